This design comes from an exercise in tuning for small area on the open sky130 flow, not from production work.
The RTL was checked by simulation tests, not by an equivalence proof against the original design.
The runs stand in the order in which they began. Some may have run side by side, so a run need not build on the results above it, and the first need not be the original design.
Some runs may be left out. An edit can pass the tests and still lose a function that they never use.
Power and IR drop assume default switching activity.

### run.sh
#!/bin/bash
# synth_recipe.tcl (not shown) runs the flow's synth.tcl, then flattens the netlist and writes it again
# the make line also repeats each setting of config.mk as NAME=value (left out here)
make -C /OpenROAD-flow-scripts/flow DESIGN_CONFIG=/design/flow/config.mk WORK_HOME=/design/flow/orfs CLKGATE_MAP_FILE= SYNTH_SCRIPT=/design/flow/synth_recipe.tcl finish
### config.mk
export PLATFORM = sky130hd
export DESIGN_NAME = nos64_ptw
export DESIGN_NICKNAME = nos64_ptw
export VERILOG_FILES = /design/flow/design.v
export SDC_FILE = /design/flow/constraint.sdc
export NUM_CORES = 4
export LEC_CHECK = 0
export CAP_MARGIN = 20
export CORE_MARGIN = 2
export CORE_UTILIZATION = 40
export PLACE_DENSITY = 0.6
export SLEW_MARGIN = 20
### constraint.sdc
create_clock -name core_clock -period 6.0 [get_ports {clk}]
set_input_delay 1.2000 -clock core_clock [delete_from_list [all_inputs] [get_ports {clk}]]
set_output_delay 1.2000 -clock core_clock [all_outputs]
set_load 0.01 [all_outputs]
### design.v
module nos64_ptw (
    input  wire        clk,
    input  wire        rst,             
    input  wire        cmd_valid,
    output wire        cmd_ready,
    input  wire [71:0] cmd_word,        
    input  wire [3:0]  rd_addr,
    output reg  [63:0] rd_data,
    output wire        tgt_req_valid,
    input  wire        tgt_req_ready,
    output wire        tgt_req_reg,     
    output wire [63:0] tgt_req_addr,
    input  wire        tgt_resp_valid,
    input  wire        tgt_resp_ok,
    input  wire [63:0] tgt_resp_data,
    output wire        diag_valid,
    output wire [1:0]  diag_level,
    output wire [9:0]  diag_flags,
    output wire [63:0] diag_value
);
    localparam [63:0] CR3_BASE_MASK = 64'hFFFF_FFFF_FFFF_F000;
    localparam [63:0] FRAME_MASK    = 64'h000F_FFFF_FFFF_F000;
    localparam [1:0] ST_IDLE = 2'd0, ST_BUSY = 2'd1, ST_OK = 2'd2, ST_ERR = 2'd3;
    localparam [1:0] OP_NONE = 2'd0, OP_TRANSLATE = 2'd1, OP_DECODE = 2'd2, OP_ILLEGAL = 2'd3;
    localparam [2:0] E_NONE = 3'd0, E_REGUNAVAIL = 3'd2, E_MEMUNREAD = 3'd3,
                     E_NOTMAPPED = 3'd4, E_ILLEGAL = 3'd5;
    localparam [2:0] PH_REG_REQ  = 3'd0,   
                     PH_REG_WAIT = 3'd1,   
                     PH_MEM_REQ  = 3'd2,   
                     PH_MEM_WAIT = 3'd3,   
                     PH_DEC      = 3'd4,   
                     PH_DECODE   = 3'd5;   
    reg [1:0]  state;
    reg [1:0]  op;
    reg [63:0] operand;
    reg [63:0] paddr;
    reg [63:0] faddr;
    reg [2:0]  err;
    reg [1:0]  err_level;
    reg [2:0]  nrec;
    reg [2:0]  nrd;
    reg        regrd;
    reg [63:0] diag_val [0:3];
    reg [15:0] diag_flg [0:3];
    reg [1:0]  label;
    reg [1:0]  lvl;
    reg [2:0]  phase;
    reg [63:0] base;
    reg [63:0] entry;
    integer i;
    function [9:0] flags_of(input [63:0] e);
        flags_of = {e[63], e[8:0]};
    endfunction
    wire [7:0]  cw     = cmd_word[71:64];
    wire [63:0] cw_opd = cmd_word[63:0];
    wire is_translate  = (cw == 8'h10);
    wire is_decode     = (cw[7:2] == 6'b0010_00);
    wire accept        = cmd_valid && cmd_ready;
    assign cmd_ready = (state != ST_BUSY);
    reg [8:0] index;
    always @(*) begin
        case (lvl)
            2'd0: index = operand[47:39];
            2'd1: index = operand[38:30];
            2'd2: index = operand[29:21];
            default: index = operand[20:12];
        endcase
    end
    wire [63:0] entry_addr = base | {52'd0, index, 3'b000};
    assign tgt_req_valid = (state == ST_BUSY) &&
                           (phase == PH_REG_REQ || phase == PH_MEM_REQ);
    assign tgt_req_reg   = (phase == PH_REG_REQ);
    assign tgt_req_addr  = (phase == PH_MEM_REQ) ? entry_addr : 64'd0;
    wire   req_fire      = tgt_req_valid && tgt_req_ready;
    wire in_dec    = (state == ST_BUSY) && (phase == PH_DEC);
    wire in_decode = (state == ST_BUSY) && (phase == PH_DECODE);
    assign diag_valid = in_dec || in_decode;
    assign diag_level = in_decode ? label : lvl;
    assign diag_value = in_decode ? operand : entry;
    assign diag_flags = flags_of(diag_value);
    always @(posedge clk) begin
        if (rst) begin
            state     <= ST_IDLE;
            op        <= OP_NONE;
            operand   <= 64'd0;
            paddr     <= 64'd0;
            faddr     <= 64'd0;
            err       <= E_NONE;
            err_level <= 2'd0;
            nrec      <= 3'd0;
            nrd       <= 3'd0;
            regrd     <= 1'b0;
            for (i = 0; i < 4; i = i + 1) begin
                diag_val[i] <= 64'd0;
                diag_flg[i] <= 16'd0;
            end
        end else if (accept) begin
            operand   <= cw_opd;
            paddr     <= 64'd0;
            faddr     <= 64'd0;
            err       <= E_NONE;
            err_level <= 2'd0;
            nrec      <= 3'd0;
            nrd       <= 3'd0;
            regrd     <= 1'b0;
            for (i = 0; i < 4; i = i + 1) begin
                diag_val[i] <= 64'd0;
                diag_flg[i] <= 16'd0;
            end
            label <= cw[1:0];
            lvl   <= 2'd0;
            if (is_translate) begin
                op    <= OP_TRANSLATE;
                state <= ST_BUSY;
                phase <= PH_REG_REQ;
            end else if (is_decode) begin
                op    <= OP_DECODE;
                state <= ST_BUSY;
                phase <= PH_DECODE;
            end else begin
                op    <= OP_ILLEGAL;
                state <= ST_ERR;
                err   <= E_ILLEGAL;
            end
        end else if (state == ST_BUSY) begin
            case (phase)
                PH_REG_REQ: begin
                    if (req_fire) begin
                        regrd <= 1'b1;
                        phase <= PH_REG_WAIT;
                    end
                end
                PH_REG_WAIT: begin
                    if (tgt_resp_valid) begin
                        if (!tgt_resp_ok) begin
                            err   <= E_REGUNAVAIL;
                            state <= ST_ERR;
                        end else begin
                            base  <= tgt_resp_data & CR3_BASE_MASK;
                            lvl   <= 2'd0;
                            phase <= PH_MEM_REQ;
                        end
                    end
                end
                PH_MEM_REQ: begin
                    if (req_fire) begin
                        faddr <= entry_addr;
                        nrd   <= nrd + 3'd1;
                        phase <= PH_MEM_WAIT;
                    end
                end
                PH_MEM_WAIT: begin
                    if (tgt_resp_valid) begin
                        if (!tgt_resp_ok) begin
                            err       <= E_MEMUNREAD;
                            err_level <= lvl;
                            state     <= ST_ERR;
                        end else begin
                            entry <= tgt_resp_data;
                            phase <= PH_DEC;
                        end
                    end
                end
                PH_DEC: begin
                    diag_val[nrec[1:0]] <= entry;
                    diag_flg[nrec[1:0]] <= {1'b1, 3'b000, lvl, flags_of(entry)};
                    nrec <= nrec + 3'd1;
                    if (!entry[0]) begin
                        err       <= E_NOTMAPPED;
                        err_level <= lvl;
                        state     <= ST_ERR;
                    end else if (lvl == 2'd3) begin
                        paddr <= (entry & FRAME_MASK) | {52'd0, operand[11:0]};
                        state <= ST_OK;
                    end else begin
                        base  <= entry & FRAME_MASK;
                        lvl   <= lvl + 2'd1;
                        phase <= PH_MEM_REQ;
                    end
                end
                PH_DECODE: begin
                    diag_val[0] <= operand;
                    diag_flg[0] <= {1'b1, 3'b000, label, flags_of(operand)};
                    nrec  <= 3'd1;
                    state <= ST_OK;
                end
                default: state <= ST_ERR;
            endcase
        end
    end
    wire [63:0] status = {48'd0, op, regrd, nrd, nrec, err_level, err, state};
    always @(*) begin
        case (rd_addr)
            4'd0:  rd_data = status;
            4'd1:  rd_data = paddr;
            4'd2:  rd_data = faddr;
            4'd3:  rd_data = operand;
            4'd4:  rd_data = diag_val[0];
            4'd5:  rd_data = diag_val[1];
            4'd6:  rd_data = diag_val[2];
            4'd7:  rd_data = diag_val[3];
            4'd8:  rd_data = {48'd0, diag_flg[0]};
            4'd9:  rd_data = {48'd0, diag_flg[1]};
            4'd10: rd_data = {48'd0, diag_flg[2]};
            4'd11: rd_data = {48'd0, diag_flg[3]};
            default: rd_data = 64'd0;
        endcase
    end
endmodule
==> impl_summary.log, run 1 <==
[metrics] Critical Path Fanout Max: 12
[metrics] largest net degree at the start of global routing: 82
[metrics] cell at the root of the clock tree: sky130_fd_sc_hd__clkbuf_16
[metrics] crit-path cells: clkdlybuf4s50_1 > buf_4 > xor2_1 > nor3b_2 > a22oi_1 > nand4_1 > clkdlybuf4s50_1
[metrics] unrepaired setup endpoints after global routing: no
[metrics] Die X-Extent: 259.7 um
[metrics] class of the tightest hold or removal check: reg2reg
[metrics] cell type with the highest aggregate area in the netlist: sky130_fd_sc_hd__edfxtp_1
[metrics] final setup vio count: 0
[metrics] vias in the first global route: 21070
[metrics] clock input transition at the sequential cells of the worst setup and hold paths: 0.06 ns
[metrics] worst-margin pin slew: 1.115 ns
[metrics] beginning of the critical path: rd_addr[3]
[metrics] number of cell rows: 93
[metrics] origin of the critical flop-to-flop path: phase[0]$_DFFE_PP_
[metrics] time the final worst path needs with I/O delays and setup: 5.378 ns
[metrics] Top-Level Pins: 354
[metrics] run status: timing/DRC/antenna clean
[metrics] starting density of the core: 40.50%
[metrics] count of mapped cells out of synthesis: 2348
[metrics] Total Negative Setup Slacks: 0 ns
[metrics] share of flip-flops with an asynchronous set or reset: 0%
[metrics] Crit path top cell by count: sky130_fd_sc_hd__clkdlybuf4s50_1
[metrics] Crit. End Element: output pin
[metrics] core utilization of the finished layout: 50.60%
[metrics] end of the worst register-to-register path: faddr[8]$_SDFFE_PN0P_
[metrics] maximum capacitance violations: 0
[metrics] count of cell types in the netlist: 69
[metrics] share of the synthesized area in the top cell type: 45.58%
[metrics] Max Slew Vio Count: 0
[metrics] Final nets: 2765
[metrics] maximum count of clock buffers along a single path: 3
[metrics] antenna violations before repair: 6
[metrics] post-route DRC violation count: 0
[metrics] capturing instance or port of the critical path: rd_data[0]
[metrics] most frequent cells in the layout: sky130_fd_sc_hd__nand2_1, sky130_fd_sc_hd__edfxtp_1, sky130_fd_sc_hd__clkdlybuf4s50_1
[metrics] headroom to the max-slew limit: 25.68%
[metrics] Area growth syn-to-layout: 24.94%
[metrics] number of gates resized after cts: 0
[metrics] worst-skew pair later-pin latency: 0.60 ns
[metrics] Floorplan Core Area: 64580 um^2
[metrics] launching element type of the critical path: input pin
[metrics] Seq/Total Area, Yosys: 60.66%
[metrics] WL/cell: 26.35 um
[metrics] DP HPWL: 55520 um
[metrics] R2R setup slack: 2.23 ns
[metrics] length in cells of the worst reg-to-reg path: 5
[metrics] # port buffers: 350
[metrics] per-cell via count in the routed design: 5.975
[metrics] share of final-layout standard cells stronger than drive strength 1: 10.18%
[metrics] leakage: 12.39 nW
[metrics] FF+latch count, synth: 594
[metrics] cell with the biggest individual delay on the critical path: sky130_fd_sc_hd__nor3b_2
[metrics] top cells by area, synth: sky130_fd_sc_hd__edfxtp_1, sky130_fd_sc_hd__dfxtp_1, sky130_fd_sc_hd__nand2_1
[metrics] data required time at the worst endpoint: 4.80 ns
[metrics] drt total wl: 92780 um
[metrics] critical path type: in2out
[metrics] clock tree from TritonCTS: built
[metrics] number of warnings issued by yosys: 1
[metrics] ys flop type: sky130_fd_sc_hd__edfxtp_1
[metrics] Overall Global Routing Usage: 26.92%
[metrics] vias after detailed routing: 21040
[metrics] routability cong.: 0.9121
[metrics] Chip Height: 259.7 um
[metrics] TritonCTS Buffers: 67
[metrics] Total Die Area: 67450 um^2
[metrics] Peak supply drop: 170.6 uV
[metrics] Max Freq: 186.0 MHz
[metrics] P per Cell Area: 287.5 nW/um^2
[metrics] netlist area before placement: 26160 um^2
[metrics] CTS sink cnt: 594
[metrics] first-pass GRT wire length: 134900 um
[metrics] critical path's largest stage delay: 0.81 ns
[metrics] sum of overflow across all layers after global routing: 0
[metrics] Critical Path AT: 4.18 ns
[metrics] most common library cell in the layout ignoring fill and taps: sky130_fd_sc_hd__nand2_1
[metrics] first-pass iteration count of the detailed router: 8
[metrics] hold_buf cts: 0
[metrics] hold violation count in the final report: 0
[metrics] remaining antenna violation count: 0
[metrics] post-CTS setup-driven buffer insertion count: 0
[metrics] final critical-path share of the clock period: 89.63%
[metrics] First DRT Iteration DRCs: 2517
[metrics] Mean Syn Cell Area: 11.14 um^2
[metrics] post-route clock skew: 0.02686 ns
[metrics] H-tree depth: 3
[metrics] number of synthesized flops with an enable pin: 397
==> worst max-delay path: cells and delay by family <==
| family | cells | cell delay, ns |
|---|---|---|
| buffers and inverters | 3 | 1.60 |
| AND/OR/NAND/NOR | 2 | 1.03 |
| XOR/XNOR | 1 | 0.20 |
| AO/OA/AOI/OAI | 1 | 0.14 |
==> metal layers <==
| metal | global-route usage [%] | share of wire (%) | up-vias |
|---|---|---|---|
| met5 | 0 | 0 | - |
| met4 | 11.02 | 3.6 | 0 |
| met3 | 4.961 | 9.4 | 197 |
| met2 | 43.33 | 47 | 1160 |
| met1 | 35.85 | 40 | 10430 |
| li1 | - | - | 9252 |
==> cell type report <==
| type | instances | area, um^2 |
|---|---|---|
| antenna | 5 | 12.51 |
| clock buffer | 91 | 1929 |
| clock inverter | 30 | 312.8 |
| fill | 5644 | 31900 |
| inverter | 12 | 45.04 |
| multi-input combinational | 1527 | 9389 |
| sequential | 594 | 15870 |
| tap | 855 | 1070 |
| timing repair buffer | 407 | 4054 |
==> worst min path at each step <==
stage,start,endpoint,slack [ns],cells after the start
after CTS,diag_flg[3][15]$_SDFFE_PN1P_,diag_flg[3][15]$_SDFFE_PN1P_,0.45,1
after global placement,diag_flg[1][15]$_SDFFE_PP1P_,diag_flg[1][15]$_SDFFE_PP1P_,0.44,1
after floorplan,diag_flg[1][15]$_SDFFE_PP1P_,diag_flg[1][15]$_SDFFE_PP1P_,0.42,1
after global routing,diag_flg[3][15]$_SDFFE_PN1P_,diag_flg[3][15]$_SDFFE_PN1P_,0.47,1
final,diag_flg[3][15]$_SDFFE_PN1P_,diag_flg[3][15]$_SDFFE_PN1P_,0.45,1
after detailed placement,diag_flg[3][15]$_SDFFE_PN1P_,diag_flg[3][15]$_SDFFE_PN1P_,0.44,1
==> state kept, by name, summed over array words and instances, names as in the netlist, 3 cells and up <==
signal	count
base	52
diag_flg	34
diag_val	244
entry	64
err	3
faddr	61
nrd	3
nrec	3
operand	64
paddr	52
phase	3
==> Yosys cell counts (all sizes together) (3+ instances only) <==
cell type	number
nor2	20
dfxtp	197
edfxtp	397
nor4bb	4
nand3b	5
mux2	69
nor4	3
clkbuf	136
nand2	486
a222oi	57
a21o	5
nor2b	8
nor3	9
a21boi	3
mux2i	4
ha	10
nand4	8
inv	11
o21ai	11
a221oi	9
a22oi	132
and2	69
nor3b	6
a22o	76
nor4b	5
a32o	9
and3	224
nand2b	13
buf	81
a21oi	178
nand3	66
==> power breakdown <==
part	total, W	switching [W]	leakage (nW)	internal (W)
registers	0.00461	0.000100	5.71	0.00451
logic	0.000608	0.000369	5.57	0.000239
clock network	0.00418	0.00166	1.11	0.00251
==> kinds of logic after synthesis <==
logic type,after synthesis,synth area share (%)
other,1,0.01434
AO/OA/AOI/OAI,503,13.75
multiplexers,73,3.124
adder cells (fa/ha/maj),10,0.4784
AND/OR/NAND/NOR,934,17.67
flip-flops,594,60.66
XOR/XNOR,4,0.1340
buffers and inverters,229,4.167
==> per-stage QoR <==
step | power, W | worst slack [ns] | hold slack (ns) | area (um^2) | instances
final | 0.009394 | 0.6224 | 0.4513 | 32680 | 3521
after global routing | 0.009643 | 0.5618 | 0.4719 | 32670 | 3518
after CTS | 0.009433 | 0.7029 | 0.4523 | 32670 | 3516
after detailed placement | 0.005296 | 0.7014 | 0.4384 | 30420 | 3395
after global placement | 0.005287 | 0.7629 | 0.4370 | 30420 | 3395
after floorplan | 0.004924 | 0.2776 | 0.4202 | 26180 | 2350
==> inputs of run 2 (changes only) <==
==> design.v (replaced) <==
module nos64_ptw (
    input  wire        clk,
    input  wire        rst,             
    input  wire        cmd_valid,
    output wire        cmd_ready,
    input  wire [71:0] cmd_word,        
    input  wire [3:0]  rd_addr,
    output reg  [63:0] rd_data,
    output wire        tgt_req_valid,
    input  wire        tgt_req_ready,
    output wire        tgt_req_reg,     
    output wire [63:0] tgt_req_addr,
    input  wire        tgt_resp_valid,
    input  wire        tgt_resp_ok,
    input  wire [63:0] tgt_resp_data,
    output wire        diag_valid,
    output wire [1:0]  diag_level,
    output wire [9:0]  diag_flags,
    output wire [63:0] diag_value
);
    reg        busy;      
    reg [1:0]  op;        
    reg        dec_now;   
    reg        req;       
    reg        regph;     
    reg        memfail;   
    reg [1:0]  lvl;       
    reg [63:0] operand;
    reg [63:0] r0, r1, r2, r3;
    wire [7:0] cw = cmd_word[71:64];
    wire is_translate = (cw == 8'h10);
    wire is_decode    = (cw[7:2] == 6'b0010_00);
    wire accept       = cmd_valid && !busy;
    wire take         = tgt_resp_valid && tgt_resp_ok;
    assign cmd_ready = !busy;
    reg [8:0] idx;
    always @(*) begin
        case (lvl)
            2'd0: idx = operand[47:39];
            2'd1: idx = operand[38:30];
            2'd2: idx = operand[29:21];
            default: idx = operand[20:12];
        endcase
    end
    wire lvl0 = (lvl == 2'd0);
    assign tgt_req_valid = busy && req;
    assign tgt_req_reg   = regph;
    assign tgt_req_addr  = {r0[63:52] & {12{lvl0}}, r0[51:12], idx, 3'b000};
    assign diag_valid = dec_now || (take && !regph);
    assign diag_level = lvl;
    assign diag_value = dec_now ? operand : tgt_resp_data;
    assign diag_flags = {diag_value[63], diag_value[8:0]};
    always @(posedge clk) begin
        if (rst) begin
            busy    <= 1'b0;
            op      <= 2'd0;
            dec_now <= 1'b0;
        end else begin
            dec_now <= accept && is_decode;
            if (accept) begin
                op      <= is_translate ? 2'd1 : is_decode ? 2'd2 : 2'd3;
                busy    <= is_translate;
            end else if (tgt_resp_valid) begin
                if (!tgt_resp_ok || (!regph && (!tgt_resp_data[0] || lvl == 2'd3)))
                    busy <= 1'b0;
            end
        end
    end
    always @(posedge clk) begin
        if (accept) begin
            operand <= cmd_word[63:0];
            req     <= 1'b1;
            regph   <= 1'b1;
            memfail <= 1'b0;
            lvl     <= cw[1:0];
        end else begin
            if (tgt_req_valid && tgt_req_ready)
                req <= 1'b0;
            if (tgt_resp_valid) begin
                if (regph) begin
                    if (tgt_resp_ok) begin
                        regph <= 1'b0;
                        req   <= 1'b1;
                    end
                end else if (!tgt_resp_ok) begin
                    memfail <= 1'b1;
                end else if (tgt_resp_data[0] && lvl != 2'd3) begin
                    lvl <= lvl + 2'd1;
                    req <= 1'b1;
                end
            end
        end
    end
    always @(posedge clk) begin
        if (take) begin
            r0 <= tgt_resp_data;
            r1 <= r0;
            r2 <= r1;
            r3 <= r2;
        end
    end
    wire tr = (op == 2'd1);
    wire dc = (op == 2'd2);
    wire walked = tr && !regph;                  
    wire ok_end = walked && !memfail && r0[0];   
    wire [2:0] nrd  = walked ? {1'b0, lvl} + 3'd1 : 3'd0;
    wire [2:0] nrec = walked ? {1'b0, lvl} + {2'd0, !memfail} : {2'd0, dc};
    wire err_any = (tr && (regph || memfail || !r0[0])) || (op == 2'd3);
    wire [2:0] err = !tr ? ((op == 2'd3) ? 3'd5 : 3'd0) :
                     regph ? 3'd2 : memfail ? 3'd3 : !r0[0] ? 3'd4 : 3'd0;
    wire [1:0] err_level = (walked && (memfail || !r0[0])) ? lvl : 2'd0;
    wire [1:0] state = (op == 2'd0) ? 2'd0 : {1'b1, err_any};
    wire [15:0] status = {op, tr, nrd, nrec, err_level, err, state};
    wire [3:0] a = rd_addr;
    wire [1:0] ai = a[1:0];
    wire is_dv = (a[3:2] == 2'd1);
    wire is_fl = (a[3:2] == 2'd2);
    wire is_slot = is_dv || is_fl;
    wire slot_ok = tr ? ({1'b0, ai} < nrec) : (dc && ai == 2'd0);
    wire [1:0] k = nrec[1:0] - 2'd1 - ai;        
    wire sel_op = ((a == 4'd3) && (op != 2'd0)) || (is_slot && dc && ai == 2'd0);
    wire sl_tr  = is_slot && tr && slot_ok;
    wire fa_src0 = memfail;                      
    wire sel0 = (sl_tr && k == 2'd0) || (a == 4'd1 && ok_end) || (a == 4'd2 && walked && fa_src0);
    wire sel1 = (sl_tr && k == 2'd1) || (a == 4'd2 && walked && !fa_src0);
    wire sel2 = (sl_tr && k == 2'd2);
    wire sel3 = (sl_tr && k == 2'd3);
    wire [63:0] word = ({64{sel_op}} & operand) | ({64{sel0}} & r0) | ({64{sel1}} & r1) |
                       ({64{sel2}} & r2) | ({64{sel3}} & r3);
    wire hi_keep = (a == 4'd3) || is_dv || (a == 4'd2 && lvl0);
    wire [1:0] fl_level = tr ? ai : lvl;
    always @(*) begin
        rd_data[63:52] = word[63:52] & {12{hi_keep}};
        rd_data[51:16] = word[51:16] & {36{!is_fl}};
        if (a == 4'd0)
            rd_data[15:0] = status;
        else if (is_fl)
            rd_data[15:0] = {slot_ok, 3'b000, fl_level & {2{slot_ok}}, word[63], word[8:0]};
        else if (a == 4'd1)
            rd_data[15:0] = {word[15:12], operand[11:0] & {12{ok_end}}};
        else if (a == 4'd2)
            rd_data[15:0] = {word[15:12], idx & {9{walked}}, 3'b000};
        else
            rd_data[15:0] = word[15:0];
    end
endmodule
==> run 2 against run 1 <==
  * Wire length down 54%
  * Critical path type is now reg2out
  * Cell area down 42%
  * First-iteration DRC count is 50% lower
  * Largest cell class unchanged
  * Die area shrank 45%
  * Core utilization grew 3.4 points
==> impl_summary.log, run 2 <==
[metrics] Max Freq: 173.8 MHz (-6.5%)
[metrics] per-cell via count in the routed design: 5.670 (-5.1%)
[metrics] antenna violations before repair: 1 (-5)
[metrics] P per Cell Area: 289.4 nW/um^2 (+0.66%)
[metrics] Area growth syn-to-layout: 33.97%
[metrics] post-CTS setup-driven buffer insertion count: 0 (unchanged)
[metrics] Top-Level Pins: 354 (unchanged)
[metrics] cell type with the highest aggregate area in the netlist: sky130_fd_sc_hd__edfxtp_1
[metrics] FF+latch count, synth: 329 (-45%)
[metrics] share of the synthesized area in the top cell type: 67.94% (+22 points)
[metrics] worst-margin pin slew: 1.005 ns (-0.1099 ns)
[metrics] Seq/Total Area, Yosys: 68.92% (+8.3 points)
[metrics] netlist area before placement: 14230 um^2 (-46%)
[metrics] first-pass GRT wire length: 62390 um (-54%)
[metrics] post-route clock skew: 0.02113 ns (-0.005723 ns)
[metrics] number of cell rows: 69 (-26%)
[metrics] count of mapped cells out of synthesis: 926 (-61%)
[metrics] Max Slew Vio Count: 0 (unchanged)
[metrics] most frequent cells in the layout: sky130_fd_sc_hd__clkdlybuf4s50_1, sky130_fd_sc_hd__edfxtp_1, sky130_fd_sc_hd__mux2_2
[metrics] Mean Syn Cell Area: 15.37 um^2 (+38%)
[metrics] vias after detailed routing: 9753 (-54%)
[metrics] routability cong.: 0.9439 (+3.5%)
[metrics] Floorplan Core Area: 35310 um^2 (-45%)
[metrics] final setup vio count: 0 (unchanged)
[metrics] starting density of the core: 40.31% (-0.19 points)
[metrics] H-tree depth: 2 (-1)
[metrics] share of flip-flops with an asynchronous set or reset: 0% (unchanged)
[metrics] Post-Layout Inst Area: 19070 um^2 (-42%)
[metrics] First DRT Iteration DRCs: 1258 (-50%)
[metrics] most frequent cells after synthesis: sky130_fd_sc_hd__edfxtp_1, sky130_fd_sc_hd__mux2_2, sky130_fd_sc_hd__a21oi_1
[metrics] leakage: 6.260 nW (-49%)
[metrics] CTS sink cnt: 329 (-45%)
[metrics] data required time at the worst endpoint: 4.80 ns (about the same)
[metrics] cell with the most instances after synthesis: sky130_fd_sc_hd__edfxtp_1
[metrics] unrepaired setup endpoints after global routing: no
[metrics] remaining antenna violation count: 0 (unchanged)
[metrics] most common library cell in the layout ignoring fill and taps: sky130_fd_sc_hd__clkdlybuf4s50_1
[metrics] class of the tightest hold or removal check: reg2reg
[metrics] count of cell types in the netlist: 63 (-8.7%)
[metrics] Critical Path AT: 4.55 ns (+0.37 ns)
[metrics] TritonCTS Buffers: 38 (-43%)
[metrics] Total Negative Setup Slacks: 0 ns (unchanged)
[metrics] top cells by area, synth: sky130_fd_sc_hd__edfxtp_1, sky130_fd_sc_hd__mux2_2, sky130_fd_sc_hd__a222oi_1
[metrics] DP HPWL: 29190 um (-47%)
[metrics] Crit. End Element: output pin
[metrics] largest net degree at the start of global routing: 107 (+30%)
[metrics] ys flop type: sky130_fd_sc_hd__edfxtp_1
[metrics] hold violation count in the final report: 0 (unchanged)
[metrics] # port buffers: 350 (unchanged)
[metrics] Overall Global Routing Usage: 22.64% (-4.3 points)
[metrics] maximum count of clock buffers along a single path: 3 (unchanged)
[metrics] share of final-layout standard cells stronger than drive strength 1: 13.59% (+3.4 points)
[metrics] critical path type: reg2out
[metrics] Die X-Extent: 192.6 um (-26%)
[metrics] cell at the root of the clock tree: sky130_fd_sc_hd__clkbuf_16
[metrics] headroom to the max-slew limit: 32.30% (+6.6 points)
[metrics] Final nets: 1388 (-50%)
[metrics] standard cell area after detailed placement: 17880 um^2 (-41%)
[metrics] first-pass iteration count of the detailed router: 6 (-2)
[metrics] time the final worst path needs with I/O delays and setup: 5.754 ns (+0.3768 ns)
[metrics] final critical-path share of the clock period: 95.91% (+6.3 points)
[metrics] Total Die Area: 37110 um^2 (-45%)
[metrics] Peak supply drop: 215.3 uV (+26%)
[metrics] Critical Path Fanout Max: 28 (+16)
[metrics] number of warnings issued by yosys: 1 (unchanged)
[metrics] clock input transition at the sequential cells of the worst setup and hold paths: 0.06 ns (about the same)
[metrics] sum of overflow across all layers after global routing: 0 (unchanged)
[metrics] launching element type of the critical path: flop
[metrics] run status: timing/DRC/antenna clean
[metrics] Chip Height: 192.6 um (-26%)
[metrics] clock tree from TritonCTS: built
[metrics] number of synthesized flops with an enable pin: 322 (-19%)
[metrics] post-route DRC violation count: 0 (unchanged)
[metrics] maximum capacitance violations: 0 (unchanged)
[metrics] vias in the first global route: 9751 (-54%)
[metrics] WL/cell: 25.07 um (-4.9%)
[metrics] drt total wl: 43120 um (-54%)
[metrics] worst-skew pair later-pin latency: 0.53 ns (-0.07 ns)
[run 2: cell count changes after synthesis, sizes merged, moves of 52 or more]
cell    delta
dfxtp    -190
a21oi    -111
clkbuf   -109
nand2    -462
a22oi     -75
nand3     -52
and3     -221
a22o      -65
edfxtp    -75
[run 2: layout make-up]
type / instances / area (um^2)
antenna: 1 / 2.502
clock buffer: 50 / 1060
clock inverter: 17 / 117.6
fill: 2923 / 16240
inverter: 21 / 82.58
multi-input combinational: 465 / 3637
sequential: 329 / 9813
tap: 461 / 576.8
timing repair buffer: 376 / 3777
[run 2: worst paths after layout]
| check | end | slack, ns | cells past startpoint | from |
|---|---|---|---|---|
| setup reg to reg | busy$_SDFFE_PP0P_ | 4.01 | 6 | lvl[1]$_DFFE_PP_ |
| setup / recovery | rd_data[32] | 0.25 | 13 | memfail$_SDFFE_PP0P_ |
| hold / removal | r2[55]$_DFFE_PP_ | 0.44 | 0 | r1[55]$_DFFE_PP_ |
| hold reg to reg | r2[55]$_DFFE_PP_ | 0.44 | 0 | r1[55]$_DFFE_PP_ |
[run 2: kinds of logic after synthesis]
| logic type | synth area share (%) |
|---|---|
| AND/OR/NAND/NOR | 4.774 |
| XOR/XNOR | 0.1846 |
| flip-flops | 68.92 |
| buffers and inverters | 5.732 |
| other | 0.02635 |
| AO/OA/AOI/OAI | 13.22 |
| multiplexers | 6.171 |
| adder cells (fa/ha/maj) | 0.9670 |
[run 2: through the flow]
step / util (%) / setup slack, ns / power [W] / cells / hold WS [ns]
2_1_floorplan: - / 0.4383 / 0.003008 / 928 / 0.4207
3_3_place_gp: 50.63 / 0.4799 / 0.003363 / 1652 / 0.4268
3_5_place_dp: 50.63 / 0.3770 / 0.003366 / 1652 / 0.4331
4_1_cts: 53.97 / 0.1434 / 0.005563 / 1719 / 0.4451
5_1_grt: 54.00 / 0.01282 / 0.005694 / 1720 / 0.4503
6_report: 54.00 / 0.2456 / 0.005518 / 1720 / 0.4437
[run 2: metal layers]
layer | vias to the layer above | share of wire (%) | track usage (%)
met4 | 0 | 2.6 | 6.841
met2 | 462 | 48 | 36.44
met5 | - | 0 | 0
met3 | 67 | 7.7 | 5.128
met1 | 4898 | 42 | 30.63
li1 | 4326 | - | -
[run 2: critical path, stage by stage (launching register included)]
cell and delay [ns]:
sky130_fd_sc_hd__dfxtp_1 0.56, sky130_fd_sc_hd__inv_1 0.16, sky130_fd_sc_hd__ha_1 0.22, sky130_fd_sc_hd__ha_1 0.27
sky130_fd_sc_hd__nand3_1 0.11, sky130_fd_sc_hd__ha_1 0.35, sky130_fd_sc_hd__and2b_1 0.21, sky130_fd_sc_hd__a2bb2oi_1 0.15
sky130_fd_sc_hd__nor4_1 0.36, sky130_fd_sc_hd__or2_2 0.32, sky130_fd_sc_hd__buf_6 0.31, sky130_fd_sc_hd__a22oi_1 0.16
sky130_fd_sc_hd__a21oi_1 0.25, sky130_fd_sc_hd__clkdlybuf4s50_1 0.59
[run 2: power by group]
group	internal, W	switching, W
registers	0.00264	0.0000830
logic	0.000311	0.000287
clock network	0.00129	0.000910
[run 2: timing repair]
action	4_1_cts	5_1_grt
resized for setup	0	1
setup endpoints to repair	0	14
hold buffers	0	0
==> inputs of run 3 (changes only) <==
==> flow/run.sh (new file) <==
#!/bin/bash
# Standard ORFS layout, with small cells for the port buffers and the clock tree.
set -euo pipefail
export BUFFER_PORTS_ARGS="-buffer_cell sky130_fd_sc_hd__buf_1"
export CTS_ARGS="-sink_clustering_enable -repair_clock_nets -dont_use_dummy_load -buf_list sky130_fd_sc_hd__clkbuf_4"
bash standard.sh > standard.log 2>&1
==> standard.sh (new file) <==
#!/bin/bash
# synth_recipe.tcl (not shown) runs the flow's synth.tcl, then flattens the netlist and writes it again
# the make line also repeats each setting of config.mk as NAME=value (left out here)
make -C /OpenROAD-flow-scripts/flow DESIGN_CONFIG=/design/flow/config.mk WORK_HOME=/design/flow/orfs CLKGATE_MAP_FILE= SYNTH_SCRIPT=/design/flow/synth_recipe.tcl "${@:-finish}"
removed: run.sh
==> run 3 against run 2 <==
  * Still clean
  * Global-route usage fell by 0.64 points
  * Sequential share of layout area increased by 8.8 points
  * Final cell count grew 0.70%
  * Total power shrank 16%
  * First-iteration DRC count fell by 13%
  * Fmax grew 2.7%
  * Register-to-register slack worse by 0.08 ns
  * Synthesized cell count is the same
  * Wire length down 3.0%
  * Clock skew up 0.041 ns
  * Hold slack worse by 0.021 ns
  * Die area unchanged
  * Critical endpoint is now rd_data[47]
==> impl_summary.log, run 3 <==
[metrics] First DRT Iteration DRCs: 1099 (-13%)
[metrics] FF+latch count, synth: 329 (unchanged)
[metrics] antenna violations before repair: 3 (+2)
[metrics] Floorplan Core Area: 35310 um^2 (unchanged)
[metrics] most frequent cells in the layout: sky130_fd_sc_hd__buf_1, sky130_fd_sc_hd__edfxtp_1, sky130_fd_sc_hd__clkbuf_4
[metrics] share of the synthesized area in the top cell type: 67.94% (unchanged)
[metrics] Seq/Total Area, Yosys: 68.92% (unchanged)
[metrics] length in cells of the worst reg-to-reg path: 6 (unchanged)
[metrics] routability cong.: 0.9020 (-4.4%)
[metrics] first-pass GRT wire length: 59360 um (-4.9%)
[metrics] data required time at the worst endpoint: 4.80 ns (about the same)
[metrics] class of the tightest hold or removal check: reg2reg
[metrics] number of synthesized flops with an enable pin: 322 (unchanged)
[metrics] post-route DRC violation count: 0 (unchanged)
[metrics] number of cells in the design after placement: 1641 (-0.67%)
[metrics] number of warnings issued by yosys: 1 (unchanged)
[metrics] maximum count of clock buffers along a single path: 3 (unchanged)
[metrics] drt total wl: 41820 um (-3.0%)
[metrics] Critical Path Fanout Max: 25 (-11%)
[metrics] run status: timing/DRC/antenna clean
[metrics] number of stages on the worst hold path: 0 (unchanged)
[metrics] area occupied by registers: 9813 um^2 (unchanged)
[metrics] worst hold endpoint: r3[9]$_DFFE_PP_
[metrics] P per Cell Area: 283.7 nW/um^2 (-2.0%)
[metrics] Area growth syn-to-layout: 14.50%
[metrics] cell type with the highest aggregate area in the netlist: sky130_fd_sc_hd__edfxtp_1
[metrics] Mean Syn Cell Area: 15.37 um^2 (unchanged)
[metrics] fillcell total: 3250 (+11%)
[metrics] most common library cell in the layout ignoring fill and taps: sky130_fd_sc_hd__buf_1
[metrics] origin of the critical flop-to-flop path: lvl[0]$_DFFE_PP_
[metrics] maximum capacitance violations: 0 (unchanged)
[metrics] worst-skew pair later-pin latency: 0.71 ns (+0.18 ns)
[metrics] unrepaired setup endpoints after global routing: no
[metrics] hold violation count in the final report: 0 (unchanged)
[metrics] netlist area before placement: 14230 um^2 (unchanged)
[metrics] clock input transition at the sequential cells of the worst setup and hold paths: 0.06 ns (about the same)
[metrics] # port buffers: 350 (unchanged)
[metrics] WL/cell: 24.15 um (-3.7%)
[metrics] vias after detailed routing: 9865 (+1.1%)
[metrics] clock tree from TritonCTS: built
[metrics] standard cell area after detailed placement: 15620 um^2 (-13%)
[metrics] count of mapped cells out of synthesis: 926 (unchanged)
[metrics] end of the worst register-to-register path: busy$_SDFFE_PP0P_
[metrics] Crit. End Element: output pin
[metrics] Total Negative Setup Slacks: 0 ns (unchanged)
[metrics] Max Slew Vio Count: 0 (unchanged)
[metrics] worst slack at placement: 0.7457 ns (+0.3687 ns)
[metrics] starting density of the core: 40.31% (unchanged)
[metrics] share of final-layout standard cells stronger than drive strength 1: 15.52% (+1.9 points)
[metrics] per-cell via count in the routed design: 5.696 (+0.45%)
[metrics] origin of the worst min-delay path: r2[9]$_DFFE_PP_
[metrics] Chip Height: 192.6 um (unchanged)
[metrics] critical path type: reg2out
[metrics] Total Die Area: 37110 um^2 (unchanged)
[metrics] cell at the root of the clock tree: sky130_fd_sc_hd__clkbuf_4
[metrics] TritonCTS Buffers: 89 (+130%)
[metrics] most frequent cells after synthesis: sky130_fd_sc_hd__edfxtp_1, sky130_fd_sc_hd__mux2_2, sky130_fd_sc_hd__a21oi_1
[metrics] remaining antenna violation count: 0 (unchanged)
[metrics] count of cell types in the netlist: 63 (unchanged)
[metrics] headroom to the max-slew limit: 28.80% (-3.5 points)
[metrics] DP HPWL: 28200 um (-3.4%)
[metrics] post-CTS setup-driven buffer insertion count: 0 (unchanged)
[metrics] largest net degree at the start of global routing: 106 (-0.93%)
[metrics] Max Freq: 178.5 MHz (+2.7%)
[metrics] first-pass iteration count of the detailed router: 7 (+1)
[metrics] total design power: 0.004623 W (-16%)
[metrics] worst-margin pin slew: 1.064 ns (+0.05925 ns)
[metrics] final setup vio count: 0 (unchanged)
[metrics] Post-Layout Inst Area: 16300 um^2 (-15%)
[metrics] number of cell rows: 69 (unchanged)
[metrics] area of the multi-input gates: 3649 um^2 (+0.31%)
[metrics] sum of overflow across all layers after global routing: 0 (unchanged)
[metrics] share of flip-flops with an asynchronous set or reset: 0% (unchanged)
[metrics] H-tree depth: 3 (+1)
[metrics] worst setup slack after layout: 0.3983 ns (+0.1526 ns)
[metrics] time the final worst path needs with I/O delays and setup: 5.602 ns (-0.1526 ns)
[metrics] leakage: 5.131 nW (-18%)
[metrics] Top-Level Pins: 354 (unchanged)
[metrics] R2R setup slack: 3.93 ns (-0.08 ns)
[metrics] final critical-path share of the clock period: 93.36% (-2.5 points)
[metrics] cell with the most instances after synthesis: sky130_fd_sc_hd__edfxtp_1
[metrics] ys flop type: sky130_fd_sc_hd__edfxtp_1
[metrics] top cells by area, synth: sky130_fd_sc_hd__edfxtp_1, sky130_fd_sc_hd__mux2_2, sky130_fd_sc_hd__a222oi_1
[metrics] Overall Global Routing Usage: 22.00% (-0.64 points)
[metrics] Peak supply drop: 160.9 uV (-25%)
[metrics] hold_buf cts: 0 (unchanged)
[metrics] vias in the first global route: 9604 (-1.5%)
[metrics] Critical Path AT: 4.40 ns (-0.15 ns)
[metrics] Die X-Extent: 192.6 um (unchanged)
[metrics] launching element type of the critical path: flop
[metrics] Final nets: 1428 (+2.9%)
[metrics] CTS sink cnt: 329 (unchanged)
[metrics] post-route clock skew: 0.06188 ns (+0.04075 ns)
[metrics] non-filler cells in the finished layout: 1732 (+0.70%)
-- run 3: cell types whose count changed in the layout (fill, tap and decap cells not counted), moves of 3 or more --
cell / before / now
sky130_fd_sc_hd__buf_1: 0 / 350
sky130_fd_sc_hd__clkbuf_1: 9 / 0
sky130_fd_sc_hd__clkbuf_4: 0 / 89
sky130_fd_sc_hd__clkdlybuf4s50_1: 350 / 0
sky130_fd_sc_hd__clkinvlp_4: 4 / 1
sky130_fd_sc_hd__buf_4: 19 / 9
sky130_fd_sc_hd__clkbuf_16: 41 / 0
sky130_fd_sc_hd__clkinv_1: 6 / 0
sky130_fd_sc_hd__clkinv_2: 5 / 0
-- run 3: how the worst max path moves through the flow --
stage / start / to / slack (ns) / cells past startpoint
finish: memfail$_SDFFE_PP0P_ / rd_data[47] / 0.40 / 13
global route: memfail$_SDFFE_PP0P_ / rd_data[36] / 0.06 / 13
CTS: memfail$_SDFFE_PP0P_ / rd_data[47] / 0.20 / 13
detailed placement: rd_addr[1] / rd_data[47] / 0.75 / 10
global placement: rd_addr[1] / rd_data[47] / 0.88 / 10
floorplan: tgt_resp_ok / r0[0]$_DFFE_PP_ / 0.44 / 2
-- run 3: metal layers --
layer  part of all wire, %  track usage, %  vias up
li1                      -               -     4403
met1                    41           29.61     4836
met4                   2.5           8.162        0
met5                     0               0        -
met3                   9.2           6.128       71
met2                    47           34.01      555
-- run 3: final cells by class --
| cell class | instances | share of cell area, % |
|---|---|---|
| diodes | 2 | 0.03071 |
| clock buffers | 89 | 4.100 |
| multi-input cells | 465 | 22.39 |
| inverters | 21 | 0.5068 |
| repair buffers | 365 | 9.214 |
| flip-flops and latches | 329 | 60.22 |
| well taps | 461 | 3.540 |
-- run 3: kinds of logic (layout without fill, tap and decap cells) --
logic type	Yosys count	in the layout	share of synthesized area, %
flip-flops	329	329	68.92
AO/OA/AOI/OAI	250	250	13.22
buffers and inverters	134	475	5.732
AND/OR/NAND/NOR	120	120	4.774
multiplexers	78	78	6.171
adder cells (fa/ha/maj)	11	11	0.9670
XOR/XNOR	3	3	0.1846
other	1	5	0.02635
-- run 3: power by group --
group / internal (W) / switching [W] / total, W
Combinational: 0.000145 / 0.000279 / 0.000423
Clock: 0.000670 / 0.000803 / 0.00147
Sequential: 0.00264 / 0.0000846 / 0.00273
-- run 3: timing repair --
item / 4_1_cts / 5_1_grt
endpoints found under the setup margin: 0 / 23
resized for setup: 0 / 2
endpoints found under the hold margin: 0 / 0
-- run 3: through the flow --
step	hold slack, ns	util, %
floorplan	0.4207	-
global placement	0.4255	44.22
detailed placement	0.4333	44.22
CTS	0.4222	46.11
global route	0.4244	46.15
finish	0.4231	46.15
-- run 3: critical path, stage by stage (launching register included) --
cell and delay (ns):
sky130_fd_sc_hd__dfxtp_1 0.55, sky130_fd_sc_hd__inv_1 0.15, sky130_fd_sc_hd__ha_1 0.21, sky130_fd_sc_hd__ha_1 0.27
sky130_fd_sc_hd__nand3_1 0.11, sky130_fd_sc_hd__ha_1 0.38, sky130_fd_sc_hd__and2b_1 0.21, sky130_fd_sc_hd__a2bb2oi_1 0.18
sky130_fd_sc_hd__nor4_1 0.38, sky130_fd_sc_hd__or2_4 0.36, sky130_fd_sc_hd__buf_12 0.22, sky130_fd_sc_hd__a22oi_1 0.12
sky130_fd_sc_hd__a21oi_1 0.34, sky130_fd_sc_hd__buf_1 0.20
==> inputs of run 4 (changes only) <==
==> flow/run.sh (replaced) <==
#!/bin/bash
# Standard ORFS layout, with small cells for the port buffers and a clock tree of few, large clusters.
set -euo pipefail
export BUFFER_PORTS_ARGS="-buffer_cell sky130_fd_sc_hd__buf_1"
export CTS_ARGS="-sink_clustering_enable -repair_clock_nets -dont_use_dummy_load -sink_clustering_size 20 -sink_clustering_max_diameter 60 -buf_list sky130_fd_sc_hd__clkbuf_8"
bash standard.sh > standard.log 2>&1
--- a/config.mk
+++ b/config.mk
@@ -9,4 +9,4 @@
 export CORE_MARGIN = 2
-export CORE_UTILIZATION = 40
-export PLACE_DENSITY = 0.6
+export CORE_UTILIZATION = 65
+export PLACE_DENSITY = 0.8
 export SLEW_MARGIN = 20
==> run 4 against run 3 <==
  * Die area shrank 38%
  * Wire length shrank 11%
  * Sequential share of layout area grew 2.2 points
  * Clock skew shrank 0.0046 ns
  * Global-route usage grew 9.7 points
  * Clock power shrank 31%
  * Area after synthesis is the same
  * Register-to-register slack gained 0.09 ns
  * Worst setup slack gained 0.12 ns
  * First-iteration DRC count grew 38%
  * Critical path type unchanged
  * Critical endpoint is now rd_data[60]
==> impl_summary.log, run 4 <==
[metrics] cell at the root of the clock tree: sky130_fd_sc_hd__clkbuf_8
[metrics] drt total wl: 37390 um (-11%)
[metrics] worst-margin pin slew: 1.103 ns (+0.03878 ns)
[metrics] area of the multi-input gates: 3637 um^2 (-0.31%)
[metrics] maximum count of clock buffers along a single path: 3 (unchanged)
[metrics] worst slack at placement: 0.6402 ns (-0.1055 ns)
[metrics] share of final-layout standard cells stronger than drive strength 1: 11.10% (-4.4 points)
[metrics] critical path type: reg2out
[metrics] critical path's largest stage delay: 0.54 ns (about the same)
[metrics] first-pass iteration count of the detailed router: 9 (+2)
[metrics] number of synthesized flops with an enable pin: 322 (unchanged)
[metrics] P per Cell Area: 264.5 nW/um^2 (-6.8%)
[metrics] per-cell via count in the routed design: 6.559 (+15%)
[metrics] post-route DRC violation count: 0 (unchanged)
[metrics] headroom to the max-slew limit: 26.47% (-2.3 points)
[metrics] Chip Height: 152.0 um (-21%)
[metrics] Mean Syn Cell Area: 15.37 um^2 (unchanged)
[metrics] TritonCTS Buffers: 24 (-73%)
[metrics] Peak supply drop: 222.5 uV (+38%)
[metrics] class of the tightest hold or removal check: reg2reg
[metrics] share of flip-flops with an asynchronous set or reset: 0% (unchanged)
[metrics] # port buffers: 350 (unchanged)
[metrics] starting density of the core: 65.62% (+25 points)
[metrics] clock input transition at the sequential cells of the worst setup and hold paths: 0.12 ns (+0.06 ns)
[metrics] DP HPWL: 25750 um (-8.7%)
[metrics] total design power: 0.004157 W (-10%)
[metrics] sum of overflow across all layers after global routing: 0 (unchanged)
[metrics] hold violation count in the final report: 0 (unchanged)
[metrics] clock tree from TritonCTS: built
[metrics] Crit path top cell by count: sky130_fd_sc_hd__ha_1
[metrics] leakage: 4.898 nW (-4.5%)
[metrics] Seq/Total Area, Yosys: 68.92% (unchanged)
[metrics] Top-Level Pins: 354 (unchanged)
[metrics] CTS sink cnt: 329 (unchanged)
[metrics] remaining antenna violation count: 0 (unchanged)
[metrics] most frequent cells after synthesis: sky130_fd_sc_hd__edfxtp_1, sky130_fd_sc_hd__mux2_2, sky130_fd_sc_hd__a21oi_1
[metrics] first-pass GRT wire length: 56660 um (-4.6%)
[metrics] final setup vio count: 0 (unchanged)
[metrics] worst-skew pair later-pin latency: 0.58 ns (-0.13 ns)
[metrics] routability cong.: 0.9395 (+4.2%)
[metrics] most common library cell in the layout ignoring fill and taps: sky130_fd_sc_hd__buf_1
[metrics] Floorplan Core Area: 21690 um^2 (-39%)
[metrics] number of cell rows: 54 (-22%)
[metrics] final critical-path share of the clock period: 91.29% (-2.1 points)
[metrics] share of the synthesized area in the top cell type: 67.94% (unchanged)
[metrics] vias after detailed routing: 9767 (-0.99%)
[metrics] crit path buf inv count: 3 (unchanged)
[metrics] Crit. End Element: output pin
[metrics] crit-path cells: inv_1 > ha_1 > ha_1 > nand3_1 > ha_1 > and2b_1 > a2bb2oi_1 > nor4_1 > or2_4 > buf_4 > a22oi_1 > a21oi_1 > buf_1
[metrics] Switching Share: 24.42% (-0.81 points)
[metrics] unrepaired setup endpoints after global routing: no
[metrics] FF+latch count, synth: 329 (unchanged)
[metrics] Critical Path AT: 4.28 ns (-0.12 ns)
[metrics] count of mapped cells out of synthesis: 926 (unchanged)
[metrics] Critical Path Fanout Max: 33 (+32%)
[metrics] maximum capacitance violations: 0 (unchanged)
[metrics] most frequent cells in the layout: sky130_fd_sc_hd__buf_1, sky130_fd_sc_hd__edfxtp_1, sky130_fd_sc_hd__mux2_2
[metrics] Power Internal: 0.003142 W (-9.1%)
[metrics] fillcell total: 1453 (-55%)
[metrics] hold_buf cts: 0 (unchanged)
[metrics] ys flop type: sky130_fd_sc_hd__edfxtp_1
[metrics] number of cells in the design after placement: 1463 (-11%)
[metrics] Max Freq: 182.6 MHz (+2.3%)
[metrics] First DRT Iteration DRCs: 1517 (+38%)
[metrics] post-CTS setup-driven buffer insertion count: 0 (unchanged)
[metrics] WL/cell: 25.11 um (+4.0%)
[metrics] post-route clock skew: 0.05730 ns (-0.004586 ns)
[metrics] power share of the combinational group: 10.0% (+0.8 points)
[metrics] count of cell types in the netlist: 63 (unchanged)
[metrics] largest net degree at the start of global routing: 185 (+75%)
[metrics] vias in the first global route: 9506 (-1.0%)
[metrics] launching element type of the critical path: flop
[metrics] kind of cell adding the most delay to the critical path: simple AND/OR/NAND/NOR gates
[metrics] data required time at the worst endpoint: 4.80 ns (about the same)
[metrics] number of warnings issued by yosys: 1 (unchanged)
[metrics] Overall Global Routing Usage: 31.72% (+9.7 points)
[metrics] time the final worst path needs with I/O delays and setup: 5.477 ns (-0.1246 ns)
[metrics] Die X-Extent: 152.0 um (-21%)
[metrics] Area growth syn-to-layout: 10.44%
[metrics] H-tree depth: 1 (-2)
[metrics] Total Die Area: 23090 um^2 (-38%)
[metrics] area occupied by registers: 9813 um^2 (unchanged)
[metrics] Max Slew Vio Count: 0 (unchanged)
[metrics] run status: timing/DRC/antenna clean
[metrics] Total Negative Setup Slacks: 0 ns (unchanged)
[metrics] antenna violations before repair: 1 (-2)
[metrics] Final nets: 1366 (-4.3%)
[metrics] non-filler cells in the finished layout: 1489 (-14%)
[metrics] cell with the most instances after synthesis: sky130_fd_sc_hd__edfxtp_1
[metrics] number of gates resized after cts: 0 (unchanged)
[metrics] sequential power share: 65.5% (+6.5 points)
[metrics] Switch Pwr: 0.001015 W (-13%)
[metrics] worst setup slack after layout: 0.5228 ns (+0.1246 ns)
[metrics] top cells by area, synth: sky130_fd_sc_hd__edfxtp_1, sky130_fd_sc_hd__mux2_2, sky130_fd_sc_hd__a222oi_1
[metrics] clock network power share: 24.5% (-7.4 points)
[metrics] cell type with the highest aggregate area in the netlist: sky130_fd_sc_hd__edfxtp_1
[metrics] cell with the biggest individual delay on the critical path: sky130_fd_sc_hd__dfxtp_1
[metrics] netlist area before placement: 14230 um^2 (unchanged)
## run 4: cell count changes in the layout (fill, tap and decap cells not counted), moves of 2 or more
cell	delta
sky130_fd_sc_hd__clkbuf_4	-89
sky130_fd_sc_hd__clkbuf_8	+24
sky130_fd_sc_hd__buf_4	+5
sky130_fd_sc_hd__buf_12	-2
## run 4: per-layer routing
layer / routed length, um / part of all wire (%) / global-route usage (%) / up-vias
met3: 4050 / 11 / 5.733 / 97
met4: 1470 / 3.9 / 11.88 / 0
li1: - / - / - / 4243
met1: 13640 / 36 / 43.20 / 4699
met2: 18230 / 49 / 51.91 / 728
met5: 0 / 0 / 0 / -
## run 4: stage by stage
| step | hold slack (ns) | instance area (um^2) | utilization, % |
|---|---|---|---|
| final | 0.4366 | 15720 | 72.47 |
| after global routing | 0.4438 | 15710 | 72.45 |
| after CTS | 0.4358 | 15710 | 72.42 |
| after detailed placement | 0.4339 | 15380 | 70.90 |
| after global placement | 0.4251 | 15380 | 70.90 |
| after floorplan | 0.4207 | 14240 | - |
## run 4: layout make-up
cell class                      count  share of cell area [%]
Clock buffer                       24                   2.102
Timing Repair Buffer              368                   9.537
Sequential cell                   329                   62.43
Antenna cell                        2                 0.03184
Inverter                           21                  0.5254
Multi-Input combinational cell    465                   23.14
Tap cell                          280                   2.229
## run 4: worst register-to-register path, cell delays in order, from the launching register on
cell and delay (ns):
sky130_fd_sc_hd__dfxtp_1 0.37, sky130_fd_sc_hd__nor2b_4 0.13, sky130_fd_sc_hd__buf_4 0.57, sky130_fd_sc_hd__nand2_1 0.18
sky130_fd_sc_hd__nor4_1 0.46, sky130_fd_sc_hd__nor3_1 0.09
## run 4: power by group through the flow
stage	logic [W]	clock network [W]	registers [W]
finish	0.000416	0.00102	0.00272
global route	0.000449	0.00111	0.00273
CTS	0.000413	0.00104	0.00272
detailed placement	0.000411	0	0.00277
global placement	0.000405	0	0.00276
floorplan	0.000270	0	0.00274
## run 4: cells by family (layout without fill, tap and decap cells)
family,after synthesis,after routing,share of synthesized area [%]
flip-flops,329,329,68.92
AO/OA/AOI/OAI,250,250,13.22
buffers and inverters,134,413,5.732
AND/OR/NAND/NOR,120,120,4.774
multiplexers,78,78,6.171
adder cells (fa/ha/maj),11,11,0.9670
XOR/XNOR,3,3,0.1846
other,1,5,0.02635
## run 4: worst paths after layout
check / from / slack (ns) / endpoint / cells after the start
setup reg to reg: busy$_SDFFE_PP0P_ / 4.02 / op[1]$_SDFFE_PP0P_ / 5
hold reg to reg: r2[32]$_DFFE_PP_ / 0.44 / r3[32]$_DFFE_PP_ / 0
setup / recovery: memfail$_SDFFE_PP0P_ / 0.52 / rd_data[60] / 13
hold / removal: r2[32]$_DFFE_PP_ / 0.44 / r3[32]$_DFFE_PP_ / 0
==> inputs of run 5 (changes only) <==
==> flow/run.sh (replaced) <==
#!/bin/bash
# Standard ORFS layout, with small cells for the port buffers and a clock tree of few, large clusters.
set -euo pipefail
export BUFFER_PORTS_ARGS="-buffer_cell sky130_fd_sc_hd__buf_1"
export CTS_ARGS="-sink_clustering_enable -repair_clock_nets -dont_use_dummy_load -sink_clustering_size 30 -sink_clustering_max_diameter 60 -buf_list sky130_fd_sc_hd__clkbuf_16"
bash standard.sh > standard.log 2>&1
==> run 5 against run 4 <==
  * Count of clock-buffer cells in the layout shrank 3
  * Total power is 7.0% higher
  * Sequential share of layout area down 0.75 points
  * Die area unchanged
  * Largest cell class unchanged
  * Critical path depth stayed put
  * Combinational power about the same
  * Still clean
  * Area after synthesis stayed put
  * Clock skew shrank 0.0097 ns
  * Via count down 0.42%
  * Cell area grew 1.2%
  * Worst setup slack got worse by 0.22 ns
==> impl_summary.log, run 5 <==
[metrics] unrepaired setup endpoints after global routing: no
[metrics] worst setup slack after layout: 0.3036 ns (-0.2193 ns)
[metrics] first-pass GRT wire length: 56600 um (about the same)
[metrics] TritonCTS Buffers: 21 (-13%)
[metrics] Max Slew Vio Count: 0 (unchanged)
[metrics] cell with the most instances after synthesis: sky130_fd_sc_hd__edfxtp_1
[metrics] run status: timing/DRC/antenna clean
[metrics] data required time at the worst endpoint: 4.80 ns (about the same)
[metrics] per-cell via count in the routed design: 6.549 (-0.15%)
[metrics] Hold Worst Slack: 0.4242 ns (-0.01241 ns)
[metrics] FF+latch count, synth: 329 (unchanged)
[metrics] Chip Height: 152.0 um (unchanged)
[metrics] most common library cell in the layout ignoring fill and taps: sky130_fd_sc_hd__buf_1
[metrics] vias after detailed routing: 9726 (-0.42%)
[metrics] P per Cell Area: 279.6 nW/um^2 (+5.7%)
[metrics] time the final worst path needs with I/O delays and setup: 5.696 ns (+0.2193 ns)
[metrics] hold_buf cts: 0 (unchanged)
[metrics] post-route DRC violation count: 0 (unchanged)
[metrics] Adder-Cell Fraction of Synth Area: 0.9670% (unchanged)
[metrics] starting density of the core: 65.62% (unchanged)
[metrics] number of gates resized after cts: 0 (unchanged)
[metrics] leakage: 4.986 nW (+1.8%)
[metrics] # port buffers: 350 (unchanged)
[metrics] ys flop type: sky130_fd_sc_hd__edfxtp_1
[metrics] xor and xnor fraction of the mapped netlist area: 0.1846% (unchanged)
[metrics] Floorplan Core Area: 21690 um^2 (unchanged)
[metrics] WL/cell: 25.22 um (+0.42%)
[metrics] worst slack at placement: 0.6402 ns (unchanged)
[metrics] area share of and/or/nand/nor cells after synthesis: 4.774% (unchanged)
[metrics] share of final-layout standard cells stronger than drive strength 1: 10.88% (-0.22 points)
[metrics] Max Freq: 175.5 MHz (-3.8%)
[metrics] count of cell types in the netlist: 63 (unchanged)
[metrics] non-filler cells in the finished layout: 1485 (-0.27%)
[metrics] drt total wl: 37450 um (+0.15%)
[metrics] worst-skew pair later-pin latency: 0.53 ns (-0.05 ns)
[metrics] share of flip-flops with an asynchronous set or reset: 0% (unchanged)
[metrics] beginning of the critical path: memfail$_SDFFE_PP0P_
[metrics] Peak supply drop: 251.7 uV (+13%)
[metrics] clock tree from TritonCTS: built
[metrics] number of cell rows: 54 (unchanged)
[metrics] Crit. End Element: output pin
[metrics] Mean Syn Cell Area: 15.37 um^2 (unchanged)
[metrics] Die X-Extent: 152.0 um (unchanged)
[metrics] maximum count of clock buffers along a single path: 3 (unchanged)
[metrics] Area growth syn-to-layout: 11.77%
[metrics] Top-Level Pins: 354 (unchanged)
[metrics] Total Negative Setup Slacks: 0 ns (unchanged)
[metrics] mux contribution to synthesized area: 6.171% (unchanged)
[metrics] number of synthesized flops with an enable pin: 322 (unchanged)
[metrics] origin of the worst min-delay path: r2[2]$_DFFE_PP_
[metrics] Overall Global Routing Usage: 31.73% (about the same)
[metrics] class of the tightest hold or removal check: reg2reg
[metrics] antenna violations before repair: 1 (unchanged)
[metrics] clock input transition at the sequential cells of the worst setup and hold paths: 0.09 ns (-0.03 ns)
[metrics] largest net degree at the start of global routing: 185 (unchanged)
[metrics] share of the synthesized area in the top cell type: 67.94% (unchanged)
[metrics] H-tree depth: 1 (unchanged)
[metrics] Critical Path Fanout Max: 33 (unchanged)
[metrics] maximum capacitance violations: 0 (unchanged)
[metrics] sum of overflow across all layers after global routing: 0 (unchanged)
[metrics] number of cells in the design after placement: 1463 (unchanged)
[metrics] final critical-path share of the clock period: 94.94% (+3.7 points)
[metrics] most frequent cells after synthesis: sky130_fd_sc_hd__edfxtp_1, sky130_fd_sc_hd__mux2_2, sky130_fd_sc_hd__a21oi_1
[metrics] DP HPWL: 25750 um (unchanged)
[metrics] number of warnings issued by yosys: 1 (unchanged)
[metrics] origin of the critical flop-to-flop path: busy$_SDFFE_PP0P_
[metrics] post-route clock skew: 0.04764 ns (-0.009658 ns)
[metrics] fillcell total: 1432 (-1.4%)
[metrics] netlist area before placement: 14230 um^2 (unchanged)
[metrics] first-pass iteration count of the detailed router: 12 (+3)
[metrics] cell type with the highest aggregate area in the netlist: sky130_fd_sc_hd__edfxtp_1
[metrics] most frequent cells in the layout: sky130_fd_sc_hd__buf_1, sky130_fd_sc_hd__edfxtp_1, sky130_fd_sc_hd__mux2_2
[metrics] vias in the first global route: 9498 (-0.084%)
[metrics] compound-cell area share of the yosys netlist: 13.22% (unchanged)
[metrics] final setup vio count: 0 (unchanged)
[metrics] top cells by area, synth: sky130_fd_sc_hd__edfxtp_1, sky130_fd_sc_hd__mux2_2, sky130_fd_sc_hd__a222oi_1
[metrics] routability cong.: 0.9395 (unchanged)
[metrics] First DRT Iteration DRCs: 1482 (-2.3%)
[metrics] launching element type of the critical path: flop
[metrics] post-CTS setup-driven buffer insertion count: 0 (unchanged)
[metrics] remaining antenna violation count: 0 (unchanged)
[metrics] critical path type: reg2out
[metrics] count of mapped cells out of synthesis: 926 (unchanged)
[metrics] worst-margin pin slew: 1.087 ns (-0.01556 ns)
[metrics] largest family of logic cells by synthesized area: compound AO/OA/AOI/OAI gates
[metrics] CTS sink cnt: 329 (unchanged)
[metrics] cell at the root of the clock tree: sky130_fd_sc_hd__clkbuf_16
[metrics] Total Die Area: 23090 um^2 (unchanged)
[metrics] hold violation count in the final report: 0 (unchanged)
[metrics] headroom to the max-slew limit: 27.51% (+1.0 points)
[metrics] Final nets: 1363 (-0.22%)
[metrics] Critical Path AT: 4.50 ns (+0.22 ns)
[metrics] Seq/Total Area, Yosys: 68.92% (unchanged)
run 5: changes by cell type in the layout (fill, tap and decap cells not counted), sizes merged:
cell | before | now
clkbuf | 24 | 21
diode | 2 | 1
run 5: cell type report:
type                            instances  area, um^2  area share [%]
Antenna cell                            1       2.502         0.01573
Clock buffer                           21       525.5           3.303
Inverter                               21       82.58          0.5191
Multi-Input combinational cell        465        3635           22.85
Sequential cell                       329        9813           61.69
Tap cell                              280       350.3           2.202
Timing Repair Buffer                  368        1499           9.423
run 5: path summary, 6_finish.rpt:
| check | end | cells past startpoint | slack, ns |
|---|---|---|---|
| max | rd_data[20] | 13 | 0.30 |
| min | r3[2]$_DFFE_PP_ | 0 | 0.42 |
| max reg2reg | op[1]$_SDFFE_PP0P_ | 5 | 4.04 |
| min reg2reg | r3[2]$_DFFE_PP_ | 0 | 0.42 |
run 5: metal layers:
layer  share of wire [%]  track usage [%]
met1                  37            42.66
met2                  49            52.81
met3                  10            5.305
met4                 4.0            11.97
met5                   0                0
run 5: metrics by stage:
stage               total power, W  util (%)  instance area (um^2)
finish                    0.004447     73.35                 15910
global route              0.004564     73.34                 15910
CTS                       0.004459     73.32                 15900
detailed placement        0.003180     70.90                 15380
global placement          0.003169     70.90                 15380
floorplan                 0.003008         -                 14240
run 5: worst max-delay path, cell delays in order (launching register included):
cell                        delay (ns)
sky130_fd_sc_hd__dfxtp_1          0.53
sky130_fd_sc_hd__inv_1            0.15
sky130_fd_sc_hd__ha_1             0.21
sky130_fd_sc_hd__ha_1             0.27
sky130_fd_sc_hd__nand3_1          0.13
sky130_fd_sc_hd__ha_1             0.38
sky130_fd_sc_hd__and2b_1          0.20
sky130_fd_sc_hd__a2bb2oi_1        0.18
sky130_fd_sc_hd__nor4_1           0.29
sky130_fd_sc_hd__or2_2            0.75
sky130_fd_sc_hd__buf_4            0.36
sky130_fd_sc_hd__a22oi_1          0.12
sky130_fd_sc_hd__a21oi_1          0.21
sky130_fd_sc_hd__buf_1            0.22
run 5: cells by family after synthesis:
group                    count (synthesis)
other                                    1
multiplexers                            78
XOR/XNOR                                 3
buffers and inverters                  134
AND/OR/NAND/NOR                        120
flip-flops                             329
adder cells (fa/ha/maj)                 11
AO/OA/AOI/OAI                          250
run 5: where the power goes:
part           switching [W]  leakage, nW  internal [W]
sequential         0.0000834         3.11       0.00264
combinational       0.000271         1.62      0.000145
clock               0.000688        0.259      0.000621
==> inputs of run 6 (changes only) <==
==> flow/run.sh (replaced) <==
#!/bin/bash
# Standard ORFS layout, with small cells for the port buffers and a clock tree of few, large clusters.
set -euo pipefail
export BUFFER_PORTS_ARGS="-buffer_cell sky130_fd_sc_hd__buf_1"
export CTS_ARGS="-sink_clustering_enable -repair_clock_nets -dont_use_dummy_load -sink_clustering_size 16 -sink_clustering_max_diameter 50 -buf_list sky130_fd_sc_hd__clkbuf_8"
bash standard.sh > standard.log 2>&1
==> run 6 against run 5 <==
  * Still clean
  * Final cell count rose by 0.61%
  * Cell area decreased by 0.69%
  * Count of clock-buffer cells in the layout up 9
  * Sequential power is essentially flat
  * Combinational power about the same
  * Via count up 0.51%
  * Flip-flop and latch count unchanged
  * Sequential share of layout area increased by 0.43 points
  * Clock skew rose by 0.016 ns
  * Area after synthesis is the same
  * Core utilization down 0.51 points
  * Critical path type unchanged
  * Largest power group unchanged
==> impl_summary.log, run 6 <==
[metrics] worst-skew pair later-pin latency: 0.60 ns (+0.07 ns)
[metrics] WL/cell: 25.06 um (-0.64%)
[metrics] Crit. End Element: output pin
[metrics] final critical-path share of the clock period: 91.54% (-3.4 points)
[metrics] count of mapped cells out of synthesis: 926 (unchanged)
[metrics] worst hold endpoint: r3[49]$_DFFE_PP_
[metrics] end of the worst register-to-register path: op[1]$_SDFFE_PP0P_
[metrics] hold violation count in the final report: 0 (unchanged)
[metrics] cell at the root of the clock tree: sky130_fd_sc_hd__clkbuf_8
[metrics] top cells by area, synth: sky130_fd_sc_hd__edfxtp_1, sky130_fd_sc_hd__mux2_2, sky130_fd_sc_hd__a222oi_1
[metrics] DP HPWL: 25750 um (unchanged)
[metrics] origin of the worst min-delay path: r2[49]$_DFFE_PP_
[metrics] met2 WL post-DR: 18190 um (-1.4%)
[metrics] critical path type: reg2out
[metrics] ys flop type: sky130_fd_sc_hd__edfxtp_1
[metrics] launching element type of the critical path: flop
[metrics] per-cell via count in the routed design: 6.544 (about the same)
[metrics] class of the tightest hold or removal check: reg2reg
[metrics] routability cong.: 0.9395 (unchanged)
[metrics] sequential power share: 63.8% (+2.6 points)
[metrics] share of final-layout standard cells stronger than drive strength 1: 11.54% (+0.66 points)
[metrics] Die X-Extent: 152.0 um (unchanged)
[metrics] Crit path top cell by count: sky130_fd_sc_hd__ha_1
[metrics] detailed route wirelength on metal3: 4322 um (+15%)
[metrics] largest net degree at the start of global routing: 185 (unchanged)
[metrics] run status: timing/DRC/antenna clean
[metrics] most frequent cells after synthesis: sky130_fd_sc_hd__edfxtp_1, sky130_fd_sc_hd__mux2_2, sky130_fd_sc_hd__a21oi_1
[metrics] cell with the biggest individual delay on the critical path: sky130_fd_sc_hd__dfxtp_1
[metrics] critical path's largest stage delay: 0.54 ns (-0.21 ns)
[metrics] post-route clock skew: 0.06365 ns (+0.01601 ns)
[metrics] worst-margin pin slew: 1.094 ns (+0.006820 ns)
[metrics] remaining antenna violation count: 0 (unchanged)
[metrics] Max Slew Vio Count: 0 (unchanged)
[metrics] P per Cell Area: 269.9 nW/um^2 (-3.5%)
[metrics] Chip Height: 152.0 um (unchanged)
[metrics] Top-Level Pins: 354 (unchanged)
[metrics] headroom to the max-slew limit: 27.06% (-0.45 points)
[metrics] number of cell rows: 54 (unchanged)
[metrics] Floorplan Core Area: 21690 um^2 (unchanged)
[metrics] Mean Syn Cell Area: 15.37 um^2 (unchanged)
[metrics] Final nets: 1372 (+0.66%)
[metrics] Switch Pwr: 0.001037 W (-0.50%)
[metrics] length in cells of the worst reg-to-reg path: 5 (unchanged)
[metrics] maximum capacitance violations: 0 (unchanged)
[metrics] origin of the critical flop-to-flop path: busy$_SDFFE_PP0P_
[metrics] leakage: 4.941 nW (-0.89%)
[metrics] antenna violations before repair: 2 (+1)
[metrics] clock network power share: 26.4% (-3.0 points)
[metrics] post-route DRC violation count: 0 (unchanged)
[metrics] TritonCTS Buffers: 30 (+43%)
[metrics] share of the synthesized area in the top cell type: 67.94% (unchanged)
[metrics] mux contribution to synthesized area: 6.171% (unchanged)
[metrics] Adder-Cell Fraction of Synth Area: 0.9670% (unchanged)
[metrics] first-pass GRT wire length: 56620 um (about the same)
[metrics] post-CTS setup-driven buffer insertion count: 0 (unchanged)
[metrics] share of flip-flops with an asynchronous set or reset: 0% (unchanged)
[metrics] FF+latch count, synth: 329 (unchanged)
[metrics] Power Internal: 0.003226 W (-5.2%)
[metrics] area share of and/or/nand/nor cells after synthesis: 4.774% (unchanged)
[metrics] vias after detailed routing: 9776 (+0.51%)
[metrics] xor and xnor fraction of the mapped netlist area: 0.1846% (unchanged)
[metrics] starting density of the core: 65.62% (unchanged)
[metrics] maximum count of clock buffers along a single path: 3 (unchanged)
[metrics] unrepaired setup endpoints after global routing: no
[metrics] number of stages on the worst hold path: 0 (unchanged)
[metrics] time the final worst path needs with I/O delays and setup: 5.493 ns (-0.2038 ns)
[metrics] count of cell types in the netlist: 63 (unchanged)
[metrics] largest family of logic cells by synthesized area: compound AO/OA/AOI/OAI gates
[metrics] CTS sink cnt: 329 (unchanged)
[metrics] power share of the combinational group: 9.8% (+0.4 points)
[metrics] total design power: 0.004264 W (-4.1%)
[metrics] netlist area before placement: 14230 um^2 (unchanged)
[metrics] crit-path cells: inv_1 > ha_1 > ha_1 > nand3_1 > ha_1 > and2b_1 > a2bb2oi_1 > nor4_1 > or2_4 > buf_4 > a22oi_1 > a21oi_1 > buf_1
[metrics] number of synthesized flops with an enable pin: 322 (unchanged)
[metrics] H-tree depth: 1 (unchanged)
[metrics] # port buffers: 350 (unchanged)
[metrics] DR top layer: met4
[metrics] first-pass iteration count of the detailed router: 11 (-1)
[metrics] First DRT Iteration DRCs: 1481 (-0.067%)
[metrics] final setup vio count: 0 (unchanged)
[metrics] Peak supply drop: 203.8 uV (-19%)
[metrics] compound-cell area share of the yosys netlist: 13.22% (unchanged)
[metrics] drt total wl: 37440 um (about the same)
[metrics] cell type with the highest aggregate area in the netlist: sky130_fd_sc_hd__edfxtp_1
[metrics] R2R setup slack: 4.03 ns (about the same)
[metrics] clock tree from TritonCTS: built
[metrics] Total Die Area: 23090 um^2 (unchanged)
[metrics] Seq/Total Area, Yosys: 68.92% (unchanged)
[metrics] clock input transition at the sequential cells of the worst setup and hold paths: 0.10 ns (about the same)
[metrics] Total Negative Setup Slacks: 0 ns (unchanged)
[metrics] number of warnings issued by yosys: 1 (unchanged)
[metrics] Critical Path Fanout Max: 33 (unchanged)
[metrics] vias in the first global route: 9546 (+0.51%)
[metrics] Area growth syn-to-layout: 11.00%
[metrics] Critical Path AT: 4.29 ns (-0.21 ns)
[metrics] sum of overflow across all layers after global routing: 0 (unchanged)
[metrics] cell with the most instances after synthesis: sky130_fd_sc_hd__edfxtp_1
[metrics] Overall Global Routing Usage: 31.67% (-0.065 points)
[metrics] data required time at the worst endpoint: 4.80 ns (about the same)
[metrics] met1 wire length: 13430 um (-2.3%)
[metrics] Max Freq: 182.1 MHz (+3.7%)
[metrics] Switching Share: 24.33% (+0.89 points)
[metrics] most common library cell in the layout ignoring fill and taps: sky130_fd_sc_hd__buf_1
[metrics] most frequent cells in the layout: sky130_fd_sc_hd__buf_1, sky130_fd_sc_hd__edfxtp_1, sky130_fd_sc_hd__mux2_2
-- run 6: stage by stage --
stage	worst slack, ns	hold slack (ns)	cells	instance area, um^2	utilization [%]
6_report	0.5074	0.4263	1494	15800	72.84
5_1_grt	0.2102	0.4370	1494	15800	72.84
4_1_cts	0.3448	0.4260	1493	15790	72.80
3_5_place_dp	0.6402	0.4339	1463	15380	70.90
3_3_place_gp	0.7424	0.4251	1463	15380	70.90
2_1_floorplan	0.4383	0.4207	928	14240	-
-- run 6: area by class of cell --
class	count	area, um^2
fillers	1453	5891
well taps	280	350.3
multi-input cells	465	3637
flip-flops and latches	329	9813
inverters	21	82.58
clock buffers	30	412.9
diodes	1	2.502
repair buffers	368	1499
-- run 6: power by group through the flow --
stage / logic, W / clock network (W) / registers, W
after detailed placement: 0.000411 / 0 / 0.00277
after global routing: 0.000449 / 0.00122 / 0.00273
after floorplan: 0.000270 / 0 / 0.00274
final: 0.000416 / 0.00113 / 0.00272
after global placement: 0.000405 / 0 / 0.00276
after CTS: 0.000413 / 0.00114 / 0.00272
-- run 6: worst max-delay path: cells and delay by family (launching register included) --
| family | cells | cell delay (ns) |
|---|---|---|
| AND/OR/NAND/NOR | 4 | 1.18 |
| adder cells (fa/ha/maj) | 3 | 0.86 |
| buffers and inverters | 3 | 0.68 |
| flip-flops | 1 | 0.54 |
| AO/OA/AOI/OAI | 3 | 0.48 |
-- run 6: layer usage --
layer / GRT usage (%) / up-vias
li1: - / 4246
met1: 42.94 / 4709
met2: 51.39 / 732
met3: 5.933 / 89
met4: 12.86 / 0
met5: 0 / -
-- run 6: what timing repair did --
item | in CTS | in global routing
endpoints found under the setup margin | 0 | 8
gates resized for setup | 0 | 1
hold buffers | 0 | 0
-- run 6: how the worst max path moves through the flow --
stage                              start               to  slack, ns
floorplan                    tgt_resp_ok  r0[0]$_DFFE_PP_       0.44
global placement              rd_addr[1]       rd_data[9]       0.74
detailed placement            rd_addr[1]       rd_data[1]       0.64
CTS                 memfail$_SDFFE_PP0P_       rd_data[1]       0.34
global route            lvl[0]$_DFFE_PP_      rd_data[60]       0.21
finish              memfail$_SDFFE_PP0P_      rd_data[20]       0.51
-- run 6: cell families (layout without fill, tap and decap cells) --
family,count (synthesis),after routing
AOI/OAI and AO/OA,250,250
xor gates and xnor gates,3,3
adders and majority gates,11,11
buffers and inverters,134,419
DFF,329,329
muxes,78,78
other,1,4
and+or+nand+nor,120,120
==> inputs of run 7 (changes only) <==
==> flow/run.sh (replaced) <==
#!/bin/bash
# Standard ORFS layout with three changes:
#  1. after the standard synthesis, the combinational logic is mapped again by ABC with an
#     area-oriented script (flow/area.abc); every flip-flop is kept as the standard synthesis
#     made it (same instances, names and cell types);
#  2. port buffers are buf_1 cells;
#  3. the clock tree uses clkbuf_8 cells and larger sink clusters.
# Each tool's output goes to a log file of its own in this folder.
set -euo pipefail
here=$(pwd)
export BUFFER_PORTS_ARGS="-buffer_cell sky130_fd_sc_hd__buf_1"
export CTS_ARGS="-sink_clustering_enable -repair_clock_nets -dont_use_dummy_load -sink_clustering_size 16 -sink_clustering_max_diameter 50 -buf_list sky130_fd_sc_hd__clkbuf_8"
R=$here/orfs/results/$FLOW_PLATFORM/nos64_ptw/base
LIB=$FLOW_HOME/platforms/$FLOW_PLATFORM/lib/sky130_fd_sc_hd__tt_025C_1v80.lib
YOSYS=$FLOW_HOME/../tools/install/yosys/bin/yosys
[ -x "$YOSYS" ] || YOSYS=yosys

# 1. standard synthesis, unchanged
bash standard.sh synth > synth.log 2>&1
cp $R/1_2_yosys.v $here/std_1_2_yosys.v

# 2. area re-mapping of the combinational logic
SEQ=$(cat $here/flow/seq_cells.txt)
DU=""; for c in $(cat $here/flow/dont_use.txt); do DU="$DU -dont_use $c"; done
printf 'set_driving_cell sky130_fd_sc_hd__buf_1\nset_load 5\n' > $here/abc.constr
cat > $here/reopt.ys <<EOT
read_liberty -ignore_miss_func -overwrite $LIB
read_verilog $here/std_1_2_yosys.v
hierarchy -top $FLOW_TOP
setattr -mod -set keep_hierarchy 1 $SEQ sky130_fd_sc_hd__conb_1
flatten
blackbox $SEQ sky130_fd_sc_hd__conb_1
techmap
opt -purge
abc -script $here/flow/area.abc -liberty $LIB $DU -constr $here/abc.constr -D 6000
splitnets
opt_clean -purge
hilomap -singleton -hicell sky130_fd_sc_hd__conb_1 HI -locell sky130_fd_sc_hd__conb_1 LO
insbuf -buf sky130_fd_sc_hd__buf_1 A X
rename -hide w:*.*
opt_clean -purge
stat -liberty $LIB
write_verilog -noattr -nohex -nodec $here/reopt_1_2_yosys.v
EOT
$YOSYS -s $here/reopt.ys > reopt.log 2>&1
$YOSYS -p "read_liberty -lib $LIB; read_verilog $here/reopt_1_2_yosys.v; hierarchy -top $FLOW_TOP; check -assert -mapped" > reopt_check.log 2>&1
# the flip-flops must be exactly those of the standard synthesis
ff() { grep -E '^\s*sky130_fd_sc_hd__[a-z]*df[a-z]*_[0-9]+ ' "$1" | awk '{print $1, $2}' | sort; }
if ! cmp -s <(ff $here/std_1_2_yosys.v) <(ff $here/reopt_1_2_yosys.v); then
  echo "re-mapping changed the flip-flops" >&2; exit 1
fi
cp $here/reopt_1_2_yosys.v $R/1_2_yosys.v

# 3. the rest of the standard layout
bash standard.sh > standard.log 2>&1
==> flow/area.abc (new file) <==
strash
dc2
&get -n
&st
&dch -f
&nf -R 1000
&put
==> flow/dont_use.txt (new file) <==
sky130_fd_sc_hd__probe_p_8 sky130_fd_sc_hd__probec_p_8 sky130_fd_sc_hd__lpflow_bleeder_1 sky130_fd_sc_hd__lpflow_clkbufkapwr_1 sky130_fd_sc_hd__lpflow_clkbufkapwr_16 sky130_fd_sc_hd__lpflow_clkbufkapwr_2 sky130_fd_sc_hd__lpflow_clkbufkapwr_4 sky130_fd_sc_hd__lpflow_clkbufkapwr_8 sky130_fd_sc_hd__lpflow_clkinvkapwr_1 sky130_fd_sc_hd__lpflow_clkinvkapwr_16 sky130_fd_sc_hd__lpflow_clkinvkapwr_2 sky130_fd_sc_hd__lpflow_clkinvkapwr_4 sky130_fd_sc_hd__lpflow_clkinvkapwr_8 sky130_fd_sc_hd__lpflow_decapkapwr_12 sky130_fd_sc_hd__lpflow_decapkapwr_3 sky130_fd_sc_hd__lpflow_decapkapwr_4 sky130_fd_sc_hd__lpflow_decapkapwr_6 sky130_fd_sc_hd__lpflow_decapkapwr_8 sky130_fd_sc_hd__lpflow_inputiso0n_1 sky130_fd_sc_hd__lpflow_inputiso0p_1 sky130_fd_sc_hd__lpflow_inputiso1n_1 sky130_fd_sc_hd__lpflow_inputiso1p_1 sky130_fd_sc_hd__lpflow_inputisolatch_1 sky130_fd_sc_hd__lpflow_isobufsrc_1 sky130_fd_sc_hd__lpflow_isobufsrc_16 sky130_fd_sc_hd__lpflow_isobufsrc_2 sky130_fd_sc_hd__lpflow_isobufsrc_4 sky130_fd_sc_hd__lpflow_isobufsrc_8 sky130_fd_sc_hd__lpflow_isobufsrckapwr_16 sky130_fd_sc_hd__lpflow_lsbuf_lh_hl_isowell_tap_1 sky130_fd_sc_hd__lpflow_lsbuf_lh_hl_isowell_tap_2 sky130_fd_sc_hd__lpflow_lsbuf_lh_hl_isowell_tap_4 sky130_fd_sc_hd__lpflow_lsbuf_lh_isowell_4 sky130_fd_sc_hd__lpflow_lsbuf_lh_isowell_tap_1 sky130_fd_sc_hd__lpflow_lsbuf_lh_isowell_tap_2 sky130_fd_sc_hd__lpflow_lsbuf_lh_isowell_tap_4 sky130_fd_sc_hd__fill_1 sky130_fd_sc_hd__fill_2 sky130_fd_sc_hd__fill_4 sky130_fd_sc_hd__fill_8 
==> flow/seq_cells.txt (new file) <==
sky130_fd_sc_hd__dfbbn_1 sky130_fd_sc_hd__dfbbn_2 sky130_fd_sc_hd__dfbbp_1 sky130_fd_sc_hd__dfrbp_1 sky130_fd_sc_hd__dfrbp_2 sky130_fd_sc_hd__dfrtn_1 sky130_fd_sc_hd__dfrtp_1 sky130_fd_sc_hd__dfrtp_2 sky130_fd_sc_hd__dfrtp_4 sky130_fd_sc_hd__dfsbp_1 sky130_fd_sc_hd__dfsbp_2 sky130_fd_sc_hd__dfstp_1 sky130_fd_sc_hd__dfstp_2 sky130_fd_sc_hd__dfstp_4 sky130_fd_sc_hd__dfxbp_1 sky130_fd_sc_hd__dfxbp_2 sky130_fd_sc_hd__dfxtp_1 sky130_fd_sc_hd__dfxtp_2 sky130_fd_sc_hd__dfxtp_4 sky130_fd_sc_hd__dlrbn_1 sky130_fd_sc_hd__dlrbn_2 sky130_fd_sc_hd__dlrbp_1 sky130_fd_sc_hd__dlrbp_2 sky130_fd_sc_hd__dlrtn_1 sky130_fd_sc_hd__dlrtn_2 sky130_fd_sc_hd__dlrtn_4 sky130_fd_sc_hd__dlrtp_1 sky130_fd_sc_hd__dlrtp_2 sky130_fd_sc_hd__dlrtp_4 sky130_fd_sc_hd__dlxbn_1 sky130_fd_sc_hd__dlxbn_2 sky130_fd_sc_hd__dlxbp_1 sky130_fd_sc_hd__dlxtn_1 sky130_fd_sc_hd__dlxtn_2 sky130_fd_sc_hd__dlxtn_4 sky130_fd_sc_hd__dlxtp_1 sky130_fd_sc_hd__edfxbp_1 sky130_fd_sc_hd__edfxtp_1 sky130_fd_sc_hd__lpflow_inputisolatch_1 sky130_fd_sc_hd__sdfbbn_1 sky130_fd_sc_hd__sdfbbn_2 sky130_fd_sc_hd__sdfbbp_1 sky130_fd_sc_hd__sdfrbp_1 sky130_fd_sc_hd__sdfrbp_2 sky130_fd_sc_hd__sdfrtn_1 sky130_fd_sc_hd__sdfrtp_1 sky130_fd_sc_hd__sdfrtp_2 sky130_fd_sc_hd__sdfrtp_4 sky130_fd_sc_hd__sdfsbp_1 sky130_fd_sc_hd__sdfsbp_2 sky130_fd_sc_hd__sdfstp_1 sky130_fd_sc_hd__sdfstp_2 sky130_fd_sc_hd__sdfstp_4 sky130_fd_sc_hd__sdfxbp_1 sky130_fd_sc_hd__sdfxbp_2 sky130_fd_sc_hd__sdfxtp_1 sky130_fd_sc_hd__sdfxtp_2 sky130_fd_sc_hd__sdfxtp_4 sky130_fd_sc_hd__sedfxbp_1 sky130_fd_sc_hd__sedfxbp_2 sky130_fd_sc_hd__sedfxtp_1 sky130_fd_sc_hd__sedfxtp_2 sky130_fd_sc_hd__sedfxtp_4
==> run 7 against run 6 <==
  * Largest cell class unchanged
  * Worst setup slack lost 0.35 ns
  * Register-to-register slack lost 0.02 ns
  * Critical endpoint is now rd_data[53]
  * Still clean on timing, DRC and antenna
  * Synthesized cell count shrank 11%
  * Combinational power shrank 18%
  * Non-clock buffer count grew 9
  * Global-route usage shrank 0.37 points
  * Wire length shrank 7.0%
==> impl_summary.log, run 7 <==
[metrics] first-pass iteration count of the detailed router: 9 (-2)
[metrics] CTS sink cnt: 329 (unchanged)
[metrics] cell with the biggest individual delay on the critical path: sky130_fd_sc_hd__nor2_4
[metrics] launching element type of the critical path: flop
[metrics] Die X-Extent: 146.6 um (-3.6%)
[metrics] Final nets: 1334 (-2.8%)
[metrics] TritonCTS Buffers: 34 (+13%)
[metrics] clock input transition at the sequential cells of the worst setup and hold paths: 0.09 ns (about the same)
[metrics] origin of the worst min-delay path: r1[5]$_DFFE_PP_
[metrics] number of stages on the worst hold path: 0 (unchanged)
[metrics] number of cell rows: 52 (-3.7%)
[metrics] kind of cell adding the most delay to the critical path: simple AND/OR/NAND/NOR gates
[metrics] non-filler cells in the finished layout: 1456 (-2.5%)
[metrics] headroom to the max-slew limit: 32.25% (+5.2 points)
[metrics] leakage: 4.848 nW (-1.9%)
[metrics] Hold Worst Slack: 0.4006 ns (-0.02570 ns)
[metrics] maximum count of clock buffers along a single path: 3 (unchanged)
[metrics] maximum capacitance violations: 0 (unchanged)
[metrics] H-tree depth: 2 (+1)
[metrics] Total Die Area: 21480 um^2 (-7.0%)
[metrics] R2R setup slack: 4.01 ns (-0.02 ns)
[metrics] count of antenna diodes in the layout: 0 (-1)
[metrics] unrepaired setup endpoints after global routing: no
[metrics] P per Cell Area: 277.2 nW/um^2 (+2.7%)
[metrics] Critical Path AT: 4.64 ns (+0.35 ns)
[metrics] post-route clock skew: 0.05254 ns (-0.01110 ns)
[metrics] crit path buf inv count: 2 (-1)
[metrics] Peak supply drop: 207.9 uV (+2.0%)
[metrics] drt total wl: 34820 um (-7.0%)
[metrics] sum of overflow across all layers after global routing: 0 (unchanged)
[metrics] cell at the root of the clock tree: sky130_fd_sc_hd__clkbuf_8
[metrics] class of the tightest hold or removal check: reg2reg
[metrics] first-pass GRT wire length: 51230 um (-9.5%)
[metrics] Area growth syn-to-layout: 16.77%
[metrics] Critical Path Fanout Max: 25 (-24%)
[metrics] critical path type: reg2out
[metrics] final setup vio count: 0 (unchanged)
[metrics] crit-path cells: nor2b_1 > nand2_1 > a211oi_1 > maj3_1 > o21ai_0 > or2_0 > nand2b_1 > nor2_4 > buf_4 > a222oi_1 > a21oi_1 > buf_1
[metrics] count of mapped cells out of synthesis: 828 (-11%)
[metrics] worst setup slack after layout: 0.1623 ns (-0.3451 ns)
[metrics] share of final-layout standard cells stronger than drive strength 1: 6.239% (-5.3 points)
[metrics] worst-margin pin slew: 1.016 ns (-0.07792 ns)
[metrics] worst hold endpoint: r2[5]$_DFFE_PP_
[metrics] post-route DRC violation count: 0 (unchanged)
[metrics] origin of the critical flop-to-flop path: lvl[0]$_DFFE_PP_
[metrics] largest net degree at the start of global routing: 142 (-23%)
[metrics] remaining antenna violation count: 0 (unchanged)
[metrics] DP HPWL: 23260 um (-9.7%)
[metrics] WL/cell: 23.92 um (-4.6%)
[metrics] final critical-path share of the clock period: 97.30% (+5.8 points)
[metrics] Total Negative Setup Slacks: 0 ns (unchanged)
[metrics] Max Freq: 171.3 MHz (-5.9%)
[metrics] Crit. End Element: output pin
[metrics] length in cells of the worst reg-to-reg path: 4 (-1)
[metrics] Chip Height: 146.6 um (-3.6%)
[metrics] hold_buf cts: 0 (unchanged)
[metrics] vias in the first global route: 9043 (-5.3%)
[metrics] First DRT Iteration DRCs: 1324 (-11%)
[metrics] clock tree from TritonCTS: built
[metrics] Floorplan Core Area: 20100 um^2 (-7.3%)
[metrics] Top-Level Pins: 354 (unchanged)
[metrics] critical path's largest stage delay: 0.66 ns (+0.12 ns)
[metrics] routability cong.: 0.9060 (-3.6%)
[metrics] worst slack at placement: 0.6282 ns (-0.01204 ns)
[metrics] number of warnings issued by yosys: 1 (unchanged)
[metrics] Mean Syn Cell Area: 15.96 um^2 (+3.8%)
[metrics] number of cells in the design after placement: 1421 (-2.9%)
[metrics] per-cell via count in the routed design: 6.517 (-0.40%)
[metrics] end of the worst register-to-register path: lvl[1]$_DFFE_PP_
[metrics] worst-skew pair later-pin latency: 0.54 ns (-0.06 ns)
[metrics] most common library cell in the layout ignoring fill and taps: sky130_fd_sc_hd__buf_1
[metrics] vias after detailed routing: 9489 (-2.9%)
[metrics] # port buffers: 350 (unchanged)
[metrics] antenna violations before repair: 0 (-2)
[metrics] most frequent cells in the layout: sky130_fd_sc_hd__buf_1, sky130_fd_sc_hd__edfxtp_1, sky130_fd_sc_hd__a222oi_1
[metrics] run status: timing/DRC/antenna clean
[metrics] starting density of the core: 65.72% (+0.098 points)
[metrics] Max Slew Vio Count: 0 (unchanged)
[metrics] data required time at the worst endpoint: 4.80 ns (about the same)
[metrics] netlist area before placement: 13210 um^2 (-7.2%)
[metrics] hold violation count in the final report: 0 (unchanged)
[metrics] Overall Global Routing Usage: 31.30% (-0.37 points)
[metrics] time the final worst path needs with I/O delays and setup: 5.838 ns (+0.3451 ns)
==> run 7: layer usage <==
metal	routed length [um]	track usage [%]	up-vias	share of wire (%)
met1	13170	43.79	4633	38
met5	0	0	-	0
met3	3688	6.344	84	11
met2	16890	50.35	674	48
met4	1079	10.34	0	3.1
li1	-	-	4098	-
==> run 7: timing repair <==
item                                    CTS  global route
gates resized for setup                   0             1
setup buffers                             0             0
endpoints found under the setup margin    0             2
==> run 7: how the worst max path moves through the flow <==
stage | start | end | slack (ns) | depth (start not counted)
after floorplan | rd_addr[3] | rd_data[13] | 0.28 | 8
after global placement | rd_addr[0] | rd_data[6] | 0.75 | 12
after detailed placement | rd_addr[0] | rd_data[6] | 0.63 | 12
after CTS | op[0]$_SDFFE_PP0P_ | rd_data[9] | 0.28 | 12
after global routing | op[0]$_SDFFE_PP0P_ | rd_data[2] | 0.002 | 14
final | op[0]$_SDFFE_PP0P_ | rd_data[53] | 0.16 | 12
==> run 7: area by class of cell <==
class                           count  area (um^2)
Sequential cell                   329         9813
Fill cell                        1294         4676
Multi-Input combinational cell    440         3238
Timing Repair Buffer              377         1541
Clock buffer                       34        467.9
Tap cell                          270        337.8
Inverter                            6        30.03
==> run 7: metrics by stage <==
stage	instance area [um^2]	util, %	total power [W]
4_1_cts	15400	76.61	0.004282
6_report	15430	76.74	0.004277
5_1_grt	15430	76.74	0.004399
3_3_place_gp	14930	74.28	0.003103
2_1_floorplan	13240	-	0.002937
3_5_place_dp	14930	74.28	0.003114
==> run 7: where the power goes <==
| part | internal [W] | switching (W) | total (W) |
|---|---|---|---|
| Sequential | 0.00265 | 0.0000813 | 0.00273 |
| Clock | 0.000508 | 0.000699 | 0.00121 |
| Combinational | 0.000111 | 0.000230 | 0.000341 |
| Total | 0.00327 | 0.00101 | 0.00428 |
==> inputs of run 8 (changes only) <==
--- a/design.v
+++ b/design.v
@@ -23,2 +23,3 @@
     reg        dec_now;   
+    reg        tr_now;    
     reg        req;       
@@ -50,3 +51,3 @@
     assign diag_level = lvl;
-    assign diag_value = dec_now ? operand : tgt_resp_data;
+    assign diag_value = ({64{dec_now}} & operand) | ({64{tr_now}} & tgt_resp_data);
     assign diag_flags = {diag_value[63], diag_value[8:0]};
@@ -57,4 +58,6 @@
             dec_now <= 1'b0;
+            tr_now  <= 1'b1;
         end else begin
             dec_now <= accept && is_decode;
+            tr_now  <= !(accept && is_decode);
             if (accept) begin
--- a/flow/run.sh
+++ b/flow/run.sh
@@ -11,3 +11,3 @@
 export BUFFER_PORTS_ARGS="-buffer_cell sky130_fd_sc_hd__buf_1"
-export CTS_ARGS="-sink_clustering_enable -repair_clock_nets -dont_use_dummy_load -sink_clustering_size 16 -sink_clustering_max_diameter 50 -buf_list sky130_fd_sc_hd__clkbuf_8"
+export CTS_ARGS="-sink_clustering_enable -repair_clock_nets -dont_use_dummy_load -sink_clustering_size 20 -sink_clustering_max_diameter 60 -buf_list sky130_fd_sc_hd__clkbuf_8"
 R=$here/orfs/results/$FLOW_PLATFORM/nos64_ptw/base
==> run 8 against run 7 <==
  * Still clean on timing, DRC and antenna
  * Non-clock buffer count is 3 lower
  * Core utilization increased by 0.30 points
  * Final cell count shrank 0.62%
  * Fmax rose by 4.1%
  * Flip-flop and latch count is 1 higher
==> impl_summary.log, run 8 <==
[metrics] maximum count of clock buffers along a single path: 3 (unchanged)
[metrics] Critical Path AT: 4.41 ns (-0.23 ns)
[metrics] per-cell via count in the routed design: 6.809 (+4.5%)
[metrics] count of mapped cells out of synthesis: 836 (+0.97%)
[metrics] number of warnings issued by yosys: 1 (unchanged)
[metrics] starting density of the core: 66.76% (+1.0 points)
[metrics] First DRT Iteration DRCs: 1242 (-6.2%)
[metrics] DP HPWL: 24890 um (+7.0%)
[metrics] WL/cell: 25.36 um (+6.1%)
[metrics] final setup vio count: 0 (unchanged)
[metrics] Power Internal: 0.003115 W (-4.6%)
[metrics] leakage: 4.892 nW (+0.91%)
[metrics] Max Freq: 178.4 MHz (+4.1%)
[metrics] Mean Syn Cell Area: 15.69 um^2 (-1.7%)
[metrics] post-route clock skew: 0.03828 ns (-0.01427 ns)
[metrics] Final nets: 1328 (-0.45%)
[metrics] total design power: 0.004111 W (-3.9%)
[metrics] met1 demand-to-capacity share in global routing: 46.64% (+2.8 points)
[metrics] TritonCTS Buffers: 23 (-32%)
[metrics] Die X-Extent: 146.1 um (-0.34%)
[metrics] Total Die Area: 21340 um^2 (-0.68%)
[metrics] worst-margin pin slew: 1.040 ns (+0.02328 ns)
[metrics] standard cell area after detailed placement: 14810 um^2 (-0.84%)
[metrics] most common library cell in the layout ignoring fill and taps: sky130_fd_sc_hd__buf_1
[metrics] clock tree from TritonCTS: built
[metrics] fillcell total: 1288 (-0.46%)
[metrics] # port buffers: 350 (unchanged)
[metrics] Crit. End Element: output pin
[metrics] data required time at the worst endpoint: 4.80 ns (about the same)
[metrics] launching element type of the critical path: flop
[metrics] first-pass iteration count of the detailed router: 8 (-1)
[metrics] Area growth syn-to-layout: 15.41%
[metrics] met2 global-route usage: 54.17% (+3.8 points)
[metrics] largest net degree at the start of global routing: 127 (-11%)
[metrics] Chip Height: 146.1 um (-0.34%)
[metrics] Post-Layout Inst Area: 15140 um^2 (-1.9%)
[metrics] Total Negative Setup Slacks: 0 ns (unchanged)
[metrics] cell at the root of the clock tree: sky130_fd_sc_hd__clkbuf_8
[metrics] most congested layer reported by global routing: met2
[metrics] H-tree depth: 1 (-1)
[metrics] headroom to the max-slew limit: 30.62% (-1.6 points)
[metrics] maximum capacitance violations: 0 (unchanged)
[metrics] most frequent cells in the layout: sky130_fd_sc_hd__buf_1, sky130_fd_sc_hd__edfxtp_1, sky130_fd_sc_hd__a222oi_1
[metrics] critical path type: reg2out
[metrics] routability cong.: 0.9004 (-0.62%)
[metrics] post-route DRC violation count: 0 (unchanged)
[metrics] Top-Level Pins: 354 (unchanged)
[metrics] worst slack at placement: 0.5958 ns (-0.03236 ns)
[metrics] vias after detailed routing: 9852 (+3.8%)
[metrics] drt total wl: 36700 um (+5.4%)
[metrics] run status: timing/DRC/antenna clean
[metrics] vias in the first global route: 9403 (+4.0%)
[metrics] hold violation count in the final report: 0 (unchanged)
[metrics] antenna violations before repair: 2 (+2)
[metrics] sequential power share: 66.7% (+2.9 points)
[metrics] P per Cell Area: 271.5 nW/um^2 (-2.1%)
[metrics] worst setup slack after layout: 0.3946 ns (+0.2323 ns)
[metrics] grt met3 use: 7.094% (+0.75 points)
[metrics] netlist area before placement: 13120 um^2 (-0.70%)
[metrics] power share of the combinational group: 8.6% (+0.6 points)
[metrics] Hold Worst Slack: 0.4336 ns (+0.03300 ns)
[metrics] Peak supply drop: 211.7 uV (+1.8%)
[metrics] first-pass GRT wire length: 55150 um (+7.6%)
[metrics] class of the tightest hold or removal check: reg2reg
[metrics] CTS sink cnt: 330 (+0.30%)
[metrics] hold_buf cts: 0 (unchanged)
[metrics] Floorplan Core Area: 19650 um^2 (-2.2%)
[metrics] Max Slew Vio Count: 0 (unchanged)
[metrics] time the final worst path needs with I/O delays and setup: 5.605 ns (-0.2323 ns)
[metrics] Switching Share: 24.22% (+0.61 points)
[metrics] unrepaired setup endpoints after global routing: no
[metrics] final critical-path share of the clock period: 93.42% (-3.9 points)
[metrics] share of final-layout standard cells stronger than drive strength 1: 5.508% (-0.73 points)
[metrics] clock network power share: 24.7% (-3.5 points)
[metrics] worst-skew pair later-pin latency: 0.58 ns (+0.04 ns)
[metrics] clock input transition at the sequential cells of the worst setup and hold paths: 0.12 ns (+0.03 ns)
[metrics] number of cell rows: 51 (-1.9%)
[metrics] Switch Pwr: 0.0009960 W (-1.4%)
[metrics] remaining antenna violation count: 0 (unchanged)
[metrics] Overall Global Routing Usage: 33.68% (+2.4 points)
[metrics] sum of overflow across all layers after global routing: 0 (unchanged)
[metrics] Critical Path Fanout Max: 27 (+8.0%)
run 8: final timing paths:
kind | startpoint | end | slack, ns | cells past startpoint
setup / recovery | regph$_SDFFE_PP1P_ | rd_data[17] | 0.39 | 13
hold / removal | r2[30]$_DFFE_PP_ | r3[30]$_DFFE_PP_ | 0.43 | 0
setup reg to reg | busy$_SDFFE_PP0P_ | tr_now$_SDFF_PP1_ | 4.09 | 5
hold reg to reg | r2[30]$_DFFE_PP_ | r3[30]$_DFFE_PP_ | 0.43 | 0
run 8: power groups by stage:
| stage | Combinational (W) | Clock (W) | Sequential [W] |
|---|---|---|---|
| global placement | 0.000341 | 0 | 0.00279 |
| floorplan | 0.000193 | 0 | 0.00276 |
| global route | 0.000379 | 0.00108 | 0.00275 |
| finish | 0.000353 | 0.00101 | 0.00274 |
| detailed placement | 0.000348 | 0 | 0.00279 |
| CTS | 0.000350 | 0.00101 | 0.00274 |
run 8: timing repair:
item / in CTS / in global routing
gates resized for setup: 0 / 2
endpoints found under the setup margin: 0 / 8
setup buffers: 0 / 0
run 8: stage by stage:
step | util, % | cells
6_report | 77.04 | 1447
5_1_grt | 77.04 | 1447
3_5_place_dp | 75.34 | 1422
4_1_cts | 76.95 | 1445
2_1_floorplan | - | 838
3_3_place_gp | 75.34 | 1422
run 8: area by class of cell:
| type | count | area [um^2] | area share (%) |
|---|---|---|---|
| antenna | 2 | 5.005 | 0.03305 |
| multi-input combinational | 443 | 3117 | 20.58 |
| sequential | 330 | 9833 | 64.94 |
| tap | 265 | 331.6 | 2.190 |
| timing repair buffer | 374 | 1494 | 9.866 |
| inverter | 10 | 45.04 | 0.2975 |
| clock buffer | 23 | 316.6 | 2.091 |
run 8: critical path: stages, from the launching register on:
cell                       delay [ns]
sky130_fd_sc_hd__dfxtp_1         0.41
sky130_fd_sc_hd__nor2_1          0.22
sky130_fd_sc_hd__nand2_1         0.16
sky130_fd_sc_hd__nor3_1          0.46
sky130_fd_sc_hd__maj3_1          0.24
sky130_fd_sc_hd__a21oi_1         0.04
sky130_fd_sc_hd__nor3_1          0.19
sky130_fd_sc_hd__nand2_1         0.12
sky130_fd_sc_hd__or2_1           0.35
sky130_fd_sc_hd__nor2_4          0.61
sky130_fd_sc_hd__buf_4           0.47
sky130_fd_sc_hd__a222oi_1        0.16
sky130_fd_sc_hd__a21oi_1         0.21
sky130_fd_sc_hd__buf_1           0.19
run 8: layer usage:
| metal | vias to the layer above | part of all wire (%) |
|---|---|---|
| met5 | - | 0 |
| met4 | 0 | 3.2 |
| met3 | 78 | 13 |
| li1 | 4166 | - |
| met2 | 860 | 48 |
| met1 | 4748 | 36 |
==> inputs of run 9 (changes only) <==
--- a/config.mk
+++ b/config.mk
@@ -7,6 +7,7 @@
 export LEC_CHECK = 0
-export CAP_MARGIN = 20
+export CAP_MARGIN = 10
 export CORE_MARGIN = 2
 export CORE_UTILIZATION = 65
+export GPL_TIMING_DRIVEN = 0
 export PLACE_DENSITY = 0.8
-export SLEW_MARGIN = 20
+export SLEW_MARGIN = 10
==> run 9 against run 8 <==
  * Core utilization up 1.5 points
  * Die area stayed put
  * Register-to-register slack lost 0.06 ns
  * Combinational power up 5.7%
  * Still clean on timing, DRC and antenna
  * Global-route usage is 0.77 points lower
  * Clock skew decreased by 0.0031 ns
  * Count of clock-buffer cells in the layout decreased by 1
  * Flip-flop and latch count unchanged
==> impl_summary.log, run 9 <==
[metrics] run status: timing/DRC/antenna clean
[metrics] worst setup slack after layout: 0.4064 ns (+0.01184 ns)
[metrics] most frequent cells in the layout: sky130_fd_sc_hd__buf_1, sky130_fd_sc_hd__edfxtp_1, sky130_fd_sc_hd__a222oi_1
[metrics] most common library cell in the layout ignoring fill and taps: sky130_fd_sc_hd__buf_1
[metrics] number of warnings issued by yosys: 1 (unchanged)
[metrics] final setup vio count: 0 (unchanged)
[metrics] TritonCTS Buffers: 22 (-4.3%)
[metrics] maximum count of clock buffers along a single path: 3 (unchanged)
[metrics] CTS sink cnt: 330 (unchanged)
[metrics] class of the tightest hold or removal check: reg2reg
[metrics] sum of overflow across all layers after global routing: 0 (unchanged)
[metrics] length in cells of the worst reg-to-reg path: 3 (-2)
[metrics] Switch Pwr: 0.0009818 W (-1.4%)
[metrics] Die X-Extent: 146.1 um (unchanged)
[metrics] worst slack at placement: 0.3287 ns (-0.2671 ns)
[metrics] first-pass iteration count of the detailed router: 7 (-1)
[metrics] starting density of the core: 66.76% (unchanged)
[metrics] origin of the worst min-delay path: r2[46]$_DFFE_PP_
[metrics] hold_buf cts: 0 (unchanged)
[metrics] Peak supply drop: 280.1 uV (+32%)
[metrics] Overall Global Routing Usage: 32.91% (-0.77 points)
[metrics] end of the worst register-to-register path: lvl[1]$_DFFE_PP_
[metrics] antenna violations before repair: 2 (unchanged)
[metrics] largest net degree at the start of global routing: 134 (+5.5%)
[metrics] worst hold endpoint: r3[46]$_DFFE_PP_
[metrics] Switching Share: 23.95% (-0.27 points)
[metrics] sequential power share: 66.9% (+0.2 points)
[metrics] Area growth syn-to-layout: 17.65%
[metrics] Critical Path Fanout Max: 62 (+130%)
[metrics] headroom to the max-slew limit: 17.41% (-13 points)
[metrics] unrepaired setup endpoints after global routing: no
[metrics] Top-Level Pins: 354 (unchanged)
[metrics] P per Cell Area: 265.5 nW/um^2 (-2.2%)
[metrics] Floorplan Core Area: 19650 um^2 (unchanged)
[metrics] First DRT Iteration DRCs: 1450 (+17%)
[metrics] number of stages on the worst hold path: 0 (unchanged)
[metrics] data required time at the worst endpoint: 4.80 ns (about the same)
[metrics] count of mapped cells out of synthesis: 836 (unchanged)
[metrics] leakage: 4.938 nW (+0.93%)
[metrics] Max Freq: 178.8 MHz (+0.21%)
[metrics] first-pass GRT wire length: 54180 um (-1.8%)
[metrics] worst-skew pair later-pin latency: 0.55 ns (-0.03 ns)
[metrics] per-cell via count in the routed design: 6.528 (-4.1%)
[metrics] Chip Height: 146.1 um (unchanged)
[metrics] Power Internal: 0.003117 W (about the same)
[metrics] critical path type: reg2out
[metrics] time the final worst path needs with I/O delays and setup: 5.594 ns (-0.01184 ns)
[metrics] drt total wl: 36340 um (-0.98%)
[metrics] maximum capacitance violations: 0 (unchanged)
[metrics] clock tree from TritonCTS: built
[metrics] post-route clock skew: 0.03519 ns (-0.003089 ns)
[metrics] netlist area before placement: 13120 um^2 (unchanged)
[metrics] Critical Path AT: 4.39 ns (-0.02 ns)
[metrics] DP HPWL: 23750 um (-4.6%)
[metrics] final critical-path share of the clock period: 93.23% (-0.20 points)
[metrics] hold violation count in the final report: 0 (unchanged)
[metrics] # port buffers: 350 (unchanged)
[metrics] Total Negative Setup Slacks: 0 ns (unchanged)
[metrics] Mean Syn Cell Area: 15.69 um^2 (unchanged)
[metrics] R2R setup slack: 4.03 ns (-0.06 ns)
[metrics] Crit. End Element: output pin
[metrics] vias in the first global route: 9459 (+0.60%)
[metrics] routability cong.: 0.8787 (-2.4%)
[metrics] cell at the root of the clock tree: sky130_fd_sc_hd__clkbuf_8
[metrics] Total Die Area: 21340 um^2 (unchanged)
[metrics] remaining antenna violation count: 0 (unchanged)
[metrics] vias after detailed routing: 9733 (-1.2%)
[metrics] post-route DRC violation count: 0 (unchanged)
[metrics] Final nets: 1372 (+3.3%)
[metrics] H-tree depth: 1 (unchanged)
[metrics] Max Slew Vio Count: 0 (unchanged)
[metrics] WL/cell: 24.37 um (-3.9%)
[metrics] worst-margin pin slew: 1.239 ns (+0.1994 ns)
[metrics] launching element type of the critical path: flop
[metrics] power share of the combinational group: 9.1% (+0.5 points)
[metrics] clock network power share: 24.0% (-0.7 points)
[metrics] core utilization of the finished layout: 78.54% (+1.5 points)
[metrics] share of final-layout standard cells stronger than drive strength 1: 4.493% (-1.0 points)
[metrics] number of cell rows: 51 (unchanged)
[metrics] clock input transition at the sequential cells of the worst setup and hold paths: 0.12 ns (about the same)
[metrics] origin of the critical flop-to-flop path: lvl[1]$_DFFE_PP_
-- run 9: critical path: stages, from the launching register on --
cell                       delay, ns
sky130_fd_sc_hd__edfxtp_1       0.80
sky130_fd_sc_hd__nand2_1        0.24
sky130_fd_sc_hd__nor2_1         0.27
sky130_fd_sc_hd__nor3_2         0.11
sky130_fd_sc_hd__maj3_1         0.34
sky130_fd_sc_hd__a21oi_1        0.12
sky130_fd_sc_hd__nor3_1         0.07
sky130_fd_sc_hd__nand2_1        0.12
sky130_fd_sc_hd__nor2_1         0.09
sky130_fd_sc_hd__or2_4          0.28
sky130_fd_sc_hd__buf_16         0.22
sky130_fd_sc_hd__a222oi_1       0.32
sky130_fd_sc_hd__nand2_1        0.09
sky130_fd_sc_hd__a222oi_1       0.40
sky130_fd_sc_hd__o31ai_1        0.18
sky130_fd_sc_hd__buf_1          0.16
-- run 9: worst max-delay path by stage --
stage	start	to	slack [ns]	depth (start not counted)
after floorplan	rd_addr[3]	rd_data[3]	0.49	7
after global placement	rd_addr[1]	rd_data[3]	-2.20	8
after detailed placement	rd_addr[0]	rd_data[9]	0.33	14
after CTS	op[1]$_SDFFE_PP0P_	rd_data[3]	0.007	17
after global routing	regph$_SDFFE_PP1P_	rd_data[3]	0.03	17
final	lvl[1]$_DFFE_PP_	rd_data[3]	0.41	15
-- run 9: stage by stage --
stage          total power [W]  std cells  cell area, um^2  hold WS, ns
5_1_grt               0.004204       1491            15440       0.4333
4_1_cts               0.004095       1488            15420       0.4281
3_5_place_dp          0.003158       1465            15100       0.4348
3_3_place_gp          0.003147       1453            14780       0.4263
2_1_floorplan         0.002956        838            13130       0.4252
6_report              0.004099       1491            15440       0.4268
-- run 9: power by group through the flow --
stage | Combinational, W | Clock (W) | Sequential, W
detailed placement | 0.000364 | 0 | 0.00279
finish | 0.000373 | 0.000983 | 0.00274
floorplan | 0.000193 | 0 | 0.00276
global placement | 0.000342 | 0 | 0.00281
CTS | 0.000369 | 0.000986 | 0.00274
global route | 0.000400 | 0.00105 | 0.00275
-- run 9: repair_timing --
item	in CTS	in global routing
pin swaps	0	0
endpoints found under the setup margin	3	38
setup buffers	1	0
resized for setup	1	3
cloned	0	1
-- run 9: final cells by class --
type	instances	area, um^2
Sequential cell	330	9838
Inverter	10	50.05
Clock buffer	22	302.8
Timing Repair Buffer	363	1567
Antenna cell	2	5.005
Multi-Input combinational cell	444	3136
Fill cell	1208	4218
Buffer	55	206.4
Tap cell	265	331.6
-- run 9: metal layers --
layer	part of all wire (%)	GRT usage [%]	vias to the layer above
met2	48	53.80	763
met3	13	7.031	61
met5	0	0	-
li1	-	-	4265
met4	2.8	9.223	0
met1	36	45.81	4644
==> inputs of run 10 (changes only) <==
--- a/flow/run.sh
+++ b/flow/run.sh
@@ -11,3 +11,3 @@
 export BUFFER_PORTS_ARGS="-buffer_cell sky130_fd_sc_hd__buf_1"
-export CTS_ARGS="-sink_clustering_enable -repair_clock_nets -dont_use_dummy_load -sink_clustering_size 20 -sink_clustering_max_diameter 60 -buf_list sky130_fd_sc_hd__clkbuf_8"
+export CTS_ARGS="-sink_clustering_enable -repair_clock_nets -dont_use_dummy_load -sink_clustering_size 20 -sink_clustering_max_diameter 45 -buf_list sky130_fd_sc_hd__clkbuf_8"
 R=$here/orfs/results/$FLOW_PLATFORM/nos64_ptw/base
--- a/config.mk
+++ b/config.mk
@@ -7,3 +7,3 @@
 export LEC_CHECK = 0
-export CAP_MARGIN = 10
+export CAP_MARGIN = 20
 export CORE_MARGIN = 2
@@ -12,2 +12,2 @@
 export PLACE_DENSITY = 0.8
-export SLEW_MARGIN = 10
+export SLEW_MARGIN = 20
==> run 10 against run 9 <==
  * Final cell count is 1.0% higher
  * Via count is 2.1% higher
  * Clock skew is 0.0027 ns lower
  * Hold slack better by 0.0011 ns
  * Area after synthesis stayed put
  * Clock power is 17% higher
  * First-iteration DRC count is 1.9% higher
  * Sequential share of layout area is 1.1 points lower
  * Register-to-register slack worse by 0.10 ns
  * Non-clock buffer count is 7 higher
==> impl_summary.log, run 10 <==
[metrics] beginning of the critical path: op[1]$_SDFFE_PP0P_
[metrics] count of mapped cells out of synthesis: 836 (unchanged)
[metrics] sequential power share: 64.1% (-2.8 points)
[metrics] worst-margin pin slew: 1.050 ns (-0.1887 ns)
[metrics] R2R setup slack: 3.93 ns (-0.10 ns)
[metrics] TritonCTS Buffers: 31 (+41%)
[metrics] Max Slew Vio Count: 0 (unchanged)
[metrics] Area growth syn-to-layout: 19.72%
[metrics] core utilization of the finished layout: 79.92% (+1.4 points)
[metrics] Mean Syn Cell Area: 15.69 um^2 (unchanged)
[metrics] netlist area before placement: 13120 um^2 (unchanged)
[metrics] sum of overflow across all layers after global routing: 0 (unchanged)
[metrics] standard cell area after detailed placement: 15260 um^2 (+1.0%)
[metrics] Die X-Extent: 146.1 um (unchanged)
[metrics] first-pass iteration count of the detailed router: 12 (+5)
[metrics] data required time at the worst endpoint: 4.80 ns (about the same)
[metrics] Total Die Area: 21340 um^2 (unchanged)
[metrics] P per Cell Area: 272.3 nW/um^2 (+2.6%)
[metrics] Top-Level Pins: 354 (unchanged)
[metrics] Total Negative Setup Slacks: 0 ns (unchanged)
[metrics] Critical Path Fanout Max: 56 (-9.7%)
[metrics] remaining antenna violation count: 0 (unchanged)
[metrics] vias after detailed routing: 9941 (+2.1%)
[metrics] maximum count of clock buffers along a single path: 3 (unchanged)
[metrics] headroom to the max-slew limit: 29.48% (+12 points)
[metrics] worst-skew pair later-pin latency: 0.59 ns (+0.04 ns)
[metrics] capturing instance or port of the critical path: rd_data[3]
[metrics] most common library cell in the layout ignoring fill and taps: sky130_fd_sc_hd__buf_1
[metrics] H-tree depth: 1 (unchanged)
[metrics] Hold Worst Slack: 0.4280 ns (+0.001133 ns)
[metrics] critical path type: reg2out
[metrics] routability cong.: 0.8787 (unchanged)
[metrics] length in cells of the worst reg-to-reg path: 5 (+2)
[metrics] clock tree from TritonCTS: built
[metrics] antenna violations before repair: 2 (unchanged)
[metrics] Max Freq: 173.2 MHz (-3.1%)
[metrics] most frequent cells in the layout: sky130_fd_sc_hd__buf_1, sky130_fd_sc_hd__edfxtp_1, sky130_fd_sc_hd__a222oi_1
[metrics] Final nets: 1387 (+1.1%)
[metrics] Switching Share: 24.11% (+0.15 points)
[metrics] largest net degree at the start of global routing: 134 (unchanged)
[metrics] # port buffers: 350 (unchanged)
[metrics] clock network power share: 27.0% (+3.0 points)
[metrics] maximum capacitance violations: 0 (unchanged)
[metrics] starting density of the core: 66.76% (unchanged)
[metrics] Chip Height: 146.1 um (unchanged)
[metrics] end of the worst register-to-register path: lvl[1]$_DFFE_PP_
[metrics] hold violation count in the final report: 0 (unchanged)
[metrics] Floorplan Core Area: 19650 um^2 (unchanged)
[metrics] Critical Path AT: 4.57 ns (+0.18 ns)
[metrics] number of cell rows: 51 (unchanged)
[metrics] First DRT Iteration DRCs: 1477 (+1.9%)
[metrics] post-route clock skew: 0.03245 ns (-0.002736 ns)
[metrics] launching element type of the critical path: flop
[metrics] unrepaired setup endpoints after global routing: no
[metrics] final setup vio count: 0 (unchanged)
[metrics] DP HPWL: 24880 um (+4.8%)
[metrics] cell at the root of the clock tree: sky130_fd_sc_hd__clkbuf_8
[metrics] power share of the combinational group: 8.9% (-0.2 points)
[metrics] vias in the first global route: 9797 (+3.6%)
[metrics] origin of the critical flop-to-flop path: lvl[0]$_DFFE_PP_
[metrics] per-cell via count in the routed design: 6.601 (+1.1%)
[metrics] leakage: 5.070 nW (+2.7%)
[metrics] Post-Layout Inst Area: 15710 um^2 (+1.8%)
[metrics] run status: timing/DRC/antenna clean
[metrics] class of the tightest hold or removal check: reg2reg
[metrics] time the final worst path needs with I/O delays and setup: 5.773 ns (+0.1794 ns)
[metrics] Overall Global Routing Usage: 34.07% (+1.2 points)
[metrics] WL/cell: 24.63 um (+1.1%)
[metrics] Power Internal: 0.003247 W (+4.2%)
[metrics] Peak supply drop: 243.9 uV (-13%)
[metrics] post-route DRC violation count: 0 (unchanged)
[metrics] Crit. End Element: output pin
[metrics] number of warnings issued by yosys: 1 (unchanged)
[metrics] Switch Pwr: 0.001031 W (+5.0%)
[metrics] hold_buf cts: 0 (unchanged)
[metrics] final critical-path share of the clock period: 96.22% (+3.0 points)
[metrics] drt total wl: 37100 um (+2.1%)
[metrics] share of final-layout standard cells stronger than drive strength 1: 5.569% (+1.1 points)
[metrics] CTS sink cnt: 330 (unchanged)
[metrics] clock input transition at the sequential cells of the worst setup and hold paths: 0.10 ns (-0.02 ns)
[metrics] first-pass GRT wire length: 55990 um (+3.4%)
run 10: per-stage QoR:
stage          instances  setup WS (ns)  total power (W)
2_1_floorplan        838         0.4915         0.002956
3_3_place_gp        1453         -2.205         0.003147
3_5_place_dp        1471         0.5125         0.003163
4_1_cts             1504        0.09444         0.004271
5_1_grt             1506        0.01670         0.004390
6_report            1506         0.2270         0.004278
run 10: repair_timing:
action,CTS,global route
resized for setup,0,2
setup buffers,2,0
cloned,0,0
endpoints found under the setup margin,2,4
run 10: worst max-delay path, stage by stage (launching register included):
cell and delay (ns):
sky130_fd_sc_hd__dfxtp_2 0.49, sky130_fd_sc_hd__nor2_1 0.12, sky130_fd_sc_hd__nand2_1 0.20, sky130_fd_sc_hd__nor2_1 0.08
sky130_fd_sc_hd__a21oi_1 0.39, sky130_fd_sc_hd__nor2_1 0.15, sky130_fd_sc_hd__maj3_1 0.37, sky130_fd_sc_hd__a21oi_1 0.13
sky130_fd_sc_hd__nor3_1 0.07, sky130_fd_sc_hd__nand2_1 0.12, sky130_fd_sc_hd__nor2_1 0.07, sky130_fd_sc_hd__or2_4 0.33
sky130_fd_sc_hd__buf_16 0.24, sky130_fd_sc_hd__a222oi_1 0.34, sky130_fd_sc_hd__nand2_1 0.11, sky130_fd_sc_hd__a222oi_1 0.42
sky130_fd_sc_hd__o31ai_1 0.18, sky130_fd_sc_hd__buf_1 0.16
run 10: layout make-up:
cell class	instances	area (um^2)
Tap cell	265	331.6
Antenna cell	2	5.005
Buffer	55	206.4
Fill cell	1190	3946
Inverter	10	50.05
Timing Repair Buffer	370	1727
Clock buffer	31	426.7
Multi-Input combinational cell	443	3123
Sequential cell	330	9838
run 10: routing by layer:
metal / global-route usage, % / wire [um] / vias up
li1: - / - / 4286
met1: 45.41 / 13030 / 4706
met2: 56.37 / 18010 / 854
met3: 7.906 / 4823 / 95
met4: 11.55 / 1226 / 0
met5: 0 / 0 / -
run 10: power groups by stage:
stage	registers, W	clock network, W	logic [W]
global placement	0.00281	0	0.000342
global route	0.00275	0.00123	0.000407
CTS	0.00274	0.00115	0.000377
detailed placement	0.00279	0	0.000370
floorplan	0.00276	0	0.000193
finish	0.00274	0.00115	0.000381
run 10: worst min-delay path by stage:
| stage | startpoint | endpoint | slack [ns] | cells past startpoint |
|---|---|---|---|---|
| 2_1_floorplan | r0[6]$_DFFE_PP_ | r1[6]$_DFFE_PP_ | 0.43 | 0 |
| 3_3_place_gp | r1[40]$_DFFE_PP_ | r2[40]$_DFFE_PP_ | 0.43 | 0 |
| 3_5_place_dp | r1[28]$_DFFE_PP_ | r2[28]$_DFFE_PP_ | 0.43 | 0 |
| 4_1_cts | r2[54]$_DFFE_PP_ | r3[54]$_DFFE_PP_ | 0.42 | 0 |
| 5_1_grt | r2[54]$_DFFE_PP_ | r3[54]$_DFFE_PP_ | 0.43 | 0 |
| 6_report | r2[62]$_DFFE_PP_ | r3[62]$_DFFE_PP_ | 0.43 | 0 |
==> inputs of run 11 (changes only) <==
--- a/flow/run.sh
+++ b/flow/run.sh
@@ -11,3 +11,3 @@
 export BUFFER_PORTS_ARGS="-buffer_cell sky130_fd_sc_hd__buf_1"
-export CTS_ARGS="-sink_clustering_enable -repair_clock_nets -dont_use_dummy_load -sink_clustering_size 20 -sink_clustering_max_diameter 45 -buf_list sky130_fd_sc_hd__clkbuf_8"
+export CTS_ARGS="-sink_clustering_enable -repair_clock_nets -dont_use_dummy_load -sink_clustering_size 20 -sink_clustering_max_diameter 60 -buf_list sky130_fd_sc_hd__clkbuf_8"
 R=$here/orfs/results/$FLOW_PLATFORM/nos64_ptw/base
--- a/config.mk
+++ b/config.mk
@@ -7,7 +7,6 @@
 export LEC_CHECK = 0
-export CAP_MARGIN = 20
+export CAP_MARGIN = 5
 export CORE_MARGIN = 2
 export CORE_UTILIZATION = 65
-export GPL_TIMING_DRIVEN = 0
 export PLACE_DENSITY = 0.8
-export SLEW_MARGIN = 20
+export SLEW_MARGIN = 5
==> run 11 against run 10 <==
  * Non-clock buffer count down 51
  * Core utilization down 2.9 points
  * Global-route usage down 0.39 points
  * Register-to-register slack better by 0.15 ns
  * Fmax up 2.1%
  * Critical path depth down 4
  * Cell area down 3.7%
  * Still clean on timing, DRC and antenna
  * Die area unchanged
  * Count of clock-buffer cells in the layout down 8
  * Critical endpoint is now rd_data[17]
  * Via count down 0.94%
==> impl_summary.log, run 11 <==
[metrics] run status: timing/DRC/antenna clean
[metrics] CTS sink cnt: 330 (unchanged)
[metrics] Final nets: 1328 (-4.3%)
[metrics] Critical Path AT: 4.46 ns (-0.11 ns)
[metrics] clock network power share: 24.6% (-2.4 points)
[metrics] number of gates resized after cts: 0 (unchanged)
[metrics] number of warnings issued by yosys: 1 (unchanged)
[metrics] crit path buf inv count: 2 (unchanged)
[metrics] power share of the combinational group: 8.6% (-0.3 points)
[metrics] maximum capacitance violations: 0 (unchanged)
[metrics] crit-path cells: nor2_1 > nand2_1 > nor3_1 > maj3_1 > a21oi_1 > nor3_1 > nand2_1 > or2_1 > nor2_4 > buf_4 > a222oi_1 > a21oi_1 > buf_1
[metrics] Hold Worst Slack: 0.4324 ns (+0.004391 ns)
[metrics] leakage: 4.885 nW (-3.6%)
[metrics] most common library cell in the layout ignoring fill and taps: sky130_fd_sc_hd__buf_1
[metrics] drt total wl: 36730 um (-1.0%)
[metrics] Post-Layout Inst Area: 15130 um^2 (-3.7%)
[metrics] cell with the biggest individual delay on the critical path: sky130_fd_sc_hd__nor2_4
[metrics] number of cells in the design after placement: 1422 (-3.3%)
[metrics] Top-Level Pins: 354 (unchanged)
[metrics] Chip Height: 146.1 um (unchanged)
[metrics] Overall Global Routing Usage: 33.68% (-0.39 points)
[metrics] final setup vio count: 0 (unchanged)
[metrics] starting density of the core: 66.76% (unchanged)
[metrics] Total Die Area: 21340 um^2 (unchanged)
[metrics] Die X-Extent: 146.1 um (unchanged)
[metrics] critical path's largest stage delay: 0.62 ns (+0.13 ns)
[metrics] Peak supply drop: 211.1 uV (-13%)
[metrics] standard cell area after detailed placement: 14810 um^2 (-3.0%)
[metrics] Critical Path Fanout Max: 27 (-52%)
[metrics] first-pass GRT wire length: 55150 um (-1.5%)
[metrics] number of cell rows: 51 (unchanged)
[metrics] maximum count of clock buffers along a single path: 3 (unchanged)
[metrics] vias after detailed routing: 9848 (-0.94%)
[metrics] clock tree from TritonCTS: built
[metrics] WL/cell: 25.38 um (+3.0%)
[metrics] worst-margin pin slew: 1.203 ns (+0.1528 ns)
[metrics] H-tree depth: 1 (unchanged)
[metrics] count of mapped cells out of synthesis: 836 (unchanged)
[metrics] DP HPWL: 24890 um (about the same)
[metrics] Switch Pwr: 0.0009921 W (-3.8%)
[metrics] data required time at the worst endpoint: 4.80 ns (about the same)
[metrics] cell at the root of the clock tree: sky130_fd_sc_hd__clkbuf_8
[metrics] post-route clock skew: 0.03451 ns (+0.002055 ns)
[metrics] largest net degree at the start of global routing: 127 (-5.2%)
[metrics] Max Freq: 176.8 MHz (+2.1%)
[metrics] Crit. End Element: output pin
[metrics] Area growth syn-to-layout: 15.32%
[metrics] hold violation count in the final report: 0 (unchanged)
[metrics] most frequent cells in the layout: sky130_fd_sc_hd__buf_1, sky130_fd_sc_hd__edfxtp_1, sky130_fd_sc_hd__a222oi_1
[metrics] Floorplan Core Area: 19650 um^2 (unchanged)
[metrics] class of the tightest hold or removal check: reg2reg
[metrics] first-pass iteration count of the detailed router: 10 (-2)
[metrics] routability cong.: 0.9004 (+2.5%)
[metrics] sum of overflow across all layers after global routing: 0 (unchanged)
[metrics] post-route DRC violation count: 0 (unchanged)
[metrics] post-CTS setup-driven buffer insertion count: 0 (-2)
[metrics] launching element type of the critical path: flop
[metrics] clock input transition at the sequential cells of the worst setup and hold paths: 0.12 ns (+0.02 ns)
[metrics] vias in the first global route: 9403 (-4.0%)
[metrics] TritonCTS Buffers: 23 (-26%)
[metrics] antenna violations before repair: 2 (unchanged)
[metrics] sequential power share: 66.8% (+2.7 points)
[metrics] time the final worst path needs with I/O delays and setup: 5.657 ns (-0.1162 ns)
[metrics] P per Cell Area: 271.4 nW/um^2 (-0.33%)
[metrics] Switching Share: 24.16% (+0.053 points)
[metrics] First DRT Iteration DRCs: 1239 (-16%)
[metrics] kind of cell adding the most delay to the critical path: simple AND/OR/NAND/NOR gates
[metrics] final critical-path share of the clock period: 94.28% (-1.9 points)
[metrics] per-cell via count in the routed design: 6.806 (+3.1%)
[metrics] # port buffers: 350 (unchanged)
[metrics] hold_buf cts: 0 (unchanged)
[metrics] netlist area before placement: 13120 um^2 (unchanged)
[metrics] critical path type: reg2out
[metrics] Mean Syn Cell Area: 15.69 um^2 (unchanged)
[metrics] non-filler cells in the finished layout: 1447 (-3.9%)
[metrics] remaining antenna violation count: 0 (unchanged)
[metrics] Power Internal: 0.003115 W (-4.1%)
[metrics] worst-skew pair later-pin latency: 0.58 ns (about the same)
[metrics] unrepaired setup endpoints after global routing: no
[metrics] Total Negative Setup Slacks: 0 ns (unchanged)
[metrics] share of final-layout standard cells stronger than drive strength 1: 5.254% (-0.31 points)
[metrics] Max Slew Vio Count: 0 (unchanged)
[metrics] headroom to the max-slew limit: 19.80% (-9.7 points)
## run 11: per-stage QoR
step,power (W),utilization (%),setup WS (ns)
3_3_place_gp,0.003129,75.34,0.7240
4_1_cts,0.004101,76.95,0.3331
2_1_floorplan,0.002956,-,0.4915
5_1_grt,0.004212,76.98,0.009055
6_report,0.004107,76.98,0.3432
3_5_place_dp,0.003141,75.34,0.5958
## run 11: worst register-to-register path: stages, from the launching register on
cell and delay, ns:
sky130_fd_sc_hd__dfxtp_1 0.38, sky130_fd_sc_hd__nor2b_4 0.26, sky130_fd_sc_hd__buf_4 0.56, sky130_fd_sc_hd__nand2_1 0.16
sky130_fd_sc_hd__nor3b_1 0.28, sky130_fd_sc_hd__nand2b_1 0.14
## run 11: layout make-up
cell class	count	area [um^2]
Multi-Input combinational cell	443	3105
Timing Repair Buffer	374	1494
Sequential cell	330	9832
Tap cell	265	331.6
Antenna cell	2	5.005
Fill cell	1288	4524
Inverter	10	45.04
Clock buffer	23	316.6
## run 11: power by group through the flow
stage	combinational, W	clock, W	sequential (W)
global route	0.000378	0.00108	0.00275
CTS	0.000350	0.00101	0.00274
floorplan	0.000193	0	0.00276
detailed placement	0.000348	0	0.00279
finish	0.000352	0.00101	0.00274
global placement	0.000341	0	0.00279
## run 11: worst paths after layout
path                      start                end  depth (start not counted)  slack [ns]
max          op[1]$_SDFFE_PP0P_        rd_data[17]                         13        0.34
max reg2reg   busy$_SDFFE_PP0P_  tr_now$_SDFF_PP1_                          5        4.08
min            r2[43]$_DFFE_PP_   r3[43]$_DFFE_PP_                          0        0.43
min reg2reg    r2[43]$_DFFE_PP_   r3[43]$_DFFE_PP_                          0        0.43
## run 11: metal layers
metal	vias up	global-route usage (%)	part of all wire, %
met5	-	0	0
met4	0	11.89	3.1
met3	77	7.094	13
met2	847	54.17	48
met1	4759	46.64	36
li1	4165	-	-
==> inputs of run 12 (changes only) <==
--- a/flow/run.sh
+++ b/flow/run.sh
@@ -11,3 +11,3 @@
 export BUFFER_PORTS_ARGS="-buffer_cell sky130_fd_sc_hd__buf_1"
-export CTS_ARGS="-sink_clustering_enable -repair_clock_nets -dont_use_dummy_load -sink_clustering_size 20 -sink_clustering_max_diameter 60 -buf_list sky130_fd_sc_hd__clkbuf_8"
+export CTS_ARGS="-sink_clustering_enable -repair_clock_nets -dont_use_dummy_load -sink_clustering_size 18 -sink_clustering_max_diameter 50 -buf_list sky130_fd_sc_hd__clkbuf_8"
 R=$here/orfs/results/$FLOW_PLATFORM/nos64_ptw/base
--- a/config.mk
+++ b/config.mk
@@ -7,3 +7,3 @@
 export LEC_CHECK = 0
-export CAP_MARGIN = 5
+export CAP_MARGIN = 20
 export CORE_MARGIN = 2
@@ -11,2 +11,2 @@
 export PLACE_DENSITY = 0.8
-export SLEW_MARGIN = 5
+export SLEW_MARGIN = 20
==> run 12 against run 11 <==
  * Area after synthesis is the same
  * Clock power grew 21%
  * Clock skew grew 0.0089 ns
  * Core utilization grew 0.78 points
  * Final cell count grew 0.69%
  * Wire length grew 0.99%
  * Sequential power is essentially flat
  * Still clean
  * Highest routed layer unchanged
==> impl_summary.log, run 12 <==
[metrics] number of cell rows: 51 (unchanged)
[metrics] P per Cell Area: 282.8 nW/um^2 (+4.2%)
[metrics] sequential power share: 63.5% (-3.3 points)
[metrics] fillcell total: 1270 (-1.4%)
[metrics] hold violation count in the final report: 0 (unchanged)
[metrics] worst-skew pair later-pin latency: 0.56 ns (-0.02 ns)
[metrics] core utilization of the finished layout: 77.76% (+0.78 points)
[metrics] number of stages on the worst hold path: 0 (unchanged)
[metrics] origin of the worst min-delay path: r1[11]$_DFFE_PP_
[metrics] Hold Worst Slack: 0.4216 ns (-0.01073 ns)
[metrics] Final nets: 1339 (+0.83%)
[metrics] post-CTS setup-driven buffer insertion count: 0 (unchanged)
[metrics] netlist area before placement: 13120 um^2 (unchanged)
[metrics] vias after detailed routing: 9906 (+0.59%)
[metrics] critical path type: reg2out
[metrics] post-route DRC violation count: 0 (unchanged)
[metrics] Overall Global Routing Usage: 34.30% (+0.62 points)
[metrics] worst-margin pin slew: 1.072 ns (-0.1309 ns)
[metrics] launching element type of the critical path: flop
[metrics] clock input transition at the sequential cells of the worst setup and hold paths: 0.09 ns (-0.03 ns)
[metrics] drt total wl: 37090 um (+0.99%)
[metrics] routability cong.: 0.9004 (unchanged)
[metrics] WL/cell: 25.46 um (+0.30%)
[metrics] CTS sink cnt: 330 (unchanged)
[metrics] Critical Path Fanout Max: 27 (unchanged)
[metrics] class of the tightest hold or removal check: reg2reg
[metrics] TritonCTS Buffers: 34 (+48%)
[metrics] Power Internal: 0.003278 W (+5.3%)
[metrics] data required time at the worst endpoint: 4.80 ns (about the same)
[metrics] origin of the critical flop-to-flop path: busy$_SDFFE_PP0P_
[metrics] remaining antenna violation count: 0 (unchanged)
[metrics] Floorplan Core Area: 19650 um^2 (unchanged)
[metrics] headroom to the max-slew limit: 28.45% (+8.6 points)
[metrics] Critical Path AT: 4.47 ns (about the same)
[metrics] largest net degree at the start of global routing: 127 (unchanged)
[metrics] number of gates resized after cts: 0 (unchanged)
[metrics] sum of overflow across all layers after global routing: 0 (unchanged)
[metrics] # port buffers: 350 (unchanged)
[metrics] Peak supply drop: 255.2 uV (+21%)
[metrics] DP HPWL: 24890 um (unchanged)
[metrics] most common library cell in the layout ignoring fill and taps: sky130_fd_sc_hd__buf_1
[metrics] Area growth syn-to-layout: 16.48%
[metrics] area occupied by registers: 9832 um^2 (unchanged)
[metrics] Switching Share: 24.15% (about the same)
[metrics] count of mapped cells out of synthesis: 836 (unchanged)
[metrics] per-cell via count in the routed design: 6.799 (-0.10%)
[metrics] maximum capacitance violations: 0 (unchanged)
[metrics] leakage: 4.965 nW (+1.6%)
[metrics] time the final worst path needs with I/O delays and setup: 5.667 ns (+0.01048 ns)
[metrics] First DRT Iteration DRCs: 1145 (-7.6%)
[metrics] Top-Level Pins: 354 (unchanged)
[metrics] Mean Syn Cell Area: 15.69 um^2 (unchanged)
[metrics] Post-Layout Inst Area: 15280 um^2 (+1.0%)
[metrics] H-tree depth: 2 (+1)
[metrics] cell at the root of the clock tree: sky130_fd_sc_hd__clkbuf_8
[metrics] Max Slew Vio Count: 0 (unchanged)
[metrics] Die X-Extent: 146.1 um (unchanged)
[metrics] final setup vio count: 0 (unchanged)
[metrics] vias in the first global route: 9506 (+1.1%)
[metrics] Total Negative Setup Slacks: 0 ns (unchanged)
[metrics] run status: timing/DRC/antenna clean
[metrics] maximum count of clock buffers along a single path: 3 (unchanged)
[metrics] first-pass GRT wire length: 55950 um (+1.4%)
[metrics] Chip Height: 146.1 um (unchanged)
[metrics] standard cell area after detailed placement: 14810 um^2 (unchanged)
[metrics] Max Freq: 176.5 MHz (-0.18%)
[metrics] length in cells of the worst reg-to-reg path: 5 (unchanged)
[metrics] area of the multi-input gates: 3109 um^2 (+0.12%)
[metrics] clock network power share: 28.3% (+3.7 points)
[metrics] post-route clock skew: 0.04344 ns (+0.008935 ns)
[metrics] final critical-path share of the clock period: 94.45% (+0.17 points)
[metrics] starting density of the core: 66.76% (unchanged)
[metrics] most frequent cells in the layout: sky130_fd_sc_hd__buf_1, sky130_fd_sc_hd__edfxtp_1, sky130_fd_sc_hd__a222oi_1
[metrics] share of final-layout standard cells stronger than drive strength 1: 6.213% (+0.96 points)
[metrics] hold_buf cts: 0 (unchanged)
[metrics] Crit. End Element: output pin
[metrics] beginning of the critical path: op[1]$_SDFFE_PP0P_
[metrics] first-pass iteration count of the detailed router: 7 (-3)
[metrics] antenna violations before repair: 1 (-1)
[metrics] power share of the combinational group: 8.2% (-0.4 points)
[metrics] number of warnings issued by yosys: 1 (unchanged)
[metrics] Switch Pwr: 0.001044 W (+5.2%)
[metrics] clock tree from TritonCTS: built
[metrics] number of cells in the design after placement: 1422 (unchanged)
[metrics] non-filler cells in the finished layout: 1457 (+0.69%)
[metrics] Total Die Area: 21340 um^2 (unchanged)
[metrics] unrepaired setup endpoints after global routing: no
-- run 12: path summary, 6_finish.rpt --
| check | slack (ns) | to |
|---|---|---|
| setup / recovery | 0.33 | rd_data[17] |
| hold / removal | 0.42 | r2[11]$_DFFE_PP_ |
| setup reg to reg | 4.06 | tr_now$_SDFF_PP1_ |
| hold reg to reg | 0.42 | r2[11]$_DFFE_PP_ |
-- run 12: power groups by stage --
stage	clock network, W	registers, W	logic [W]
after global routing	0.00131	0.00275	0.000379
after CTS	0.00122	0.00274	0.000350
after floorplan	0	0.00276	0.000193
after global placement	0	0.00279	0.000341
after detailed placement	0	0.00279	0.000348
final	0.00122	0.00275	0.000353
-- run 12: area by class of cell --
| type | count | area share (%) |
|---|---|---|
| Antenna cell | 1 | 0.01637 |
| Clock buffer | 34 | 3.062 |
| Inverter | 10 | 0.2947 |
| Multi-Input combinational cell | 443 | 20.35 |
| Sequential cell | 330 | 64.34 |
| Tap cell | 265 | 2.170 |
| Timing Repair Buffer | 374 | 9.776 |
-- run 12: layer usage --
layer | vias to the layer above | wire, um | track usage, %
li1 | 4187 | - | -
met3 | 83 | 4680 | 7.375
met2 | 828 | 17720 | 55.09
met5 | - | 0 | 0
met4 | 0 | 1247 | 12.52
met1 | 4808 | 13440 | 47.28
-- run 12: critical path: stages (launching register included) --
cell                       delay, ns
sky130_fd_sc_hd__dfxtp_1        0.45
sky130_fd_sc_hd__nor2_1         0.23
sky130_fd_sc_hd__nand2_1        0.15
sky130_fd_sc_hd__nor3_1         0.45
sky130_fd_sc_hd__maj3_1         0.24
sky130_fd_sc_hd__a21oi_1        0.04
sky130_fd_sc_hd__nor3_1         0.18
sky130_fd_sc_hd__nand2_1        0.12
sky130_fd_sc_hd__or2_0          0.39
sky130_fd_sc_hd__nor2_4         0.65
sky130_fd_sc_hd__buf_4          0.46
sky130_fd_sc_hd__a222oi_1       0.16
sky130_fd_sc_hd__a21oi_1        0.21
sky130_fd_sc_hd__buf_1          0.19
-- run 12: through the flow --
| stage | power [W] | setup slack, ns |
|---|---|---|
| 3_3_place_gp | 0.003129 | 0.7240 |
| 6_report | 0.004322 | 0.3327 |
| 2_1_floorplan | 0.002956 | 0.4915 |
| 5_1_grt | 0.004445 | 0.003956 |
| 4_1_cts | 0.004317 | 0.3699 |
| 3_5_place_dp | 0.003141 | 0.5958 |
==> inputs of run 13 (changes only) <==
--- a/flow/run.sh
+++ b/flow/run.sh
@@ -11,3 +11,3 @@
 export BUFFER_PORTS_ARGS="-buffer_cell sky130_fd_sc_hd__buf_1"
-export CTS_ARGS="-sink_clustering_enable -repair_clock_nets -dont_use_dummy_load -sink_clustering_size 18 -sink_clustering_max_diameter 50 -buf_list sky130_fd_sc_hd__clkbuf_8"
+export CTS_ARGS="-sink_clustering_enable -repair_clock_nets -dont_use_dummy_load -sink_clustering_size 18 -sink_clustering_max_diameter 60 -buf_list sky130_fd_sc_hd__clkbuf_8"
 R=$here/orfs/results/$FLOW_PLATFORM/nos64_ptw/base
--- a/config.mk
+++ b/config.mk
@@ -7,3 +7,3 @@
 export LEC_CHECK = 0
-export CAP_MARGIN = 20
+export CAP_MARGIN = 5
 export CORE_MARGIN = 2
@@ -11,2 +11,2 @@
 export PLACE_DENSITY = 0.8
-export SLEW_MARGIN = 20
+export SLEW_MARGIN = 5
==> run 13 against run 12 <==
  * Count of clock-buffer cells in the layout shrank 11
  * Core utilization is 0.77 points lower
  * Wire length down 1.5%
  * Flip-flop and latch count unchanged
  * Critical endpoint unchanged
  * Register-to-register slack gained 0.05 ns
  * Sequential share of layout area grew 0.65 points
  * Largest cell class unchanged
  * Clock skew is 0.018 ns lower
  * Global-route usage is 0.66 points lower
  * Hold slack gained 0.018 ns
==> impl_summary.log, run 13 <==
[metrics] per-cell via count in the routed design: 6.791 (-0.11%)
[metrics] number of warnings issued by yosys: 1 (unchanged)
[metrics] vias after detailed routing: 9827 (-0.80%)
[metrics] launching element type of the critical path: flop
[metrics] clock input transition at the sequential cells of the worst setup and hold paths: 0.11 ns (+0.02 ns)
[metrics] share of final-layout standard cells stronger than drive strength 1: 5.339% (-0.87 points)
[metrics] Top-Level Pins: 354 (unchanged)
[metrics] critical path type: reg2out
[metrics] grt met3 use: 6.906% (-0.47 points)
[metrics] class of the tightest hold or removal check: reg2reg
[metrics] WL/cell: 25.25 um (-0.82%)
[metrics] fillcell total: 1287 (+1.3%)
[metrics] H-tree depth: 1 (-1)
[metrics] data required time at the worst endpoint: 4.80 ns (about the same)
[metrics] total design power: 0.004104 W (-5.0%)
[metrics] First DRT Iteration DRCs: 1237 (+8.0%)
[metrics] largest net degree at the start of global routing: 127 (unchanged)
[metrics] run status: timing/DRC/antenna clean
[metrics] vias in the first global route: 9439 (-0.70%)
[metrics] met2 global-route usage: 54.39% (-0.71 points)
[metrics] met1 demand-to-capacity share in global routing: 46.48% (-0.79 points)
[metrics] Overall Global Routing Usage: 33.64% (-0.66 points)
[metrics] Max Slew Vio Count: 0 (unchanged)
[metrics] sum of overflow across all layers after global routing: 0 (unchanged)
[metrics] maximum capacitance violations: 0 (unchanged)
[metrics] Area growth syn-to-layout: 15.33%
[metrics] antenna violations before repair: 2 (+1)
[metrics] unrepaired setup endpoints after global routing: no
[metrics] post-route DRC violation count: 0 (unchanged)
[metrics] final critical-path share of the clock period: 92.88% (-1.6 points)
[metrics] Chip Height: 146.1 um (unchanged)
[metrics] worst-skew pair later-pin latency: 0.57 ns (about the same)
[metrics] cell at the root of the clock tree: sky130_fd_sc_hd__clkbuf_8
[metrics] DP HPWL: 24890 um (unchanged)
[metrics] Peak supply drop: 232.2 uV (-9.0%)
[metrics] most frequent cells in the layout: sky130_fd_sc_hd__buf_1, sky130_fd_sc_hd__edfxtp_1, sky130_fd_sc_hd__a222oi_1
[metrics] post-CTS setup-driven buffer insertion count: 0 (unchanged)
[metrics] Total Negative Setup Slacks: 0 ns (unchanged)
[metrics] P per Cell Area: 271.3 nW/um^2 (-4.1%)
[metrics] most common library cell in the layout ignoring fill and taps: sky130_fd_sc_hd__buf_1
[metrics] hold violation count in the final report: 0 (unchanged)
[metrics] maximum count of clock buffers along a single path: 3 (unchanged)
[metrics] count of mapped cells out of synthesis: 836 (unchanged)
[metrics] worst-margin pin slew: 1.178 ns (+0.1055 ns)
[metrics] time the final worst path needs with I/O delays and setup: 5.573 ns (-0.09465 ns)
[metrics] TritonCTS Buffers: 23 (-32%)
[metrics] Final nets: 1328 (-0.82%)
[metrics] Max Freq: 179.4 MHz (+1.7%)
[metrics] leakage: 4.886 nW (-1.6%)
[metrics] core utilization of the finished layout: 76.99% (-0.77 points)
[metrics] number of cells in the design after placement: 1422 (unchanged)
[metrics] # port buffers: 350 (unchanged)
[metrics] Floorplan Core Area: 19650 um^2 (unchanged)
[metrics] final setup vio count: 0 (unchanged)
[metrics] Critical Path Fanout Max: 27 (unchanged)
[metrics] hold_buf cts: 0 (unchanged)
[metrics] number of cell rows: 51 (unchanged)
[metrics] first-pass GRT wire length: 55140 um (-1.4%)
[metrics] Mean Syn Cell Area: 15.69 um^2 (unchanged)
[metrics] first-pass iteration count of the detailed router: 6 (-1)
[metrics] post-route clock skew: 0.02562 ns (-0.01782 ns)
[metrics] most congested layer reported by global routing: met2
[metrics] Total Die Area: 21340 um^2 (unchanged)
[metrics] routability cong.: 0.9004 (unchanged)
[metrics] worst setup slack after layout: 0.4274 ns (+0.09465 ns)
[metrics] Critical Path AT: 4.37 ns (-0.10 ns)
[metrics] starting density of the core: 66.76% (unchanged)
[metrics] remaining antenna violation count: 0 (unchanged)
[metrics] Die X-Extent: 146.1 um (unchanged)
[metrics] netlist area before placement: 13120 um^2 (unchanged)
[metrics] CTS sink cnt: 330 (unchanged)
[metrics] headroom to the max-slew limit: 21.49% (-7.0 points)
[metrics] non-filler cells in the finished layout: 1447 (-0.69%)
[metrics] worst slack at placement: 0.5958 ns (unchanged)
[metrics] clock tree from TritonCTS: built
[metrics] Crit. End Element: output pin
[metrics] drt total wl: 36530 um (-1.5%)
[run 13: path summary, 6_finish.rpt]
check	from	to	slack, ns	cells after the start
max reg2reg	busy$_SDFFE_PP0P_	tr_now$_SDFF_PP1_	4.11	5
min reg2reg	r1[25]$_DFFE_PP_	r2[25]$_DFFE_PP_	0.44	0
max	regph$_SDFFE_PP1P_	rd_data[17]	0.43	13
min	r1[25]$_DFFE_PP_	r2[25]$_DFFE_PP_	0.44	0
[run 13: report_power, final]
group / switching [W] / total [W] / internal, W
sequential: 0.0000899 / 0.00274 / 0.00265
clock: 0.000663 / 0.00101 / 0.000346
combinational: 0.000237 / 0.000351 / 0.000115
total: 0.000989 / 0.00410 / 0.00312
[run 13: final cells by class]
class / instances / area [um^2] / area share, %
Antenna cell: 2 / 5.005 / 0.03308
Tap cell: 265 / 331.6 / 2.191
Inverter: 10 / 45.04 / 0.2977
Clock buffer: 23 / 316.6 / 2.092
Multi-Input combinational cell: 443 / 3105 / 20.52
Sequential cell: 330 / 9833 / 64.99
Timing Repair Buffer: 374 / 1494 / 9.873
[run 13: worst max-delay path: stages, from the launching register on]
cell and delay [ns]:
sky130_fd_sc_hd__dfxtp_1 0.41, sky130_fd_sc_hd__nor2_1 0.21, sky130_fd_sc_hd__nand2_1 0.16, sky130_fd_sc_hd__nor3_1 0.44, sky130_fd_sc_hd__maj3_1 0.24, sky130_fd_sc_hd__a21oi_1 0.04
sky130_fd_sc_hd__nor3_1 0.19, sky130_fd_sc_hd__nand2_1 0.12, sky130_fd_sc_hd__or2_1 0.35, sky130_fd_sc_hd__nor2_4 0.62, sky130_fd_sc_hd__buf_4 0.46, sky130_fd_sc_hd__a222oi_1 0.16
sky130_fd_sc_hd__a21oi_1 0.21, sky130_fd_sc_hd__buf_1 0.19
[run 13: per-layer routing]
metal / part of all wire, % / vias to the layer above
met5: 0 / -
met4: 3.5 / 0
met3: 12 / 82
met2: 48 / 808
met1: 36 / 4772
li1: - / 4165
[run 13: what timing repair did]
item	in CTS	in global routing
endpoints found under the hold margin	0	0
endpoints found under the setup margin	0	9
resized for setup	0	2
[run 13: stage by stage]
| step | area (um^2) | hold slack, ns |
|---|---|---|
| 3_5_place_dp | 14810 | 0.4333 |
| 2_1_floorplan | 13130 | 0.4252 |
| 4_1_cts | 15120 | 0.4326 |
| 3_3_place_gp | 14810 | 0.4283 |
| 5_1_grt | 15130 | 0.4449 |
| 6_report | 15130 | 0.4397 |
==> inputs of run 14 (changes only) <==
--- a/flow/run.sh
+++ b/flow/run.sh
@@ -11,3 +11,3 @@
 export BUFFER_PORTS_ARGS="-buffer_cell sky130_fd_sc_hd__buf_1"
-export CTS_ARGS="-sink_clustering_enable -repair_clock_nets -dont_use_dummy_load -sink_clustering_size 18 -sink_clustering_max_diameter 60 -buf_list sky130_fd_sc_hd__clkbuf_8"
+export CTS_ARGS="-sink_clustering_enable -repair_clock_nets -dont_use_dummy_load -sink_clustering_size 20 -sink_clustering_max_diameter 60 -buf_list sky130_fd_sc_hd__clkbuf_8"
 R=$here/orfs/results/$FLOW_PLATFORM/nos64_ptw/base
--- a/config.mk
+++ b/config.mk
@@ -9,4 +9,4 @@
 export CORE_MARGIN = 2
-export CORE_UTILIZATION = 65
-export PLACE_DENSITY = 0.8
+export CORE_UTILIZATION = 72
+export PLACE_DENSITY = 0.85
 export SLEW_MARGIN = 5
==> run 14 against run 13 <==
  * Core utilization increased by 7.3 points
  * Count of clock-buffer cells in the layout fell by 2
  * Total power decreased by 0.60%
  * First-iteration DRC count grew 55%
  * Synthesized cell count did not move
  * Clock power about the same
  * Hold slack got worse by 0.013 ns
  * Critical path type unchanged
  * Critical endpoint is now rd_data[31]
==> impl_summary.log, run 14 <==
[metrics] run status: timing/DRC/antenna clean
[metrics] TritonCTS Buffers: 21 (-8.7%)
[metrics] CTS sink cnt: 330 (unchanged)
[metrics] cell with the biggest individual delay on the critical path: sky130_fd_sc_hd__edfxtp_1
[metrics] time the final worst path needs with I/O delays and setup: 5.548 ns (-0.02427 ns)
[metrics] Crit. End Element: output pin
[metrics] non-filler cells in the finished layout: 1407 (-2.8%)
[metrics] post-route clock skew: 0.03871 ns (+0.01309 ns)
[metrics] class of the tightest hold or removal check: reg2reg
[metrics] Peak supply drop: 231.7 uV (-0.22%)
[metrics] clock input transition at the sequential cells of the worst setup and hold paths: 0.11 ns (about the same)
[metrics] Max Freq: 180.2 MHz (+0.44%)
[metrics] vias after detailed routing: 10030 (+2.1%)
[metrics] netlist area before placement: 13120 um^2 (unchanged)
[metrics] Area growth syn-to-layout: 15.02%
[metrics] post-route DRC violation count: 0 (unchanged)
[metrics] routability cong.: 0.9777 (+8.6%)
[metrics] Max Slew Vio Count: 0 (unchanged)
[metrics] Total Die Area: 19320 um^2 (-9.5%)
[metrics] antenna violations before repair: 0 (-2)
[metrics] most frequent cells in the layout: sky130_fd_sc_hd__buf_1, sky130_fd_sc_hd__edfxtp_1, sky130_fd_sc_hd__a222oi_1
[metrics] Total Negative Setup Slacks: 0 ns (unchanged)
[metrics] launching element type of the critical path: flop
[metrics] sum of overflow across all layers after global routing: 0 (unchanged)
[metrics] drt total wl: 37660 um (+3.1%)
[metrics] remaining antenna violation count: 0 (unchanged)
[metrics] DP HPWL: 24990 um (+0.41%)
[metrics] number of warnings issued by yosys: 1 (unchanged)
[metrics] kind of cell adding the most delay to the critical path: simple AND/OR/NAND/NOR gates
[metrics] Chip Height: 139.0 um (-4.9%)
[metrics] final setup vio count: 0 (unchanged)
[metrics] maximum capacitance violations: 0 (unchanged)
[metrics] length in cells of the worst reg-to-reg path: 2 (-3)
[metrics] First DRT Iteration DRCs: 1918 (+55%)
[metrics] Mean Syn Cell Area: 15.69 um^2 (unchanged)
[metrics] Crit path top cell by count: sky130_fd_sc_hd__a21oi_1
[metrics] crit path buf inv count: 3 (+1)
[metrics] first-pass GRT wire length: 55480 um (+0.61%)
[metrics] hold violation count in the final report: 0 (unchanged)
[metrics] number of cell rows: 49 (-3.9%)
[metrics] worst-margin pin slew: 1.208 ns (+0.03048 ns)
[metrics] vias in the first global route: 9672 (+2.5%)
[metrics] per-cell via count in the routed design: 7.129 (+5.0%)
[metrics] data required time at the worst endpoint: 4.80 ns (about the same)
[metrics] Critical Path AT: 4.35 ns (-0.02 ns)
[metrics] Final nets: 1326 (-0.15%)
[metrics] Hold Worst Slack: 0.4269 ns (-0.01284 ns)
[metrics] Overall Global Routing Usage: 37.24% (+3.6 points)
[metrics] maximum count of clock buffers along a single path: 3 (unchanged)
[metrics] Worst path depth: 15 (+2)
[metrics] number of cells in the design after placement: 1385 (-2.6%)
[metrics] worst setup slack after layout: 0.4516 ns (+0.02427 ns)
[metrics] largest net degree at the start of global routing: 159 (+25%)
[metrics] count of antenna diodes in the layout: 0 (-2)
[metrics] starting density of the core: 73.29% (+6.5 points)
[metrics] first-pass iteration count of the detailed router: 9 (+3)
[metrics] WL/cell: 26.77 um (+6.0%)
[metrics] most common library cell in the layout ignoring fill and taps: sky130_fd_sc_hd__buf_1
[metrics] critical path type: reg2out
[metrics] count of mapped cells out of synthesis: 836 (unchanged)
[metrics] H-tree depth: 1 (unchanged)
[metrics] Top-Level Pins: 354 (unchanged)
[metrics] leakage: 4.876 nW (-0.19%)
[metrics] critical path's largest stage delay: 0.44 ns (-0.18 ns)
[metrics] hold_buf cts: 0 (unchanged)
[metrics] number of stages on the worst hold path: 0 (unchanged)
[metrics] worst-skew pair later-pin latency: 0.56 ns (about the same)
[metrics] Die X-Extent: 139.0 um (-4.9%)
[metrics] Critical Path Fanout Max: 24 (-11%)
[metrics] worst slack at placement: 0.6524 ns (+0.05661 ns)
[metrics] # port buffers: 350 (unchanged)
[metrics] clock tree from TritonCTS: built
[metrics] final critical-path share of the clock period: 92.47% (-0.40 points)
[metrics] crit-path cells: buf_4 > xor2_1 > nor2_1 > a21oi_1 > nor2_1 > maj3_1 > a21oi_1 > nor3_1 > nand2_1 > or2_1 > nor2_4 > buf_4 > a222oi_1 > a21oi_1 > buf_1
[metrics] Floorplan Core Area: 17900 um^2 (-8.9%)
[metrics] headroom to the max-slew limit: 19.29% (-2.2 points)
[metrics] share of final-layout standard cells stronger than drive strength 1: 5.093% (-0.25 points)
[metrics] P per Cell Area: 270.4 nW/um^2 (-0.33%)
[metrics] cell at the root of the clock tree: sky130_fd_sc_hd__clkbuf_8
[metrics] unrepaired setup endpoints after global routing: no
-- run 14: area by class of cell --
class	instances	area, um^2
flip-flops and latches	330	9832
multi-input cells	444	3114
fillers	942	2811
repair buffers	373	1524
clock buffers	21	289.0
well taps	229	286.5
inverters	10	45.04
-- run 14: repair_timing --
item                       CTS  global route
hold endpoints to repair     0             0
setup buffers                0             0
setup endpoints to repair    0             2
resized for setup            0             1
-- run 14: metrics by stage --
step	power [W]	utilization [%]	instance area [um^2]
after floorplan	0.002956	-	13130
after global placement	0.003128	82.63	14790
after detailed placement	0.003142	82.63	14790
after CTS	0.004054	84.25	15080
after global routing	0.004153	84.30	15090
final	0.004080	84.30	15090
-- run 14: routing by layer --
metal / up-vias / global-route usage [%] / routed length (um)
met5: - / 0 / 0
met4: 0 / 12.28 / 1251
met3: 99 / 8.253 / 5405
met2: 999 / 61.71 / 18450
met1: 4768 / 50.27 / 12550
li1: 4165 / - / -
-- run 14: final timing paths --
kind / from / end / slack, ns
setup / recovery: lvl[0]$_DFFE_PP_ / rd_data[31] / 0.45
hold / removal: r1[7]$_DFFE_PP_ / r2[7]$_DFFE_PP_ / 0.43
setup reg to reg: busy$_SDFFE_PP0P_ / operand[2]$_DFFE_PP_ / 3.64
hold reg to reg: r1[7]$_DFFE_PP_ / r2[7]$_DFFE_PP_ / 0.43
-- run 14: power by group --
group / switching (W) / total [W] / internal (W)
Sequential: 0.0000867 / 0.00274 / 0.00266
Clock: 0.000659 / 0.000977 / 0.000318
Combinational: 0.000244 / 0.000361 / 0.000116
==> inputs of run 15 (changes only) <==
--- a/flow/run.sh
+++ b/flow/run.sh
@@ -11,3 +11,3 @@
 export BUFFER_PORTS_ARGS="-buffer_cell sky130_fd_sc_hd__buf_1"
-export CTS_ARGS="-sink_clustering_enable -repair_clock_nets -dont_use_dummy_load -sink_clustering_size 20 -sink_clustering_max_diameter 60 -buf_list sky130_fd_sc_hd__clkbuf_8"
+export CTS_ARGS="-sink_clustering_enable -repair_clock_nets -dont_use_dummy_load -sink_clustering_size 10 -sink_clustering_max_diameter 35 -buf_list sky130_fd_sc_hd__clkbuf_4"
 R=$here/orfs/results/$FLOW_PLATFORM/nos64_ptw/base
--- a/config.mk
+++ b/config.mk
@@ -9,4 +9,4 @@
 export CORE_MARGIN = 2
-export CORE_UTILIZATION = 72
-export PLACE_DENSITY = 0.85
+export CORE_UTILIZATION = 65
+export PLACE_DENSITY = 0.8
 export SLEW_MARGIN = 5
==> run 15 against run 14 <==
  * Still clean on timing, DRC and antenna
  * Sequential power is essentially flat
  * Register-to-register slack better by 0.43 ns
  * Cell area rose by 0.50%
  * Sequential share of layout area shrank 0.31 points
  * Die area is 10% higher
  * Global-route usage decreased by 3.1 points
  * Total power grew 1.8%
  * Largest power group unchanged
==> impl_summary.log, run 15 <==
[metrics] sum of overflow across all layers after global routing: 0 (unchanged)
[metrics] final critical-path share of the clock period: 95.08% (+2.6 points)
[metrics] post-route clock skew: 0.05118 ns (+0.01247 ns)
[metrics] number of cell rows: 51 (+4.1%)
[metrics] Total Negative Setup Slacks: 0 ns (unchanged)
[metrics] length in cells of the worst reg-to-reg path: 4 (+2)
[metrics] Max Freq: 175.3 MHz (-2.7%)
[metrics] First DRT Iteration DRCs: 1251 (-35%)
[metrics] crit path buf inv count: 2 (-1)
[metrics] antenna violations before repair: 3 (+3)
[metrics] per-cell via count in the routed design: 6.787 (-4.8%)
[metrics] unrepaired setup endpoints after global routing: no
[metrics] origin of the critical flop-to-flop path: lvl[0]$_DFFE_PP_
[metrics] Post-Layout Inst Area: 15170 um^2 (+0.50%)
[metrics] data required time at the worst endpoint: 4.80 ns (about the same)
[metrics] Final nets: 1351 (+1.9%)
[metrics] WL/cell: 25.20 um (-5.8%)
[metrics] launching element type of the critical path: flop
[metrics] kind of cell adding the most delay to the critical path: simple AND/OR/NAND/NOR gates
[metrics] Mean Syn Cell Area: 15.69 um^2 (unchanged)
[metrics] vias in the first global route: 9604 (-0.70%)
[metrics] critical path type: reg2out
[metrics] Max Slew Vio Count: 0 (unchanged)
[metrics] TritonCTS Buffers: 46 (+120%)
[metrics] headroom to the max-slew limit: 20.94% (+1.7 points)
[metrics] CTS sink cnt: 330 (unchanged)
[metrics] number of stages on the worst hold path: 0 (unchanged)
[metrics] clock tree from TritonCTS: built
[metrics] Critical Path AT: 4.50 ns (+0.15 ns)
[metrics] most common library cell in the layout ignoring fill and taps: sky130_fd_sc_hd__buf_1
[metrics] Crit. End Element: output pin
[metrics] # port buffers: 350 (unchanged)
[metrics] end of the worst register-to-register path: lvl[1]$_DFFE_PP_
[metrics] first-pass GRT wire length: 55660 um (+0.32%)
[metrics] Floorplan Core Area: 19650 um^2 (+9.8%)
[metrics] crit-path cells: nor2_1 > nand2_1 > nor3_1 > maj3_1 > a21oi_1 > nor3_1 > nand2_1 > or2_1 > nor2_4 > buf_4 > a222oi_1 > a21oi_1 > buf_1
[metrics] worst-skew pair later-pin latency: 0.67 ns (+0.11 ns)
[metrics] Hold Worst Slack: 0.4366 ns (+0.009738 ns)
[metrics] worst hold endpoint: r3[38]$_DFFE_PP_
[metrics] vias after detailed routing: 9984 (-0.47%)
[metrics] first-pass iteration count of the detailed router: 8 (-1)
[metrics] Overall Global Routing Usage: 34.11% (-3.1 points)
[metrics] critical path's largest stage delay: 0.64 ns (+0.20 ns)
[metrics] time the final worst path needs with I/O delays and setup: 5.705 ns (+0.1563 ns)
[metrics] cell at the root of the clock tree: sky130_fd_sc_hd__clkbuf_4
[metrics] count of mapped cells out of synthesis: 836 (unchanged)
[metrics] Top-Level Pins: 354 (unchanged)
[metrics] post-route DRC violation count: 0 (unchanged)
[metrics] number of warnings issued by yosys: 1 (unchanged)
[metrics] drt total wl: 37070 um (-1.6%)
[metrics] run status: timing/DRC/antenna clean
[metrics] clock input transition at the sequential cells of the worst setup and hold paths: 0.10 ns (about the same)
[metrics] maximum capacitance violations: 0 (unchanged)
[metrics] final setup vio count: 0 (unchanged)
[metrics] Peak supply drop: 189.2 uV (-18%)
[metrics] share of final-layout standard cells stronger than drive strength 1: 7.232% (+2.1 points)
[metrics] maximum count of clock buffers along a single path: 3 (unchanged)
[metrics] P per Cell Area: 274.0 nW/um^2 (+1.3%)
[metrics] origin of the worst min-delay path: r2[38]$_DFFE_PP_
[metrics] H-tree depth: 2 (+1)
[metrics] R2R setup slack: 4.07 ns (+0.43 ns)
[metrics] Die X-Extent: 146.1 um (+5.1%)
[metrics] Area growth syn-to-layout: 15.59%
[metrics] Total Die Area: 21340 um^2 (+10%)
[metrics] cell with the biggest individual delay on the critical path: sky130_fd_sc_hd__nor2_4
[metrics] class of the tightest hold or removal check: reg2reg
[metrics] Critical Path Fanout Max: 27 (+13%)
[metrics] largest net degree at the start of global routing: 127 (-20%)
[metrics] leakage: 4.933 nW (+1.2%)
[metrics] worst-margin pin slew: 1.186 ns (-0.02222 ns)
[metrics] starting density of the core: 66.76% (-6.5 points)
[metrics] netlist area before placement: 13120 um^2 (unchanged)
[metrics] most frequent cells in the layout: sky130_fd_sc_hd__buf_1, sky130_fd_sc_hd__edfxtp_1, sky130_fd_sc_hd__a222oi_1
[metrics] Chip Height: 146.1 um (+5.1%)
[metrics] standard cell area after detailed placement: 14810 um^2 (+0.10%)
[metrics] hold violation count in the final report: 0 (unchanged)
[metrics] routability cong.: 0.9004 (-7.9%)
[metrics] remaining antenna violation count: 0 (unchanged)
[metrics] DP HPWL: 24890 um (-0.41%)
## run 15: worst max-delay path by stage
stage	slack [ns]	cells past startpoint	endpoint	start
4_1_cts	0.19	13	rd_data[17]	op[1]$_SDFFE_PP0P_
3_3_place_gp	0.72	12	rd_data[41]	rd_addr[0]
2_1_floorplan	0.49	7	rd_data[3]	rd_addr[3]
3_5_place_dp	0.60	12	rd_data[17]	rd_addr[0]
6_report	0.30	13	rd_data[17]	regph$_SDFFE_PP1P_
5_1_grt	0.009	13	rd_data[26]	regph$_SDFFE_PP1P_
## run 15: report_power, final
| group | switching [W] | internal, W | leakage, nW |
|---|---|---|---|
| registers | 0.0000904 | 0.00265 | 3.11 |
| clock network | 0.000705 | 0.000353 | 0.212 |
| logic | 0.000237 | 0.000115 | 1.61 |
| total | 0.00103 | 0.00312 | 4.93 |
## run 15: worst register-to-register path: cells and delay by family, from the launching register on
kind,cells,cell delay [ns]
AND/OR/NAND/NOR,2,0.93
flip-flops,1,0.38
buffers and inverters,1,0.28
AO/OA/AOI/OAI,1,0.19
## run 15: through the flow
step | total power [W] | setup WS, ns | instances | util (%)
after CTS | 0.004156 | 0.1877 | 1468 | 77.10
after detailed placement | 0.003141 | 0.5958 | 1422 | 75.34
after floorplan | 0.002956 | 0.4915 | 838 | -
after global placement | 0.003129 | 0.7240 | 1422 | 75.34
after global routing | 0.004275 | 0.008552 | 1471 | 77.16
final | 0.004155 | 0.2953 | 1471 | 77.16
## run 15: layout make-up
type / instances / area (um^2)
Antenna cell: 3 / 7.507
Clock buffer: 46 / 345.3
Fill cell: 1282 / 4488
Inverter: 10 / 45.04
Multi-Input combinational cell: 443 / 3109
Sequential cell: 330 / 9833
Tap cell: 265 / 331.6
Timing Repair Buffer: 374 / 1494
## run 15: what timing repair did
| action | CTS | global route |
|---|---|---|
| setup endpoints to repair | 0 | 35 |
| setup buffers | 0 | 0 |
| gates resized for setup | 0 | 3 |
| hold buffers | 0 | 0 |
## run 15: per-layer routing
metal  global-route usage, %  wire [um]  vias to the layer above  share of wire [%]
met5                       0          0                        -                  0
met2                   54.69      17790                      827                 48
li1                        -          -                     4228                  -
met1                   46.86      13280                     4834                 36
met4                   11.99       1164                        0                3.1
met3                   7.969       4843                       95                 13

==> separate check: timing with driven ports <==
The flow's constraints put no driver on any port. The routed layouts listed below were extracted and timed again, unchanged, in two steps.
Step 1 (the two cells are an assumption about what drives the block):
set clk [get_ports {clk}]
set_driving_cell -lib_cell sky130_fd_sc_hd__clkbuf_16 $clk
set_driving_cell -lib_cell sky130_fd_sc_hd__buf_2 [delete_from_list [all_inputs] $clk]
Step 2 also shifts input and output timing later by t, the mid clock arrival at the registers, as if the neighbouring blocks saw the same clock.
Slacks: ideal / step 1 / step 2; pairs: ideal / step 1.
run	t (ns)	setup slack, ns	hold slack, ns	latest minus earliest clock arrival (ns)	pins driven straight from the clock port
run 1	0.655	0.622 / 0.538 / 0.538	0.451 / 0.451 / 0.451	0.027 / 0.027	1
run 2	0.568	0.246 / 0.193 / 0.391	0.444 / 0.444 / 0.444	0.024 / 0.025	1
run 3	0.737	0.398 / 0.349 / 0.775	0.423 / 0.423 / 0.423	0.087 / 0.088	1
run 4	0.596	0.523 / 0.478 / 0.760	0.437 / 0.437 / 0.437	0.058 / 0.058	1
run 5	0.555	0.304 / 0.256 / 0.506	0.424 / 0.424 / 0.424	0.049 / 0.049	1
run 6	0.609	0.507 / 0.466 / 0.762	0.426 / 0.426 / 0.426	0.082 / 0.082	1
run 7	0.547	0.162 / 0.117 / 0.643	0.401 / 0.401 / 0.401	0.070 / 0.069	1
run 8	0.611	0.395 / 0.347 / 0.562	0.434 / 0.434 / 0.434	0.039 / 0.039	1
run 9	0.583	0.406 / 0.363 / 0.508	0.427 / 0.427 / 0.427	0.044 / 0.044	1
run 10	0.624	0.227 / 0.182 / 0.417	0.428 / 0.428 / 0.428	0.034 / 0.034	1
run 11	0.610	0.343 / 0.295 / 0.551	0.432 / 0.432 / 0.432	0.037 / 0.036	1
run 12	0.575	0.333 / 0.290 / 0.499	0.422 / 0.422 / 0.422	0.049 / 0.048	1
run 13	0.600	0.427 / 0.385 / 0.584	0.440 / 0.440 / 0.440	0.032 / 0.032	1
run 14	0.583	0.452 / 0.410 / 0.667	0.427 / 0.427 / 0.427	0.048 / 0.047	1
run 15	0.698	0.295 / 0.252 / 0.557	0.437 / 0.437 / 0.437	0.065 / 0.065	1
After both steps setup and hold are still met in every run listed. For run 1, which loses most, drivers alone change the setup slack by -0.084 ns; drivers and shift together by -0.084 ns.
